From an optimization exercise on the open Yosys and OpenROAD flow, aimed at small area and a short achievable clock period; shortcuts taken in it are not production practice. RTL that was checked went through simulation tests only; none was proved equivalent to the original. The runs stand in the order in which they began. Some may have run side by side, so a run need not build on the results above it, and the first need not be the original design. Not every run is shown, and edits may drop behaviour that the tests do not exercise. The RTL of runs 1 to 7, 16, 20 and 24 was laid out without a check of its function. No activity file was given, so power comes from the tool's default toggle rates.

--- flow/config.mk ---
export PLATFORM = sky130hd
export DESIGN_NAME = pwroff_engine
export DESIGN_NICKNAME = pwroff_engine
export VERILOG_FILES = /design/flow/design.v
export SDC_FILE = /design/flow/constraint.sdc
export NUM_CORES = 4
export LEC_CHECK = 0
export CAP_MARGIN = 20
export CORE_MARGIN = 2
export CORE_UTILIZATION = 40
export SLEW_MARGIN = 20
--- flow/constraint.sdc ---
create_clock -name core_clock -period 20.0 [get_ports {clk}]
set_input_delay 4.0000 -clock core_clock [delete_from_list [all_inputs] [get_ports {clk}]]
set_output_delay 4.0000 -clock core_clock [all_outputs]
set_load 0.01 [all_outputs]
--- flow/design.v ---
module pwroff_engine (
    input  wire        clk,
    input  wire        rst_n,         
    input  wire [31:0] base,
    input  wire [31:0] tick_rate,
    input  wire        trig_valid,
    input  wire [7:0]  trig_reason,
    output wire        ret_valid,
    output wire        ret_handled,
    input  wire        ret_ready,
    output wire        bus_valid,
    output wire        bus_write,
    output wire [31:0] bus_addr,
    output wire [7:0]  bus_wdata,
    input  wire        bus_ready,
    input  wire [7:0]  bus_rdata,
    output wire        slp_valid,
    output wire [6:0]  slp_units,
    input  wire        slp_ready,
    output wire        diag_valid,
    output wire [7:0]  diag_code,
    output wire [31:0] diag_data,
    input  wire        diag_ready,
    output wire [31:0] status
);
    localparam [3:0] S_IDLE         = 4'd0;
    localparam [3:0] S_CFG          = 4'd1;
    localparam [3:0] S_TX_POLL      = 4'd2;
    localparam [3:0] S_TX_WRITE     = 4'd3;
    localparam [3:0] S_RX_POLL      = 4'd4;
    localparam [3:0] S_RX_SLEEP     = 4'd5;
    localparam [3:0] S_RX_DATA      = 4'd6;
    localparam [3:0] S_DIAG_SHORT   = 4'd7;
    localparam [3:0] S_SETTLE_FLUSH = 4'd8;
    localparam [3:0] S_DIAG_CSUM    = 4'd9;
    localparam [3:0] S_DIAG_NAK     = 4'd10;
    localparam [3:0] S_POST_OK      = 4'd11;
    localparam [3:0] S_DIAG_EXH     = 4'd12;
    localparam [3:0] S_EXH_SLEEP    = 4'd13;
    localparam [3:0] S_RETURN       = 4'd14;
    localparam [3:0] S_DONE         = 4'd15;
    reg  [3:0]  st;
    reg         pend;        
    reg         hs;          
    reg         lsr;         
    reg         nh;          
    reg         flt;         
    reg  [1:0]  cmd;
    reg  [1:0]  att;
    reg  [2:0]  fl;          
    reg         fm;          
    reg  [5:0]  cnt;         
    reg  [3:0]  k;           
    reg         cf;          
    reg  [7:0]  acc;
    reg  [31:0] R;
    reg  [29:0] A;
    wire st_bus  = (st == S_CFG) || (st == S_TX_POLL) || (st == S_TX_WRITE) ||
                   (st == S_RX_POLL) || (st == S_RX_DATA);
    wire st_slp  = (st == S_RX_SLEEP) || (st == S_SETTLE_FLUSH) ||
                   (st == S_POST_OK) || (st == S_EXH_SLEEP);
    wire st_diag = (st == S_DIAG_SHORT) || (st == S_DIAG_CSUM) ||
                   (st == S_DIAG_NAK) || (st == S_DIAG_EXH);
    wire st_ret  = (st == S_RETURN);
    wire fire = pend && ((st_bus && bus_ready) || (st_slp && slp_ready) ||
                         (st_diag && diag_ready) || (st_ret && ret_ready));
    assign bus_valid  = pend && st_bus;
    assign slp_valid  = pend && st_slp;
    assign diag_valid = pend && st_diag;
    assign ret_valid  = (pend && st_ret) || nh;
    assign ret_handled = !nh;
    assign bus_write = st[0];                        
    assign bus_addr  = {A, 2'b00};
    assign bus_wdata = R[31:24];
    wire   u1   = !st[3];                            
    wire   u10  = st[3] && st[0];                    
    wire   u100 = st[3] && !st[0];                   
    assign slp_units = {u100, u100, 1'b0, u10, u100, u10, u1};
    assign diag_code = {5'd0, st[3] && st[2], st[3] && !st[2], st[1]};
    assign diag_data = R;
    wire rd = (st == S_RETURN) || (st == S_DONE);
    wire sh0 = (cmd != 2'd0) || rd;
    wire sh1 = (cmd == 2'd2) || rd;
    wire sh2 = rd;
    wire [2:0] cfg_j = (st == S_CFG) ? cnt[2:0] : ((st == S_IDLE) ? 3'd0 : 3'd7);
    assign status = {flt, 6'd0, flt, 4'b0000,
                     sh2 && fl[2], sh2 && !fl[2],
                     sh1 && fl[1], sh1 && !fl[1],
                     sh0 && fl[0], sh0 && !fl[0],
                     2'b00, att, cmd, 1'b0, cfg_j, st};
    reg [2:0] idx;
    always @(*) begin
        case (st)
            S_CFG:
                case (cnt[2:0])
                    3'd0: idx = 3'd3;    
                    3'd1: idx = 3'd0;    
                    3'd2: idx = 3'd1;    
                    3'd3: idx = 3'd3;    
                    3'd4: idx = 3'd1;    
                    3'd5: idx = 3'd2;    
                    default: idx = 3'd4;  
                endcase
            S_TX_POLL, S_RX_POLL: idx = 3'd5;    
            default: idx = 3'd0;                 
        endcase
    end
    always @(posedge clk)
        A <= base[31:2] + {27'd0, idx};
    wire       dividing = (st == S_CFG) && fm;
    wire [7:0] addb = dividing ? 8'd181 : R[7:0];            
    wire       cin  = cf && (st == S_CFG) && !fm;
    wire [8:0] sum  = {1'b0, acc} + {1'b0, addb} + {8'd0, cin};
    wire       ge   = sum[8];                                
    wire       tbit = tick_rate[5'd31 - cnt[4:0]];
    reg [7:0] txb;
    always @(*) begin
        if (fm)
            txb = 8'hFF;
        else
            case ({cmd, cnt[1:0]})
                4'b0000: txb = 8'h01;
                4'b0001: txb = 8'h35;
                4'b0010: txb = 8'h00;
                4'b0011: txb = 8'hCA;
                4'b0100: txb = 8'h00;
                4'b0101: txb = 8'h0C;
                4'b0110: txb = 8'hF4;
                4'b1000: txb = 8'h00;
                4'b1001: txb = 8'h06;
                default: txb = 8'hFA;
            endcase
    end
    reg [7:0] inb;
    always @(*) begin
        case (st)
            S_CFG:
                case (cnt[2:0])
                    3'd0: inb = 8'h83;
                    3'd1, 3'd2: inb = sum[7:0];
                    3'd3: inb = 8'h1B;
                    3'd5: inb = 8'h07;
                    default: inb = 8'h00;
                endcase
            S_TX_WRITE:   inb = txb;
            S_DIAG_SHORT: inb = (k == 4'd0) ? {6'd0, cnt[1:0]} : 8'h00;
            S_DIAG_EXH:   inb = (k == 4'd0) ? {6'd0, cmd} : 8'h00;
            S_DIAG_NAK:   inb = 8'h00;
            default:      inb = R[7:0];
        endcase
    end
    wire [7:0] ack1   = (cmd == 2'd0) ? 8'h35 : ((cmd == 2'd1) ? 8'h0C : 8'h06);
    wire       ack_ok = (R[7:0] == 8'h01) && (R[15:8] == ack1) && (R[23:16] == 8'h00);
    wire       csum_ok = (acc == 8'h00);
    wire [5:0] cnt1   = cnt + 6'd1;
    wire [5:0] txlen  = fm ? 6'd40 : ((cmd == 2'd0) ? 6'd4 : 6'd3);
    wire reason_ok = (trig_reason == 8'h01) || (trig_reason == 8'h02);
    wire prep = !pend && !hs;
    reg r_top, r_sh, r_q;    
    always @(*) begin
        r_top = 1'b0;
        r_sh  = 1'b0;
        r_q   = 1'b0;
        if (hs) begin
            if (st == S_CFG && cnt[2:0] == 3'd1)
                r_sh = 1'b1;                     
        end else if (prep) begin
            case (st)
                S_CFG:      if (fm) r_q = (cnt != 6'd20); else r_top = 1'b1;
                S_TX_WRITE: r_top = 1'b1;
                S_RX_DATA:  r_sh = (cnt < 6'd4);
                S_DIAG_SHORT, S_DIAG_NAK, S_DIAG_EXH: r_sh = 1'b1;
                S_DIAG_CSUM: r_sh = (k != 4'd4);
                default: ;
            endcase
        end
    end
    wire cap = fire && (st == S_RX_DATA) && (cnt < 6'd4);
    always @(posedge clk) begin
        if (cap)
            R[31:24] <= bus_rdata;
        else if (r_top || r_sh)
            R[31:24] <= inb;
        if (r_sh)
            R[23:0] <= R[31:8];
        else if (r_q)
            R[15:0] <= {R[14:0], ge};
    end
    always @(posedge clk) begin
        lsr <= (st == S_TX_POLL) ? bus_rdata[5] : bus_rdata[0];
        if (!rst_n) begin
            st   <= S_IDLE;
            pend <= 1'b0;
            hs   <= 1'b0;
            nh   <= 1'b0;
            flt  <= 1'b0;
            cmd  <= 2'd0;
            att  <= 2'd0;
            fl   <= 3'd0;
            fm   <= 1'b0;
            cnt  <= 6'd0;
            k    <= 4'd0;
            cf   <= 1'b0;
        end else begin
            hs <= fire;
            if (fire)
                pend <= 1'b0;
            if (nh && ret_ready)
                nh <= 1'b0;
            if ((st == S_IDLE || st == S_DONE) && trig_valid && !flt) begin
                if (!reason_ok) begin
                    nh <= 1'b1;
                end else if (st == S_DONE) begin
                    flt <= 1'b1;
                end else begin
                    st  <= S_CFG;
                    fm  <= 1'b1;
                    cnt <= 6'd0;
                    acc <= 8'd0;
                    cf  <= 1'b0;
                end
            end
            if (fire && st == S_RETURN)
                st <= S_DONE;
            if (hs) begin
                case (st)
                    S_CFG: begin
                        cnt <= cnt1;
                        if (cnt[2:0] == 3'd6) begin
                            cmd <= 2'd0;
                            att <= 2'd1;
                            fm  <= 1'b0;
                            cnt <= 6'd0;
                            st  <= S_TX_POLL;
                        end
                    end
                    S_TX_POLL:
                        if (lsr) st <= S_TX_WRITE;
                    S_TX_WRITE: begin
                        cnt <= cnt1;
                        if (cnt1 == txlen) begin
                            if (fm) begin
                                st <= S_SETTLE_FLUSH;
                            end else begin
                                cnt <= 6'd0;
                                k   <= 4'd1;
                                st  <= S_RX_POLL;
                            end
                        end else begin
                            st <= S_TX_POLL;
                        end
                    end
                    S_RX_SLEEP: begin
                        k  <= k + 4'd1;
                        st <= S_RX_POLL;
                    end
                    S_DIAG_SHORT: begin
                        fm  <= 1'b1;
                        cnt <= 6'd0;
                        st  <= S_TX_POLL;
                    end
                    S_SETTLE_FLUSH: begin
                        cnt <= 6'd0;
                        k   <= 4'd1;
                        st  <= S_RX_POLL;
                    end
                    S_DIAG_CSUM: begin
                        k  <= 4'd0;
                        st <= S_DIAG_NAK;
                    end
                    S_POST_OK, S_EXH_SLEEP: begin
                        fl[cmd] <= st[2];            
                        if (cmd != 2'd2) begin
                            cmd <= cmd + 2'd1;
                            att <= 2'd1;
                            fm  <= 1'b0;
                            cnt <= 6'd0;
                            st  <= S_TX_POLL;
                        end else begin
                            st <= S_RETURN;
                        end
                    end
                    S_DIAG_EXH: st <= S_EXH_SLEEP;
                    default: ;
                endcase
                if (st == S_RX_POLL && lsr)
                    st <= S_RX_DATA;
                else if (st == S_RX_POLL && k != 4'd10)
                    st <= S_RX_SLEEP;
                if (st == S_RX_DATA) begin
                    cnt <= cnt1;
                    k   <= 4'd1;
                    st  <= S_RX_POLL;
                end
                if ((st == S_RX_POLL && !lsr && k == 4'd10) ||
                    (st == S_RX_DATA && cnt1 == 6'd40) || (st == S_DIAG_NAK)) begin
                    k <= 4'd0;
                    if (fm || st == S_DIAG_NAK) begin
                        if (att != 2'd3) begin
                            att <= att + 2'd1;
                            fm  <= 1'b0;
                            cnt <= 6'd0;
                            st  <= S_TX_POLL;
                        end else begin
                            st <= S_DIAG_EXH;
                        end
                    end else if (cnt < 6'd4) begin
                        st <= S_DIAG_SHORT;
                    end else begin
                        acc <= 8'd0;
                        st  <= S_DIAG_CSUM;
                    end
                end
            end else if (prep) begin
                case (st)
                    S_IDLE, S_DONE: ;
                    S_CFG:
                        if (fm) begin
                            if (cnt != 6'd20) begin
                                acc <= {ge ? sum[6:0] : acc[6:0], tbit};
                                cnt <= cnt1;
                            end else begin
                                cf  <= ge;
                                acc <= 8'd0;
                                fm  <= 1'b0;
                                cnt <= 6'd0;
                            end
                        end else begin
                            if (cnt[2:0] == 3'd1 || cnt[2:0] == 3'd2)
                                cf <= sum[8];
                            pend <= 1'b1;
                        end
                    S_DIAG_SHORT, S_DIAG_NAK, S_DIAG_EXH: begin
                        k <= k + 4'd1;
                        if (k == 4'd3)
                            pend <= 1'b1;
                    end
                    S_DIAG_CSUM:
                        if (k != 4'd4) begin
                            acc <= sum[7:0];
                            k   <= k + 4'd1;
                        end else if (!csum_ok) begin
                            pend <= 1'b1;
                        end else if (ack_ok) begin
                            st <= S_POST_OK;
                        end else begin
                            k  <= 4'd0;
                            st <= S_DIAG_NAK;
                        end
                    default: pend <= 1'b1;
                endcase
            end
        end
    end
endmodule
--- flow/run.sh ---
#!/bin/bash
# synth_recipe.tcl (not shown) runs the flow's synth.tcl, then flattens the netlist and writes it again
# the make line also repeats each setting of config.mk as NAME=value (left out here)
make -C /OpenROAD-flow-scripts/flow DESIGN_CONFIG=/design/flow/config.mk WORK_HOME=/design/flow/orfs CLKGATE_MAP_FILE= SYNTH_SCRIPT=/design/flow/synth_recipe.tcl finish
==> impl_metrics.csv, run 1 <==
group,metric,value,unit
timing,slew_headroom,33.8,%
timing,rsz0062_at_grt,"false",
clocking,clkLatencyLatePin,0.36,ns
route,first_iter_violations,492,
route,routed_wl,24.3,mm
yosys,yosys_warnings,1,
route,ant_nets,0,
job,max-cap-violations,0,
clocking,ctsHoldBuffers,0,
floorplan,fp.dieH,141,um
timing,tns,0,ns
route,wl_per_cell,20.1,um
timing,hold_viol,0,
timing,finalSetupViolCount,0,
layout,drive_gt1_share,8.89,%
worst_setup_path,timing.rr.start,"st[0]",
floorplan,rows,49,
global_route,antenna_found_initial,0,
timing,fin_hold_ws,0.485,ns
layout,fillers,1745,
worst_setup_path,crit_type,"reg -> out",
clocking,ctsResizeCount,0,
place,port_buffers,188,
clocking,cts_setup_buffers,0,
worst_setup_path,rr_worst_depth,13,
worst_setup_path,r2r_end,"R[28]",
global_route,grt_pass1_vias,6687,
yosys,synth_comb_area_leader,"simple AND/OR/NAND/NOR gates",
worst_setup_path,critPathMaxFanout,45,
worst_hold_path,hold_depth,2,
power,p_leak,0.00358,uW
clocking,cts_root_buf,"clkbuf_16",
clocking,numCtsBuffers,9,
worst_setup_path,r2r_setup_slack,15.32,ns
yosys,synth_adder_area_share,5.32,%
yosys,syn_inst,825,
yosys,yosysUniqueCellTypes,101,
floorplan,design.die.area,19800,um2
floorplan,coreArea,18100,um2
yosys,synth_xor_area_share,4.69,%
layout,area_growth,28.3,%
timing,max_freq,151,MHz
yosys,syn_area,7470,um2
power,p_per_area,47.0,nW/um2
worst_hold_path,hp-class,"reg -> reg",
worst_setup_path,required,16.00,ns
clocking,htreeDepth,3,
place,dpl.hpwl,18.3,mm
floorplan,die_x,141,um
yosys,synthMuxAreaShare,6.80,%
clocking,clk_pin_slew,0.08,ns
global_route,grt_max_degree,46,
yosys,synth_compound_area_share,20.4,%
worst_hold_path,min-delay-start,"fl[0]",
worst_setup_path,start_kind,"flip-flop",
yosys,synth_edf_count,40,
yosys,syn_avg_cell_area,9.06,um2
yosys,synthSimpleGateAreaFrac,22.3,%
outcome,status,"no timing/DRC/antenna violations",
layout,fin_nets,1091,
timing,worst_pin_slew,0.983,ns
worst_hold_path,hold_path_end,"fl[0]",
yosys,synthArstFlopShare,0,%
worst_setup_path,end_kind,"output port",
layout,antennaDiodeCount,0,
floorplan,initial_core_util,41.2,%
yosys,ys_seq_area_share,31.6,%
place,gp_congestion,0.905,
worst_setup_path,critical_path_arrival,2.64,ns
timing,maxSlewViolCount,0,
global_route,grt_overflow,0,
route,drcViolationCount,0,
floorplan,io_pins,212,
global_route,grt_pass1_wl,37.8,mm
route,viasPerCell,5.82,
timing,clock_skew,0.0108,ns
clocking,cts_tree,"built",
timing,period_needed,6.64,ns
power,ir_worst_vdd,0.0000401,V
timing,period_share,33.2,%
yosys,ys_ff_latch,98,
layout,seqCellArea,2360,um2
clocking,cts_buffer_depth,2,
layout,multi_input_area,4530,um2
route,first_pass_iters,5,
global_route,grtUsageTotal,24.1,%
yosys,ys.flop_type,"dfxtp_1",
clocking,cts_sinks,98,
route,vias,7028,
==> cells in the mapped netlist (4+ instances only) <==
cell type | count | area (um2)
a211o_1 | 4 | 35.0
a211oi_1 | 8 | 60.1
a21o_1 | 8 | 60.1
a21oi_1 | 47 | 235
a22oi_1 | 8 | 60.1
a32oi_1 | 9 | 78.8
and2_1 | 12 | 75.1
and3_1 | 15 | 93.8
buf_1 | 5 | 18.8
buf_2 | 14 | 70.1
buf_4 | 44 | 330
buf_6 | 5 | 56.3
clkbuf_1 | 13 | 48.8
dfxtp_1 | 58 | 1160
edfxtp_1 | 40 | 1200
ha_1 | 27 | 338
inv_1 | 32 | 120
mux2_1 | 7 | 78.8
mux2_2 | 17 | 191
mux2i_1 | 8 | 80.1
mux4_2 | 7 | 158
nand2_1 | 59 | 221
nand2b_1 | 14 | 87.6
nand3_1 | 34 | 170
nand3b_1 | 4 | 30.0
nand4_1 | 9 | 56.3
nor2_1 | 56 | 210
nor2b_1 | 16 | 100
nor3_1 | 12 | 60.1
nor3b_1 | 5 | 37.5
nor4_1 | 13 | 81.3
nor4bb_1 | 4 | 40.0
o211ai_1 | 7 | 52.6
o21a_1 | 8 | 60.1
o21ai_0 | 33 | 165
o22ai_1 | 7 | 43.8
o31a_1 | 4 | 35.0
o32ai_1 | 6 | 52.6
or2_2 | 5 | 31.3
or3_1 | 4 | 25.0
xnor2_1 | 25 | 219
xor2_1 | 15 | 131
==> registers in the layout, summed over array words and instances (netlist names), 3 cells and up <==
signal and cells:
A 30, R 32, acc 8, cnt 6, fl 3, k 4
st 4
==> cell type report <==
type,instances,area share (%)
clock buffers,10,2.61
flip-flops and latches,98,24.6
repair buffers,199,20.5
clock inverters,6,0.666
inverters,35,1.37
multi-input cells,631,47.2
well taps,229,2.99
==> critical path, cell delays in order, from the launching register on <==
cell,delay (ns)
dfxtp_1,0.31
buf_4,0.42
nor2b_1,0.73
nand3_1,0.17
nand2_1,0.11
clkdlybuf4s50_1,0.53
==> metrics by stage <==
step	worst slack, ns	power [uW]	cells	utilization, %	cell area [um2]
final	13.36	451	1208	52.8	9590
after CTS	13.39	455	1208	52.8	9590
after global placement	13.40	269	1192	51.1	9270
after floorplan	14.22	241	845	-	7550
after global routing	13.25	466	1208	52.8	9590
after detailed placement	13.40	269	1192	51.1	9270
==> cell usage in the layout, fill, tap and decap left out, drive strengths merged, types with 8 or more instances in the layout <==
cell type,instances
clkdlybuf4s50,188
nand2,61
dfxtp,58
nor2,57
a21oi,49
edfxtp,40
inv,37
nand3,35
o21ai,34
ha,27
xnor2,25
mux2,24
conb,21
nor4,17
nor2b,16
and3,16
xor2,15
nand2b,14
nor3,13
and2,12
buf,11
clkbuf,10
nand4,9
a32oi,9
a211oi,9
a22oi,9
a21o,8
o21a,8
mux2i,8
==> where the power goes <==
| part | internal [uW] | switching [uW] | total, uW |
|---|---|---|---|
| registers | 211 | 2.70 | 214 |
| clock network | 95.7 | 90.1 | 186 |
| logic | 29.3 | 21.6 | 50.9 |
| total | 336 | 114 | 451 |
==> worst max-delay path by stage <==
stage               startpoint    endpoint
floorplan              base[2]       A[22]
global placement       base[2]       A[22]
detailed placement     base[2]       A[22]
CTS                      st[1]   ret_valid
global route            cmd[0]  status[15]
finish                   st[1]   ret_valid
==> layer usage <==
layer | GRT usage [%] | part of all wire, % | vias up
met4 | 5.79 | 1.5 | 0
met3 | 6.39 | 8.7 | 39
met5 | 0 | 0 | -
met2 | 39.4 | 46 | 306
met1 | 31.9 | 43 | 3361
li1 | - | - | 3322
==> cells by family (layout without fill, tap and decap cells) <==
group                      count (synthesis)  after routing
xor gates and xnor gates                  40             40
other                                      1             21
DFF                                       98             98
buffers and inverters                    116            250
AOI/OAI and AO/OA                        208            208
and+or+nand+nor                          293            293
adders and majority gates                 30             30
muxes                                     39             39
==> inputs of run 2 (changes only) <==
==> flow/design.v (replaced) <==
module pwroff_engine (
    input  wire        clk,
    input  wire        rst_n,         
    input  wire [31:0] base,
    input  wire [31:0] tick_rate,
    input  wire        trig_valid,
    input  wire [7:0]  trig_reason,
    output wire        ret_valid,
    output wire        ret_handled,
    input  wire        ret_ready,
    output wire        bus_valid,
    output wire        bus_write,
    output wire [31:0] bus_addr,
    output wire [7:0]  bus_wdata,
    input  wire        bus_ready,
    input  wire [7:0]  bus_rdata,
    output wire        slp_valid,
    output wire [6:0]  slp_units,
    input  wire        slp_ready,
    output wire        diag_valid,
    output wire [7:0]  diag_code,
    output wire [31:0] diag_data,
    input  wire        diag_ready,
    output wire [31:0] status
);
    localparam [3:0] S_IDLE         = 4'd0;
    localparam [3:0] S_CFG          = 4'd1;
    localparam [3:0] S_TX_POLL      = 4'd2;
    localparam [3:0] S_TX_WRITE     = 4'd3;
    localparam [3:0] S_RX_POLL      = 4'd4;
    localparam [3:0] S_RX_SLEEP     = 4'd5;
    localparam [3:0] S_RX_DATA      = 4'd6;
    localparam [3:0] S_DIAG_SHORT   = 4'd7;
    localparam [3:0] S_SETTLE_FLUSH = 4'd8;
    localparam [3:0] S_DIAG_CSUM    = 4'd9;
    localparam [3:0] S_DIAG_NAK     = 4'd10;
    localparam [3:0] S_POST_OK      = 4'd11;
    localparam [3:0] S_DIAG_EXH     = 4'd12;
    localparam [3:0] S_EXH_SLEEP    = 4'd13;
    localparam [3:0] S_RETURN       = 4'd14;
    localparam [3:0] S_DONE         = 4'd15;
    reg  [3:0]  st;
    reg         pend;        
    reg         hs;          
    reg         lsr;         
    reg         nh;          
    reg         flt;         
    reg  [1:0]  cmd;
    reg  [1:0]  att;
    reg  [2:0]  fl;          
    reg         fm;          
    reg  [5:0]  cnt;         
    reg  [3:0]  k;           
    reg  [7:0]  acc;
    reg  [31:0] R;
    reg  [29:0] A;
    wire s_idle   = (st == S_IDLE);
    wire s_cfg    = (st == S_CFG);
    wire s_txp    = (st == S_TX_POLL);
    wire s_txw    = (st == S_TX_WRITE);
    wire s_rxp    = (st == S_RX_POLL);
    wire s_rxd    = (st == S_RX_DATA);
    wire s_done   = (st == S_DONE);
    wire s_ret    = (st == S_RETURN);
    wire st_bus  = s_cfg || s_txp || s_txw || s_rxp || s_rxd;
    wire st_slp  = (st == S_RX_SLEEP) || (st == S_SETTLE_FLUSH) ||
                   (st == S_POST_OK) || (st == S_EXH_SLEEP);
    wire st_diag = (st == S_DIAG_SHORT) || (st == S_DIAG_CSUM) ||
                   (st == S_DIAG_NAK) || (st == S_DIAG_EXH);
    wire fire = pend && ((st_bus && bus_ready) || (st_slp && slp_ready) ||
                         (st_diag && diag_ready) || (s_ret && ret_ready));
    assign bus_valid  = pend && st_bus;
    assign slp_valid  = pend && st_slp;
    assign diag_valid = pend && st_diag;
    assign ret_valid  = (pend && s_ret) || nh;
    assign ret_handled = !nh;
    assign bus_write = st[0];                        
    assign bus_addr  = {A, 2'b00};
    assign bus_wdata = R[31:24];
    wire   u1   = !st[3];                            
    wire   u10  = st[3] && st[0];                    
    wire   u100 = st[3] && !st[0];                   
    assign slp_units = {u100, u100, 1'b0, u10, u100, u10, u1};
    assign diag_code = {5'd0, st[3] && st[2], st[3] && !st[2], st[1]};
    assign diag_data = R;
    wire rd  = s_ret || s_done;
    wire sh0 = (cmd != 2'd0) || rd;
    wire sh1 = (cmd == 2'd2) || rd;
    wire sh2 = rd;
    wire [2:0] cfg_j = s_cfg ? cnt[2:0] : (s_idle ? 3'd0 : 3'd7);
    assign status = {flt, 6'd0, flt, 4'b0000,
                     sh2 && fl[2], sh2 && !fl[2],
                     sh1 && fl[1], sh1 && !fl[1],
                     sh0 && fl[0], sh0 && !fl[0],
                     2'b00, att, cmd, 1'b0, cfg_j, st};
    reg [2:0] idx;
    always @(*) begin
        if (s_cfg)
            case (cnt[2:0])
                3'd0: idx = 3'd3;        
                3'd1: idx = 3'd0;        
                3'd2: idx = 3'd1;        
                3'd3: idx = 3'd3;        
                3'd4: idx = 3'd1;        
                3'd5: idx = 3'd2;        
                default: idx = 3'd4;     
            endcase
        else if (s_txp || s_rxp)
            idx = 3'd5;                  
        else
            idx = 3'd0;                  
    end
    always @(posedge clk)
        A <= base[31:2] + {27'd0, idx};
    wire       dividing = s_cfg && fm;
    wire [8:0] sum  = {1'b0, acc} + {1'b0, dividing ? 8'd181 : R[7:0]};   
    wire       ge   = sum[8];                                
    wire       tbit = tick_rate[5'd31 - cnt[4:0]];
    reg [7:0] txb;
    always @(*) begin
        if (fm)
            txb = 8'hFF;
        else
            case ({cmd, cnt[1:0]})
                4'b0000: txb = 8'h01;
                4'b0001: txb = 8'h35;
                4'b0010: txb = 8'h00;
                4'b0011: txb = 8'hCA;
                4'b0100: txb = 8'h00;
                4'b0101: txb = 8'h0C;
                4'b0110: txb = 8'hF4;
                4'b1000: txb = 8'h00;
                4'b1001: txb = 8'h06;
                default: txb = 8'hFA;
            endcase
    end
    reg [7:0] inb;
    always @(*) begin
        case (st)
            S_CFG:
                case (cnt[2:0])
                    3'd0: inb = 8'h83;
                    3'd1, 3'd2: inb = sum[7:0];
                    3'd3: inb = 8'h1B;
                    3'd5: inb = 8'h07;
                    default: inb = 8'h00;
                endcase
            S_TX_WRITE:   inb = txb;
            S_DIAG_SHORT: inb = (k == 4'd0) ? {6'd0, cnt[1:0]} : 8'h00;
            S_DIAG_EXH:   inb = (k == 4'd0) ? {6'd0, cmd} : 8'h00;
            S_DIAG_NAK:   inb = 8'h00;
            default:      inb = R[7:0];
        endcase
    end
    wire [7:0] ack1   = (cmd == 2'd0) ? 8'h35 : ((cmd == 2'd1) ? 8'h0C : 8'h06);
    wire       ack_ok = (R[7:0] == 8'h01) && (R[15:8] == ack1) && (R[23:16] == 8'h00);
    wire [5:0] cnt1   = cnt + 6'd1;
    wire       last   = fm ? (cnt == 6'd39) : (cnt[1:0] == ((cmd == 2'd0) ? 2'd3 : 2'd2));
    wire       reason_ok = (trig_reason == 8'h01) || (trig_reason == 8'h02);
    wire       prep = !pend && !hs;
    reg [3:0] st_n;
    reg       pend_n, nh_n, flt_n, fm_n;
    reg [1:0] cmd_n, att_n;
    reg [2:0] fl_n;
    reg [5:0] cnt_n;
    reg [3:0] k_n;
    reg [7:0] acc_n;
    reg       r_top, r_sh, r_q;    
    reg       done, fail;
    always @(*) begin
        st_n   = st;
        pend_n = pend && !fire;
        nh_n   = nh && !ret_ready;
        flt_n  = flt;
        fm_n   = fm;
        cmd_n  = cmd;
        att_n  = att;
        fl_n   = fl;
        cnt_n  = cnt;
        k_n    = k;
        acc_n  = acc;
        r_top  = 1'b0;
        r_sh   = 1'b0;
        r_q    = 1'b0;
        done   = 1'b0;
        fail   = 1'b0;
        if ((s_idle || s_done) && trig_valid && !flt) begin
            if (!reason_ok) begin
                nh_n = 1'b1;
            end else if (s_done) begin
                flt_n = 1'b1;
            end else begin
                st_n  = S_CFG;
                fm_n  = 1'b1;
                cnt_n = 6'd0;
                acc_n = 8'd0;
            end
        end
        if (fire && s_ret)
            st_n = S_DONE;
        if (hs) begin
            case (st)
                S_CFG: begin
                    cnt_n = cnt1;
                    r_sh  = (cnt[2:0] == 3'd1);          
                    if (cnt[2:0] == 3'd6) begin
                        cmd_n = 2'd0;
                        att_n = 2'd1;
                        fm_n  = 1'b0;
                        cnt_n = 6'd0;
                        st_n  = S_TX_POLL;
                    end
                end
                S_TX_POLL:
                    if (lsr) st_n = S_TX_WRITE;
                S_TX_WRITE: begin
                    cnt_n = cnt1;
                    if (!last) begin
                        st_n = S_TX_POLL;
                    end else if (fm) begin
                        st_n = S_SETTLE_FLUSH;
                    end else begin
                        cnt_n = 6'd0;
                        k_n   = 4'd1;
                        st_n  = S_RX_POLL;
                    end
                end
                S_RX_POLL:
                    if (lsr) st_n = S_RX_DATA;
                    else if (k != 4'd10) st_n = S_RX_SLEEP;
                    else done = 1'b1;
                S_RX_SLEEP: begin
                    k_n  = k + 4'd1;
                    st_n = S_RX_POLL;
                end
                S_RX_DATA: begin
                    cnt_n = cnt1;
                    k_n   = 4'd1;
                    st_n  = S_RX_POLL;
                    done  = (cnt == 6'd39);
                end
                S_DIAG_SHORT: begin
                    fm_n  = 1'b1;
                    cnt_n = 6'd0;
                    st_n  = S_TX_POLL;
                end
                S_SETTLE_FLUSH: begin
                    cnt_n = 6'd0;
                    k_n   = 4'd1;
                    st_n  = S_RX_POLL;
                end
                S_DIAG_CSUM: begin
                    k_n  = 4'd0;
                    st_n = S_DIAG_NAK;
                end
                S_DIAG_NAK:
                    fail = 1'b1;
                S_POST_OK, S_EXH_SLEEP: begin
                    fl_n[cmd] = st[2];                   
                    if (cmd != 2'd2) begin
                        cmd_n = cmd + 2'd1;
                        att_n = 2'd1;
                        fm_n  = 1'b0;
                        cnt_n = 6'd0;
                        st_n  = S_TX_POLL;
                    end else begin
                        st_n = S_RETURN;
                    end
                end
                S_DIAG_EXH:
                    st_n = S_EXH_SLEEP;
                default: ;
            endcase
            if (done) begin
                k_n = 4'd0;
                if (fm) begin
                    fail = 1'b1;
                end else if (cnt < 6'd4) begin
                    st_n = S_DIAG_SHORT;
                end else begin
                    acc_n = 8'd0;
                    st_n  = S_DIAG_CSUM;
                end
            end
            if (fail) begin
                if (att != 2'd3) begin
                    att_n = att + 2'd1;
                    fm_n  = 1'b0;
                    cnt_n = 6'd0;
                    st_n  = S_TX_POLL;
                end else begin
                    st_n = S_DIAG_EXH;
                end
            end
        end else if (prep) begin
            case (st)
                S_IDLE, S_DONE: ;
                S_CFG:
                    if (fm) begin
                        if (cnt != 6'd20) begin
                            acc_n = {ge ? sum[6:0] : acc[6:0], tbit};
                            cnt_n = cnt1;
                            r_q   = 1'b1;
                        end else begin
                            acc_n = {7'd0, ge};
                            fm_n  = 1'b0;
                            cnt_n = 6'd0;
                        end
                    end else begin
                        r_top  = 1'b1;
                        if (cnt[0])
                            acc_n = {7'd0, sum[8]};      
                        pend_n = 1'b1;
                    end
                S_TX_WRITE: begin
                    r_top  = 1'b1;
                    pend_n = 1'b1;
                end
                S_RX_DATA: begin
                    r_sh   = (cnt < 6'd4);
                    pend_n = 1'b1;
                end
                S_DIAG_SHORT, S_DIAG_NAK, S_DIAG_EXH: begin
                    r_sh   = 1'b1;
                    k_n    = k + 4'd1;
                    pend_n = (k == 4'd3);
                end
                S_DIAG_CSUM:
                    if (k != 4'd4) begin
                        r_sh  = 1'b1;
                        acc_n = sum[7:0];
                        k_n   = k + 4'd1;
                    end else if (acc != 8'h00) begin
                        pend_n = 1'b1;
                    end else if (ack_ok) begin
                        st_n = S_POST_OK;
                    end else begin
                        k_n  = 4'd0;
                        st_n = S_DIAG_NAK;
                    end
                default:
                    pend_n = 1'b1;
            endcase
        end
    end
    wire cap = fire && s_rxd && (cnt < 6'd4);
    always @(posedge clk) begin
        if (cap)
            R[31:24] <= bus_rdata;
        else if (r_top || r_sh)
            R[31:24] <= inb;
        if (r_sh)
            R[23:0] <= R[31:8];
        else if (r_q)
            R[15:0] <= {R[14:0], ge};
    end
    always @(posedge clk) begin
        lsr <= s_txp ? bus_rdata[5] : bus_rdata[0];
        hs  <= fire;
        fm  <= fm_n;
        fl  <= fl_n;
        cnt <= cnt_n;
        k   <= k_n;
        acc <= acc_n;
        if (!rst_n) begin
            st   <= S_IDLE;
            pend <= 1'b0;
            nh   <= 1'b0;
            flt  <= 1'b0;
            cmd  <= 2'd0;
            att  <= 2'd0;
        end else begin
            st   <= st_n;
            pend <= pend_n;
            nh   <= nh_n;
            flt  <= flt_n;
            cmd  <= cmd_n;
            att  <= att_n;
        end
    end
endmodule
==> flow/flow/run.sh (new file) <==
#!/bin/bash
# The standard layout, with the synthesis buffers removed, small port
# buffers and power recovery (downsizing gates off the critical paths).
set -euo pipefail
bash standard.sh \
  REMOVE_ABC_BUFFERS=1 \
  "BUFFER_PORTS_ARGS=-buffer_cell sky130_fd_sc_hd__buf_1" \
  RECOVER_POWER=100 \
  finish > standard.log 2>&1
==> flow/standard.sh (new file) <==
#!/bin/bash
# synth_recipe.tcl (not shown) runs the flow's synth.tcl, then flattens the netlist and writes it again
# the make line also repeats each setting of config.mk as NAME=value (left out here)
make -C /OpenROAD-flow-scripts/flow DESIGN_CONFIG=/design/flow/config.mk WORK_HOME=/design/flow/orfs CLKGATE_MAP_FILE= SYNTH_SCRIPT=/design/flow/synth_recipe.tcl "${@:-finish}"
removed: flow/run.sh
==> impl_metrics.csv, run 2 <==
group,metric,value,unit
yosys,ys_ff_latch,97,
clocking,clkLatencyLatePin,0.37,ns
yosys,synth_top_cell_by_area,"edfxtp_1",
worst_setup_path,crit_chain,"clkbuf_1 > nand2_1 > o221ai_1 > and2_0 > buf_1",
clocking,numCtsBuffers,9,
route,drcViolationCount,0,
yosys,syn_avg_cell_area,9.00,um2
worst_setup_path,required,16.00,ns
timing,clock_skew,0.0108,ns
layout,largestRegisters,"R (32), A (30), acc (8)",
layout,multi_input_area,4100,um2
worst_setup_path,end_kind,"output port",
layout,area_growth,13.0,%
timing,hold_viol,0,
worst_setup_path,crit_family,"buffers and inverters",
route,first_iter_violations,577,
global_route,grt_overflow,0,
global_route,grt_max_degree,40,
worst_setup_path,max_stage_delay,1.24,ns
clocking,cts_root_buf,"clkbuf_16",
worst_setup_path,cp_slowest_cell,"clkbuf_1",
layout,seqCellArea,2330,um2
timing,finalSetupViolCount,0,
floorplan,fp.dieH,136,um
layout,largest_reg_flops,32,
yosys,synth.area.top_cells,"edfxtp_1, dfxtp_1, buf_4, ha_1, xnor2_1",
worst_setup_path,critical_path_arrival,3.21,ns
yosys,ys.flop_type,"dfxtp_1",
power,power,540,uW
layout,largest-register,"R",
clocking,cts_buffer_depth,2,
floorplan,design.die.area,18600,um2
clocking,htreeDepth,3,
timing,rsz0062_at_grt,"false",
global_route,grtUsageTotal,22.3,%
place,dpl.hpwl,15.7,mm
yosys,yosysUniqueCellTypes,86,
timing,worst_pin_slew,2.36,ns
global_route,antenna_found_initial,0,
clocking,cts_tree,"built",
yosys,syn_inst,778,
layout,final_cell_mix,"buf_1, dfxtp_1, nand2_1",
place,gp_congestion,0.915,
outcome,so.violations,"capacitance limit, slew limit",
yosys,synthArstFlopShare,0,%
floorplan,die_x,136,um
route,vias,6487,
timing,maxSlewViolCount,103,
layout,drive_gt1_share,7.09,%
worst_setup_path,start_kind,"flip-flop",
outcome,status,"complete, but fails checks",
timing,period_needed,7.21,ns
clocking,cts_sinks,97,
floorplan,coreArea,17200,um2
floorplan,initial_core_util,40.8,%
timing,period_share,36.1,%
floorplan,rows,48,
timing,tns,0,ns
layout,fillers,1771,
worst_hold_path,hp-class,"reg -> reg",
clocking,ctsHoldBuffers,0,
power,ir_worst_vdd,0.0000486,V
layout,layout_commonest_cell,"buf_1",
clocking,ctsResizeCount,0,
power,p_per_area,68.3,nW/um2
route,wl_per_cell,18.2,um
clocking,cts_setup_buffers,0,
global_route,grt_pass1_wl,31.9,mm
yosys,synth_top_cells_by_count,"dfxtp_1, nand2_1, nor2_1",
timing,slew_headroom,-57.1,%
yosys,syn_area,7000,um2
worst_setup_path,crit_buf_inv,2,
job,max-cap-violations,4,
layout,fin_nets,1040,
clocking,clk_pin_slew,0.08,ns
route,first_pass_iters,5,
yosys,synth_top_area_share,16.7,%
route,routed_wl,21.0,mm
floorplan,io_pins,212,
place,port_buffers,188,
route,ant_nets,0,
worst_setup_path,crit_type,"reg -> out",
route,viasPerCell,5.61,
yosys,ys_seq_area_share,33.3,%
layout,antennaDiodeCount,0,
timing,max_freq,139,MHz
global_route,grt_pass1_vias,5946,
layout,final_util,46.1,%
yosys,synth_edf_count,39,
yosys,yosys_warnings,1,
power,p_leak,0.00295,uW
worst_setup_path,critPathMaxFanout,37,
[run 2: path summary, 6_finish.rpt]
| check | startpoint | end | slack [ns] | depth (start not counted) |
|---|---|---|---|---|
| setup / recovery | st[1] | diag_valid | 12.79 | 5 |
| hold / removal | att[0] | att[0] | 0.48 | 2 |
| setup reg to reg | st[1] | R[5] | 14.18 | 6 |
| hold reg to reg | att[0] | att[0] | 0.48 | 2 |
[run 2: stage by stage]
step / cell area (um2) / hold WS (ns) / instances / worst slack (ns)
6_report: 7910 / 0.481 / 1156 / 12.79
5_1_grt: 7910 / 0.496 / 1156 / 12.56
4_1_cts: 7950 / 0.489 / 1156 / 13.60
3_5_place_dp: 7630 / 0.475 / 1140 / 13.62
3_3_place_gp: 7630 / 0.471 / 1140 / 13.63
2_1_floorplan: 6580 / 0.474 / 719 / 14.20
[run 2: area by class of cell]
| type | instances | share of cell area [%] |
|---|---|---|
| timing repair buffer | 196 | 9.54 |
| multi-input combinational | 589 | 51.9 |
| inverter | 33 | 1.57 |
| clock inverter | 7 | 1.14 |
| sequential | 97 | 29.5 |
| tap | 225 | 3.56 |
| clock buffer | 9 | 2.85 |
[run 2: tightest hold or removal path, delay by kind of cell (launching register included)]
kind | cells | cell delay [ns]
DFF | 1 | 0.34
AOI/OAI and AO/OA | 1 | 0.05
buffers and inverters | 1 | 0.06
[run 2: cells by family after synthesis]
group           share of synthesized area [%]
mux                                      7.69
compound gates                           17.7
simple gates                             22.4
buf+inv                                  8.79
flops                                    33.3
other cells                            0.0536
xor+xnor                                 5.00
fa+ha+maj                                5.04
[run 2: power by group]
part | switching [uW] | total [uW] | internal, uW
sequential | 13.9 | 228 | 215
combinational | 68.8 | 122 | 53.4
clock | 88.9 | 190 | 101
total | 172 | 540 | 369
[run 2: routing by layer]
layer  track usage, %  vias to the layer above  part of all wire [%]
li1                 -                     3097                     -
met1             29.9                     3090                    42
met2             36.5                      269                    48
met3             4.47                       31                   7.7
met4             6.42                        0                   1.8
met5                0                        -                     0
==> inputs of run 3 (changes only) <==
==> flow/flow/run.sh (replaced) <==
#!/bin/bash
# The standard layout, with the synthesis buffers removed, small port
# buffers, and timing repair after CTS aiming well past the clock period.
set -euo pipefail
bash standard.sh \
  REMOVE_ABC_BUFFERS=1 \
  "BUFFER_PORTS_ARGS=-buffer_cell sky130_fd_sc_hd__buf_1" \
  SETUP_SLACK_MARGIN=15.5 \
  finish > standard.log 2>&1
==> impl_metrics.csv, run 3 <==
group,metric,value,unit
outcome,status,"no timing/DRC/antenna violations",
floorplan,rows,48,
timing,hold_viol,0,
yosys,ys_ff_latch,97,
worst_setup_path,crit_buf_inv,4,
place,dp.cells,1140,
clocking,cts_buffer_depth,2,
yosys,synth_top_cell_by_area,"edfxtp_1",
layout,antennaDiodeCount,0,
layout,final_cell_mix,"buf_4, buf_1, buf_6",
timing,maxSlewViolCount,0,
timing,tns,0,ns
floorplan,coreArea,17200,um2
worst_setup_path,crit_type,"reg -> out",
worst_setup_path,crit_chain,"buf_12 > buf_4 > buf_8 > nor3_4 > nand2_1 > buf_2",
clocking,htreeDepth,3,
yosys,yosys_warnings,1,
job,max-cap-violations,0,
layout,fin_nets,1168,
worst_hold_path,hp-class,"reg -> reg",
worst_setup_path,timing.rr.start,"st[1]",
global_route,antenna_found_initial,0,
worst_hold_path,min-delay-start,"R[26]",
yosys,synthArstFlopShare,0,%
layout,multi_input_area,4830,um2
global_route,grt_overflow,0,
worst_setup_path,critPathMaxFanout,8,
timing,worst_pin_slew,0.920,ns
yosys,syn_area,7000,um2
route,viasPerCell,5.74,
floorplan,fp.dieH,136,um
route,ant_nets,0,
timing,finalSetupViolCount,0,
floorplan,die_x,136,um
place,dpl.hpwl,15.7,mm
power,power.switching,181,uW
timing,period_needed,5.55,ns
worst_setup_path,crit_start,"st[1]",
yosys,synth.area.top_cells,"edfxtp_1, dfxtp_1, buf_4, ha_1, xnor2_1",
timing,max_freq,180,MHz
clocking,cts_tree,"built",
global_route,grt_max_degree,23,
place,port_buffers,188,
layout,layout_commonest_cell,"buf_4",
floorplan,design.die.area,18600,um2
power,ir_worst_vdd,0.0000475,V
clocking,numCtsBuffers,9,
worst_setup_path,start_kind,"flip-flop",
yosys,syn_avg_cell_area,9.00,um2
worst_setup_path,max_stage_delay,0.34,ns
yosys,yosysUniqueCellTypes,86,
power,pwr-share-comb,24.5,%
power,p_seq_share,41.2,%
global_route,grt_pass1_wl,35.9,mm
route,vias,7367,
layout,largest_reg_flops,32,
place,post-place-ws,13.62,ns
route,first_iter_violations,675,
place,gp_congestion,0.915,
route,first_pass_iters,6,
clocking,cts_root_buf,"clkbuf_16",
route,wl_per_cell,19.7,um
worst_setup_path,critical_path_arrival,1.55,ns
global_route,grt_pass1_vias,6725,
layout,largestRegisters,"R (32), A (30), acc (8)",
clocking,clk_pin_slew,0.08,ns
timing,slew_headroom,38.7,%
timing,rsz0062_at_grt,"true",
timing,period_share,27.8,%
layout,drive_gt1_share,40.8,%
layout,final_area,10400,um2
layout,final_util,60.4,%
global_route,grtUsageTotal,25.3,%
yosys,synth_top_cells_by_count,"dfxtp_1, nand2_1, nor2_1",
worst_setup_path,crit_family,"buffers and inverters",
yosys,synth_edf_count,39,
power,p_clk_share,34.4,%
worst_setup_path,required,16.00,ns
route,drcViolationCount,0,
clocking,cts_sinks,97,
layout,largest-register,"R",
layout,final_cells,1284,
yosys,synth_top_area_share,16.7,%
place,placed_cell_area,7630,um2
layout,seqCellArea,2370,um2
layout,area_growth,48.2,%
yosys,ys_seq_area_share,33.3,%
timing,setup_slack,14.45,ns
yosys,ys.flop_type,"dfxtp_1",
route,routed_wl,25.3,mm
power,p_per_area,53.7,nW/um2
floorplan,initial_core_util,40.8,%
yosys,syn_inst,778,
worst_setup_path,end_kind,"output port",
power,swShare,32.4,%
power,intPower,376,uW
power,p_leak,0.00431,uW
worst_setup_path,cp_slowest_cell,"dfxtp_2",
timing,clock_skew,0.0106,ns
floorplan,io_pins,212,
layout,fillers,1487,
clocking,clkLatencyLatePin,0.37,ns
==> run 3: cell counts after synthesis <==
No cell type changed its count.
==> run 3: logic make-up (layout without fill, tap and decap cells) <==
kind of cell | count (synthesis) | after routing | share of synthesized area (%)
other | 1 | 21 | 0.0536
buffers and inverters | 112 | 372 | 8.79
XOR/XNOR | 40 | 40 | 5.00
flip-flops | 97 | 97 | 33.3
adder cells (fa/ha/maj) | 27 | 27 | 5.04
AND/OR/NAND/NOR | 287 | 288 | 22.4
multiplexers | 39 | 39 | 7.69
AO/OA/AOI/OAI | 175 | 175 | 17.7
==> run 3: timing repair <==
action | CTS | global route
setup buffers | 79 | 42
pin swaps | 51 | 54
endpoints found under the setup margin | 170 | 169
hold buffers | 0 | 0
cloned | 6 | 1
gates resized for setup | 245 | 141
==> run 3: layout make-up <==
| class | count | area share, % |
|---|---|---|
| multi-input cells | 590 | 46.6 |
| repair buffers | 323 | 23.5 |
| flip-flops and latches | 97 | 22.9 |
| well taps | 225 | 2.71 |
| clock buffers | 9 | 2.17 |
| inverters | 33 | 1.34 |
| clock inverters | 7 | 0.869 |
==> run 3: stage by stage <==
stage / total power [uW] / hold WS [ns]
3_3_place_gp: 352 / 0.471
2_1_floorplan: 315 / 0.474
5_1_grt: 577 / 0.500
6_report: 557 / 0.488
3_5_place_dp: 353 / 0.475
4_1_cts: 547 / 0.494
==> run 3: final timing paths <==
| kind | slack (ns) | cells after the start | end |
|---|---|---|---|
| max reg2reg | 15.40 | 15 | acc[5] |
| min | 0.49 | 0 | R[18] |
| min reg2reg | 0.49 | 0 | R[18] |
| max | 14.45 | 6 | status[6] |
==> run 3: layer usage <==
| layer | wire length (um) | vias to the layer above | GRT usage [%] |
|---|---|---|---|
| li1 | - | 3367 | - |
| met1 | 9730 | 3523 | 31.6 |
| met2 | 12500 | 392 | 42.2 |
| met3 | 2080 | 85 | 5.85 |
| met4 | 916 | 0 | 9.55 |
| met5 | 0 | - | 0 |
==> run 3: worst reg2reg max path, stage by stage (launching register included) <==
cell	delay, ns
dfxtp_2	0.34
buf_12	0.14
buf_4	0.14
buf_8	0.13
buf_4	0.14
buf_4	0.16
nor4b_4	0.51
nand2_1	0.41
and2_1	0.34
fa_1	0.43
a211oi_1	0.38
o21bai_1	0.19
o22ai_2	0.51
mux2i_1	0.33
o221ai_1	0.15
and3_1	0.20
==> run 3: power by group through the flow <==
| stage | Combinational, uW | Clock (uW) | Sequential [uW] |
|---|---|---|---|
| after floorplan | 80.2 | 0 | 234 |
| after global placement | 120 | 0 | 233 |
| after detailed placement | 120 | 0 | 232 |
| after CTS | 126 | 193 | 228 |
| after global routing | 147 | 199 | 231 |
| final | 136 | 191 | 229 |
==> inputs of run 4 (changes only) <==
--- a/flow/flow/run.sh
+++ b/flow/flow/run.sh
@@ -5,5 +5,5 @@
 bash standard.sh \
   REMOVE_ABC_BUFFERS=1 \
   "BUFFER_PORTS_ARGS=-buffer_cell sky130_fd_sc_hd__buf_1" \
-  SETUP_SLACK_MARGIN=15.5 \
+  SETUP_SLACK_MARGIN=14.0 \
   finish > standard.log 2>&1
==> impl_metrics.csv, run 4 <==
group,metric,value,unit
worst_setup_path,critPathMaxFanout,37,
layout,drive_gt1_share,8.38,%
timing,slew_headroom,40.5,%
layout,area_growth,13.9,%
timing,period_needed,5.93,ns
timing,hold_viol,0,
place,port_buffers,188,
timing,setup_slack,14.07,ns
power,power.switching,171,uW
power,swShare,31.6,%
clocking,clk_pin_slew,0.08,ns
yosys,yosys_warnings,1,
power,power,540,uW
place,dpl.hpwl,15.7,mm
clocking,ctsHoldBuffers,0,
route,first_pass_iters,5,
job,max-cap-violations,0,
floorplan,io_pins,212,
outcome,status,"no timing/DRC/antenna violations",
global_route,grtUsageTotal,22.3,%
worst_setup_path,end_kind,"output port",
global_route,grt_pass1_wl,31.9,mm
timing,clock_skew,0.00931,ns
layout,final_cell_mix,"buf_1, nand2_1, dfxtp_1",
clocking,clkLatencyLatePin,0.36,ns
floorplan,initial_core_util,40.8,%
clocking,cts_root_buf,"clkbuf_16",
yosys,ys.flop_type,"dfxtp_1",
timing,period_share,29.7,%
global_route,grt_max_degree,40,
layout,largest-register,"R",
place,placed_cell_area,7630,um2
floorplan,die_x,136,um
clocking,htreeDepth,3,
floorplan,coreArea,17200,um2
timing,worst_pin_slew,0.878,ns
yosys,synth_top_cell_by_area,"edfxtp_1",
global_route,grt_pass1_vias,5952,
layout,largestRegisters,"R (32), A (30), acc (8)",
power,ir_worst_vdd,0.0000478,V
layout,final_area,7980,um2
worst_setup_path,start_kind,"flip-flop",
yosys,ys_seq_area_share,33.3,%
worst_setup_path,required,16.00,ns
route,wl_per_cell,18.2,um
global_route,antenna_found_initial,0,
layout,fin_nets,1040,
clocking,cts_tree,"built",
floorplan,fp.dieH,136,um
yosys,synthArstFlopShare,0,%
timing,fin_hold_ws,0.480,ns
place,post-place-ws,13.62,ns
layout,multi_input_area,4130,um2
yosys,syn_inst,778,
timing,maxSlewViolCount,0,
route,viasPerCell,5.64,
clocking,cts_buffer_depth,2,
yosys,synth_top_cells_by_count,"dfxtp_1, nand2_1, nor2_1",
global_route,grt_overflow,0,
route,routed_wl,21.0,mm
power,p_per_area,67.7,nW/um2
worst_hold_path,hp-class,"reg -> reg",
floorplan,design.die.area,18600,um2
worst_setup_path,critical_path_arrival,1.93,ns
clocking,cts_sinks,97,
route,first_iter_violations,459,
yosys,synth_edf_count,39,
power,p_seq_share,42.3,%
yosys,yosysUniqueCellTypes,86,
yosys,ys_ff_latch,97,
timing,finalSetupViolCount,0,
floorplan,rows,48,
power,pwr-share-comb,22.7,%
timing,tns,0,ns
power,intPower,369,uW
layout,largest_reg_flops,32,
clocking,cts_setup_buffers,0,
timing,max_freq,169,MHz
power,p_leak,0.00297,uW
layout,fillers,1756,
yosys,synth_top_area_share,16.7,%
route,vias,6517,
timing,rsz0062_at_grt,"true",
route,drcViolationCount,0,
place,gp_congestion,0.915,
yosys,synth.area.top_cells,"edfxtp_1, dfxtp_1, buf_4, ha_1, xnor2_1",
worst_setup_path,crit_type,"reg -> out",
route,ant_nets,0,
layout,seqCellArea,2340,um2
yosys,syn_area,7000,um2
layout,antennaDiodeCount,0,
clocking,numCtsBuffers,9,
yosys,syn_avg_cell_area,9.00,um2
layout,layout_commonest_cell,"buf_1",
power,p_clk_share,35.0,%
==> run 4: cell counts after synthesis <==
No cell type changed its count.
==> run 4: cells by family after synthesis <==
kind of cell	share of synthesized area, %
other cells	0.0536
simple gates	22.4
buf+inv	8.79
fa+ha+maj	5.04
compound gates	17.7
mux	7.69
xor+xnor	5.00
flops	33.3
==> run 4: layout make-up <==
class                   count  share of cell area, %
flip-flops and latches     97                   29.3
clock buffers               9                   2.82
well taps                 225                   3.53
inverters                  33                   1.58
clock inverters             7                   1.13
repair buffers            196                   9.84
multi-input cells         589                   51.8
==> run 4: routing by layer <==
| metal | vias up | wire length, um | global-route usage, % |
|---|---|---|---|
| li1 | 3099 | - | - |
| met1 | 3108 | 9020 | 29.8 |
| met2 | 273 | 10100 | 36.6 |
| met3 | 37 | 1490 | 4.25 |
| met4 | 0 | 424 | 6.48 |
| met5 | - | 0 | 0 |
==> run 4: final timing paths <==
kind / start / depth (start not counted) / slack (ns) / end
worst max-delay path: st[1] / 5 / 14.07 / diag_valid
worst min-delay path: att[0] / 2 / 0.48 / att[0]
worst max register to register: st[3] / 11 / 15.80 / acc[5]
worst min register to register: att[0] / 2 / 0.48 / att[0]
==> run 4: through the flow <==
stage | cells | util [%]
floorplan | 719 | -
global placement | 1140 | 44.4
detailed placement | 1140 | 44.4
CTS | 1156 | 46.4
global route | 1156 | 46.4
finish | 1156 | 46.4
==> run 4: worst max-delay path: stages, from the launching register on <==
cell,delay (ns)
dfxtp_1,0.33
buf_6,0.28
nand2_1,0.25
o221ai_1,0.37
and2_1,0.18
buf_1,0.15
==> run 4: timing repair <==
action | in CTS | in global routing
endpoints found under the hold margin | 0 | 0
gates resized for setup | 9 | 2
endpoints found under the setup margin | 14 | 4
==> run 4: power by group through the flow <==
stage	clock network, uW	logic (uW)	registers (uW)
floorplan	0	80.2	234
finish	189	122	229
global route	198	134	230
detailed placement	0	120	232
CTS	193	121	228
global placement	0	120	233
==> inputs of run 5 (changes only) <==
--- a/flow/design.v
+++ b/flow/design.v
@@ -40,14 +40,15 @@
     localparam [3:0] S_RETURN       = 4'd14;
     localparam [3:0] S_DONE         = 4'd15;
     reg  [3:0]  st;
-    reg         pend;        
+    reg         vbus, vslp, vdiag, vret;     
+    reg         hnd;         
     reg         hs;          
     reg         lsr;         
-    reg         nh;          
     reg         flt;         
+    reg         cfgd;        
     reg  [1:0]  cmd;
     reg  [1:0]  att;
-    reg  [2:0]  fl;          
+    reg  [5:0]  res;         
     reg         fm;          
     reg  [5:0]  cnt;         
     reg  [3:0]  k;           
@@ -67,13 +68,14 @@
                    (st == S_POST_OK) || (st == S_EXH_SLEEP);
     wire st_diag = (st == S_DIAG_SHORT) || (st == S_DIAG_CSUM) ||
                    (st == S_DIAG_NAK) || (st == S_DIAG_EXH);
-    wire fire = pend && ((st_bus && bus_ready) || (st_slp && slp_ready) ||
-                         (st_diag && diag_ready) || (s_ret && ret_ready));
-    assign bus_valid  = pend && st_bus;
-    assign slp_valid  = pend && st_slp;
-    assign diag_valid = pend && st_diag;
-    assign ret_valid  = (pend && s_ret) || nh;
-    assign ret_handled = !nh;
+    wire pend = vbus || vslp || vdiag || vret;
+    wire fire = (vbus && bus_ready) || (vslp && slp_ready) ||
+                (vdiag && diag_ready) || (vret && ret_ready);
+    assign bus_valid   = vbus;
+    assign slp_valid   = vslp;
+    assign diag_valid  = vdiag;
+    assign ret_valid   = vret;
+    assign ret_handled = hnd;
     assign bus_write = st[0];                        
     assign bus_addr  = {A, 2'b00};
     assign bus_wdata = R[31:24];
@@ -83,16 +85,8 @@
     assign slp_units = {u100, u100, 1'b0, u10, u100, u10, u1};
     assign diag_code = {5'd0, st[3] && st[2], st[3] && !st[2], st[1]};
     assign diag_data = R;
-    wire rd  = s_ret || s_done;
-    wire sh0 = (cmd != 2'd0) || rd;
-    wire sh1 = (cmd == 2'd2) || rd;
-    wire sh2 = rd;
-    wire [2:0] cfg_j = s_cfg ? cnt[2:0] : (s_idle ? 3'd0 : 3'd7);
-    assign status = {flt, 6'd0, flt, 4'b0000,
-                     sh2 && fl[2], sh2 && !fl[2],
-                     sh1 && fl[1], sh1 && !fl[1],
-                     sh0 && fl[0], sh0 && !fl[0],
-                     2'b00, att, cmd, 1'b0, cfg_j, st};
+    wire [2:0] cfg_j = cnt[2:0] | {3{cfgd}};
+    assign status = {flt, 6'd0, flt, 4'b0000, res, 2'b00, att, cmd, 1'b0, cfg_j, st};
     reg [2:0] idx;
     always @(*) begin
         if (s_cfg)
@@ -146,8 +140,8 @@
                     default: inb = 8'h00;
                 endcase
             S_TX_WRITE:   inb = txb;
-            S_DIAG_SHORT: inb = (k == 4'd0) ? {6'd0, cnt[1:0]} : 8'h00;
-            S_DIAG_EXH:   inb = (k == 4'd0) ? {6'd0, cmd} : 8'h00;
+            S_DIAG_SHORT: inb = !(k[1] || k[0]) ? {6'd0, cnt[1:0]} : 8'h00;
+            S_DIAG_EXH:   inb = !(k[1] || k[0]) ? {6'd0, cmd} : 8'h00;
             S_DIAG_NAK:   inb = 8'h00;
             default:      inb = R[7:0];
         endcase
@@ -155,13 +149,17 @@
     wire [7:0] ack1   = (cmd == 2'd0) ? 8'h35 : ((cmd == 2'd1) ? 8'h0C : 8'h06);
     wire       ack_ok = (R[7:0] == 8'h01) && (R[15:8] == ack1) && (R[23:16] == 8'h00);
     wire [5:0] cnt1   = cnt + 6'd1;
-    wire       last   = fm ? (cnt == 6'd39) : (cnt[1:0] == ((cmd == 2'd0) ? 2'd3 : 2'd2));
+    wire       c39    = cnt[5] && cnt[2] && cnt[1] && cnt[0];     
+    wire       c20    = cnt[4] && cnt[2];                         
+    wire       clt4   = !(cnt[5] || cnt[4] || cnt[3] || cnt[2]);
+    wire       k10    = k[3] && k[1];                             
+    wire       last   = fm ? c39 : (cnt[1:0] == ((cmd == 2'd0) ? 2'd3 : 2'd2));
     wire       reason_ok = (trig_reason == 8'h01) || (trig_reason == 8'h02);
     wire       prep = !pend && !hs;
     reg [3:0] st_n;
-    reg       pend_n, nh_n, flt_n, fm_n;
+    reg       go, flt_n, fm_n, cfgd_n, hnd_n, ret_nh;
     reg [1:0] cmd_n, att_n;
-    reg [2:0] fl_n;
+    reg [5:0] res_n;
     reg [5:0] cnt_n;
     reg [3:0] k_n;
     reg [7:0] acc_n;
@@ -169,13 +167,15 @@
     reg       done, fail;
     always @(*) begin
         st_n   = st;
-        pend_n = pend && !fire;
-        nh_n   = nh && !ret_ready;
+        go     = 1'b0;
+        ret_nh = 1'b0;
+        hnd_n  = hnd;
         flt_n  = flt;
         fm_n   = fm;
+        cfgd_n = cfgd;
         cmd_n  = cmd;
         att_n  = att;
-        fl_n   = fl;
+        res_n  = res;
         cnt_n  = cnt;
         k_n    = k;
         acc_n  = acc;
@@ -186,16 +186,21 @@
         fail   = 1'b0;
         if ((s_idle || s_done) && trig_valid && !flt) begin
             if (!reason_ok) begin
-                nh_n = 1'b1;
+                ret_nh = 1'b1;
+                hnd_n  = 1'b0;
             end else if (s_done) begin
                 flt_n = 1'b1;
             end else begin
-                st_n  = S_CFG;
-                fm_n  = 1'b1;
-                cnt_n = 6'd0;
-                acc_n = 8'd0;
+                st_n = S_CFG;
+                fm_n = 1'b1;
             end
         end
+        if (s_idle) begin
+            cnt_n = 6'd0;
+            acc_n = 8'd0;
+        end
+        if (fire && vret)
+            hnd_n = 1'b1;
         if (fire && s_ret)
             st_n = S_DONE;
         if (hs) begin
@@ -204,11 +209,12 @@
                     cnt_n = cnt1;
                     r_sh  = (cnt[2:0] == 3'd1);          
                     if (cnt[2:0] == 3'd6) begin
-                        cmd_n = 2'd0;
-                        att_n = 2'd1;
-                        fm_n  = 1'b0;
-                        cnt_n = 6'd0;
-                        st_n  = S_TX_POLL;
+                        cfgd_n = 1'b1;
+                        cmd_n  = 2'd0;
+                        att_n  = 2'd1;
+                        fm_n   = 1'b0;
+                        cnt_n  = 6'd0;
+                        st_n   = S_TX_POLL;
                     end
                 end
                 S_TX_POLL:
@@ -227,7 +233,7 @@
                 end
                 S_RX_POLL:
                     if (lsr) st_n = S_RX_DATA;
-                    else if (k != 4'd10) st_n = S_RX_SLEEP;
+                    else if (!k10) st_n = S_RX_SLEEP;
                     else done = 1'b1;
                 S_RX_SLEEP: begin
                     k_n  = k + 4'd1;
@@ -237,7 +243,7 @@
                     cnt_n = cnt1;
                     k_n   = 4'd1;
                     st_n  = S_RX_POLL;
-                    done  = (cnt == 6'd39);
+                    done  = c39;
                 end
                 S_DIAG_SHORT: begin
                     fm_n  = 1'b1;
@@ -256,7 +262,11 @@
                 S_DIAG_NAK:
                     fail = 1'b1;
                 S_POST_OK, S_EXH_SLEEP: begin
-                    fl_n[cmd] = st[2];                   
+                    case (cmd)
+                        2'd0:    res_n[1:0] = {st[2], !st[2]};
+                        2'd1:    res_n[3:2] = {st[2], !st[2]};
+                        default: res_n[5:4] = {st[2], !st[2]};
+                    endcase
                     if (cmd != 2'd2) begin
                         cmd_n = cmd + 2'd1;
                         att_n = 2'd1;
@@ -275,7 +285,7 @@
                 k_n = 4'd0;
                 if (fm) begin
                     fail = 1'b1;
-                end else if (cnt < 6'd4) begin
+                end else if (clt4) begin
                     st_n = S_DIAG_SHORT;
                 end else begin
                     acc_n = 8'd0;
@@ -292,12 +302,12 @@
                     st_n = S_DIAG_EXH;
                 end
             end
-        end else if (prep) begin
+        end else if (!pend) begin
             case (st)
                 S_IDLE, S_DONE: ;
                 S_CFG:
                     if (fm) begin
-                        if (cnt != 6'd20) begin
+                        if (!c20) begin
                             acc_n = {ge ? sum[6:0] : acc[6:0], tbit};
                             cnt_n = cnt1;
                             r_q   = 1'b1;
@@ -307,31 +317,31 @@
                             cnt_n = 6'd0;
                         end
                     end else begin
-                        r_top  = 1'b1;
+                        r_top = 1'b1;
                         if (cnt[0])
                             acc_n = {7'd0, sum[8]};      
-                        pend_n = 1'b1;
+                        go = 1'b1;
                     end
                 S_TX_WRITE: begin
-                    r_top  = 1'b1;
-                    pend_n = 1'b1;
+                    r_top = 1'b1;
+                    go    = 1'b1;
                 end
                 S_RX_DATA: begin
-                    r_sh   = (cnt < 6'd4);
-                    pend_n = 1'b1;
+                    r_sh = clt4;
+                    go   = 1'b1;
                 end
                 S_DIAG_SHORT, S_DIAG_NAK, S_DIAG_EXH: begin
-                    r_sh   = 1'b1;
-                    k_n    = k + 4'd1;
-                    pend_n = (k == 4'd3);
+                    r_sh = 1'b1;
+                    k_n  = k + 4'd1;
+                    go   = k[1] && k[0];             
                 end
                 S_DIAG_CSUM:
-                    if (k != 4'd4) begin
+                    if (!k[2]) begin                 
                         r_sh  = 1'b1;
                         acc_n = sum[7:0];
                         k_n   = k + 4'd1;
                     end else if (acc != 8'h00) begin
-                        pend_n = 1'b1;
+                        go = 1'b1;
                     end else if (ack_ok) begin
                         st_n = S_POST_OK;
                     end else begin
@@ -339,11 +349,11 @@
                         st_n = S_DIAG_NAK;
                     end
                 default:
-                    pend_n = 1'b1;
+                    go = 1'b1;
             endcase
         end
     end
-    wire cap = fire && s_rxd && (cnt < 6'd4);
+    wire cap = vbus && bus_ready && s_rxd && clt4;
     always @(posedge clk) begin
         if (cap)
             R[31:24] <= bus_rdata;
@@ -356,26 +366,37 @@
     end
     always @(posedge clk) begin
         lsr <= s_txp ? bus_rdata[5] : bus_rdata[0];
-        hs  <= fire;
         fm  <= fm_n;
-        fl  <= fl_n;
-        cnt <= cnt_n;
         k   <= k_n;
         acc <= acc_n;
         if (!rst_n) begin
-            st   <= S_IDLE;
-            pend <= 1'b0;
-            nh   <= 1'b0;
-            flt  <= 1'b0;
-            cmd  <= 2'd0;
-            att  <= 2'd0;
+            st    <= S_IDLE;
+            vbus  <= 1'b0;
+            vslp  <= 1'b0;
+            vdiag <= 1'b0;
+            vret  <= 1'b0;
+            hnd   <= 1'b1;
+            hs    <= 1'b0;
+            flt   <= 1'b0;
+            cfgd  <= 1'b0;
+            cmd   <= 2'd0;
+            att   <= 2'd0;
+            res   <= 6'd0;
+            cnt   <= 6'd0;
         end else begin
-            st   <= st_n;
-            pend <= pend_n;
-            nh   <= nh_n;
-            flt  <= flt_n;
-            cmd  <= cmd_n;
-            att  <= att_n;
+            st    <= st_n;
+            vbus  <= vbus ? !bus_ready : (go && st_bus);
+            vslp  <= vslp ? !slp_ready : (go && st_slp);
+            vdiag <= vdiag ? !diag_ready : (go && st_diag);
+            vret  <= vret ? !ret_ready : ((go && s_ret) || ret_nh);
+            hnd   <= hnd_n;
+            hs    <= fire;
+            flt   <= flt_n;
+            cfgd  <= cfgd_n;
+            cmd   <= cmd_n;
+            att   <= att_n;
+            res   <= res_n;
+            cnt   <= cnt_n;
         end
     end
 endmodule
--- a/flow/flow/run.sh
+++ b/flow/flow/run.sh
@@ -5,5 +5,5 @@
 bash standard.sh \
   REMOVE_ABC_BUFFERS=1 \
   "BUFFER_PORTS_ARGS=-buffer_cell sky130_fd_sc_hd__buf_1" \
-  SETUP_SLACK_MARGIN=14.0 \
+  SETUP_SLACK_MARGIN=14.6 \
   finish > standard.log 2>&1
==> impl_metrics.csv, run 5 <==
group,metric,value,unit
outcome,status,"no timing/DRC/antenna violations",
yosys,synth_adder_area_share,4.73,%
worst_setup_path,crit_start,"base[2]",
timing,clock_skew,0.0111,ns
layout,antennaDiodeCount,0,
route,routed_wl,21.7,mm
power,intPower,354,uW
layout,largest-register,"R",
place,dp.cells,1151,
route,drt-met1-wl,9.29,mm
yosys,yosys_warnings,1,
yosys,syn_area,7080,um2
worst_setup_path,timing.rr.start,"st[1]",
clocking,clkLatencyLatePin,0.36,ns
global_route,grt_overflow,0,
route,wl_met3,1.79,mm
yosys,synthSimpleGateAreaFrac,21.3,%
route,first_iter_violations,565,
global_route,antenna_found_initial,0,
floorplan,design.die.area,18800,um2
yosys,synth_edf_count,36,
route,wl_per_cell,18.4,um
worst_setup_path,critPathMaxFanout,5,
worst_hold_path,hold_depth,2,
power,p_leak,0.00305,uW
layout,final_cells,1177,
global_route,grt_pass1_wl,32.6,mm
route,route.met2.wl,10.2,mm
layout,drive_gt1_share,11.7,%
yosys,synthMuxAreaShare,6.10,%
global_route,grtUsageTotal,22.3,%
power,ir_worst_vdd,0.0000462,V
power,p_clk_share,39.4,%
route,highest_layer,"met4",
clocking,numCtsBuffers,9,
place,gp_congestion,0.874,
yosys,synth_compound_area_share,19.9,%
floorplan,fp.dieH,137,um
worst_setup_path,rr_worst_depth,11,
yosys,ys_ff_latch,104,
timing,worst_pin_slew,0.910,ns
yosys,synth_top_area_share,19.2,%
worst_setup_path,required,20.25,ns
yosys,synth_top_cells_by_count,"dfxtp_1, nand2_1, nor2_1",
timing,period_needed,5.43,ns
timing,hold_viol,0,
clocking,cts_tree,"built",
route,drcViolationCount,0,
power,p_per_area,58.8,nW/um2
timing,max_freq,184,MHz
timing,period_share,27.1,%
clocking,cts_sinks,104,
route,vias,6726,
yosys,synthMostInstantiatedCell,"dfxtp_1",
clocking,cts_buffer_depth,2,
layout,largest_reg_flops,32,
floorplan,die_x,137,um
worst_setup_path,endpoint,"A[26]",
clocking,cts_root_buf,"clkbuf_16",
layout,final_cell_mix,"buf_1, dfxtp_1, nand2_1",
floorplan,coreArea,17300,um2
clocking,htreeDepth,3,
timing,slew_headroom,39.1,%
layout,layout_commonest_cell,"buf_1",
floorplan,rows,48,
timing,tns,0,ns
route,ant_nets,0,
floorplan,io_pins,212,
yosys,yosysUniqueCellTypes,86,
place,dpl.hpwl,15.7,mm
place,port_buffers,180,
global_route,grt_max_degree,43,
global_route,grt_pass1_vias,5943,
power,power.switching,134,uW
yosys,syn_avg_cell_area,8.89,um2
yosys,ys.flop_type,"dfxtp_1",
power,pwr-share-comb,13.8,%
yosys,synth_xor_area_share,4.70,%
yosys,synth.area.top_cells,"dfxtp_1, edfxtp_1, buf_4, ha_1, nand2_1",
yosys,synth_comb_area_leader,"simple AND/OR/NAND/NOR gates",
worst_setup_path,crit_type,"in -> reg",
power,p_seq_share,46.8,%
worst_setup_path,end_kind,"flip-flop",
worst_hold_path,hp-class,"reg -> reg",
yosys,ys_seq_area_share,34.5,%
timing,finalSetupViolCount,0,
clocking,clk_pin_slew,0.08,ns
worst_setup_path,r2r_end,"acc[1]",
worst_setup_path,start_kind,"input pin",
floorplan,initial_core_util,40.9,%
layout,largestRegisters,"R (32), A (30), acc (8)",
yosys,synthArstFlopShare,0,%
worst_setup_path,critical_path_arrival,5.67,ns
yosys,syn_inst,797,
route,viasPerCell,5.71,
power,swShare,27.5,%
worst_setup_path,r2r_setup_slack,16.25,ns
timing,maxSlewViolCount,0,
route,first_pass_iters,5,
layout,fin_nets,1058,
timing,rsz0062_at_grt,"true",
yosys,synth_top_cell_by_area,"dfxtp_1",
job,max-cap-violations,0,
layout,area_growth,17.1,%
-- run 5: final cells by class --
| type | instances | area (um2) |
|---|---|---|
| Tap cell | 225 | 282 |
| Clock buffer | 12 | 289 |
| Clock inverter | 4 | 35.0 |
| Sequential cell | 104 | 2450 |
| Inverter | 34 | 133 |
| Fill cell | 1735 | 9000 |
| Multi-Input combinational cell | 598 | 4180 |
| Timing Repair Buffer | 200 | 922 |
-- run 5: cells by family after synthesis --
| family | Yosys count |
|---|---|
| fa+ha+maj | 26 |
| buf+inv | 115 |
| other cells | 1 |
| simple gates | 276 |
| mux | 32 |
| xor+xnor | 38 |
| flops | 104 |
| compound gates | 205 |
-- run 5: stage by stage --
stage / hold slack [ns] / utilization [%] / area [um2] / total power (uW) / setup slack [ns]
after floorplan: 0.464 / - / 6660 / 271 / 14.15
after global placement: 0.458 / 44.5 / 7700 / 296 / 13.77
after detailed placement: 0.471 / 44.5 / 7700 / 297 / 13.75
after CTS: 0.487 / 47.1 / 8140 / 490 / 14.54
after global routing: 0.504 / 48.0 / 8300 / 506 / 14.49
final: 0.483 / 48.0 / 8300 / 488 / 14.57
-- run 5: metal layers --
layer	vias up	GRT usage (%)
met5	-	0
met4	0	6.19
met3	43	4.70
met2	329	35.5
met1	3165	30.6
li1	3189	-
-- run 5: worst min path at each step --
stage | from | endpoint | slack (ns)
final | att[1] | att[1] | 0.48
after CTS | res[5] | res[5] | 0.49
after global routing | R[28] | R[20] | 0.50
after detailed placement | res[5] | res[5] | 0.47
after global placement | res[5] | res[5] | 0.46
after floorplan | acc[7] | acc[7] | 0.46
-- run 5: what timing repair did --
item                       CTS  global route
pin swaps                    5             2
gates cloned                 0             3
setup endpoints to repair   22            23
hold buffers                 0             0
setup buffers                2             5
gates resized for setup     30            12
-- run 5: worst max-delay path, stage by stage --
cell	delay, ns
buf_1	0.09
ha_2	0.19
inv_2	0.04
fa_2	0.36
nor2b_4	0.13
o2111ai_2	0.15
or2_4	0.28
nor2_4	0.17
nand3_1	0.11
xnor2_1	0.14
-- run 5: power by group through the flow --
stage / registers [uW] / clock network [uW] / logic (uW)
6_report: 228 / 192 / 67.1
5_1_grt: 229 / 204 / 73.3
4_1_cts: 229 / 197 / 64.4
3_5_place_dp: 233 / 0 / 63.2
3_3_place_gp: 233 / 0 / 63.0
2_1_floorplan: 238 / 0 / 32.8
==> inputs of run 6 (changes only) <==
--- a/flow/flow/run.sh
+++ b/flow/flow/run.sh
@@ -5,5 +5,5 @@
 bash standard.sh \
   REMOVE_ABC_BUFFERS=1 \
   "BUFFER_PORTS_ARGS=-buffer_cell sky130_fd_sc_hd__buf_1" \
-  SETUP_SLACK_MARGIN=14.6 \
+  SETUP_SLACK_MARGIN=14.3 \
   finish > standard.log 2>&1
==> impl_metrics.csv, run 6 <==
group,metric,value,unit
yosys,synth_adder_area_share,4.73,%
timing,clock_skew,0.0118,ns
place,port_buffers,180,
timing,period_share,28.0,%
route,routed_wl,21.1,mm
floorplan,fp.dieH,137,um
layout,layout_commonest_cell,"buf_1",
global_route,grtUsageTotal,22.2,%
layout,fillers,1757,
timing,maxSlewViolCount,0,
yosys,synthSimpleGateAreaFrac,21.3,%
yosys,ys_seq_area_share,34.5,%
yosys,synth_edf_count,36,
place,gp_congestion,0.874,
route,viasPerCell,5.66,
outcome,status,"no timing/DRC/antenna violations",
route,first_iter_violations,492,
clocking,clk_pin_slew,0.08,ns
layout,largest-register,"R",
floorplan,initial_core_util,40.9,%
yosys,yosysUniqueCellTypes,86,
floorplan,coreArea,17300,um2
floorplan,design.die.area,18800,um2
worst_setup_path,required,16.00,ns
yosys,synth_top_cells_by_count,"dfxtp_1, nand2_1, nor2_1",
clocking,cts_tree,"built",
yosys,synth_top_area_share,19.2,%
layout,drive_gt1_share,9.02,%
worst_setup_path,crit_family,"buffers and inverters",
yosys,ys.flop_type,"dfxtp_1",
layout,largestRegisters,"R (32), A (30), acc (8)",
yosys,syn_area,7080,um2
worst_setup_path,crit_buf_inv,3,
job,max-cap-violations,0,
timing,worst_pin_slew,0.847,ns
power,p_leak,0.00295,uW
timing,max_freq,179,MHz
yosys,synth.area.top_cells,"dfxtp_1, edfxtp_1, buf_4, ha_1, nand2_1",
layout,fin_nets,1048,
route,vias,6600,
timing,period_needed,5.60,ns
layout,final_cell_mix,"buf_1, dfxtp_1, nand2_1",
worst_setup_path,max_stage_delay,0.35,ns
timing,hold_viol,0,
clocking,numCtsBuffers,9,
timing,rsz0062_at_grt,"false",
worst_setup_path,critPathMaxFanout,33,
yosys,yosys_warnings,1,
yosys,synthArstFlopShare,0,%
global_route,grt_max_degree,43,
yosys,syn_avg_cell_area,8.89,um2
clocking,clkLatencyLatePin,0.36,ns
worst_setup_path,crit_chain,"buf_4 > clkinvlp_4 > buf_1",
yosys,synthMuxAreaShare,6.10,%
timing,slew_headroom,43.3,%
layout,largest_reg_flops,32,
route,drcViolationCount,0,
yosys,synthMostInstantiatedCell,"dfxtp_1",
worst_setup_path,start_kind,"flip-flop",
global_route,antenna_found_initial,0,
clocking,cts_setup_buffers,0,
clocking,cts_buffer_depth,2,
floorplan,io_pins,212,
worst_hold_path,hp-class,"reg -> reg",
layout,area_growth,14.0,%
floorplan,rows,48,
power,p_per_area,60.3,nW/um2
floorplan,die_x,137,um
global_route,grt_pass1_wl,32.4,mm
worst_setup_path,cp_slowest_cell,"buf_4",
place,dpl.hpwl,15.7,mm
global_route,grt_overflow,0,
power,power,487,uW
power,ir_worst_vdd,0.0000464,V
route,wl_per_cell,18.0,um
timing,finalSetupViolCount,0,
yosys,ys_ff_latch,104,
worst_setup_path,crit_type,"reg -> out",
route,ant_nets,0,
timing,tns,0,ns
clocking,cts_root_buf,"clkbuf_16",
worst_setup_path,critical_path_arrival,1.60,ns
global_route,grt_pass1_vias,5895,
clocking,htreeDepth,3,
worst_setup_path,end_kind,"output port",
clocking,cts_sinks,104,
yosys,synth_xor_area_share,4.70,%
route,first_pass_iters,5,
yosys,syn_inst,797,
yosys,synth_comb_area_leader,"simple AND/OR/NAND/NOR gates",
layout,antennaDiodeCount,0,
yosys,synth_compound_area_share,19.9,%
yosys,synth_top_cell_by_area,"dfxtp_1",
==> run 6: final cells by class <==
class | instances | area, um2 | share of cell area, %
Clock buffer | 12 | 289 | 3.58
Clock inverter | 4 | 35.0 | 0.434
Inverter | 34 | 131 | 1.63
Multi-Input combinational cell | 598 | 4140 | 51.2
Sequential cell | 104 | 2440 | 30.3
Tap cell | 225 | 282 | 3.49
Timing Repair Buffer | 190 | 758 | 9.39
==> run 6: power breakdown <==
part	leakage [uW]	switching (uW)	internal (uW)	total (uW)
Combinational	0.00190	41.6	23.1	64.7
Sequential	0.000885	4.17	224	229
Clock	0.000162	88.3	105	193
Total	0.00295	134	353	487
==> run 6: layer usage <==
layer / vias to the layer above / wire length [um] / GRT usage [%]
met5: - / 0 / 0
li1: 3172 / - / -
met3: 32 / 1550 / 4.74
met4: 0 / 370 / 6.01
met1: 3079 / 9300 / 30.5
met2: 317 / 9840 / 35.3
==> run 6: tightest hold or removal path, stage by stage (launching register included) <==
cell and delay [ns]:
dfxtp_1 0.32, nand2_1 0.05, a21boi_0 0.07
==> run 6: worst paths after layout <==
check               from      endpoint  slack [ns]  depth (start not counted)
setup / recovery   st[3]  slp_units[0]       14.40                          3
hold / removal    res[5]        res[5]        0.48                          2
setup reg to reg   st[0]        acc[1]       16.25                         11
hold reg to reg   res[5]        res[5]        0.48                          2
==> run 6: cell families (layout without fill, tap and decap cells) <==
family / count (synthesis) / in the layout
other cells: 1 / 21
compound gates: 205 / 205
xor+xnor: 38 / 38
simple gates: 276 / 276
flops: 104 / 104
fa+ha+maj: 26 / 26
buf+inv: 115 / 240
mux: 32 / 32
==> run 6: what timing repair did <==
item | CTS | global route
gates resized for setup | 3 | 9
endpoints found under the setup margin | 8 | 18
hold buffers | 0 | 0
==> run 6: metrics by stage <==
step	cell area (um2)	instances	hold slack (ns)	util, %	setup WS, ns
global placement	7700	1151	0.458	44.5	13.77
global route	8070	1167	0.504	46.7	14.32
CTS	8040	1167	0.487	46.5	14.31
detailed placement	7700	1151	0.471	44.5	13.75
finish	8070	1167	0.479	46.7	14.40
floorplan	6660	736	0.464	-	14.15
==> inputs of run 7 (changes only) <==
==> flow/flow/run.sh (replaced) <==
#!/bin/bash
# The standard layout (standard.sh) with:
#  - the standard synthesis script, its ABC step given an area script;
#  - the synthesis buffers removed at floorplan;
#  - small port buffers;
#  - timing repair after CTS aiming past the clock period (setup margin).
set -euo pipefail
W=$PWD
{ head -n 1 synth_recipe.tcl; cat flow/abc_override.tcl; tail -n +2 synth_recipe.tcl; } > synth_area.tcl
export AREA_ABC_SCRIPT=$W/flow/area.abc
bash standard.sh \
  SYNTH_SCRIPT=$W/synth_area.tcl \
  REMOVE_ABC_BUFFERS=1 \
  "BUFFER_PORTS_ARGS=-buffer_cell sky130_fd_sc_hd__buf_1" \
  SETUP_SLACK_MARGIN=14.5 \
  finish > standard.log 2>&1
==> flow/flow/abc_override.tcl (new file) <==
# Map the logic with an area-oriented ABC script (flow/area.abc) in place of
# the speed script; every other argument (liberty, dont_use cells, delay
# target) is kept. The flip-flops are mapped before ABC runs, so they are the
# standard synthesis's.
proc abc {args} {
  set i [lsearch -exact $args -script]
  if { $i >= 0 } {
    set args [lreplace $args $i [expr {$i + 1}] -script $::env(AREA_ABC_SCRIPT)]
  }
  yosys abc {*}$args
}
==> flow/flow/area.abc (new file) <==
&get -n
&st
&dch
&nf -R 1000
&put
==> impl_metrics.csv, run 7 <==
group,metric,value,unit
clocking,htreeDepth,3,
floorplan,initial_core_util,40.4,%
timing,setup_slack,13.82,ns
floorplan,io_pins,212,
timing,finalSetupViolCount,0,
yosys,synthArstFlopShare,0,%
timing,slew_headroom,25.3,%
yosys,ys_ff_latch,104,
layout,antennaDiodeCount,0,
layout,final_area,7920,um2
global_route,grt_overflow,0,
route,first_iter_violations,499,
timing,tns,0,ns
layout,largest_reg_flops,32,
yosys,yosys_warnings,1,
clocking,clkLatencyLatePin,0.36,ns
layout,layout_commonest_cell,"buf_1",
worst_setup_path,r2r_end,"acc[5]",
timing,rsz0062_at_grt,"true",
layout,final_util,50.4,%
route,vias,6451,
floorplan,design.die.area,16900,um2
floorplan,die_x,130,um
place,gp_congestion,0.893,
clocking,ctsHoldBuffers,0,
worst_setup_path,rr_worst_depth,19,
layout,fin_nets,1061,
worst_setup_path,required,20.25,ns
place,placed_cell_area,7130,um2
worst_setup_path,end_kind,"flip-flop",
yosys,synthMostInstantiatedCell,"nand2_1",
worst_setup_path,timing.rr.start,"st[0]",
route,first_pass_iters,5,
clocking,numCtsBuffers,9,
worst_setup_path,start_kind,"input pin",
global_route,grt_util_met1,31.8,%
yosys,ys.flop_type,"dfxtp_1",
timing,hold_viol,0,
place,dpl.hpwl,14.3,mm
worst_setup_path,critical_path_arrival,6.43,ns
yosys,synth_top_cells_by_count,"nand2_1, nor2_1, dfxtp_1",
timing,period_needed,6.18,ns
power,p_per_area,55.3,nW/um2
route,routed_wl,20.0,mm
worst_setup_path,critPathMaxFanout,2,
timing,clock_skew,0.00602,ns
yosys,synth.area.top_cells,"dfxtp_1, edfxtp_1, nand2_1, a21oi_1, o21ai_0",
timing,period_share,30.9,%
yosys,synth_edf_count,36,
timing,maxSlewViolCount,0,
yosys,syn_area,6350,um2
layout,area_growth,24.8,%
job,max-cap-violations,0,
timing,max_freq,162,MHz
yosys,yosysUniqueCellTypes,63,
yosys,ys_seq_area_share,38.5,%
global_route,top_usage_layer,"met2",
route,drcViolationCount,0,
clocking,cts_sinks,104,
clocking,cts_buffer_depth,2,
global_route,grt_pass1_vias,5838,
clocking,cts_root_buf,"clkbuf_16",
clocking,cts_tree,"built",
timing,worst_pin_slew,1.11,ns
worst_setup_path,r2r_setup_slack,15.05,ns
clocking,clk_pin_slew,0.07,ns
global_route,grt_use_met3,5.08,%
route,wl_per_cell,17.1,um
worst_setup_path,endpoint,"A[10]",
floorplan,fp.dieH,130,um
route,ant_nets,0,
power,p_leak,0.00288,uW
floorplan,coreArea,15700,um2
floorplan,rows,46,
place,post-place-ws,12.93,ns
yosys,syn_avg_cell_area,8.66,um2
layout,largest-register,"R",
global_route,grtUsageTotal,23.3,%
route,viasPerCell,5.51,
layout,drive_gt1_share,10.4,%
layout,final_cell_mix,"buf_1, nand2_1, nor2_1",
yosys,syn_inst,733,
worst_setup_path,crit_start,"base[2]",
worst_setup_path,crit_type,"in -> reg",
global_route,antenna_found_initial,0,
place,port_buffers,180,
global_route,grt.met2_usage,37.9,%
layout,largestRegisters,"R (32), A (30), acc (8)",
global_route,grt_max_degree,38,
worst_hold_path,hp-class,"reg -> reg",
power,ir_worst_vdd,0.0000502,V
outcome,status,"no timing/DRC/antenna violations",
yosys,synth_top_cell_by_area,"dfxtp_1",
yosys,synth_top_area_share,21.4,%
global_route,grt_pass1_wl,30.6,mm
## run 7: changes by cell type in the layout (fill, tap and decap cells not counted), sizes merged, moves of 9 or more
cell    before  now
nand2b      20   11
nor2        50   77
buf        190  225
nand2       60   90
o21ai       39   59
nand3       31   22
clkinv       1   24
and3        15    5
a211oi      12    1
nand4       14    5
a21oi       44   65
inv         36    3
## run 7: critical path, cell delays in order
cell	delay, ns
buf_1	0.08
ha_2	0.19
clkinv_2	0.05
fa_2	0.22
nor2b_4	0.05
o21ai_2	0.16
nor2_2	0.07
nand3_2	0.10
nor2_4	0.04
buf_4	0.13
buf_4	0.12
buf_4	0.12
buf_4	0.12
buf_4	0.12
buf_4	0.12
buf_4	0.12
buf_4	0.12
buf_4	0.12
buf_4	0.13
buf_4	0.13
xor2_1	0.14
## run 7: area by class of cell
class                   instances  area (um2)
clock buffers                  12         246
clock inverters                 4        35.0
fillers                      1533        7790
inverters                      24        95.1
multi-input cells             586        3760
flip-flops and latches        104        2450
well taps                     216         270
repair buffers                225        1070
## run 7: report_power, final
part	switching [uW]	internal, uW	total (uW)
clock	83.2	89.7	173
sequential	4.26	222	226
combinational	24.3	14.4	38.7
## run 7: cells by family after synthesis
kind of cell,synth area share [%]
simple gates,20.3
mux,5.12
buf+inv,6.03
fa+ha+maj,4.97
other cells,0.0591
xor+xnor,5.24
compound gates,19.8
flops,38.5
## run 7: worst min-delay path by stage
stage,slack [ns],endpoint,cells past startpoint,startpoint
floorplan,0.46,res[1],2,res[1]
global placement,0.43,res[5],2,res[5]
detailed placement,0.43,res[1],2,res[1]
CTS,0.44,res[1],2,res[1]
global route,0.47,res[1],2,res[1]
finish,0.44,res[5],2,res[5]
## run 7: repair_timing
action | CTS | global route
cloned | 0 | 0
pin swaps | 9 | 7
gates resized for setup | 33 | 27
setup endpoints to repair | 28 | 25
hold endpoints to repair | 0 | 0
setup buffers | 29 | 10
## run 7: metrics by stage
| stage | total power, uW | hold slack (ns) | instances |
|---|---|---|---|
| 2_1_floorplan | 250 | 0.461 | 714 |
| 3_3_place_gp | 267 | 0.430 | 1116 |
| 3_5_place_dp | 268 | 0.434 | 1116 |
| 4_1_cts | 441 | 0.444 | 1161 |
| 5_1_grt | 454 | 0.467 | 1171 |
| 6_report | 438 | 0.443 | 1171 |
## run 7: per-layer routing
layer | share of wire [%] | vias up
li1 | - | 3068
met1 | 44 | 3045
met2 | 47 | 310
met5 | 0 | -
met4 | 1.7 | 0
met3 | 7.4 | 28
==> inputs of run 8 (changes only) <==
--- a/flow/design.v
+++ b/flow/design.v
@@ -104,8 +104,33 @@
         else
             idx = 3'd0;                  
     end
+    wire [3:0]  lo = {1'b0, base[4:2]} + {1'b0, idx};
+    wire [26:0] hb = base[31:5];
+    reg  [3:0]  pb;              
     always @(posedge clk)
-        A <= base[31:2] + {27'd0, idx};
+        pb <= {&hb[23:0], &hb[17:0], &hb[11:0], &hb[5:0]};
+    wire [26:0] hc;
+    genvar n;
+    generate
+        for (n = 0; n < 27; n = n + 1) begin : g_hc
+            localparam integer J = n / 6;        
+            localparam integer S = J * 6;        
+            wire in_blk, below;
+            if (n == S) begin : g_first
+                assign in_blk = 1'b1;
+            end else begin : g_rest
+                assign in_blk = &hb[n-1:S];
+            end
+            if (J == 0) begin : g_b0
+                assign below = 1'b1;
+            end else begin : g_bj
+                assign below = pb[J-1];
+            end
+            assign hc[n] = lo[3] && below && in_blk;
+        end
+    endgenerate
+    always @(posedge clk)
+        A <= {hb ^ hc, lo[2:0]};
     wire       dividing = s_cfg && fm;
     wire [8:0] sum  = {1'b0, acc} + {1'b0, dividing ? 8'd181 : R[7:0]};   
     wire       ge   = sum[8];                                
@@ -195,10 +220,10 @@
                 fm_n = 1'b1;
             end
         end
-        if (s_idle) begin
+        if (s_idle)
             cnt_n = 6'd0;
+        if (s_idle || (hs && (s_rxp || s_rxd)))
             acc_n = 8'd0;
-        end
         if (fire && vret)
             hnd_n = 1'b1;
         if (fire && s_ret)
@@ -288,7 +313,6 @@
                 end else if (clt4) begin
                     st_n = S_DIAG_SHORT;
                 end else begin
-                    acc_n = 8'd0;
                     st_n  = S_DIAG_CSUM;
                 end
             end
@@ -306,21 +330,20 @@
             case (st)
                 S_IDLE, S_DONE: ;
                 S_CFG:
-                    if (fm) begin
-                        if (!c20) begin
-                            acc_n = {ge ? sum[6:0] : acc[6:0], tbit};
-                            cnt_n = cnt1;
-                            r_q   = 1'b1;
-                        end else begin
-                            acc_n = {7'd0, ge};
+                    if (fm && !c20) begin
+                        acc_n = {ge ? sum[6:0] : acc[6:0], tbit};
+                        cnt_n = cnt1;
+                        r_q   = 1'b1;
+                    end else begin
+                        if (fm || cnt[0])
+                            acc_n = {7'd0, sum[8]};
+                        if (fm) begin
                             fm_n  = 1'b0;
                             cnt_n = 6'd0;
+                        end else begin
+                            r_top = 1'b1;
+                            go    = 1'b1;
                         end
-                    end else begin
-                        r_top = 1'b1;
-                        if (cnt[0])
-                            acc_n = {7'd0, sum[8]};      
-                        go = 1'b1;
                     end
                 S_TX_WRITE: begin
                     r_top = 1'b1;
==> flow/flow/run.sh (replaced) <==
#!/bin/bash
# The standard layout, with the synthesis buffers removed, small port
# buffers, and timing repair after CTS aiming well past the clock period.
set -euo pipefail
bash standard.sh \
  REMOVE_ABC_BUFFERS=1 \
  "BUFFER_PORTS_ARGS=-buffer_cell sky130_fd_sc_hd__buf_1" \
  SETUP_SLACK_MARGIN=14.6 \
  finish > standard.log 2>&1
removed: flow/flow/abc_override.tcl
removed: flow/flow/area.abc
==> impl_metrics.csv, run 8 <==
group,metric,value,unit
power,p_seq_share,50.2,%
timing,tns,0,ns
clocking,cts_buffer_depth,2,
timing,clock_skew,0.00874,ns
route,routed_wl,20.6,mm
clocking,clk_pin_slew,0.08,ns
worst_setup_path,end_kind,"output port",
place,gp_congestion,0.876,
global_route,grtUsageTotal,21.6,%
route,viasPerCell,5.53,
place,dpl.hpwl,15.5,mm
worst_hold_path,hp-class,"reg -> reg",
power,pwr-share-comb,10.2,%
yosys,synth_compound_area_share,18.4,%
power,p_leak,0.00307,uW
yosys,synthMostInstantiatedCell,"dfxtp_1",
route,first_iter_violations,578,
clocking,numCtsBuffers,9,
timing,max_freq,186,MHz
layout,layout_commonest_cell,"buf_1",
yosys,ys_ff_latch,108,
worst_setup_path,max_stage_delay,0.41,ns
layout,largest_reg_flops,32,
power,power.switching,127,uW
yosys,synth_comb_area_leader,"simple AND/OR/NAND/NOR gates",
yosys,syn_inst,807,
worst_setup_path,cp_slowest_cell,"dfxtp_4",
clocking,htreeDepth,3,
floorplan,rows,48,
global_route,grt_max_degree,43,
yosys,synth_top_area_share,20.2,%
route,vias,6584,
timing,finalSetupViolCount,0,
global_route,grt_pass1_wl,31.3,mm
yosys,synthSimpleGateAreaFrac,20.8,%
yosys,synth.area.top_cells,"dfxtp_1, edfxtp_1, ha_1, buf_4, a21oi_1",
floorplan,design.die.area,18900,um2
layout,final_cell_mix,"buf_1, dfxtp_1, nor2_1",
timing,period_share,26.9,%
yosys,ys.flop_type,"dfxtp_1",
clocking,ctsHoldBuffers,0,
layout,largestRegisters,"R (32), A (30), acc (8)",
layout,largest-register,"R",
yosys,syn_avg_cell_area,8.83,um2
floorplan,initial_core_util,41.0,%
floorplan,io_pins,212,
clocking,clkLatencyLatePin,0.36,ns
global_route,grt_overflow,0,
worst_setup_path,critical_path_arrival,1.39,ns
worst_setup_path,crit_chain,"buf_12 > clkinvlp_4 > nor2_2 > buf_1",
layout,antennaDiodeCount,0,
floorplan,fp.dieH,137,um
worst_setup_path,crit_type,"reg -> out",
layout,final_area,8160,um2
clocking,cts_tree,"built",
timing,slew_headroom,27.2,%
place,placed_cell_area,7740,um2
yosys,synth_edf_count,36,
clocking,cts_sinks,108,
power,intPower,337,uW
job,max-cap-violations,0,
timing,maxSlewViolCount,0,
worst_setup_path,start_kind,"flip-flop",
layout,area_growth,14.6,%
layout,multi_input_area,4070,um2
timing,hold_viol,0,
yosys,synthArstFlopShare,0,%
layout,drive_gt1_share,7.98,%
place,port_buffers,188,
yosys,yosys_warnings,1,
timing,period_needed,5.39,ns
timing,worst_pin_slew,1.09,ns
worst_setup_path,critPathMaxFanout,17,
yosys,synth_top_cells_by_count,"dfxtp_1, nor2_1, a21oi_1",
yosys,synth_adder_area_share,5.48,%
route,wl_per_cell,17.3,um
floorplan,die_x,137,um
global_route,antenna_found_initial,0,
yosys,synth_top_cell_by_area,"dfxtp_1",
layout,fin_nets,1077,
route,drcViolationCount,0,
yosys,synthMuxAreaShare,7.36,%
worst_setup_path,required,16.00,ns
yosys,synth_xor_area_share,3.93,%
global_route,grt_pass1_vias,5869,
route,ant_nets,0,
yosys,yosysUniqueCellTypes,84,
outcome,status,"no timing/DRC/antenna violations",
route,first_pass_iters,5,
power,ir_worst_vdd,0.0000422,V
power,p_clk_share,39.6,%
clocking,cts_root_buf,"clkbuf_16",
power,p_per_area,56.9,nW/um2
floorplan,coreArea,17400,um2
yosys,ys_seq_area_share,35.4,%
yosys,syn_area,7120,um2
timing,rsz0062_at_grt,"true",
worst_setup_path,r2r_setup_slack,16.10,ns
layout,fillers,1738,
power,swShare,27.4,%
layout,seqCellArea,2530,um2
timing,fin_hold_ws,0.474,ns
-- run 8: changes by cell type after synthesis, sizes merged, moves of 6 or more --
cell    previous run  this run
clkinv            24         1
nor2              77        70
mux2i              1        22
nand3             22        36
clkbuf             0        24
xor2              17        11
ha                22        28
nand2             90        56
inv                0        27
and3               5        11
buf               39        57
-- run 8: cells by family after synthesis --
family / count (synthesis)
fa+ha+maj: 30
other cells: 1
flops: 108
compound gates: 203
mux: 43
xor+xnor: 32
buf+inv: 109
simple gates: 281
-- run 8: final timing paths --
path | cells past startpoint | endpoint | start
setup / recovery | 4 | diag_code[2] | st[3]
hold / removal | 2 | hnd | hnd
setup reg to reg | 13 | acc[7] | st[2]
hold reg to reg | 2 | hnd | hnd
-- run 8: worst max-delay path: cells and delay by family, from the launching register on --
family                 cells  cell delay [ns]
buffers and inverters      3             0.46
AND/OR/NAND/NOR            1             0.14
flip-flops                 1             0.41
-- run 8: layout make-up --
cell class                      instances  share of cell area, %
Tap cell                              225                   3.45
Clock inverter                          7                  0.966
Inverter                               28                   1.38
Multi-Input combinational cell        610                   49.8
Clock buffer                            9                   2.76
Timing Repair Buffer                  203                   10.6
Sequential cell                       108                   31.0
-- run 8: stage by stage --
| step | instances | total power (uW) | setup slack [ns] | util, % |
|---|---|---|---|---|
| after floorplan | 746 | 264 | 14.27 | - |
| after global placement | 1168 | 284 | 14.50 | 44.6 |
| after detailed placement | 1168 | 285 | 14.46 | 44.6 |
| after CTS | 1188 | 467 | 14.54 | 46.8 |
| after global routing | 1190 | 482 | 14.57 | 47.0 |
| final | 1190 | 464 | 14.61 | 47.0 |
-- run 8: routing by layer --
layer  up-vias  wire [um]  GRT usage, %  part of all wire, %
met5         -          0             0                    0
met4         0        461          7.85                  2.2
met3        26       1250          3.16                  6.1
met2       284       9730          34.2                   47
met1      3092       9200          29.9                   45
li1       3182          -             -                    -
-- run 8: power groups by stage --
stage          Combinational, uW  Sequential, uW  Clock, uW
2_1_floorplan               20.3             244          0
3_3_place_gp                46.3             238          0
3_5_place_dp                46.5             238          0
4_1_cts                     47.1             233        187
5_1_grt                     51.8             234        196
6_report                    47.4             233        184
-- run 8: what timing repair did --
item,4_1_cts,5_1_grt
pin swaps,0,1
setup buffers,3,2
cloned,1,0
endpoints found under the setup margin,11,9
resized for setup,9,8
==> inputs of run 9 (changes only) <==
==> flow/flow/run.sh (replaced) <==
#!/bin/bash
# The standard layout (standard.sh) with:
#  - the standard synthesis script, its ABC step given an area script;
#  - the synthesis buffers removed at floorplan;
#  - small port buffers;
#  - timing repair after CTS aiming past the clock period (setup margin).
set -euo pipefail
W=$PWD
{ head -n 1 synth_recipe.tcl; cat flow/abc_override.tcl; tail -n +2 synth_recipe.tcl; } > synth_area.tcl
export AREA_ABC_SCRIPT=$W/flow/area.abc
bash standard.sh \
  SYNTH_SCRIPT=$W/synth_area.tcl \
  REMOVE_ABC_BUFFERS=1 \
  "BUFFER_PORTS_ARGS=-buffer_cell sky130_fd_sc_hd__buf_1" \
  SETUP_SLACK_MARGIN=14.5 \
  finish > standard.log 2>&1
==> flow/flow/abc_override.tcl (new file) <==
# Map the logic with an area-oriented ABC script (flow/area.abc) in place of
# the speed script; every other argument (liberty, dont_use cells, delay
# target) is kept. The flip-flops are mapped before ABC runs, so they are the
# standard synthesis's.
proc abc {args} {
  set i [lsearch -exact $args -script]
  if { $i >= 0 } {
    set args [lreplace $args $i [expr {$i + 1}] -script $::env(AREA_ABC_SCRIPT)]
  }
  yosys abc {*}$args
}
==> flow/flow/area.abc (new file) <==
&get -n
&st
&dch
&nf -R 1000
&put
==> impl_metrics.csv, run 9 <==
group,metric,value,unit
timing,maxSlewViolCount,0,
worst_setup_path,r2r_end,"acc[0]",
yosys,yosysUniqueCellTypes,59,
floorplan,rows,46,
worst_setup_path,required,16.00,ns
worst_setup_path,endpoint,"diag_code[1]",
floorplan,die_x,131,um
layout,area_growth,17.6,%
layout,fillers,1651,
layout,antennaDiodeCount,0,
global_route,grt_max_degree,35,
clocking,cts_root_buf,"clkbuf_16",
yosys,ys_ff_latch,108,
yosys,syn_area,6420,um2
clocking,ctsHoldBuffers,0,
timing,clock_skew,0.00936,ns
outcome,status,"no timing/DRC/antenna violations",
yosys,synth_top_cell_by_area,"dfxtp_1",
timing,slew_headroom,26.0,%
place,dpl.hpwl,15.2,mm
place,gp_congestion,0.923,
yosys,synth.area.top_cells,"dfxtp_1, edfxtp_1, a21oi_1, ha_1, o21ai_0",
worst_setup_path,crit_type,"reg -> out",
place,dp.cells,1111,
yosys,synth_edf_count,36,
timing,period_share,27.5,%
yosys,ys.flop_type,"dfxtp_1",
worst_setup_path,start_kind,"flip-flop",
timing,worst_pin_slew,1.11,ns
power,ir_worst_vdd,0.0000361,V
clocking,clk_pin_slew,0.07,ns
yosys,syn_avg_cell_area,8.90,um2
worst_setup_path,end_kind,"output port",
route,first_pass_iters,5,
timing,finalSetupViolCount,0,
layout,largestRegisters,"R (32), A (30), acc (8)",
power,p_per_area,62.4,nW/um2
yosys,synth_top_cells_by_count,"a21oi_1, nand2_1, dfxtp_1",
floorplan,design.die.area,17100,um2
floorplan,io_pins,212,
timing,max_freq,182,MHz
route,vias,6172,
worst_hold_path,min-delay-start,"hnd",
layout,fin_nets,1023,
global_route,grt_overflow,0,
global_route,antenna_found_initial,0,
worst_setup_path,rr_worst_depth,18,
clocking,cts_sinks,108,
yosys,synthArstFlopShare,0,%
layout,final_cell_mix,"buf_1, a21oi_1, nand2_1",
clocking,cts_tree,"built",
global_route,grtUsageTotal,22.8,%
layout,final_cells,1127,
floorplan,initial_core_util,40.7,%
worst_setup_path,timing.rr.start,"st[1]",
timing,rsz0062_at_grt,"true",
yosys,ys_seq_area_share,39.3,%
layout,drive_gt1_share,4.39,%
global_route,grt_pass1_wl,29.8,mm
job,max-cap-violations,0,
floorplan,coreArea,15800,um2
worst_setup_path,crit_start,"st[2]",
layout,largest_reg_flops,32,
route,drcViolationCount,0,
clocking,htreeDepth,3,
yosys,synthMostInstantiatedCell,"a21oi_1",
floorplan,fp.dieH,131,um
route,ant_nets,0,
clocking,clkLatencyLatePin,0.36,ns
layout,largest-register,"R",
power,p_leak,0.00276,uW
timing,hold_viol,0,
route,wl_per_cell,17.8,um
worst_setup_path,critPathMaxFanout,18,
layout,layout_commonest_cell,"buf_1",
yosys,syn_inst,721,
clocking,cts_setup_buffers,0,
yosys,synth_top_area_share,22.5,%
clocking,cts_buffer_depth,2,
worst_setup_path,r2r_setup_slack,15.19,ns
timing,period_needed,5.49,ns
timing,tns,0,ns
route,first_iter_violations,565,
clocking,numCtsBuffers,9,
worst_hold_path,hp-class,"reg -> reg",
route,routed_wl,20.0,mm
global_route,grt_pass1_vias,5489,
route,viasPerCell,5.48,
yosys,yosys_warnings,1,
place,port_buffers,188,
worst_setup_path,critical_path_arrival,1.49,ns
run 9: cell count changes after synthesis, moves of 18 or more:
cell / before / now
clkbuf_1: 24 / 0
mux2i_1: 22 / 4
nor2_1: 70 / 45
nand2_1: 55 / 76
a21oi_1: 61 / 85
clkinv_1: 1 / 24
inv_1: 27 / 0
run 9: layout make-up:
cell class	count	area [um2]	area share, %
multi-input combinational	570	3620	48.0
clock inverter	7	65.1	0.862
timing repair buffer	193	744	9.86
clock buffer	9	225	2.98
tap	216	270	3.58
inverter	24	90.1	1.19
sequential	108	2530	33.5
run 9: critical path, stage by stage (launching register included):
cell	delay [ns]
dfxtp_4	0.47
clkinv_1	0.17
nand2_2	0.19
clkinv_1	0.16
buf_1	0.15
run 9: stage by stage:
step / util, % / setup WS, ns / instance area (um2) / total power (uW) / hold WS (ns)
finish: 47.9 / 14.51 / 7550 / 471 / 0.488
global route: 47.9 / 14.41 / 7550 / 489 / 0.513
CTS: 47.6 / 14.45 / 7510 / 474 / 0.498
detailed placement: 45.8 / 14.16 / 7220 / 296 / 0.480
global placement: 45.8 / 14.19 / 7220 / 296 / 0.473
floorplan: - / 14.56 / 6200 / 272 / 0.451
run 9: what timing repair did:
| action | 4_1_cts | 5_1_grt |
|---|---|---|
| setup endpoints to repair | 6 | 7 |
| gates resized for setup | 4 | 6 |
| pin swaps | 0 | 1 |
run 9: power breakdown:
| group | leakage (uW) | internal [uW] | switching, uW | total (uW) |
|---|---|---|---|---|
| clock | 0.000146 | 87.8 | 90.7 | 179 |
| sequential | 0.000922 | 232 | 6.90 | 239 |
| combinational | 0.00169 | 19.1 | 34.5 | 53.6 |
| total | 0.00276 | 339 | 132 | 471 |
run 9: logic make-up after synthesis:
group                    share of synthesized area (%)
AND/OR/NAND/NOR                                   19.2
AO/OA/AOI/OAI                                     19.5
flip-flops                                        39.3
buffers and inverters                             5.97
adder cells (fa/ha/maj)                           6.08
XOR/XNOR                                          3.96
multiplexers                                      5.89
other                                           0.0584
run 9: how the worst min path moves through the flow:
| stage | endpoint | cells after the start | slack (ns) |
|---|---|---|---|
| 2_1_floorplan | acc[7] | 2 | 0.45 |
| 3_3_place_gp | R[16] | 0 | 0.47 |
| 3_5_place_dp | R[16] | 0 | 0.48 |
| 4_1_cts | R[16] | 0 | 0.50 |
| 5_1_grt | R[20] | 0 | 0.51 |
| 6_report | hnd | 2 | 0.49 |
run 9: per-layer routing:
| metal | share of wire (%) | global-route usage, % | vias to the layer above |
|---|---|---|---|
| met5 | 0 | 0 | - |
| met4 | 2.5 | 9.14 | 0 |
| met3 | 4.9 | 3.42 | 33 |
| met2 | 47 | 36.1 | 213 |
| met1 | 45 | 31.4 | 2939 |
| li1 | - | - | 2987 |
==> inputs of run 10 (changes only) <==
--- a/flow/flow/run.sh
+++ b/flow/flow/run.sh
@@ -13,4 +13,5 @@
   REMOVE_ABC_BUFFERS=1 \
   "BUFFER_PORTS_ARGS=-buffer_cell sky130_fd_sc_hd__buf_1" \
   SETUP_SLACK_MARGIN=14.5 \
+  CTS_BUF_LIST=sky130_fd_sc_hd__clkbuf_8 \
   finish > standard.log 2>&1
==> impl_metrics.csv, run 10 <==
group,metric,value,unit
worst_setup_path,required,16.00,ns
place,dpl.hpwl,15.2,mm
yosys,synth_top_cell_by_area,"dfxtp_1",
route,viasPerCell,5.41,
clocking,cts_buffer_depth,2,
clocking,cts_tree,"built",
worst_setup_path,critical_path_arrival,1.41,ns
worst_setup_path,crit_type,"reg -> out",
route,drcViolationCount,0,
yosys,synth_comb_area_leader,"compound AO/OA/AOI/OAI gates",
floorplan,io_pins,212,
layout,final_cells,1132,
timing,period_needed,5.41,ns
global_route,grt_pass1_vias,5470,
yosys,syn_area,6420,um2
layout,largestRegisters,"R (32), A (30), acc (8)",
worst_setup_path,cp_slowest_cell,"dfxtp_4",
place,port_buffers,188,
clocking,clk_pin_slew,0.10,ns
yosys,ys_seq_area_share,39.3,%
floorplan,design.die.area,17100,um2
timing,worst_pin_slew,1.09,ns
timing,hold_viol,0,
yosys,synth_xor_area_share,3.96,%
clocking,cts_sinks,108,
timing,rsz0062_at_grt,"false",
global_route,grtUsageTotal,22.6,%
timing,maxSlewViolCount,0,
yosys,synthMostInstantiatedCell,"a21oi_1",
timing,slew_headroom,27.3,%
worst_setup_path,max_stage_delay,0.41,ns
route,first_iter_violations,528,
power,ir_worst_vdd,0.0000315,V
layout,layout_commonest_cell,"buf_1",
floorplan,coreArea,15800,um2
yosys,synth_edf_count,36,
power,p_leak,0.00273,uW
timing,finalSetupViolCount,0,
route,wl_per_cell,17.5,um
yosys,syn_avg_cell_area,8.90,um2
layout,largest_reg_flops,32,
layout,area_growth,16.4,%
place,dp.cells,1111,
layout,fin_nets,1027,
floorplan,die_x,131,um
floorplan,rows,46,
worst_setup_path,crit_chain,"clkinv_1 > nand2_2 > clkinv_1 > buf_1",
yosys,synth_top_cells_by_count,"a21oi_1, nand2_1, dfxtp_1",
place,placed_cell_area,7220,um2
timing,tns,0,ns
clocking,numCtsBuffers,9,
worst_setup_path,path_common_cell,"clkinv_1",
yosys,synthArstFlopShare,0,%
layout,final_area,7470,um2
clocking,ctsHoldBuffers,0,
yosys,yosysUniqueCellTypes,59,
global_route,grt_overflow,0,
layout,largest-register,"R",
yosys,synthMuxAreaShare,5.89,%
global_route,grt_pass1_wl,29.6,mm
yosys,synth_top_area_share,22.5,%
yosys,syn_inst,721,
worst_hold_path,hp-class,"reg -> reg",
worst_setup_path,start_kind,"flip-flop",
layout,drive_gt1_share,4.70,%
clocking,cts_root_buf,"clkbuf_8",
route,first_pass_iters,6,
route,ant_nets,0,
layout,fillers,1661,
power,p_per_area,57.0,nW/um2
yosys,synthSimpleGateAreaFrac,19.2,%
timing,period_share,27.0,%
global_route,antenna_found_initial,0,
yosys,synth_adder_area_share,6.08,%
clocking,clkLatencyLatePin,0.40,ns
yosys,yosys_warnings,1,
layout,final_cell_mix,"buf_1, a21oi_1, nand2_1",
outcome,status,"no timing/DRC/antenna violations",
yosys,synth_compound_area_share,19.5,%
yosys,ys.flop_type,"dfxtp_1",
timing,max_freq,185,MHz
route,routed_wl,19.8,mm
yosys,ys_ff_latch,108,
global_route,grt_max_degree,35,
yosys,synth.area.top_cells,"dfxtp_1, edfxtp_1, a21oi_1, ha_1, o21ai_0",
clocking,htreeDepth,3,
worst_setup_path,end_kind,"output port",
place,gp_congestion,0.923,
route,vias,6126,
floorplan,fp.dieH,131,um
job,max-cap-violations,0,
timing,clock_skew,0.0162,ns
worst_setup_path,critPathMaxFanout,9,
floorplan,initial_core_util,40.7,%
## run 10: through the flow
step	util [%]	hold WS, ns	total power (uW)	worst slack (ns)
floorplan	-	0.451	272	14.56
global placement	45.8	0.473	296	14.19
detailed placement	45.8	0.480	296	14.16
CTS	47.0	0.504	429	14.40
global route	47.3	0.523	444	14.49
finish	47.3	0.493	426	14.59
## run 10: power breakdown
group	leakage [uW]	internal, uW	switching, uW
clock	0.0000996	48.5	84.9
combinational	0.00171	19.5	34.7
sequential	0.000922	232	6.46
total	0.00273	300	126
## run 10: path summary, 6_finish.rpt
check	slack [ns]	start	cells after the start	to
hold / removal	0.49	hnd	2	hnd
setup / recovery	14.59	st[2]	4	diag_code[1]
hold reg to reg	0.49	hnd	2	hnd
setup reg to reg	15.22	st[1]	18	acc[0]
## run 10: cells by family after synthesis
family	count (synthesis)
fa+ha+maj	30
xor+xnor	29
simple gates	248
mux	26
compound gates	216
buf+inv	63
flops	108
other cells	1
## run 10: final cells by class
cell class,count,area [um2],share of cell area [%]
Clock inverter,7,65.1,0.871
Tap cell,216,270,3.62
Clock buffer,9,124,1.66
Inverter,24,90.1,1.21
Timing Repair Buffer,197,774,10.4
Sequential cell,108,2530,33.9
Antenna cell,1,2.50,0.0335
Multi-Input combinational cell,570,3610,48.3
## run 10: per-layer routing
metal | GRT usage (%) | wire [um]
met1 | 31.3 | 9010
met2 | 36.3 | 9530
met3 | 3.42 | 912
met4 | 7.70 | 397
met5 | 0 | 0
## run 10: worst max-delay path: cells and delay by family, from the launching register on
family,cells,cell delay (ns)
flops,1,0.41
buf+inv,3,0.43
simple gates,1,0.17
## run 10: timing repair
item,CTS,global route
endpoints found under the setup margin,7,7
setup buffers,0,4
gates resized for setup,5,4
==> inputs of run 11 (changes only) <==
--- a/flow/design.v
+++ b/flow/design.v
@@ -41,7 +41,6 @@
     localparam [3:0] S_DONE         = 4'd15;
     reg  [3:0]  st;
     reg         vbus, vslp, vdiag, vret;     
-    reg         hnd;         
     reg         hs;          
     reg         lsr;         
     reg         flt;         
@@ -75,7 +74,7 @@
     assign slp_valid   = vslp;
     assign diag_valid  = vdiag;
     assign ret_valid   = vret;
-    assign ret_handled = hnd;
+    assign ret_handled = st[3] && !st[0];          
     assign bus_write = st[0];                        
     assign bus_addr  = {A, 2'b00};
     assign bus_wdata = R[31:24];
@@ -134,7 +133,9 @@
     wire       dividing = s_cfg && fm;
     wire [8:0] sum  = {1'b0, acc} + {1'b0, dividing ? 8'd181 : R[7:0]};   
     wire       ge   = sum[8];                                
-    wire       tbit = tick_rate[5'd31 - cnt[4:0]];
+    wire [15:0] xh = tick_rate[31:16];
+    wire [3:0]  xl = tick_rate[15:12];
+    wire       tbit = cnt[4] ? xl[~cnt[1:0]] : xh[~cnt[3:0]];
     reg [7:0] txb;
     always @(*) begin
         if (fm)
@@ -177,12 +178,12 @@
     wire       c39    = cnt[5] && cnt[2] && cnt[1] && cnt[0];     
     wire       c20    = cnt[4] && cnt[2];                         
     wire       clt4   = !(cnt[5] || cnt[4] || cnt[3] || cnt[2]);
-    wire       k10    = k[3] && k[1];                             
+    wire       k10    = k[3] && k[0];                             
     wire       last   = fm ? c39 : (cnt[1:0] == ((cmd == 2'd0) ? 2'd3 : 2'd2));
     wire       reason_ok = (trig_reason == 8'h01) || (trig_reason == 8'h02);
     wire       prep = !pend && !hs;
     reg [3:0] st_n;
-    reg       go, flt_n, fm_n, cfgd_n, hnd_n, ret_nh;
+    reg       go, flt_n, fm_n, cfgd_n, ret_nh;
     reg [1:0] cmd_n, att_n;
     reg [5:0] res_n;
     reg [5:0] cnt_n;
@@ -194,7 +195,6 @@
         st_n   = st;
         go     = 1'b0;
         ret_nh = 1'b0;
-        hnd_n  = hnd;
         flt_n  = flt;
         fm_n   = fm;
         cfgd_n = cfgd;
@@ -212,7 +212,6 @@
         if ((s_idle || s_done) && trig_valid && !flt) begin
             if (!reason_ok) begin
                 ret_nh = 1'b1;
-                hnd_n  = 1'b0;
             end else if (s_done) begin
                 flt_n = 1'b1;
             end else begin
@@ -224,8 +223,6 @@
             cnt_n = 6'd0;
         if (s_idle || (hs && (s_rxp || s_rxd)))
             acc_n = 8'd0;
-        if (fire && vret)
-            hnd_n = 1'b1;
         if (fire && s_ret)
             st_n = S_DONE;
         if (hs) begin
@@ -252,7 +249,7 @@
                         st_n = S_SETTLE_FLUSH;
                     end else begin
                         cnt_n = 6'd0;
-                        k_n   = 4'd1;
+                        k_n   = 4'd0;
                         st_n  = S_RX_POLL;
                     end
                 end
@@ -266,7 +263,7 @@
                 end
                 S_RX_DATA: begin
                     cnt_n = cnt1;
-                    k_n   = 4'd1;
+                    k_n   = 4'd0;
                     st_n  = S_RX_POLL;
                     done  = c39;
                 end
@@ -277,7 +274,7 @@
                 end
                 S_SETTLE_FLUSH: begin
                     cnt_n = 6'd0;
-                    k_n   = 4'd1;
+                    k_n   = 4'd0;
                     st_n  = S_RX_POLL;
                 end
                 S_DIAG_CSUM: begin
@@ -389,6 +386,8 @@
     end
     always @(posedge clk) begin
         lsr <= s_txp ? bus_rdata[5] : bus_rdata[0];
+        hs  <= fire;
+        cnt[5:3] <= cnt_n[5:3];
         fm  <= fm_n;
         k   <= k_n;
         acc <= acc_n;
@@ -398,28 +397,24 @@
             vslp  <= 1'b0;
             vdiag <= 1'b0;
             vret  <= 1'b0;
-            hnd   <= 1'b1;
-            hs    <= 1'b0;
             flt   <= 1'b0;
             cfgd  <= 1'b0;
             cmd   <= 2'd0;
             att   <= 2'd0;
             res   <= 6'd0;
-            cnt   <= 6'd0;
+            cnt[2:0] <= 3'd0;         
         end else begin
             st    <= st_n;
             vbus  <= vbus ? !bus_ready : (go && st_bus);
             vslp  <= vslp ? !slp_ready : (go && st_slp);
             vdiag <= vdiag ? !diag_ready : (go && st_diag);
             vret  <= vret ? !ret_ready : ((go && s_ret) || ret_nh);
-            hnd   <= hnd_n;
-            hs    <= fire;
             flt   <= flt_n;
             cfgd  <= cfgd_n;
             cmd   <= cmd_n;
             att   <= att_n;
             res   <= res_n;
-            cnt   <= cnt_n;
+            cnt[2:0] <= cnt_n[2:0];
         end
     end
 endmodule
==> impl_metrics.csv, run 11 <==
group,metric,value,unit
route,vias,5809,
timing,worst_pin_slew,0.986,ns
yosys,synth_top_cell_by_area,"dfxtp_1",
timing,rsz0062_at_grt,"false",
route,wl_per_cell,16.8,um
timing,period_needed,5.39,ns
clocking,cts_buffer_depth,2,
layout,layout_commonest_cell,"buf_1",
floorplan,initial_core_util,41.0,%
timing,finalSetupViolCount,0,
place,port_buffers,176,
global_route,grt_max_degree,30,
timing,period_share,27.0,%
yosys,yosysUniqueCellTypes,56,
job,max-cap-violations,0,
floorplan,design.die.area,16600,um2
worst_setup_path,max_stage_delay,0.38,ns
yosys,ys_seq_area_share,40.1,%
worst_setup_path,r2r_setup_slack,15.63,ns
timing,clock_skew,0.0152,ns
worst_setup_path,crit_start,"st[2]",
timing,hold_viol,0,
global_route,antenna_found_initial,1,
yosys,syn_area,6240,um2
global_route,grt.met2_usage,35.3,%
worst_hold_path,hold_depth,2,
worst_setup_path,start_kind,"flip-flop",
layout,largestRegisters,"R (32), A (30), acc (8)",
worst_setup_path,critPathMaxFanout,8,
power,ir_worst_vdd,0.0000642,V
yosys,syn_avg_cell_area,8.90,um2
worst_setup_path,crit_family,"buffers and inverters",
worst_setup_path,end_kind,"output port",
yosys,yosys_warnings,1,
worst_setup_path,crit_type,"reg -> out",
global_route,grt_use_met3,5.49,%
worst_setup_path,timing.rr.start,"st[1]",
yosys,synth_top_area_share,22.8,%
worst_hold_path,min-delay-start,"res[5]",
outcome,status,"no timing/DRC/antenna violations",
layout,final_cell_mix,"buf_1, nand2_1, dfxtp_1",
timing,slew_headroom,34.3,%
place,gp_congestion,0.953,
worst_setup_path,rr_worst_depth,18,
floorplan,die_x,129,um
timing,tns,0,ns
global_route,grt_util_met1,29.3,%
route,viasPerCell,5.43,
layout,antennaDiodeCount,0,
yosys,ys.flop_type,"dfxtp_1",
clocking,cts_sinks,107,
route,routed_wl,18.0,mm
place,dpl.hpwl,13.6,mm
timing,maxSlewViolCount,0,
worst_hold_path,hp-class,"reg -> reg",
clocking,numCtsBuffers,9,
global_route,top_usage_layer,"met2",
clocking,cts_tree,"built",
clocking,htreeDepth,3,
power,p_per_area,63.9,nW/um2
global_route,grt_pass1_vias,5403,
worst_setup_path,crit_buf_inv,3,
yosys,syn_inst,701,
floorplan,coreArea,15200,um2
floorplan,rows,45,
yosys,synth.area.top_cells,"dfxtp_1, edfxtp_1, ha_1, a21oi_1, nand2_1",
clocking,clk_pin_slew,0.10,ns
worst_setup_path,cp_slowest_cell,"dfxtp_4",
clocking,cts_root_buf,"clkbuf_8",
worst_setup_path,crit_chain,"buf_4 > nand2_1 > clkinv_1 > buf_1",
worst_setup_path,required,16.00,ns
layout,largest-register,"R",
floorplan,fp.dieH,129,um
yosys,synthArstFlopShare,0,%
route,first_iter_violations,505,
yosys,ys_ff_latch,107,
global_route,grtUsageTotal,21.9,%
layout,fin_nets,994,
worst_setup_path,r2r_end,"acc[0]",
global_route,grt_pass1_wl,28.5,mm
yosys,synth_top_cells_by_count,"nand2_1, dfxtp_1, a21oi_1",
timing,max_freq,185,MHz
yosys,synth_edf_count,36,
layout,largest_reg_flops,32,
layout,area_growth,15.8,%
global_route,grt_overflow,0,
layout,final_area,7220,um2
route,first_pass_iters,5,
power,p_leak,0.00267,uW
route,ant_nets,0,
clocking,clkLatencyLatePin,0.40,ns
place,placed_cell_area,6950,um2
route,drcViolationCount,0,
worst_setup_path,critical_path_arrival,1.39,ns
layout,drive_gt1_share,4.76,%
yosys,synthMostInstantiatedCell,"nand2_1",
floorplan,io_pins,212,
worst_hold_path,hold_path_end,"res[5]",
-- run 11: cell count changes in the layout (fill, tap and decap cells not counted), moves of 4 or more --
cell     change
a21oi_1     -23
o22ai_1      -4
and2_0       -5
nor2_1      +10
nand2_1      +6
o21a_1       +4
o21ai_0     -12
and3_1       -5
buf_1       -11
-- run 11: how the worst max path moves through the flow --
stage,endpoint,slack [ns],depth (start not counted)
2_1_floorplan,st[0],14.35,8
5_1_grt,st[0],14.46,9
6_report,diag_code[2],14.61,4
3_5_place_dp,st[0],14.02,9
3_3_place_gp,st[0],14.01,9
4_1_cts,diag_code[1],14.33,4
-- run 11: tightest hold or removal path, cell delays in order, from the launching register on --
cell	delay, ns
dfxtp_1	0.33
clkinv_1	0.04
a21oi_1	0.04
-- run 11: through the flow --
step	hold WS [ns]	setup WS [ns]	power (uW)	utilization [%]	instances
floorplan	0.461	14.35	293	-	682
global placement	0.431	14.01	323	45.7	1050
detailed placement	0.429	14.02	323	45.7	1050
CTS	0.452	14.33	464	47.1	1066
global route	0.486	14.46	483	47.5	1070
finish	0.446	14.61	462	47.5	1070
-- run 11: cell families (layout without fill, tap and decap cells) --
family | Yosys count | in the layout | share of synthesized area [%]
simple gates | 247 | 247 | 18.9
compound gates | 196 | 196 | 19.1
flops | 107 | 107 | 40.1
buf+inv | 66 | 227 | 6.32
xor+xnor | 31 | 31 | 4.35
fa+ha+maj | 30 | 30 | 6.26
mux | 23 | 23 | 4.97
other cells | 1 | 21 | 0.0601
-- run 11: timing repair --
action	in CTS	in global routing
setup buffers	0	3
hold endpoints to repair	0	0
hold buffers	0	0
resized for setup	6	9
endpoints found under the setup margin	10	11
pin swaps	0	2
-- run 11: layout make-up --
cell class                 instances  area [um2]
clock inverter                     7        76.3
sequential                       107        2510
inverter                          27         101
multi-input combinational        548        3450
tap                              188         235
timing repair buffer             184         718
fill                            1561        7980
clock buffer                       9         124
-- run 11: power by group --
part	switching [uW]	internal (uW)
Combinational	47.8	27.1
Clock	82.7	59.2
Sequential	11.1	234
-- run 11: per-layer routing --
layer	wire length [um]	vias up
li1	-	2861
met1	8010	2667
met2	8240	254
met3	1450	27
met4	311	0
met5	0	-
==> inputs of run 12 (changes only) <==
--- a/flow/flow/run.sh
+++ b/flow/flow/run.sh
@@ -12,6 +12,7 @@
   SYNTH_SCRIPT=$W/synth_area.tcl \
   REMOVE_ABC_BUFFERS=1 \
   "BUFFER_PORTS_ARGS=-buffer_cell sky130_fd_sc_hd__buf_1" \
-  SETUP_SLACK_MARGIN=14.5 \
+  SETUP_SLACK_MARGIN=14.8 \
+  SKIP_REPAIR_TIE_FANOUT=1 \
   CTS_BUF_LIST=sky130_fd_sc_hd__clkbuf_8 \
   finish > standard.log 2>&1
==> impl_metrics.csv, run 12 <==
group,metric,value,unit
floorplan,initial_core_util,41.0,%
clocking,cts_buffer_depth,2,
worst_setup_path,crit_chain,"buf_1 > or4_1 > a211oi_2 > nor2b_4 > a311o_1 > o32a_1 > nor3_1 > a21oi_1 > o21a_1",
yosys,synth_top_cells_by_count,"nand2_1, dfxtp_1, a21oi_1",
global_route,grt_pass1_wl,28.7,mm
worst_setup_path,timing.rr.start,"st[0]",
route,ant_nets,0,
worst_setup_path,max_stage_delay,0.53,ns
worst_setup_path,rr_worst_depth,16,
floorplan,design.die.area,16600,um2
floorplan,rows,45,
power,p_leak,0.00274,uW
clocking,clk_pin_slew,0.11,ns
global_route,grt_pass1_vias,5545,
layout,area_growth,18.8,%
yosys,ys_ff_latch,107,
power,p_per_area,61.6,nW/um2
timing,slew_headroom,28.0,%
clocking,numCtsBuffers,9,
floorplan,coreArea,15200,um2
layout,layout_commonest_cell,"buf_1",
worst_setup_path,critical_path_arrival,5.67,ns
yosys,synth_edf_count,36,
layout,final_area,7420,um2
route,first_pass_iters,5,
yosys,synth_top_cell_by_area,"dfxtp_1",
clocking,cts_tree,"built",
yosys,synthMostInstantiatedCell,"nand2_1",
worst_setup_path,cp_slowest_cell,"or4_1",
worst_hold_path,hold_path_end,"res[1]",
global_route,grtUsageTotal,22.0,%
clocking,htreeDepth,3,
yosys,yosys_warnings,1,
yosys,syn_avg_cell_area,8.90,um2
layout,final_cell_mix,"buf_1, nand2_1, dfxtp_1",
timing,period_share,26.6,%
floorplan,io_pins,212,
yosys,ys_seq_area_share,40.1,%
layout,largest-register,"R",
clocking,cts_sinks,107,
clocking,cts_root_buf,"clkbuf_8",
worst_setup_path,crit_type,"in -> reg",
layout,antennaDiodeCount,0,
layout,largest_reg_flops,32,
layout,drive_gt1_share,9.14,%
route,wl_per_cell,17.1,um
timing,tns,0,ns
place,port_buffers,176,
yosys,synth_top_area_share,22.8,%
floorplan,die_x,129,um
place,dp.cells,1029,
floorplan,fp.dieH,129,um
worst_setup_path,end_kind,"flip-flop",
yosys,synth.area.top_cells,"dfxtp_1, edfxtp_1, ha_1, a21oi_1, nand2_1",
timing,hold_viol,0,
worst_hold_path,hold_depth,2,
clocking,clkLatencyLatePin,0.40,ns
worst_setup_path,required,20.34,ns
layout,final_cells,1063,
yosys,syn_inst,701,
layout,largestRegisters,"R (32), A (30), acc (8)",
power,ir_worst_vdd,0.0000470,V
route,vias,5890,
place,placed_cell_area,6880,um2
route,drcViolationCount,0,
outcome,status,"no timing/DRC/antenna violations",
yosys,yosysUniqueCellTypes,56,
yosys,synthArstFlopShare,0,%
worst_hold_path,min-delay-start,"res[1]",
timing,finalSetupViolCount,0,
route,first_iter_violations,494,
yosys,ys.flop_type,"dfxtp_1",
timing,clock_skew,0.0105,ns
layout,fin_nets,987,
clocking,ctsHoldBuffers,0,
route,routed_wl,18.2,mm
place,dpl.hpwl,13.6,mm
job,max-cap-violations,0,
timing,worst_pin_slew,1.08,ns
worst_setup_path,r2r_end,"acc[2]",
worst_setup_path,critPathMaxFanout,3,
timing,period_needed,5.33,ns
place,gp_congestion,0.932,
yosys,syn_area,6240,um2
worst_setup_path,start_kind,"input pin",
global_route,grt_max_degree,30,
route,viasPerCell,5.54,
timing,rsz0062_at_grt,"true",
global_route,antenna_found_initial,0,
worst_hold_path,hp-class,"reg -> reg",
timing,maxSlewViolCount,0,
timing,max_freq,188,MHz
global_route,grt_overflow,0,
worst_setup_path,r2r_setup_slack,15.83,ns
==> run 12: cell counts after synthesis <==
Identical to the previous run, type by type.
==> run 12: metrics by stage <==
stage	power [uW]	hold WS, ns	util (%)	setup slack (ns)
after global routing	481	0.480	48.8	14.58
after floorplan	293	0.461	-	14.35
after CTS	458	0.457	47.5	14.70
after detailed placement	323	0.437	45.2	14.05
final	457	0.453	48.8	14.67
after global placement	323	0.432	45.2	14.03
==> run 12: how the worst max path moves through the flow <==
stage                   startpoint            to  slack (ns)  depth (start not counted)
floorplan           trig_reason[5]         st[0]       14.35                          8
finish              trig_reason[6]         st[0]       14.67                          9
CTS                          st[2]  diag_code[1]       14.70                          4
detailed placement  trig_reason[5]         st[0]       14.05                          9
global route        trig_reason[6]         st[0]       14.58                          9
global placement    trig_reason[5]         st[0]       14.03                          9
==> run 12: cell families (layout without fill, tap and decap cells) <==
group | after synthesis | count (layout) | share of synthesized area (%)
AO/OA/AOI/OAI | 196 | 196 | 19.1
XOR/XNOR | 31 | 31 | 4.35
adder cells (fa/ha/maj) | 30 | 30 | 6.26
buffers and inverters | 66 | 240 | 6.32
flip-flops | 107 | 107 | 40.1
multiplexers | 23 | 23 | 4.97
other | 1 | 1 | 0.0601
AND/OR/NAND/NOR | 247 | 247 | 18.9
==> run 12: report_power, final <==
| part | total [uW] | leakage (uW) | switching [uW] | internal, uW |
|---|---|---|---|---|
| registers | 245 | 0.000915 | 11.4 | 233 |
| clock network | 134 | 0.0000969 | 82.5 | 51.4 |
| logic | 78.3 | 0.00173 | 48.8 | 29.4 |
| total | 457 | 0.00274 | 143 | 314 |
==> run 12: metal layers <==
layer / up-vias / wire length (um) / GRT usage [%] / share of wire, %
met1: 2797 / 8250 / 29.0 / 45
met5: - / 0 / 0 / 0
met4: 0 / 352 / 6.39 / 1.9
met2: 202 / 8420 / 35.6 / 46
li1: 2870 / - / - / -
met3: 21 / 1160 / 6.07 / 6.4
==> run 12: critical path: cells and delay by family <==
| kind | cells | cell delay [ns] |
|---|---|---|
| AO/OA/AOI/OAI | 5 | 0.83 |
| buffers and inverters | 1 | 0.06 |
| AND/OR/NAND/NOR | 3 | 0.78 |
==> run 12: final cells by class <==
cell class | count | area, um2
clock inverter | 6 | 56.3
timing repair buffer | 197 | 900
tap | 188 | 235
clock buffer | 10 | 138
inverter | 27 | 115
multi-input combinational | 528 | 3440
fill | 1504 | 7790
sequential | 107 | 2530
==> run 12: timing repair <==
item                       in CTS  in global routing
pin swaps                       6                  4
gates resized for setup        39                 25
setup endpoints to repair      34                 21
setup buffers                   7                 11
==> inputs of run 13 (changes only) <==
--- a/flow/flow/run.sh
+++ b/flow/flow/run.sh
@@ -12,7 +12,9 @@
   SYNTH_SCRIPT=$W/synth_area.tcl \
   REMOVE_ABC_BUFFERS=1 \
   "BUFFER_PORTS_ARGS=-buffer_cell sky130_fd_sc_hd__buf_1" \
-  SETUP_SLACK_MARGIN=14.8 \
+  SETUP_SLACK_MARGIN=14.6 \
+  MATCH_CELL_FOOTPRINT=0 \
   SKIP_REPAIR_TIE_FANOUT=1 \
+  GPL_TIMING_DRIVEN=1 \
   CTS_BUF_LIST=sky130_fd_sc_hd__clkbuf_8 \
   finish > standard.log 2>&1
==> impl_metrics.csv, run 13 <==
group,metric,value,unit
worst_setup_path,required,16.00,ns
yosys,ys.flop_type,"dfxtp_1",
floorplan,io_pins,212,
yosys,ys_seq_area_share,40.1,%
clocking,clk_pin_slew,0.12,ns
clocking,cts_tree,"built",
worst_setup_path,end_kind,"output port",
worst_setup_path,crit_type,"reg -> out",
timing,rsz0062_at_grt,"true",
global_route,grt_overflow,0,
outcome,status,"no timing/DRC/antenna violations",
layout,layout_commonest_cell,"buf_1",
power,ir_worst_vdd,0.0000464,V
yosys,synthMostInstantiatedCell,"nand2_1",
clocking,htreeDepth,3,
floorplan,coreArea,15200,um2
global_route,grt_pass1_wl,28.6,mm
yosys,yosysUniqueCellTypes,56,
layout,drive_gt1_share,5.79,%
worst_setup_path,critical_path_arrival,1.37,ns
route,vias,5876,
route,drcViolationCount,0,
route,route.met2.wl,8.20,mm
timing,slew_headroom,32.4,%
worst_hold_path,min-delay-start,"res[1]",
worst_setup_path,cp_slowest_cell,"dfxtp_4",
route,first_pass_iters,5,
place,placed_cell_area,6880,um2
power,p_per_area,63.1,nW/um2
layout,antennaDiodeCount,0,
global_route,grt_pass1_vias,5522,
clocking,ctsHoldBuffers,0,
layout,area_growth,15.1,%
route,highest_layer,"met4",
clocking,cts_root_buf,"clkbuf_8",
clocking,numCtsBuffers,9,
timing,max_freq,186,MHz
worst_setup_path,crit_family,"buffers and inverters",
route,viasPerCell,5.59,
job,max-cap-violations,0,
worst_setup_path,crit_buf_inv,3,
yosys,ys_ff_latch,107,
layout,fin_nets,975,
yosys,synth_edf_count,36,
timing,finalSetupViolCount,0,
layout,largest_reg_flops,32,
floorplan,rows,45,
worst_setup_path,crit_chain,"clkinv_1 > nand2_2 > clkinv_1 > buf_1",
power,p_leak,0.00261,uW
yosys,synthArstFlopShare,0,%
yosys,syn_inst,701,
layout,final_area,7180,um2
route,routed_wl,17.9,mm
yosys,synth_top_cell_by_area,"dfxtp_1",
worst_setup_path,critPathMaxFanout,5,
yosys,synth_top_area_share,22.8,%
route,drt-met1-wl,7.99,mm
clocking,clkLatencyLatePin,0.40,ns
floorplan,fp.dieH,129,um
floorplan,initial_core_util,41.0,%
timing,clock_skew,0.0122,ns
layout,final_cell_mix,"buf_1, nand2_1, dfxtp_1",
global_route,grtUsageTotal,22.0,%
timing,worst_pin_slew,1.01,ns
layout,fillers,1540,
yosys,yosys_warnings,1,
clocking,cts_buffer_depth,2,
route,first_iter_violations,605,
global_route,antenna_found_initial,0,
yosys,synth.area.top_cells,"dfxtp_1, edfxtp_1, ha_1, a21oi_1, nand2_1",
worst_setup_path,timing.rr.start,"st[0]",
layout,largest-register,"R",
place,gp_congestion,0.932,
timing,period_needed,5.37,ns
worst_setup_path,start_kind,"flip-flop",
yosys,syn_area,6240,um2
layout,largestRegisters,"R (32), A (30), acc (8)",
route,ant_nets,0,
worst_setup_path,max_stage_delay,0.37,ns
global_route,grt_max_degree,30,
yosys,syn_avg_cell_area,8.90,um2
timing,hold_viol,0,
place,dpl.hpwl,13.6,mm
worst_setup_path,crit_start,"st[2]",
clocking,cts_sinks,107,
place,port_buffers,176,
worst_hold_path,hp-class,"reg -> reg",
route,wl_per_cell,17.0,um
timing,maxSlewViolCount,0,
floorplan,design.die.area,16600,um2
yosys,synth_top_cells_by_count,"nand2_1, dfxtp_1, a21oi_1",
timing,period_share,26.9,%
timing,tns,0,ns
route,wl_met3,1.30,mm
worst_setup_path,path_common_cell,"clkinv_1",
floorplan,die_x,129,um
## run 13: cell counts after synthesis
No cell type changed its count.
## run 13: worst min-delay path: stages (launching register included)
cell and delay [ns]:
dfxtp_1 0.33, clkinv_1 0.04, a21oi_1 0.04
## run 13: cell families (layout without fill, tap and decap cells)
group	after synthesis	in the layout	share of synthesized area (%)
simple gates	247	247	18.9
compound gates	196	196	19.1
flops	107	107	40.1
buf+inv	66	228	6.32
xor+xnor	31	31	4.35
fa+ha+maj	30	30	6.26
mux	23	23	4.97
other cells	1	1	0.0601
## run 13: worst paths after layout
check	end	slack, ns	depth (start not counted)
worst max register to register	acc[0]	15.71	17
worst max-delay path	diag_code[1]	14.63	4
worst min register to register	res[1]	0.45	2
worst min-delay path	res[1]	0.45	2
## run 13: final cells by class
| type | count | area, um2 | share of cell area [%] |
|---|---|---|---|
| sequential | 107 | 2520 | 35.0 |
| clock buffer | 10 | 138 | 1.92 |
| inverter | 27 | 105 | 1.46 |
| tap | 188 | 235 | 3.27 |
| clock inverter | 6 | 56.3 | 0.784 |
| multi-input combinational | 528 | 3410 | 47.4 |
| timing repair buffer | 185 | 728 | 10.1 |
## run 13: through the flow
step                      hold slack (ns)  std cells  power (uW)  utilization (%)  worst slack [ns]
after CTS                           0.457       1047         456             46.8             14.47
after global routing                0.480       1051         478             47.3             14.55
after global placement              0.432       1029         323             45.2             14.03
after detailed placement            0.437       1029         323             45.2             14.05
final                               0.454       1051         453             47.3             14.63
after floorplan                     0.461        662         293                -             14.35
## run 13: layer usage
layer	up-vias	global-route usage [%]
met4	0	6.33
met1	2767	29.0
li1	2849	-
met2	236	35.3
met5	-	0
met3	24	6.07
## run 13: repair_timing
item | 4_1_cts | 5_1_grt
pin swaps | 1 | 6
endpoints found under the hold margin | 0 | 0
endpoints found under the setup margin | 13 | 21
setup buffers | 2 | 4
gates resized for setup | 14 | 7
## run 13: where the power goes
group          internal (uW)  switching [uW]
logic                   27.2            47.5
clock network           51.4            82.0
registers                234            11.4
==> inputs of run 14 (changes only) <==
--- a/flow/flow/run.sh
+++ b/flow/flow/run.sh
@@ -15,6 +15,6 @@
   SETUP_SLACK_MARGIN=14.6 \
   MATCH_CELL_FOOTPRINT=0 \
   SKIP_REPAIR_TIE_FANOUT=1 \
-  GPL_TIMING_DRIVEN=1 \
+  CORE_UTILIZATION=65 \
   CTS_BUF_LIST=sky130_fd_sc_hd__clkbuf_8 \
   finish > standard.log 2>&1
==> impl_metrics.csv, run 14 <==
group,metric,value,unit
outcome,status,"no timing/DRC/antenna violations",
route,vias,6073,
yosys,ys_ff_latch,107,
global_route,grt_pass1_vias,5767,
yosys,syn_avg_cell_area,8.90,um2
route,ant_nets,0,
layout,fillers,711,
floorplan,io_pins,212,
worst_setup_path,required,20.33,ns
place,gp_congestion,0.965,
layout,largest-register,"R",
timing,worst_pin_slew,1.09,ns
worst_setup_path,start_kind,"input pin",
yosys,synth_top_cell_by_area,"dfxtp_1",
layout,seqCellArea,2510,um2
power,p_leak,0.00262,uW
layout,drive_gt1_share,5.67,%
layout,final_area,7100,um2
yosys,ys.flop_type,"dfxtp_1",
route,wl_per_cell,18.5,um
route,first_iter_violations,397,
timing,clock_skew,0.00818,ns
worst_setup_path,critical_path_arrival,5.74,ns
floorplan,fp.dieH,102,um
floorplan,initial_core_util,67.2,%
timing,finalSetupViolCount,0,
worst_setup_path,end_kind,"flip-flop",
yosys,syn_inst,701,
yosys,yosys_warnings,1,
clocking,numCtsBuffers,9,
yosys,synth_top_area_share,22.8,%
timing,maxSlewViolCount,0,
worst_setup_path,critPathMaxFanout,3,
timing,rsz0062_at_grt,"true",
timing,hold_viol,0,
floorplan,design.die.area,10400,um2
yosys,yosysUniqueCellTypes,56,
timing,setup_slack,14.60,ns
floorplan,coreArea,9280,um2
worst_setup_path,max_stage_delay,0.54,ns
yosys,synthMostInstantiatedCell,"nand2_1",
timing,tns,0,ns
yosys,synthArstFlopShare,0,%
timing,period_needed,5.40,ns
yosys,syn_area,6240,um2
layout,largest_reg_flops,32,
clocking,cts_root_buf,"clkbuf_8",
worst_setup_path,crit_chain,"buf_1 > or4_1 > a211oi_2 > nor2b_4 > a311o_1 > o32a_1 > nor3_2 > a21oi_1 > o21a_1",
worst_hold_path,hp-class,"reg -> reg",
layout,largestRegisters,"R (32), A (30), acc (8)",
clocking,ctsHoldBuffers,0,
worst_setup_path,crit_type,"in -> reg",
worst_setup_path,cp_slowest_cell,"or4_1",
layout,area_growth,13.8,%
layout,antennaDiodeCount,0,
layout,layout_commonest_cell,"buf_1",
place,placed_cell_area,6810,um2
timing,max_freq,185,MHz
layout,final_cell_mix,"buf_1, nand2_1, dfxtp_1",
global_route,grt_overflow,0,
route,routed_wl,18.4,mm
place,dpl.hpwl,13.8,mm
clocking,cts_sinks,107,
power,ir_worst_vdd,0.0000655,V
global_route,grt_max_degree,30,
route,drcViolationCount,0,
global_route,grt_pass1_wl,28.1,mm
route,first_pass_iters,4,
place,port_buffers,176,
timing,fin_hold_ws,0.450,ns
timing,period_share,27.0,%
clocking,clkLatencyLatePin,0.38,ns
clocking,clk_pin_slew,0.11,ns
yosys,synth_edf_count,36,
timing,slew_headroom,26.8,%
floorplan,rows,35,
clocking,htreeDepth,3,
layout,fin_nets,976,
global_route,grtUsageTotal,34.6,%
yosys,synth_top_cells_by_count,"nand2_1, dfxtp_1, a21oi_1",
clocking,cts_buffer_depth,2,
place,post-place-ws,14.04,ns
global_route,antenna_found_initial,0,
yosys,synth.area.top_cells,"dfxtp_1, edfxtp_1, ha_1, a21oi_1, nand2_1",
yosys,ys_seq_area_share,40.1,%
power,p_per_area,64.7,nW/um2
clocking,cts_tree,"built",
floorplan,die_x,102,um
job,max-cap-violations,0,
route,viasPerCell,6.12,
layout,multi_input_area,3390,um2
[run 14: cell counts after synthesis]
No cell type changed its count.
[run 14: critical path: cells and delay by family]
family / cells / cell delay [ns]
AO/OA/AOI/OAI: 5 / 0.88
AND/OR/NAND/NOR: 3 / 0.79
buffers and inverters: 1 / 0.06
[run 14: final cells by class]
type	instances	area share [%]
Sequential cell	107	35.4
Multi-Input combinational cell	528	47.7
Clock buffer	9	1.75
Timing Repair Buffer	186	10.3
Inverter	27	1.48
Clock inverter	7	1.04
Tap cell	129	2.27
[run 14: power breakdown]
group | internal [uW] | switching [uW] | total (uW)
clock | 54.3 | 82.5 | 137
sequential | 234 | 12.0 | 246
combinational | 27.5 | 49.0 | 76.5
[run 14: worst paths after layout]
path                  startpoint      to  slack [ns]  cells past startpoint
hold / removal            res[5]  res[5]        0.45                      2
hold reg to reg           res[5]  res[5]        0.45                      2
setup / recovery  trig_reason[5]   st[0]       14.60                      9
setup reg to reg           st[1]  acc[0]       15.51                     18
[run 14: per-stage QoR]
step / util (%) / instances / total power (uW)
global route: 76.5 / 993 / 475
global placement: 73.3 / 971 / 320
floorplan: - / 662 / 293
detailed placement: 73.3 / 971 / 323
finish: 76.5 / 993 / 459
CTS: 75.8 / 988 / 455
[run 14: metal layers]
metal / track usage, % / vias to the layer above / part of all wire, %
li1: - / 2852 / -
met3: 6.91 / 43 / 7.9
met4: 14.1 / 0 / 2.8
met2: 60.9 / 349 / 51
met5: 0 / - / 0
met1: 41.4 / 2829 / 38
[run 14: cells by family after synthesis]
| group | share of synthesized area [%] |
|---|---|
| other cells | 0.0601 |
| simple gates | 18.9 |
| fa+ha+maj | 6.26 |
| flops | 40.1 |
| xor+xnor | 4.35 |
| buf+inv | 6.32 |
| compound gates | 19.1 |
| mux | 4.97 |
[run 14: what timing repair did]
| action | CTS | global route |
|---|---|---|
| gates resized for setup | 13 | 7 |
| pin swaps | 2 | 3 |
| setup endpoints to repair | 13 | 11 |
| setup buffers | 1 | 5 |
==> inputs of run 15 (changes only) <==
--- a/flow/flow/run.sh
+++ b/flow/flow/run.sh
@@ -15,6 +15,5 @@
   SETUP_SLACK_MARGIN=14.6 \
   MATCH_CELL_FOOTPRINT=0 \
   SKIP_REPAIR_TIE_FANOUT=1 \
-  CORE_UTILIZATION=65 \
   CTS_BUF_LIST=sky130_fd_sc_hd__clkbuf_8 \
   finish > standard.log 2>&1
==> impl_metrics.csv, run 15 <==
group,metric,value,unit
outcome,status,"no timing/DRC/antenna violations",
worst_hold_path,hold_path_end,"res[1]",
timing,slew_headroom,32.4,%
worst_setup_path,timing.rr.start,"st[0]",
floorplan,initial_core_util,41.0,%
power,p_leak,0.00261,uW
worst_setup_path,r2r_setup_slack,15.71,ns
clocking,cts_buffer_depth,2,
job,max-cap-violations,0,
yosys,syn_area,6240,um2
worst_setup_path,critical_path_arrival,1.37,ns
worst_setup_path,r2r_end,"acc[0]",
clocking,clkLatencyLatePin,0.40,ns
global_route,grtUsageTotal,22.0,%
yosys,syn_avg_cell_area,8.90,um2
place,gp_congestion,0.932,
timing,rsz0062_at_grt,"true",
clocking,numCtsBuffers,9,
timing,max_freq,186,MHz
power,intPower,312,uW
floorplan,fp.dieH,129,um
timing,finalSetupViolCount,0,
global_route,grt_pass1_wl,28.6,mm
timing,worst_pin_slew,1.01,ns
timing,tns,0,ns
yosys,synth_edf_count,36,
place,dpl.hpwl,13.6,mm
timing,hold_viol,0,
layout,final_util,47.3,%
layout,drive_gt1_share,5.79,%
worst_setup_path,start_kind,"flip-flop",
worst_setup_path,required,16.00,ns
worst_setup_path,max_stage_delay,0.37,ns
global_route,grt_overflow,0,
power,swShare,31.1,%
yosys,synth_top_area_share,22.8,%
worst_setup_path,critPathMaxFanout,5,
layout,layout_commonest_cell,"buf_1",
global_route,grt_pass1_vias,5522,
route,drcViolationCount,0,
place,port_buffers,176,
global_route,grt_max_degree,30,
worst_setup_path,crit_chain,"clkinv_1 > nand2_2 > clkinv_1 > buf_1",
power,power.switching,141,uW
power,p_clk_share,29.4,%
worst_setup_path,path_common_cell,"clkinv_1",
route,routed_wl,17.9,mm
route,first_iter_violations,605,
place,dp.cells,1029,
clocking,htreeDepth,3,
power,p_per_area,63.1,nW/um2
worst_hold_path,hold_depth,2,
global_route,antenna_found_initial,0,
layout,largestRegisters,"R (32), A (30), acc (8)",
yosys,ys.flop_type,"dfxtp_1",
worst_setup_path,rr_worst_depth,17,
timing,clock_skew,0.0122,ns
layout,area_growth,15.1,%
yosys,ys_ff_latch,107,
route,viasPerCell,5.59,
route,vias,5876,
layout,final_cells,1051,
floorplan,rows,45,
route,ant_nets,0,
power,p_seq_share,54.1,%
layout,fin_nets,975,
clocking,cts_tree,"built",
layout,largest-register,"R",
worst_setup_path,cp_slowest_cell,"dfxtp_4",
yosys,synth_top_cell_by_area,"dfxtp_1",
worst_setup_path,crit_type,"reg -> out",
yosys,yosysUniqueCellTypes,56,
layout,largest_reg_flops,32,
route,first_pass_iters,5,
route,wl_per_cell,17.0,um
worst_hold_path,min-delay-start,"res[1]",
timing,fin_hold_ws,0.454,ns
floorplan,die_x,129,um
layout,final_cell_mix,"buf_1, nand2_1, dfxtp_1",
floorplan,coreArea,15200,um2
power,pwr-share-comb,16.5,%
yosys,yosys_warnings,1,
floorplan,io_pins,212,
timing,period_needed,5.37,ns
yosys,synth_top_cells_by_count,"nand2_1, dfxtp_1, a21oi_1",
yosys,synthArstFlopShare,0,%
timing,period_share,26.9,%
yosys,synthMostInstantiatedCell,"nand2_1",
clocking,cts_sinks,107,
worst_setup_path,end_kind,"output port",
yosys,synth.area.top_cells,"dfxtp_1, edfxtp_1, ha_1, a21oi_1, nand2_1",
clocking,cts_root_buf,"clkbuf_8",
timing,maxSlewViolCount,0,
floorplan,design.die.area,16600,um2
clocking,ctsHoldBuffers,0,
layout,antennaDiodeCount,0,
clocking,clk_pin_slew,0.12,ns
yosys,syn_inst,701,
yosys,ys_seq_area_share,40.1,%
worst_hold_path,hp-class,"reg -> reg",
power,ir_worst_vdd,0.0000464,V
run 15: cell counts after synthesis:
Identical to the previous run, type by type.
run 15: cell families (layout without fill, tap and decap cells):
| family | Yosys count | after routing | synth area share (%) |
|---|---|---|---|
| simple gates | 247 | 247 | 18.9 |
| compound gates | 196 | 196 | 19.1 |
| flops | 107 | 107 | 40.1 |
| buf+inv | 66 | 228 | 6.32 |
| xor+xnor | 31 | 31 | 4.35 |
| fa+ha+maj | 30 | 30 | 6.26 |
| mux | 23 | 23 | 4.97 |
| other cells | 1 | 1 | 0.0601 |
run 15: what timing repair did:
item | CTS | global route
setup buffers | 2 | 4
resized for setup | 14 | 7
pin swaps | 1 | 6
setup endpoints to repair | 13 | 21
run 15: stage by stage:
stage                     worst slack [ns]  total power (uW)  cell area [um2]
final                                14.63               453             7180
after global routing                 14.55               478             7180
after CTS                            14.47               456             7120
after detailed placement             14.05               323             6880
after global placement               14.03               323             6880
after floorplan                      14.35               293             5950
run 15: layout make-up:
class | count | area (um2)
Fill cell | 1540 | 8020
Clock inverter | 6 | 56.3
Inverter | 27 | 105
Timing Repair Buffer | 185 | 728
Multi-Input combinational cell | 528 | 3410
Tap cell | 188 | 235
Sequential cell | 107 | 2520
Clock buffer | 10 | 138
run 15: layer usage:
layer | wire length, um | vias to the layer above | global-route usage [%]
li1 | - | 2849 | -
met1 | 7990 | 2767 | 29.0
met2 | 8200 | 236 | 35.3
met3 | 1300 | 24 | 6.07
met4 | 362 | 0 | 6.33
met5 | 0 | - | 0
run 15: how the worst max path moves through the flow:
stage,from,end,slack (ns),depth (start not counted)
global route,st[2],diag_code[1],14.55,4
floorplan,trig_reason[5],st[0],14.35,8
global placement,trig_reason[5],st[0],14.03,9
finish,st[2],diag_code[1],14.63,4
CTS,st[2],diag_code[1],14.47,4
detailed placement,trig_reason[5],st[0],14.05,9
run 15: worst max-delay path, delay by kind of cell, from the launching register on:
family / cells / cell delay (ns)
buf+inv: 3 / 0.45
flops: 1 / 0.37
simple gates: 1 / 0.15
run 15: power groups by stage:
stage / Combinational (uW) / Clock, uW / Sequential [uW]
2_1_floorplan: 41.4 / 0 / 252
3_3_place_gp: 72.4 / 0 / 250
3_5_place_dp: 72.2 / 0 / 250
4_1_cts: 73.1 / 138 / 246
5_1_grt: 84.1 / 147 / 247
6_report: 74.7 / 133 / 245
==> inputs of run 16 (changes only) <==
--- a/flow/design.v
+++ b/flow/design.v
@@ -44,7 +44,10 @@
     reg         hs;          
     reg         lsr;         
     reg         flt;         
-    reg         cfgd;        
+    reg  [2:0]  cj;          
+    reg  [5:0]  od;          
+    reg         tacc;        
+    reg  [2:0]  breg;        
     reg  [1:0]  cmd;
     reg  [1:0]  att;
     reg  [5:0]  res;         
@@ -74,17 +77,20 @@
     assign slp_valid   = vslp;
     assign diag_valid  = vdiag;
     assign ret_valid   = vret;
-    assign ret_handled = st[3] && !st[0];          
+    assign ret_handled = od[5];
     assign bus_write = st[0];                        
     assign bus_addr  = {A, 2'b00};
     assign bus_wdata = R[31:24];
-    wire   u1   = !st[3];                            
-    wire   u10  = st[3] && st[0];                    
-    wire   u100 = st[3] && !st[0];                   
-    assign slp_units = {u100, u100, 1'b0, u10, u100, u10, u1};
-    assign diag_code = {5'd0, st[3] && st[2], st[3] && !st[2], st[1]};
+    always @(posedge clk)
+        od <= {st[3] && !st[0],                      
+               st[3] && st[2], st[3] && !st[2],      
+               st[3] && !st[0],                      
+               st[3] && st[0],                       
+               !st[3]};                              
+    assign slp_units = {od[2], od[2], 1'b0, od[1], od[2], od[1], od[0]};
+    assign diag_code = {5'd0, od[4], od[3], st[1]};
     assign diag_data = R;
-    wire [2:0] cfg_j = cnt[2:0] | {3{cfgd}};
+    wire [2:0] cfg_j = cj;
     assign status = {flt, 6'd0, flt, 4'b0000, res, 2'b00, att, cmd, 1'b0, cfg_j, st};
     reg [2:0] idx;
     always @(*) begin
@@ -103,7 +109,9 @@
         else
             idx = 3'd0;                  
     end
-    wire [3:0]  lo = {1'b0, base[4:2]} + {1'b0, idx};
+    always @(posedge clk)
+        breg <= base[4:2];
+    wire [3:0]  lo = {1'b0, breg} + {1'b0, idx};
     wire [26:0] hb = base[31:5];
     reg  [3:0]  pb;              
     always @(posedge clk)
@@ -183,7 +191,7 @@
     wire       reason_ok = (trig_reason == 8'h01) || (trig_reason == 8'h02);
     wire       prep = !pend && !hs;
     reg [3:0] st_n;
-    reg       go, flt_n, fm_n, cfgd_n, ret_nh;
+    reg       go, flt_n, fm_n, ret_nh;
     reg [1:0] cmd_n, att_n;
     reg [5:0] res_n;
     reg [5:0] cnt_n;
@@ -197,7 +205,6 @@
         ret_nh = 1'b0;
         flt_n  = flt;
         fm_n   = fm;
-        cfgd_n = cfgd;
         cmd_n  = cmd;
         att_n  = att;
         res_n  = res;
@@ -214,11 +221,12 @@
                 ret_nh = 1'b1;
             end else if (s_done) begin
                 flt_n = 1'b1;
-            end else begin
-                st_n = S_CFG;
-                fm_n = 1'b1;
             end
         end
+        if (tacc) begin
+            st_n = S_CFG;
+            fm_n = 1'b1;
+        end
         if (s_idle)
             cnt_n = 6'd0;
         if (s_idle || (hs && (s_rxp || s_rxd)))
@@ -231,7 +239,6 @@
                     cnt_n = cnt1;
                     r_sh  = (cnt[2:0] == 3'd1);          
                     if (cnt[2:0] == 3'd6) begin
-                        cfgd_n = 1'b1;
                         cmd_n  = 2'd0;
                         att_n  = 2'd1;
                         fm_n   = 1'b0;
@@ -398,7 +405,8 @@
             vdiag <= 1'b0;
             vret  <= 1'b0;
             flt   <= 1'b0;
-            cfgd  <= 1'b0;
+            cj    <= 3'd0;
+            tacc  <= 1'b0;
             cmd   <= 2'd0;
             att   <= 2'd0;
             res   <= 6'd0;
@@ -410,7 +418,8 @@
             vdiag <= vdiag ? !diag_ready : (go && st_diag);
             vret  <= vret ? !ret_ready : ((go && s_ret) || ret_nh);
             flt   <= flt_n;
-            cfgd  <= cfgd_n;
+            cj    <= s_cfg ? cnt[2:0] : (s_idle ? 3'd0 : 3'd7);
+            tacc  <= s_idle && trig_valid && !flt && reason_ok;
             cmd   <= cmd_n;
             att   <= att_n;
             res   <= res_n;
==> impl_metrics.csv, run 16 <==
group,metric,value,unit
outcome,status,"no timing/DRC/antenna violations",
route,vias,5975,
floorplan,io_pins,212,
clocking,cts_sinks,118,
worst_setup_path,rr_worst_depth,12,
timing,maxSlewViolCount,0,
worst_hold_path,hold_path_end,"A[0]",
clocking,clk_pin_slew,0.07,ns
layout,layout_commonest_cell,"buf_1",
worst_setup_path,start_kind,"input pin",
clocking,htreeDepth,4,
yosys,syn_inst,714,
timing,period_needed,5.36,ns
floorplan,coreArea,15800,um2
worst_setup_path,r2r_setup_slack,15.89,ns
layout,largest-register,"R",
floorplan,fp.dieH,131,um
timing,rsz0062_at_grt,"true",
worst_setup_path,r2r_end,"A[25]",
power,swShare,28.3,%
route,first_iter_violations,463,
timing,clock_skew,0.0118,ns
layout,largestRegisters,"R (32), A (30), acc (8)",
place,port_buffers,176,
clocking,cts_buffer_depth,2,
worst_setup_path,required,20.31,ns
power,ir_worst_vdd,0.0000469,V
global_route,antenna_found_initial,0,
global_route,grt_overflow,0,
layout,largest_reg_flops,32,
layout,fillers,1602,
timing,max_freq,187,MHz
floorplan,die_x,131,um
worst_setup_path,end_kind,"flip-flop",
global_route,grt_pass1_wl,29.3,mm
place,dpl.hpwl,13.9,mm
timing,hold_viol,0,
clocking,numCtsBuffers,17,
power,pwr-share-comb,13.1,%
yosys,ys_seq_area_share,42.1,%
yosys,synth_top_area_share,25.4,%
timing,worst_pin_slew,1.02,ns
yosys,synth.area.top_cells,"dfxtp_1, edfxtp_1, a21oi_1, ha_1, nand2_1",
route,routed_wl,18.3,mm
timing,slew_headroom,31.7,%
yosys,synth_top_cell_by_area,"dfxtp_1",
floorplan,design.die.area,17200,um2
timing,period_share,26.8,%
yosys,synth_edf_count,36,
layout,fin_nets,995,
route,ant_nets,0,
floorplan,initial_core_util,40.9,%
floorplan,rows,46,
power,intPower,410,uW
yosys,syn_area,6470,um2
route,first_pass_iters,5,
route,viasPerCell,5.40,
worst_setup_path,critical_path_arrival,5.67,ns
yosys,ys.flop_type,"dfxtp_1",
worst_setup_path,timing.rr.start,"cnt[0]",
power,power.switching,162,uW
worst_hold_path,min-delay-start,"breg[0]",
worst_hold_path,hp-class,"reg -> reg",
clocking,clkLatencyLatePin,0.44,ns
yosys,synth_top_cells_by_count,"dfxtp_1, a21oi_1, nand2_1",
power,p_leak,0.00280,uW
job,max-cap-violations,0,
global_route,grtUsageTotal,21.2,%
clocking,ctsHoldBuffers,0,
worst_hold_path,hold_depth,1,
yosys,synthArstFlopShare,0,%
yosys,synthMostInstantiatedCell,"dfxtp_1",
timing,tns,0,ns
yosys,ys_ff_latch,118,
layout,multi_input_area,3420,um2
power,p_seq_share,46.6,%
global_route,grt_pass1_vias,5670,
layout,final_cell_mix,"buf_1, dfxtp_1, nand2_1",
route,drcViolationCount,0,
clocking,cts_tree,"built",
layout,seqCellArea,2730,um2
power,p_clk_share,40.3,%
yosys,yosys_warnings,1,
worst_setup_path,critPathMaxFanout,4,
power,power,572,uW
global_route,grt_max_degree,30,
clocking,cts_root_buf,"clkbuf_8",
worst_setup_path,crit_type,"in -> reg",
route,wl_per_cell,16.6,um
power,p_per_area,74.9,nW/um2
yosys,yosysUniqueCellTypes,57,
layout,antennaDiodeCount,0,
place,gp_congestion,0.962,
layout,drive_gt1_share,5.95,%
yosys,syn_avg_cell_area,9.06,um2
timing,finalSetupViolCount,0,
layout,area_growth,18.0,%
layout,final_util,48.3,%
==> run 16: power groups by stage <==
stage / combinational (uW) / clock [uW] / sequential, uW
2_1_floorplan: 41.2 / 0 / 274
3_3_place_gp: 73.2 / 0 / 272
3_5_place_dp: 73.6 / 0 / 272
4_1_cts: 74.2 / 237 / 266
5_1_grt: 83.6 / 247 / 268
6_report: 74.9 / 231 / 267
==> run 16: how the worst max path moves through the flow <==
stage | start | endpoint | slack [ns] | depth (start not counted)
after global placement | bus_ready | st[0] | 13.89 | 9
after global routing | bus_ready | st[1] | 14.53 | 11
after floorplan | bus_ready | st[0] | 14.30 | 8
after CTS | bus_ready | st[1] | 14.56 | 11
after detailed placement | bus_ready | st[0] | 13.93 | 9
final | bus_ready | st[0] | 14.64 | 9
==> run 16: layout make-up <==
| cell class | count | area share (%) |
|---|---|---|
| tap | 216 | 3.54 |
| clock inverter | 14 | 2.28 |
| clock buffer | 18 | 3.24 |
| inverter | 23 | 1.13 |
| sequential | 118 | 35.7 |
| timing repair buffer | 182 | 9.39 |
| multi-input combinational | 536 | 44.7 |
==> run 16: timing repair <==
action                     CTS  global route
setup endpoints to repair    5             6
gates resized for setup      7            10
pin swaps                    3             1
setup buffers                0             2
==> run 16: per-stage QoR <==
step | setup slack [ns] | hold WS [ns] | instance area, um2 | instances
6_report | 14.64 | 0.458 | 7640 | 1107
5_1_grt | 14.53 | 0.486 | 7640 | 1107
4_1_cts | 14.56 | 0.461 | 7590 | 1105
3_5_place_dp | 13.93 | 0.443 | 7160 | 1073
3_3_place_gp | 13.89 | 0.441 | 7160 | 1073
2_1_floorplan | 14.30 | 0.432 | 6190 | 677
==> run 16: cells by family after synthesis <==
logic type / share of synthesized area (%)
AO/OA/AOI/OAI: 18.3
XOR/XNOR: 4.33
adder cells (fa/ha/maj): 6.03
buffers and inverters: 5.63
flip-flops: 42.1
multiplexers: 5.32
other: 0.0579
AND/OR/NAND/NOR: 18.2
==> run 16: worst max-delay path, stage by stage <==
cell	delay (ns)
buf_8	0.10
a222oi_1	0.30
nand2_1	0.13
and3_4	0.21
or3_4	0.35
o21ai_2	0.13
o311ai_1	0.11
o311ai_1	0.25
a21oi_1	0.11
==> run 16: layer usage <==
metal	up-vias	part of all wire (%)	GRT usage, %
li1	2927	-	-
met1	2810	44	27.6
met2	213	48	34.9
met3	25	6.0	4.90
met4	0	1.9	7.07
met5	-	0	0
==> inputs of run 17 (changes only) <==
==> flow/design.v: back to that of run 11 <==
--- a/flow/flow/run.sh
+++ b/flow/flow/run.sh
@@ -12,7 +12,7 @@
   SYNTH_SCRIPT=$W/synth_area.tcl \
   REMOVE_ABC_BUFFERS=1 \
   "BUFFER_PORTS_ARGS=-buffer_cell sky130_fd_sc_hd__buf_1" \
-  SETUP_SLACK_MARGIN=14.6 \
+  SETUP_SLACK_MARGIN=14.7 \
   MATCH_CELL_FOOTPRINT=0 \
   SKIP_REPAIR_TIE_FANOUT=1 \
   CTS_BUF_LIST=sky130_fd_sc_hd__clkbuf_8 \
==> impl_metrics.csv, run 17 <==
group,metric,value,unit
timing,setup_slack,14.66,ns
layout,fillers,1530,
clocking,cts_root_buf,"clkbuf_8",
yosys,synth_top_area_share,22.8,%
global_route,grtUsageTotal,22.0,%
global_route,antenna_found_initial,0,
power,p_per_area,62.6,nW/um2
floorplan,die_x,129,um
worst_setup_path,crit_type,"in -> reg",
timing,tns,0,ns
worst_setup_path,crit_buf_inv,1,
floorplan,initial_core_util,41.0,%
timing,hold_viol,0,
layout,final_cell_mix,"buf_1, nand2_1, dfxtp_1",
route,first_iter_violations,545,
clocking,clkLatencyLatePin,0.40,ns
place,placed_cell_area,6880,um2
place,gp_congestion,0.932,
route,vias,5889,
yosys,synth_top_cell_by_area,"dfxtp_1",
layout,largest-register,"R",
yosys,ys_ff_latch,107,
timing,rsz0062_at_grt,"true",
yosys,synth.area.top_cells,"dfxtp_1, edfxtp_1, ha_1, a21oi_1, nand2_1",
job,max-cap-violations,0,
layout,seqCellArea,2530,um2
worst_setup_path,cp_slowest_cell,"or4_1",
worst_setup_path,crit_family,"compound AO/OA/AOI/OAI gates",
yosys,syn_inst,701,
floorplan,coreArea,15200,um2
place,post-place-ws,14.05,ns
timing,maxSlewViolCount,0,
floorplan,io_pins,212,
clocking,ctsHoldBuffers,0,
route,first_pass_iters,5,
worst_setup_path,start_kind,"input pin",
yosys,ys.flop_type,"dfxtp_1",
clocking,numCtsBuffers,9,
layout,multi_input_area,3430,um2
global_route,grt_max_degree,30,
layout,final_area,7240,um2
outcome,status,"no timing/DRC/antenna violations",
clocking,cts_sinks,107,
route,ant_nets,0,
yosys,yosys_warnings,1,
layout,largestRegisters,"R (32), A (30), acc (8)",
layout,area_growth,16.1,%
clocking,htreeDepth,3,
timing,clock_skew,0.0113,ns
timing,worst_pin_slew,1.01,ns
power,p_leak,0.00265,uW
floorplan,fp.dieH,129,um
clocking,cts_buffer_depth,2,
yosys,synthMostInstantiatedCell,"nand2_1",
power,ir_worst_vdd,0.0000464,V
place,dp.cells,1029,
worst_setup_path,critPathMaxFanout,3,
worst_setup_path,crit_chain,"buf_1 > or4_1 > a211oi_2 > nor2b_4 > a311o_1 > o32a_1 > nor3_1 > a21oi_1 > o21a_1",
floorplan,rows,45,
worst_hold_path,hp-class,"reg -> reg",
route,drcViolationCount,0,
route,routed_wl,18.0,mm
worst_setup_path,end_kind,"flip-flop",
power,power,454,uW
floorplan,design.die.area,16600,um2
yosys,syn_area,6240,um2
timing,period_share,26.7,%
worst_setup_path,required,20.34,ns
layout,fin_nets,976,
yosys,syn_avg_cell_area,8.90,um2
layout,drive_gt1_share,7.06,%
layout,final_cells,1052,
timing,slew_headroom,32.6,%
clocking,cts_tree,"built",
layout,largest_reg_flops,32,
global_route,grt_pass1_wl,28.7,mm
timing,finalSetupViolCount,0,
timing,period_needed,5.34,ns
route,wl_per_cell,17.1,um
yosys,yosysUniqueCellTypes,56,
yosys,synthArstFlopShare,0,%
place,port_buffers,176,
yosys,ys_seq_area_share,40.1,%
global_route,grt_pass1_vias,5546,
layout,antennaDiodeCount,0,
place,dpl.hpwl,13.6,mm
route,viasPerCell,5.60,
layout,layout_commonest_cell,"buf_1",
yosys,synth_top_cells_by_count,"nand2_1, dfxtp_1, a21oi_1",
worst_setup_path,max_stage_delay,0.53,ns
yosys,synth_edf_count,36,
worst_setup_path,critical_path_arrival,5.69,ns
clocking,clk_pin_slew,0.11,ns
timing,max_freq,187,MHz
global_route,grt_overflow,0,
==> run 17: area by class of cell <==
type	count	share of cell area [%]
Multi-Input combinational cell	528	47.3
Sequential cell	107	34.9
Timing Repair Buffer	186	10.4
Tap cell	188	3.25
Clock buffer	10	1.90
Inverter	27	1.45
Clock inverter	6	0.777
==> run 17: metrics by stage <==
stage	util, %	hold WS (ns)
2_1_floorplan	-	0.461
3_3_place_gp	45.2	0.432
3_5_place_dp	45.2	0.437
4_1_cts	47.2	0.457
5_1_grt	47.6	0.480
6_report	47.6	0.453
==> run 17: worst reg2reg max path, stage by stage, from the launching register on <==
cell and delay (ns):
dfxtp_2 0.54, nand2b_1 0.34, nor3_1 0.08, buf_4 0.21
nand2_1 0.29, nand2b_1 0.10, ha_1 0.22, fa_1 0.43
nand3_1 0.09, nand2_1 0.09, a21o_1 0.19, a21o_1 0.20
a21o_1 0.19, a21oi_2 0.51, o21ai_0 0.19, nand3_1 0.12
o21ai_0 0.08, a21oi_1 0.14, o22ai_1 0.09
==> run 17: cell families (layout without fill, tap and decap cells) <==
kind of cell	Yosys count	in the layout	synth area share, %
and+or+nand+nor	247	247	18.9
DFF	107	107	40.1
AOI/OAI and AO/OA	196	196	19.1
adders and majority gates	30	30	6.26
muxes	23	23	4.97
buffers and inverters	66	229	6.32
xor gates and xnor gates	31	31	4.35
other	1	1	0.0601
==> run 17: timing repair <==
item / in CTS / in global routing
setup endpoints to repair: 20 / 24
resized for setup: 21 / 20
pin swaps: 3 / 1
setup buffers: 7 / 0
==> run 17: worst paths after layout <==
path / start / endpoint / slack [ns] / cells past startpoint
max: trig_reason[5] / st[0] / 14.66 / 9
min: res[1] / res[1] / 0.45 / 2
max reg2reg: st[1] / acc[0] / 15.78 / 18
min reg2reg: res[1] / res[1] / 0.45 / 2
==> run 17: report_power, final <==
part | total (uW) | internal, uW | switching [uW]
Combinational | 75.3 | 27.4 | 47.9
Clock | 134 | 51.4 | 82.2
Sequential | 245 | 233 | 11.4
Total | 454 | 312 | 142
==> run 17: per-layer routing <==
layer  global-route usage [%]  share of wire [%]
met4                     6.33                2.1
met5                        0                  0
met3                     6.07                6.8
met2                     35.5                 46
met1                     29.1                 45
==> inputs of run 18 (changes only) <==
--- a/flow/flow/run.sh
+++ b/flow/flow/run.sh
@@ -12,7 +12,7 @@
   SYNTH_SCRIPT=$W/synth_area.tcl \
   REMOVE_ABC_BUFFERS=1 \
   "BUFFER_PORTS_ARGS=-buffer_cell sky130_fd_sc_hd__buf_1" \
-  SETUP_SLACK_MARGIN=14.7 \
+  SETUP_SLACK_MARGIN=14.4 \
   MATCH_CELL_FOOTPRINT=0 \
   SKIP_REPAIR_TIE_FANOUT=1 \
   CTS_BUF_LIST=sky130_fd_sc_hd__clkbuf_8 \
==> impl_metrics.csv, run 18 <==
group,metric,value,unit
worst_setup_path,r2r_end,"acc[2]",
clocking,ctsHoldBuffers,0,
worst_setup_path,path_common_cell,"clkinv_1",
route,first_iter_violations,517,
yosys,synthArstFlopShare,0,%
place,dpl.hpwl,13.6,mm
power,ir_worst_vdd,0.0000468,V
power,intPower,312,uW
power,p_leak,0.00257,uW
global_route,antenna_found_initial,0,
floorplan,die_x,129,um
route,ant_nets,0,
global_route,grt_overflow,0,
place,gp_congestion,0.932,
layout,fin_nets,969,
worst_setup_path,critical_path_arrival,1.52,ns
power,p_per_area,63.7,nW/um2
timing,max_freq,181,MHz
clocking,cts_buffer_depth,2,
yosys,synth_top_area_share,22.8,%
timing,tns,0,ns
worst_setup_path,end_kind,"output port",
floorplan,coreArea,15200,um2
worst_setup_path,crit_family,"buffers and inverters",
power,pwr-share-comb,16.1,%
clocking,cts_root_buf,"clkbuf_8",
floorplan,initial_core_util,41.0,%
power,p_clk_share,29.5,%
worst_setup_path,crit_chain,"clkinv_1 > nand2_2 > clkinv_1 > buf_1",
job,max-cap-violations,0,
timing,worst_pin_slew,1.01,ns
route,vias,5799,
place,dp.cells,1029,
timing,slew_headroom,32.5,%
timing,rsz0062_at_grt,"true",
floorplan,fp.dieH,129,um
worst_setup_path,crit_buf_inv,3,
route,viasPerCell,5.55,
route,wl_per_cell,17.0,um
place,post-place-ws,14.05,ns
worst_setup_path,cp.depth,4,
global_route,grt_pass1_wl,28.5,mm
yosys,synth.area.top_cells,"dfxtp_1, edfxtp_1, ha_1, a21oi_1, nand2_1",
yosys,yosys_warnings,1,
worst_setup_path,rr_worst_depth,17,
floorplan,io_pins,212,
layout,largest_reg_flops,32,
layout,largestRegisters,"R (32), A (30), acc (8)",
timing,period_share,27.6,%
outcome,status,"no timing/DRC/antenna violations",
floorplan,rows,45,
worst_setup_path,max_stage_delay,0.47,ns
clocking,cts_sinks,107,
timing,maxSlewViolCount,0,
place,port_buffers,176,
yosys,synth_top_cell_by_area,"dfxtp_1",
layout,antennaDiodeCount,0,
clocking,cts_tree,"built",
worst_hold_path,hp-class,"reg -> reg",
global_route,grt_pass1_vias,5519,
timing,setup_slack,14.48,ns
clocking,clk_pin_slew,0.11,ns
yosys,synth_edf_count,36,
floorplan,design.die.area,16600,um2
power,power.switching,140,uW
worst_setup_path,critPathMaxFanout,18,
layout,drive_gt1_share,4.08,%
route,drcViolationCount,0,
worst_setup_path,start_kind,"flip-flop",
clocking,ctsResizeCount,4,
worst_setup_path,r2r_setup_slack,15.58,ns
yosys,syn_avg_cell_area,8.90,um2
layout,final_cell_mix,"buf_1, nand2_1, dfxtp_1",
power,swShare,31.1,%
yosys,synthMostInstantiatedCell,"nand2_1",
layout,largest-register,"R",
worst_setup_path,timing.rr.start,"st[1]",
timing,finalSetupViolCount,0,
worst_setup_path,crit_type,"reg -> out",
yosys,syn_inst,701,
yosys,yosysUniqueCellTypes,56,
clocking,clkLatencyLatePin,0.39,ns
worst_setup_path,crit_start,"st[2]",
worst_setup_path,required,16.00,ns
clocking,numCtsBuffers,9,
worst_setup_path,cp_slowest_cell,"dfxtp_4",
global_route,grtUsageTotal,21.9,%
power,p_seq_share,54.4,%
yosys,ys_seq_area_share,40.1,%
timing,period_needed,5.52,ns
clocking,cts_setup_buffers,0,
global_route,grt_max_degree,30,
layout,layout_commonest_cell,"buf_1",
route,routed_wl,17.8,mm
clocking,htreeDepth,3,
layout,area_growth,13.8,%
worst_hold_path,min-delay-start,"res[1]",
timing,hold_viol,0,
yosys,ys.flop_type,"dfxtp_1",
yosys,syn_area,6240,um2
layout,final_cells,1045,
timing,clock_skew,0.00969,ns
worst_setup_path,endpoint,"diag_code[1]",
yosys,synth_top_cells_by_count,"nand2_1, dfxtp_1, a21oi_1",
yosys,ys_ff_latch,107,
route,first_pass_iters,6,
run 18: worst min path at each step:
stage          endpoint  slack [ns]  cells past startpoint
2_1_floorplan    res[1]        0.46                      2
3_3_place_gp     res[1]        0.43                      2
3_5_place_dp     res[5]        0.44                      2
4_1_cts          res[1]        0.46                      2
5_1_grt          res[3]        0.48                      2
6_report         res[1]        0.45                      2
run 18: logic make-up after synthesis:
group / count (synthesis) / synth area share, %
AOI/OAI and AO/OA: 196 / 19.1
xor gates and xnor gates: 31 / 4.35
adders and majority gates: 30 / 6.26
buffers and inverters: 66 / 6.32
DFF: 107 / 40.1
muxes: 23 / 4.97
other: 1 / 0.0601
and+or+nand+nor: 247 / 18.9
run 18: cell type report:
cell class              count  area (um2)
fillers                  1544        8100
multi-input cells         528        3370
flip-flops and latches    107        2510
repair buffers            179         683
well taps                 188         235
clock buffers              10         138
inverters                  27         101
clock inverters             6        56.3
run 18: metal layers:
metal / up-vias / share of wire [%] / track usage [%]
met3: 25 / 6.8 / 6.11
met5: - / 0 / 0
met1: 2714 / 45 / 28.8
met2: 217 / 46 / 35.3
li1: 2843 / - / -
met4: 0 / 1.9 / 6.27
run 18: power groups by stage:
stage / combinational (uW) / sequential (uW) / clock [uW]
after floorplan: 41.4 / 252 / 0
after global placement: 72.4 / 250 / 0
after detailed placement: 72.2 / 250 / 0
after CTS: 72.8 / 246 / 138
after global routing: 81.8 / 248 / 147
final: 72.8 / 246 / 133
run 18: tightest hold or removal path, stage by stage, from the launching register on:
cell and delay, ns:
dfxtp_1 0.33, clkinv_1 0.04, a21oi_1 0.04
run 18: through the flow:
step	total power (uW)	hold slack (ns)	util (%)	instance area (um2)
3_3_place_gp	323	0.432	45.2	6880
4_1_cts	456	0.457	46.6	7080
2_1_floorplan	293	0.461	-	5950
3_5_place_dp	323	0.437	45.2	6880
5_1_grt	476	0.480	46.7	7100
6_report	452	0.453	46.7	7100
==> inputs of run 19 (changes only) <==
--- a/flow/design.v
+++ b/flow/design.v
@@ -44,7 +44,6 @@
     reg         hs;          
     reg         lsr;         
     reg         flt;         
-    reg         cfgd;        
     reg  [1:0]  cmd;
     reg  [1:0]  att;
     reg  [5:0]  res;         
@@ -84,7 +83,7 @@
     assign slp_units = {u100, u100, 1'b0, u10, u100, u10, u1};
     assign diag_code = {5'd0, st[3] && st[2], st[3] && !st[2], st[1]};
     assign diag_data = R;
-    wire [2:0] cfg_j = cnt[2:0] | {3{cfgd}};
+    wire [2:0] cfg_j = cnt[2:0] | {3{att[1] || att[0]}};
     assign status = {flt, 6'd0, flt, 4'b0000, res, 2'b00, att, cmd, 1'b0, cfg_j, st};
     reg [2:0] idx;
     always @(*) begin
@@ -183,7 +182,7 @@
     wire       reason_ok = (trig_reason == 8'h01) || (trig_reason == 8'h02);
     wire       prep = !pend && !hs;
     reg [3:0] st_n;
-    reg       go, flt_n, fm_n, cfgd_n, ret_nh;
+    reg       go, flt_n, fm_n, ret_nh;
     reg [1:0] cmd_n, att_n;
     reg [5:0] res_n;
     reg [5:0] cnt_n;
@@ -197,7 +196,6 @@
         ret_nh = 1'b0;
         flt_n  = flt;
         fm_n   = fm;
-        cfgd_n = cfgd;
         cmd_n  = cmd;
         att_n  = att;
         res_n  = res;
@@ -231,7 +229,6 @@
                     cnt_n = cnt1;
                     r_sh  = (cnt[2:0] == 3'd1);          
                     if (cnt[2:0] == 3'd6) begin
-                        cfgd_n = 1'b1;
                         cmd_n  = 2'd0;
                         att_n  = 2'd1;
                         fm_n   = 1'b0;
@@ -398,7 +395,6 @@
             vdiag <= 1'b0;
             vret  <= 1'b0;
             flt   <= 1'b0;
-            cfgd  <= 1'b0;
             cmd   <= 2'd0;
             att   <= 2'd0;
             res   <= 6'd0;
@@ -410,7 +406,6 @@
             vdiag <= vdiag ? !diag_ready : (go && st_diag);
             vret  <= vret ? !ret_ready : ((go && s_ret) || ret_nh);
             flt   <= flt_n;
-            cfgd  <= cfgd_n;
             cmd   <= cmd_n;
             att   <= att_n;
             res   <= res_n;
--- a/flow/flow/run.sh
+++ b/flow/flow/run.sh
@@ -12,7 +12,7 @@
   SYNTH_SCRIPT=$W/synth_area.tcl \
   REMOVE_ABC_BUFFERS=1 \
   "BUFFER_PORTS_ARGS=-buffer_cell sky130_fd_sc_hd__buf_1" \
-  SETUP_SLACK_MARGIN=14.4 \
+  SETUP_SLACK_MARGIN=14.6 \
   MATCH_CELL_FOOTPRINT=0 \
   SKIP_REPAIR_TIE_FANOUT=1 \
   CTS_BUF_LIST=sky130_fd_sc_hd__clkbuf_8 \
==> impl_metrics.csv, run 19 <==
group,metric,value,unit
route,route.met2.wl,8.48,mm
worst_setup_path,max_stage_delay,0.47,ns
power,p_per_area,75.8,nW/um2
worst_setup_path,timing.rr.start,"st[2]",
yosys,syn_avg_cell_area,8.81,um2
layout,multi_input_area,3400,um2
timing,finalSetupViolCount,0,
route,drcViolationCount,0,
timing,period_share,26.6,%
route,highest_layer,"met4",
floorplan,fp.dieH,129,um
worst_setup_path,start_kind,"flip-flop",
outcome,status,"no timing/DRC/antenna violations",
yosys,synth_top_area_share,22.5,%
timing,tns,0,ns
yosys,synthMostInstantiatedCell,"nand2_1",
timing,rsz0062_at_grt,"true",
power,p_seq_share,47.5,%
worst_setup_path,required,16.00,ns
timing,maxSlewViolCount,0,
yosys,ys_seq_area_share,39.8,%
layout,largestRegisters,"R (32), A (30), acc (8)",
timing,max_freq,188,MHz
worst_setup_path,crit_family,"flip-flops",
yosys,yosys_warnings,1,
yosys,synth.area.top_cells,"dfxtp_1, edfxtp_1, ha_1, a21oi_1, o21ai_0",
power,power,545,uW
route,drt-met1-wl,8.00,mm
clocking,ctsHoldBuffers,0,
worst_setup_path,crit_buf_inv,2,
floorplan,initial_core_util,41.0,%
clocking,clkLatencyLatePin,0.39,ns
yosys,synthArstFlopShare,0,%
worst_hold_path,hp-class,"reg -> reg",
yosys,ys.flop_type,"dfxtp_1",
layout,antennaDiodeCount,0,
clocking,cts_sinks,106,
layout,largest_reg_flops,32,
global_route,grt_pass1_vias,5388,
global_route,grtUsageTotal,21.5,%
route,vias,5919,
worst_setup_path,cp_slowest_cell,"dfxtp_4",
worst_setup_path,rr_worst_depth,17,
yosys,syn_area,6230,um2
layout,area_growth,15.4,%
clocking,htreeDepth,3,
power,pwr-share-comb,25.6,%
global_route,grt_overflow,0,
yosys,synth_edf_count,36,
route,routed_wl,18.2,mm
route,wl_met3,1.32,mm
clocking,cts_root_buf,"clkbuf_8",
floorplan,io_pins,212,
layout,final_cell_mix,"buf_1, nand2_1, a21oi_1",
worst_hold_path,hold_path_end,"res[1]",
yosys,synth_top_cell_by_area,"dfxtp_1",
layout,drive_gt1_share,6.08,%
worst_setup_path,crit_chain,"clkinvlp_4 > nand2_1 > buf_1",
clocking,cts_buffer_depth,2,
layout,fin_nets,984,
yosys,ys_ff_latch,106,
job,max-cap-violations,0,
yosys,yosysUniqueCellTypes,55,
power,intPower,351,uW
timing,clock_skew,0.0103,ns
clocking,cts_tree,"built",
yosys,syn_inst,707,
place,gp_congestion,0.937,
power,power.switching,194,uW
clocking,clk_pin_slew,0.11,ns
place,port_buffers,176,
floorplan,rows,45,
worst_hold_path,min-delay-start,"res[1]",
layout,fillers,1554,
timing,period_needed,5.31,ns
place,dpl.hpwl,13.7,mm
worst_setup_path,crit_type,"reg -> out",
worst_setup_path,r2r_end,"acc[0]",
power,ir_worst_vdd,0.0000412,V
route,ant_nets,0,
route,first_iter_violations,663,
timing,hold_viol,0,
route,first_pass_iters,6,
floorplan,coreArea,15200,um2
yosys,synth_top_cells_by_count,"nand2_1, a21oi_1, dfxtp_1",
power,p_clk_share,26.9,%
timing,slew_headroom,31.4,%
floorplan,design.die.area,16600,um2
clocking,numCtsBuffers,9,
power,p_leak,0.00260,uW
route,wl_per_cell,17.1,um
layout,layout_commonest_cell,"buf_1",
worst_hold_path,hold_depth,2,
global_route,grt_pass1_wl,27.9,mm
worst_setup_path,r2r_setup_slack,15.80,ns
power,swShare,35.6,%
route,viasPerCell,5.59,
global_route,grt_max_degree,33,
floorplan,die_x,129,um
layout,largest-register,"R",
layout,seqCellArea,2510,um2
worst_setup_path,critical_path_arrival,1.31,ns
worst_setup_path,critPathMaxFanout,15,
global_route,antenna_found_initial,0,
worst_setup_path,end_kind,"output port",
timing,worst_pin_slew,1.03,ns
run 19: kinds of logic after synthesis:
kind of cell               Yosys count  synth area share [%]
AOI/OAI and AO/OA                  199                  18.6
DFF                                106                  39.8
xor gates and xnor gates            31                  4.36
other                                1                0.0602
muxes                               21                  4.86
buffers and inverters               62                  6.08
adders and majority gates           31                  6.47
and+or+nand+nor                    256                  19.7
run 19: final cells by class:
cell class	count	area share [%]
clock buffer	9	1.72
clock inverter	7	1.25
inverter	23	1.30
multi-input combinational	539	47.3
sequential	106	34.8
tap	188	3.27
timing repair buffer	187	10.3
run 19: per-layer routing:
layer  vias to the layer above  GRT usage, %
li1                       2876             -
met1                      2722          29.4
met2                       280          34.8
met3                        41          2.99
met4                         0          7.42
met5                         -             0
run 19: tightest hold or removal path: stages (launching register included):
cell and delay (ns):
dfxtp_1 0.33, clkinv_1 0.04, a21oi_1 0.04
run 19: power by group through the flow:
stage | Sequential [uW] | Combinational, uW | Clock, uW
detailed placement | 264 | 134 | 0
global route | 261 | 155 | 159
global placement | 264 | 135 | 0
CTS | 259 | 135 | 151
floorplan | 265 | 81.9 | 0
finish | 259 | 139 | 147
run 19: through the flow:
| stage | utilization (%) | setup WS, ns | hold slack, ns | instance area, um2 | instances |
|---|---|---|---|---|---|
| after floorplan | - | 14.51 | 0.461 | 5940 | 668 |
| after global placement | 45.2 | 14.27 | 0.432 | 6870 | 1036 |
| after detailed placement | 45.2 | 14.24 | 0.436 | 6870 | 1036 |
| after CTS | 46.8 | 14.60 | 0.454 | 7110 | 1052 |
| after global routing | 47.3 | 14.57 | 0.477 | 7190 | 1059 |
| final | 47.3 | 14.69 | 0.450 | 7190 | 1059 |
run 19: worst max-delay path by stage:
stage	from	end	slack (ns)	cells after the start
floorplan	tick_rate[20]	acc[0]	14.51	8
global placement	base[4]	A[14]	14.27	9
detailed placement	base[4]	A[20]	14.24	9
CTS	cnt[0]	status[4]	14.60	3
global route	trig_reason[1]	st[0]	14.57	10
finish	cnt[2]	status[6]	14.69	3
run 19: timing repair:
action	CTS	global route
setup endpoints to repair	12	17
hold endpoints to repair	0	0
resized for setup	15	9
setup buffers	0	7
==> inputs of run 20 (changes only) <==
--- a/flow/design.v
+++ b/flow/design.v
@@ -40,7 +40,7 @@
     localparam [3:0] S_RETURN       = 4'd14;
     localparam [3:0] S_DONE         = 4'd15;
     reg  [3:0]  st;
-    reg         vbus, vslp, vdiag, vret;     
+    reg         pend;        
     reg         hs;          
     reg         lsr;         
     reg         flt;         
@@ -66,13 +66,14 @@
                    (st == S_POST_OK) || (st == S_EXH_SLEEP);
     wire st_diag = (st == S_DIAG_SHORT) || (st == S_DIAG_CSUM) ||
                    (st == S_DIAG_NAK) || (st == S_DIAG_EXH);
-    wire pend = vbus || vslp || vdiag || vret;
-    wire fire = (vbus && bus_ready) || (vslp && slp_ready) ||
-                (vdiag && diag_ready) || (vret && ret_ready);
+    wire st_ret = s_ret || s_idle || s_done;
+    wire vbus   = pend && st_bus;
+    wire fire = pend && ((st_bus && bus_ready) || (st_slp && slp_ready) ||
+                         (st_diag && diag_ready) || (st_ret && ret_ready));
     assign bus_valid   = vbus;
-    assign slp_valid   = vslp;
-    assign diag_valid  = vdiag;
-    assign ret_valid   = vret;
+    assign slp_valid   = pend && st_slp;
+    assign diag_valid  = pend && st_diag;
+    assign ret_valid   = pend && st_ret;
     assign ret_handled = st[3] && !st[0];          
     assign bus_write = st[0];                        
     assign bus_addr  = {A, 2'b00};
@@ -390,10 +391,7 @@
         acc <= acc_n;
         if (!rst_n) begin
             st    <= S_IDLE;
-            vbus  <= 1'b0;
-            vslp  <= 1'b0;
-            vdiag <= 1'b0;
-            vret  <= 1'b0;
+            pend  <= 1'b0;
             flt   <= 1'b0;
             cmd   <= 2'd0;
             att   <= 2'd0;
@@ -401,10 +399,7 @@
             cnt[2:0] <= 3'd0;         
         end else begin
             st    <= st_n;
-            vbus  <= vbus ? !bus_ready : (go && st_bus);
-            vslp  <= vslp ? !slp_ready : (go && st_slp);
-            vdiag <= vdiag ? !diag_ready : (go && st_diag);
-            vret  <= vret ? !ret_ready : ((go && s_ret) || ret_nh);
+            pend  <= pend ? !fire : (go || ret_nh);
             flt   <= flt_n;
             cmd   <= cmd_n;
             att   <= att_n;
==> impl_metrics.csv, run 20 <==
group,metric,value,unit
timing,fin_hold_ws,0.447,ns
yosys,ys_ff_latch,103,
global_route,grt_overflow,0,
layout,fin_nets,1008,
route,ant_nets,0,
global_route,grt_pass1_vias,5779,
floorplan,design.die.area,16500,um2
yosys,yosysUniqueCellTypes,51,
worst_hold_path,hp-class,"reg -> reg",
floorplan,fp.dieH,129,um
yosys,synth_top_cell_by_area,"dfxtp_1",
clocking,numCtsBuffers,9,
route,drcViolationCount,0,
yosys,synth.area.top_cells,"dfxtp_1, edfxtp_1, ha_1, a21oi_1, o21ai_0",
yosys,synthArstFlopShare,0,%
floorplan,rows,45,
yosys,syn_area,6210,um2
global_route,grt_max_degree,41,
clocking,cts_tree,"built",
worst_setup_path,end_kind,"output port",
layout,drive_gt1_share,13.0,%
layout,largest-register,"R",
layout,antennaDiodeCount,0,
power,ir_worst_vdd,0.0000433,V
global_route,grtUsageTotal,22.3,%
route,viasPerCell,5.56,
timing,max_freq,175,MHz
place,port_buffers,176,
yosys,syn_inst,705,
floorplan,io_pins,212,
layout,final_cell_mix,"buf_1, nand2_1, a21oi_1",
worst_setup_path,crit_start,"st[2]",
timing,period_share,28.6,%
timing,finalSetupViolCount,0,
global_route,antenna_found_initial,0,
place,gp_congestion,0.880,
clocking,htreeDepth,3,
yosys,syn_avg_cell_area,8.81,um2
route,first_pass_iters,5,
clocking,clkLatencyLatePin,0.39,ns
yosys,synth_top_area_share,21.6,%
worst_setup_path,endpoint,"ret_valid",
clocking,cts_sinks,103,
clocking,clk_pin_slew,0.09,ns
floorplan,initial_core_util,40.9,%
timing,worst_pin_slew,0.928,ns
power,p_per_area,56.2,nW/um2
yosys,synthMostInstantiatedCell,"nand2_1",
outcome,status,"no timing/DRC/antenna violations",
worst_setup_path,required,16.00,ns
yosys,synth_edf_count,36,
floorplan,coreArea,15200,um2
job,max-cap-violations,0,
worst_setup_path,start_kind,"flip-flop",
floorplan,die_x,129,um
timing,hold_viol,0,
route,routed_wl,18.5,mm
place,dpl.hpwl,13.5,mm
timing,rsz0062_at_grt,"true",
route,wl_per_cell,17.1,um
layout,largest_reg_flops,32,
yosys,ys_seq_area_share,39.0,%
worst_setup_path,rr_worst_depth,18,
yosys,ys.flop_type,"dfxtp_1",
layout,layout_commonest_cell,"buf_1",
route,vias,6026,
worst_setup_path,crit_type,"reg -> out",
layout,final_area,7560,um2
clocking,cts_buffer_depth,2,
yosys,synth_top_cells_by_count,"nand2_1, dfxtp_1, a21oi_1",
timing,tns,0,ns
layout,largestRegisters,"R (32), A (30), acc (8)",
worst_setup_path,critPathMaxFanout,8,
clocking,cts_root_buf,"clkbuf_8",
worst_setup_path,r2r_end,"acc[0]",
worst_setup_path,critical_path_arrival,1.71,ns
timing,maxSlewViolCount,0,
power,p_leak,0.00281,uW
route,first_iter_violations,574,
layout,area_growth,21.7,%
timing,slew_headroom,38.1,%
worst_setup_path,r2r_setup_slack,15.67,ns
timing,period_needed,5.71,ns
place,placed_cell_area,6850,um2
global_route,grt_pass1_wl,29.1,mm
timing,clock_skew,0.0157,ns
yosys,yosys_warnings,1,
worst_setup_path,timing.rr.start,"st[1]",
[run 20: cell count changes in the layout (fill, tap and decap cells not counted), moves of 6 or more]
cell,delta
a31oi_1,-6
nor3_1,-6
buf_1,-6
nand2_2,+12
nand3_1,-10
buf_4,+22
nor2_4,+7
nand2_1,-14
[run 20: power breakdown]
group / internal (uW) / switching (uW)
clock network: 52.1 / 81.0
registers: 221 / 6.58
logic: 24.9 / 38.5
[run 20: layer usage]
layer / up-vias / part of all wire (%) / GRT usage [%]
met2: 259 / 47 / 36.2
li1: 2903 / - / -
met4: 0 / 3.7 / 11.2
met5: - / 0 / 0
met3: 53 / 6.9 / 3.49
met1: 2811 / 42 / 29.1
[run 20: metrics by stage]
step,total power [uW],instances,worst slack [ns],utilization [%]
5_1_grt,442,1083,14.19,49.7
3_3_place_gp,287,1034,13.88,45.0
6_report,425,1083,14.29,49.7
4_1_cts,425,1074,14.30,48.8
2_1_floorplan,264,666,14.28,-
3_5_place_dp,287,1034,13.89,45.0
[run 20: layout make-up]
cell class	count	area, um2
fillers	1468	7640
multi-input cells	538	3590
flip-flops and latches	103	2450
repair buffers	213	980
well taps	188	235
clock buffers	10	138
inverters	25	109
clock inverters	6	57.6
[run 20: worst min-delay path by stage]
stage          cells past startpoint     end    from
2_1_floorplan                      2  res[1]  res[1]
3_3_place_gp                       2  res[1]  res[1]
3_5_place_dp                       2  res[3]  res[3]
4_1_cts                            2  res[3]  res[3]
5_1_grt                            2  res[3]  res[3]
6_report                           2  res[3]  res[3]
[run 20: cell families after synthesis]
logic type | count (synthesis) | share of synthesized area (%)
flip-flops | 103 | 39.0
adder cells (fa/ha/maj) | 31 | 6.49
AO/OA/AOI/OAI | 185 | 17.2
other | 1 | 0.0604
XOR/XNOR | 33 | 4.65
multiplexers | 29 | 6.22
buffers and inverters | 64 | 6.22
AND/OR/NAND/NOR | 259 | 20.2
[run 20: worst max-delay path, cell delays in order (launching register included)]
cell	delay (ns)
dfxtp_4	0.39
buf_4	0.15
buf_6	0.13
nor4_4	0.13
buf_4	0.17
nor2_4	0.04
nand2_2	0.08
and2_0	0.12
buf_2	0.13
[run 20: timing repair]
| item | 4_1_cts | 5_1_grt |
|---|---|---|
| endpoints found under the hold margin | 0 | 0 |
| hold buffers | 0 | 0 |
| endpoints found under the setup margin | 18 | 15 |
| cloned | 0 | 0 |
| setup buffers | 24 | 9 |
| pin swaps | 10 | 6 |
| gates resized for setup | 63 | 22 |
==> inputs of run 21 (changes only) <==
--- a/flow/design.v
+++ b/flow/design.v
@@ -40,7 +40,7 @@
     localparam [3:0] S_RETURN       = 4'd14;
     localparam [3:0] S_DONE         = 4'd15;
     reg  [3:0]  st;
-    reg         pend;        
+    reg         vbus, vslp, vdiag, vret;     
     reg         hs;          
     reg         lsr;         
     reg         flt;         
@@ -66,14 +66,13 @@
                    (st == S_POST_OK) || (st == S_EXH_SLEEP);
     wire st_diag = (st == S_DIAG_SHORT) || (st == S_DIAG_CSUM) ||
                    (st == S_DIAG_NAK) || (st == S_DIAG_EXH);
-    wire st_ret = s_ret || s_idle || s_done;
-    wire vbus   = pend && st_bus;
-    wire fire = pend && ((st_bus && bus_ready) || (st_slp && slp_ready) ||
-                         (st_diag && diag_ready) || (st_ret && ret_ready));
+    wire pend = vbus || vslp || vdiag || vret;
+    wire fire = (vbus && bus_ready) || (vslp && slp_ready) ||
+                (vdiag && diag_ready) || (vret && ret_ready);
     assign bus_valid   = vbus;
-    assign slp_valid   = pend && st_slp;
-    assign diag_valid  = pend && st_diag;
-    assign ret_valid   = pend && st_ret;
+    assign slp_valid   = vslp;
+    assign diag_valid  = vdiag;
+    assign ret_valid   = vret;
     assign ret_handled = st[3] && !st[0];          
     assign bus_write = st[0];                        
     assign bus_addr  = {A, 2'b00};
@@ -391,7 +390,10 @@
         acc <= acc_n;
         if (!rst_n) begin
             st    <= S_IDLE;
-            pend  <= 1'b0;
+            vbus  <= 1'b0;
+            vslp  <= 1'b0;
+            vdiag <= 1'b0;
+            vret  <= 1'b0;
             flt   <= 1'b0;
             cmd   <= 2'd0;
             att   <= 2'd0;
@@ -399,7 +401,10 @@
             cnt[2:0] <= 3'd0;         
         end else begin
             st    <= st_n;
-            pend  <= pend ? !fire : (go || ret_nh);
+            vbus  <= vbus ? !bus_ready : (go && st_bus);
+            vslp  <= vslp ? !slp_ready : (go && st_slp);
+            vdiag <= vdiag ? !diag_ready : (go && st_diag);
+            vret  <= vret ? !ret_ready : ((go && s_ret) || ret_nh);
             flt   <= flt_n;
             cmd   <= cmd_n;
             att   <= att_n;
--- a/flow/flow/run.sh
+++ b/flow/flow/run.sh
@@ -15,5 +15,6 @@
   SETUP_SLACK_MARGIN=14.6 \
   MATCH_CELL_FOOTPRINT=0 \
   SKIP_REPAIR_TIE_FANOUT=1 \
+  POST_GLOBAL_ROUTE_TCL=$W/flow/post_grt.tcl \
   CTS_BUF_LIST=sky130_fd_sc_hd__clkbuf_8 \
   finish > standard.log 2>&1
==> flow/flow/post_grt.tcl (new file) <==
# After global routing: downsize gates that have slack to spare beyond the
# setup margin (area recovery), then repair slew and capacitance again.
log_cmd global_route -start_incremental
log_cmd repair_timing -recover_power 100 -setup_margin $::env(SETUP_SLACK_MARGIN) -verbose
log_cmd repair_design -verbose
detailed_placement
log_cmd global_route -end_incremental
log_cmd estimate_parasitics -global_routing
report_worst_slack
==> impl_metrics.csv, run 21 <==
group,metric,value,unit
outcome,status,"no timing/DRC/antenna violations",
floorplan,coreArea,15200,um2
yosys,ys_ff_latch,106,
worst_setup_path,crit_chain,"clkinvlp_2 > nand2_1 > buf_1",
yosys,synth_top_cells_by_count,"nand2_1, a21oi_1, dfxtp_1",
yosys,synth_top_cell_by_area,"dfxtp_1",
yosys,synthMuxAreaShare,4.86,%
power,pwr-share-comb,25.3,%
yosys,ys.flop_type,"dfxtp_1",
layout,drive_gt1_share,4.25,%
timing,hold_viol,0,
floorplan,fp.dieH,129,um
power,p_leak,0.00258,uW
clocking,clk_pin_slew,0.11,ns
yosys,syn_area,6230,um2
yosys,syn_avg_cell_area,8.81,um2
yosys,synth_comb_area_leader,"simple AND/OR/NAND/NOR gates",
worst_hold_path,hold_depth,2,
yosys,synthArstFlopShare,0,%
route,routed_wl,18.1,mm
floorplan,io_pins,212,
route,ant_nets,0,
clocking,cts_sinks,106,
route,first_pass_iters,6,
global_route,grt_pass1_wl,27.9,mm
route,drcViolationCount,0,
yosys,yosys_warnings,1,
global_route,antenna_found_initial,0,
timing,period_share,28.6,%
layout,final_cells,1059,
power,p_clk_share,27.1,%
floorplan,die_x,129,um
yosys,synthSimpleGateAreaFrac,19.7,%
layout,fin_nets,984,
worst_setup_path,critPathMaxFanout,11,
worst_hold_path,hp-class,"reg -> reg",
timing,clock_skew,0.0127,ns
worst_setup_path,timing.rr.start,"st[0]",
timing,period_needed,5.71,ns
worst_setup_path,start_kind,"flip-flop",
worst_setup_path,max_stage_delay,0.73,ns
global_route,grtUsageTotal,21.5,%
layout,layout_commonest_cell,"buf_1",
layout,area_growth,14.6,%
clocking,htreeDepth,3,
timing,finalSetupViolCount,0,
route,first_iter_violations,626,
clocking,ctsHoldBuffers,0,
worst_setup_path,rr_worst_depth,16,
job,max-cap-violations,0,
yosys,synth_xor_area_share,4.36,%
floorplan,rows,45,
clocking,cts_setup_buffers,0,
floorplan,initial_core_util,41.0,%
clocking,ctsResizeCount,15,
yosys,synthMostInstantiatedCell,"nand2_1",
route,vias,5992,
worst_setup_path,crit_type,"reg -> out",
power,intPower,350,uW
clocking,numCtsBuffers,9,
worst_setup_path,end_kind,"output port",
timing,maxSlewViolCount,0,
power,p_per_area,76.1,nW/um2
clocking,cts_tree,"built",
worst_hold_path,min-delay-start,"res[1]",
yosys,synth_compound_area_share,18.6,%
global_route,grt_max_degree,33,
power,ir_worst_vdd,0.0000412,V
route,wl_per_cell,17.1,um
place,dp.cells,1036,
layout,largest-register,"R",
power,p_seq_share,47.6,%
power,swShare,35.5,%
worst_setup_path,critical_path_arrival,1.71,ns
yosys,synth_adder_area_share,6.47,%
place,placed_cell_area,6870,um2
timing,slew_headroom,31.1,%
layout,largestRegisters,"R (32), A (30), acc (8)",
layout,largest_reg_flops,32,
yosys,ys_seq_area_share,39.8,%
timing,max_freq,175,MHz
yosys,synth_top_area_share,22.5,%
layout,final_area,7140,um2
worst_setup_path,r2r_setup_slack,15.61,ns
global_route,grt_pass1_vias,5388,
place,dpl.hpwl,13.7,mm
yosys,yosysUniqueCellTypes,55,
timing,tns,0,ns
layout,final_cell_mix,"buf_1, nand2_1, a21oi_1",
clocking,cts_root_buf,"clkbuf_8",
route,viasPerCell,5.66,
worst_setup_path,r2r_end,"acc[0]",
clocking,cts_buffer_depth,2,
worst_hold_path,hold_path_end,"res[1]",
place,port_buffers,176,
yosys,synth_edf_count,36,
clocking,clkLatencyLatePin,0.39,ns
worst_setup_path,required,16.00,ns
layout,antennaDiodeCount,0,
floorplan,design.die.area,16600,um2
worst_setup_path,cp_slowest_cell,"dfxtp_1",
global_route,grt_overflow,0,
place,gp_congestion,0.937,
yosys,synth.area.top_cells,"dfxtp_1, edfxtp_1, ha_1, a21oi_1, o21ai_0",
yosys,syn_inst,707,
timing,worst_pin_slew,1.03,ns
power,power.switching,193,uW
-- run 21: final cells by class --
| cell class | count | area, um2 |
|---|---|---|
| Sequential cell | 106 | 2490 |
| Clock buffer | 9 | 124 |
| Fill cell | 1574 | 8060 |
| Tap cell | 188 | 235 |
| Timing Repair Buffer | 187 | 734 |
| Clock inverter | 7 | 90.1 |
| Inverter | 23 | 91.3 |
| Multi-Input combinational cell | 539 | 3380 |
-- run 21: worst max-delay path, delay by kind of cell (launching register included) --
kind,cells,cell delay [ns]
DFF,1,0.73
buffers and inverters,2,0.48
and+or+nand+nor,1,0.11
-- run 21: per-stage QoR --
stage	setup slack, ns	total power (uW)	utilization (%)	hold WS [ns]
after CTS	14.60	545	46.8	0.454
after detailed placement	14.24	399	45.2	0.436
after floorplan	14.51	347	-	0.461
after global placement	14.27	398	45.2	0.432
final	14.29	543	47.0	0.450
-- run 21: how the worst max path moves through the flow --
| stage | from | endpoint | depth (start not counted) |
|---|---|---|---|
| 2_1_floorplan | tick_rate[20] | acc[0] | 8 |
| 4_1_cts | cnt[0] | status[4] | 3 |
| 3_5_place_dp | base[4] | A[20] | 9 |
| 3_3_place_gp | base[4] | A[14] | 9 |
| 6_report | cnt[0] | status[4] | 3 |
-- run 21: layer usage --
| layer | up-vias | part of all wire [%] | routed length, um | GRT usage, % |
|---|---|---|---|---|
| met1 | 2802 | 44 | 7920 | 29.4 |
| met4 | 0 | 2.0 | 363 | 7.42 |
| met2 | 279 | 47 | 8510 | 34.8 |
| met3 | 29 | 7.3 | 1320 | 2.99 |
| li1 | 2882 | - | - | - |
| met5 | - | 0 | 0 | 0 |
-- run 21: power by group through the flow --
stage / sequential [uW] / combinational (uW) / clock [uW]
2_1_floorplan: 265 / 81.9 / 0
3_3_place_gp: 264 / 135 / 0
3_5_place_dp: 264 / 134 / 0
6_report: 259 / 138 / 147
4_1_cts: 259 / 135 / 151
-- run 21: kinds of logic (layout without fill, tap and decap cells) --
family,Yosys count,in the layout
flip-flops,106,106
XOR/XNOR,31,31
AO/OA/AOI/OAI,199,199
other,1,1
buffers and inverters,62,226
multiplexers,21,21
AND/OR/NAND/NOR,256,256
adder cells (fa/ha/maj),31,31
==> inputs of run 22 (changes only) <==
--- a/flow/flow/run.sh
+++ b/flow/flow/run.sh
@@ -15,6 +15,5 @@
   SETUP_SLACK_MARGIN=14.6 \
   MATCH_CELL_FOOTPRINT=0 \
   SKIP_REPAIR_TIE_FANOUT=1 \
-  POST_GLOBAL_ROUTE_TCL=$W/flow/post_grt.tcl \
-  CTS_BUF_LIST=sky130_fd_sc_hd__clkbuf_8 \
+  "CTS_BUF_LIST=sky130_fd_sc_hd__clkbuf_4 sky130_fd_sc_hd__clkbuf_8" \
   finish > standard.log 2>&1
removed: flow/flow/post_grt.tcl
==> impl_metrics.csv, run 22 <==
group,metric,value,unit
outcome,status,"no timing/DRC/antenna violations",
worst_setup_path,crit_chain,"clkinvlp_4 > nand2_1 > buf_1",
global_route,grt_overflow,0,
clocking,ctsHoldBuffers,0,
yosys,yosys_warnings,1,
layout,fillers,1554,
timing,tns,0,ns
layout,drive_gt1_share,6.08,%
yosys,synth_top_area_share,22.5,%
layout,fin_nets,984,
worst_setup_path,end_kind,"output port",
power,p_clk_share,26.9,%
worst_setup_path,cp_slowest_cell,"dfxtp_4",
yosys,syn_area,6230,um2
yosys,synth.area.top_cells,"dfxtp_1, edfxtp_1, ha_1, a21oi_1, o21ai_0",
layout,area_growth,15.4,%
timing,rsz0062_at_grt,"true",
route,routed_wl,18.2,mm
timing,slew_headroom,31.4,%
layout,largest-register,"R",
power,ir_worst_vdd,0.0000412,V
clocking,clk_pin_slew,0.11,ns
job,max-cap-violations,0,
yosys,syn_avg_cell_area,8.81,um2
clocking,cts_sinks,106,
place,port_buffers,176,
floorplan,io_pins,212,
timing,worst_pin_slew,1.03,ns
layout,final_util,47.3,%
layout,largest_reg_flops,32,
timing,max_freq,188,MHz
route,wl_per_cell,17.1,um
clocking,htreeDepth,3,
layout,layout_commonest_cell,"buf_1",
worst_setup_path,crit_family,"flip-flops",
place,gp_congestion,0.937,
yosys,ys.flop_type,"dfxtp_1",
worst_setup_path,start_kind,"flip-flop",
power,p_seq_share,47.5,%
power,p_leak,0.00260,uW
global_route,grtUsageTotal,21.5,%
floorplan,coreArea,15200,um2
layout,antennaDiodeCount,0,
worst_setup_path,crit_buf_inv,2,
yosys,yosysUniqueCellTypes,55,
clocking,cts_tree,"built",
power,swShare,35.6,%
floorplan,initial_core_util,41.0,%
layout,largestRegisters,"R (32), A (30), acc (8)",
yosys,synth_top_cell_by_area,"dfxtp_1",
worst_hold_path,hp-class,"reg -> reg",
clocking,cts_root_buf,"clkbuf_8",
floorplan,die_x,129,um
route,viasPerCell,5.59,
worst_setup_path,r2r_setup_slack,15.80,ns
worst_setup_path,critPathMaxFanout,15,
global_route,grt_pass1_vias,5388,
global_route,grt_max_degree,33,
clocking,cts_buffer_depth,2,
power,p_per_area,75.8,nW/um2
yosys,ys_ff_latch,106,
yosys,syn_inst,707,
worst_setup_path,crit_type,"reg -> out",
timing,hold_viol,0,
yosys,ys_seq_area_share,39.8,%
power,intPower,351,uW
clocking,clkLatencyLatePin,0.39,ns
worst_setup_path,critical_path_arrival,1.31,ns
route,first_pass_iters,6,
timing,period_needed,5.31,ns
place,dpl.hpwl,13.7,mm
floorplan,fp.dieH,129,um
floorplan,design.die.area,16600,um2
timing,clock_skew,0.0103,ns
route,drcViolationCount,0,
yosys,synthArstFlopShare,0,%
yosys,synthMostInstantiatedCell,"nand2_1",
clocking,numCtsBuffers,9,
layout,final_cell_mix,"buf_1, nand2_1, a21oi_1",
yosys,synth_top_cells_by_count,"nand2_1, a21oi_1, dfxtp_1",
timing,maxSlewViolCount,0,
worst_setup_path,required,16.00,ns
yosys,synth_edf_count,36,
worst_setup_path,max_stage_delay,0.47,ns
floorplan,rows,45,
power,pwr-share-comb,25.6,%
timing,finalSetupViolCount,0,
global_route,antenna_found_initial,0,
timing,period_share,26.6,%
route,first_iter_violations,663,
global_route,grt_pass1_wl,27.9,mm
route,ant_nets,0,
power,power.switching,194,uW
route,vias,5919,
run 22: cell counts after synthesis:
No cell type changed its count.
run 22: power groups by stage:
| stage | logic (uW) | registers, uW | clock network (uW) |
|---|---|---|---|
| floorplan | 81.9 | 265 | 0 |
| global placement | 135 | 264 | 0 |
| detailed placement | 134 | 264 | 0 |
| CTS | 135 | 259 | 151 |
| global route | 155 | 261 | 159 |
| finish | 139 | 259 | 147 |
run 22: cell type report:
type | instances | area [um2] | share of cell area (%)
well taps | 188 | 235 | 3.27
flip-flops and latches | 106 | 2510 | 34.8
inverters | 23 | 93.8 | 1.30
multi-input cells | 539 | 3400 | 47.3
repair buffers | 187 | 744 | 10.3
clock buffers | 9 | 124 | 1.72
clock inverters | 7 | 90.1 | 1.25
run 22: metal layers:
layer  routed length, um  vias to the layer above  global-route usage (%)
met1                8000                     2722                    29.4
met2                8480                      280                    34.8
met4                 363                        0                    7.42
met3                1320                       41                    2.99
met5                   0                        -                       0
li1                    -                     2876                       -
run 22: cell families after synthesis:
family	share of synthesized area, %
buf+inv	6.08
simple gates	19.7
fa+ha+maj	6.47
mux	4.86
xor+xnor	4.36
other cells	0.0602
flops	39.8
compound gates	18.6
run 22: final timing paths:
| path | cells past startpoint | end | startpoint |
|---|---|---|---|
| hold reg to reg | 2 | res[1] | res[1] |
| hold / removal | 2 | res[1] | res[1] |
| setup reg to reg | 17 | acc[0] | st[2] |
| setup / recovery | 3 | status[6] | cnt[2] |
run 22: what timing repair did:
item	4_1_cts	5_1_grt
setup buffers	0	7
endpoints found under the setup margin	12	17
resized for setup	15	9
run 22: per-stage QoR:
step	power [uW]	instances	cell area (um2)	hold slack, ns	setup slack, ns
finish	545	1059	7190	0.450	14.69
global route	576	1059	7190	0.477	14.57
CTS	545	1052	7110	0.454	14.60
detailed placement	399	1036	6870	0.436	14.24
global placement	398	1036	6870	0.432	14.27
floorplan	347	668	5940	0.461	14.51
run 22: tightest hold or removal path, cell delays in order, from the launching register on:
cell and delay, ns:
dfxtp_1 0.33, clkinv_1 0.04, a21oi_1 0.04
==> inputs of run 23 (changes only) <==
==> flow/flow/run.sh (replaced) <==
#!/bin/bash
# The standard layout (standard.sh), with these changes:
#  - synthesis: the standard flow's synthesis script, its ABC step given an area-oriented
#    script (flow/abc_override.tcl, flow/area.abc); flip-flops are mapped
#    before ABC, so the registers are the standard synthesis's;
#  - the synthesis buffers are removed at floorplan;
#  - every port gets a buf_1 buffer;
#  - one tie cell drives all constant outputs;
#  - timing repair after CTS and global routing aims past the clock period
#    (setup margin 14.6 ns), with resizing free to change cell footprints;
#  - CTS builds the clock tree from clkbuf_8 cells.
# ORFS writes each step's log under orfs/logs; make's output goes to
# standard.log.
set -euo pipefail
W=$PWD
{ head -n 1 synth_recipe.tcl; cat flow/abc_override.tcl; tail -n +2 synth_recipe.tcl; } > synth_area.tcl
export AREA_ABC_SCRIPT=$W/flow/area.abc
bash standard.sh \
  SYNTH_SCRIPT=$W/synth_area.tcl \
  REMOVE_ABC_BUFFERS=1 \
  "BUFFER_PORTS_ARGS=-buffer_cell sky130_fd_sc_hd__buf_1" \
  SKIP_REPAIR_TIE_FANOUT=1 \
  SETUP_SLACK_MARGIN=14.6 \
  MATCH_CELL_FOOTPRINT=0 \
  CTS_BUF_LIST=sky130_fd_sc_hd__clkbuf_8 \
  finish > standard.log 2>&1
==> impl_metrics.csv, run 23 <==
group,metric,value,unit
clocking,numCtsBuffers,9,
worst_setup_path,crit_type,"reg -> out",
timing,fin_hold_ws,0.450,ns
yosys,synth_comb_area_leader,"simple AND/OR/NAND/NOR gates",
global_route,antenna_found_initial,0,
worst_setup_path,start_kind,"flip-flop",
clocking,cts_buffer_depth,2,
route,viasPerCell,5.59,
global_route,grt_max_degree,33,
place,dpl.hpwl,13.7,mm
layout,seqCellArea,2510,um2
timing,finalSetupViolCount,0,
worst_setup_path,end_kind,"output port",
timing,max_freq,188,MHz
power,p_leak,0.00260,uW
layout,antennaDiodeCount,0,
layout,largest-register,"R",
layout,multi_input_area,3400,um2
yosys,synth.area.top_cells,"dfxtp_1, edfxtp_1, ha_1, a21oi_1, o21ai_0",
route,routed_wl,18.2,mm
layout,largest_reg_flops,32,
yosys,ys_seq_area_share,39.8,%
timing,maxSlewViolCount,0,
layout,area_growth,15.4,%
global_route,grt_pass1_vias,5388,
yosys,syn_inst,707,
yosys,syn_avg_cell_area,8.81,um2
worst_setup_path,critical_path_arrival,1.31,ns
yosys,ys.flop_type,"dfxtp_1",
route,vias,5919,
floorplan,rows,45,
layout,fillers,1554,
timing,period_needed,5.31,ns
worst_hold_path,hold_depth,2,
yosys,synthArstFlopShare,0,%
worst_setup_path,r2r_end,"acc[0]",
timing,clock_skew,0.0103,ns
layout,largestRegisters,"R (32), A (30), acc (8)",
worst_setup_path,rr_worst_depth,17,
layout,fin_nets,984,
yosys,synth_edf_count,36,
layout,final_util,47.3,%
clocking,cts_sinks,106,
yosys,ys_ff_latch,106,
timing,rsz0062_at_grt,"true",
yosys,synth_xor_area_share,4.36,%
clocking,cts_tree,"built",
global_route,grt_overflow,0,
place,placed_cell_area,6870,um2
global_route,grt_pass1_wl,27.9,mm
floorplan,coreArea,15200,um2
worst_setup_path,timing.rr.start,"st[2]",
layout,final_area,7190,um2
yosys,yosys_warnings,1,
floorplan,design.die.area,16600,um2
job,max-cap-violations,0,
yosys,synth_compound_area_share,18.6,%
place,gp_congestion,0.937,
floorplan,io_pins,212,
route,wl_per_cell,17.1,um
clocking,clk_pin_slew,0.11,ns
floorplan,die_x,129,um
power,p_per_area,75.8,nW/um2
timing,slew_headroom,31.4,%
timing,worst_pin_slew,1.03,ns
layout,layout_commonest_cell,"buf_1",
power,ir_worst_vdd,0.0000412,V
outcome,status,"no timing/DRC/antenna violations",
yosys,synth_top_area_share,22.5,%
yosys,synth_top_cells_by_count,"nand2_1, a21oi_1, dfxtp_1",
yosys,synthMostInstantiatedCell,"nand2_1",
floorplan,fp.dieH,129,um
timing,period_share,26.6,%
route,first_iter_violations,663,
worst_setup_path,critPathMaxFanout,15,
worst_hold_path,min-delay-start,"res[1]",
worst_setup_path,r2r_setup_slack,15.80,ns
yosys,syn_area,6230,um2
layout,final_cell_mix,"buf_1, nand2_1, a21oi_1",
place,port_buffers,176,
timing,tns,0,ns
worst_setup_path,required,16.00,ns
power,power,545,uW
worst_hold_path,hold_path_end,"res[1]",
clocking,clkLatencyLatePin,0.39,ns
yosys,synth_adder_area_share,6.47,%
yosys,synth_top_cell_by_area,"dfxtp_1",
global_route,grtUsageTotal,21.5,%
route,first_pass_iters,6,
yosys,synthSimpleGateAreaFrac,19.7,%
route,ant_nets,0,
clocking,cts_root_buf,"clkbuf_8",
clocking,htreeDepth,3,
route,drcViolationCount,0,
worst_hold_path,hp-class,"reg -> reg",
yosys,synthMuxAreaShare,4.86,%
layout,drive_gt1_share,6.08,%
timing,hold_viol,0,
yosys,yosysUniqueCellTypes,55,
floorplan,initial_core_util,41.0,%
## run 23: cell counts after synthesis
Identical to the previous run, type by type.
## run 23: area by class of cell
class                      instances  area share [%]
tap                              188            3.27
multi-input combinational        539            47.3
sequential                       106            34.8
inverter                          23            1.30
clock inverter                     7            1.25
timing repair buffer             187            10.3
clock buffer                       9            1.72
## run 23: cells by family after synthesis
group / count (synthesis)
and+or+nand+nor: 256
AOI/OAI and AO/OA: 199
DFF: 106
buffers and inverters: 62
adders and majority gates: 31
xor gates and xnor gates: 31
muxes: 21
other: 1
## run 23: metal layers
metal	part of all wire, %	global-route usage, %	vias up
li1	-	-	2876
met1	44	29.4	2722
met2	47	34.8	280
met3	7.2	2.99	41
met4	2.0	7.42	0
met5	0	0	-
## run 23: critical path, cell delays in order, from the launching register on
cell and delay [ns]:
dfxtp_4 0.47, clkinvlp_4 0.21, nand2_1 0.09, buf_1 0.15
## run 23: per-stage QoR
stage | std cells | setup WS (ns)
detailed placement | 1036 | 14.24
CTS | 1052 | 14.60
global route | 1059 | 14.57
global placement | 1036 | 14.27
finish | 1059 | 14.69
floorplan | 668 | 14.51
## run 23: power breakdown
group	internal [uW]	switching, uW	total, uW
registers	240	19.5	259
clock network	61.3	85.2	147
logic	50.3	89.2	139
## run 23: worst max path at each step
stage / startpoint / endpoint / slack [ns]
2_1_floorplan: tick_rate[20] / acc[0] / 14.51
3_3_place_gp: base[4] / A[14] / 14.27
3_5_place_dp: base[4] / A[20] / 14.24
4_1_cts: cnt[0] / status[4] / 14.60
5_1_grt: trig_reason[1] / st[0] / 14.57
6_report: cnt[2] / status[6] / 14.69
## run 23: timing repair
item / CTS / global route
gates resized for setup: 15 / 9
endpoints found under the setup margin: 12 / 17
setup buffers: 0 / 7
pin swaps: 0 / 0
hold buffers: 0 / 0
hold endpoints to repair: 0 / 0
==> inputs of run 24 (changes only) <==
--- a/flow/design.v
+++ b/flow/design.v
@@ -46,7 +46,7 @@
     reg         flt;         
     reg  [1:0]  cmd;
     reg  [1:0]  att;
-    reg  [5:0]  res;         
+    reg  [2:0]  fl;          
     reg         fm;          
     reg  [5:0]  cnt;         
     reg  [3:0]  k;           
@@ -84,6 +84,11 @@
     assign diag_code = {5'd0, st[3] && st[2], st[3] && !st[2], st[1]};
     assign diag_data = R;
     wire [2:0] cfg_j = cnt[2:0] | {3{att[1] || att[0]}};
+    wire rd  = st[3] && st[2] && st[1];              
+    wire sh0 = (cmd != 2'd0) || rd;
+    wire sh1 = (cmd == 2'd2) || rd;
+    wire [5:0] res = {rd && fl[2], rd && !fl[2], sh1 && fl[1], sh1 && !fl[1],
+                      sh0 && fl[0], sh0 && !fl[0]};
     assign status = {flt, 6'd0, flt, 4'b0000, res, 2'b00, att, cmd, 1'b0, cfg_j, st};
     reg [2:0] idx;
     always @(*) begin
@@ -184,7 +189,7 @@
     reg [3:0] st_n;
     reg       go, flt_n, fm_n, ret_nh;
     reg [1:0] cmd_n, att_n;
-    reg [5:0] res_n;
+    reg [2:0] fl_n;
     reg [5:0] cnt_n;
     reg [3:0] k_n;
     reg [7:0] acc_n;
@@ -198,7 +203,7 @@
         fm_n   = fm;
         cmd_n  = cmd;
         att_n  = att;
-        res_n  = res;
+        fl_n   = fl;
         cnt_n  = cnt;
         k_n    = k;
         acc_n  = acc;
@@ -281,11 +286,7 @@
                 S_DIAG_NAK:
                     fail = 1'b1;
                 S_POST_OK, S_EXH_SLEEP: begin
-                    case (cmd)
-                        2'd0:    res_n[1:0] = {st[2], !st[2]};
-                        2'd1:    res_n[3:2] = {st[2], !st[2]};
-                        default: res_n[5:4] = {st[2], !st[2]};
-                    endcase
+                    fl_n[cmd] = st[2];
                     if (cmd != 2'd2) begin
                         cmd_n = cmd + 2'd1;
                         att_n = 2'd1;
@@ -386,6 +387,7 @@
         hs  <= fire;
         cnt[5:3] <= cnt_n[5:3];
         fm  <= fm_n;
+        fl  <= fl_n;
         k   <= k_n;
         acc <= acc_n;
         if (!rst_n) begin
@@ -397,7 +399,6 @@
             flt   <= 1'b0;
             cmd   <= 2'd0;
             att   <= 2'd0;
-            res   <= 6'd0;
             cnt[2:0] <= 3'd0;         
         end else begin
             st    <= st_n;
@@ -408,7 +409,6 @@
             flt   <= flt_n;
             cmd   <= cmd_n;
             att   <= att_n;
-            res   <= res_n;
             cnt[2:0] <= cnt_n[2:0];
         end
     end
==> impl_metrics.csv, run 24 <==
group,metric,value,unit
global_route,antenna_found_initial,0,
layout,drive_gt1_share,9.82,%
clocking,cts_buffer_depth,2,
clocking,cts_tree,"built",
yosys,syn_avg_cell_area,8.92,um2
clocking,ctsHoldBuffers,0,
layout,area_growth,18.2,%
layout,largest-register,"R",
layout,layout_commonest_cell,"buf_1",
place,port_buffers,176,
place,gp_congestion,0.945,
clocking,numCtsBuffers,9,
yosys,ys_seq_area_share,39.3,%
timing,period_share,27.0,%
yosys,ys_ff_latch,103,
worst_hold_path,hp-class,"reg -> reg",
layout,antennaDiodeCount,0,
route,viasPerCell,5.53,
route,first_iter_violations,404,
worst_setup_path,required,16.00,ns
outcome,status,"no timing/DRC/antenna violations",
route,wl_per_cell,17.4,um
timing,setup_slack,14.61,ns
global_route,grt_max_degree,35,
floorplan,fp.dieH,129,um
layout,fillers,1528,
timing,tns,0,ns
floorplan,io_pins,212,
route,vias,6014,
timing,period_needed,5.39,ns
place,dpl.hpwl,14.4,mm
place,post-place-ws,14.03,ns
yosys,synthArstFlopShare,0,%
yosys,syn_inst,700,
clocking,cts_root_buf,"clkbuf_8",
route,drcViolationCount,0,
floorplan,die_x,129,um
power,p_per_area,56.5,nW/um2
route,routed_wl,18.9,mm
clocking,htreeDepth,3,
yosys,synthMostInstantiatedCell,"nand2_1",
worst_setup_path,critical_path_arrival,1.39,ns
floorplan,coreArea,15300,um2
layout,largestRegisters,"R (32), A (30), acc (8)",
floorplan,design.die.area,16600,um2
global_route,grt_overflow,0,
worst_setup_path,rr_worst_depth,18,
clocking,clk_pin_slew,0.10,ns
yosys,synth_top_cells_by_count,"nand2_1, dfxtp_1, a21oi_1",
worst_setup_path,r2r_setup_slack,15.50,ns
worst_setup_path,crit_type,"reg -> out",
yosys,synth_top_cell_by_area,"dfxtp_1",
worst_setup_path,r2r_end,"acc[3]",
yosys,synth_top_area_share,20.5,%
global_route,grtUsageTotal,22.8,%
global_route,grt_pass1_wl,29.4,mm
timing,clock_skew,0.0151,ns
clocking,cts_sinks,103,
yosys,yosysUniqueCellTypes,53,
timing,max_freq,185,MHz
floorplan,rows,45,
timing,rsz0062_at_grt,"true",
yosys,yosys_warnings,1,
yosys,syn_area,6250,um2
timing,worst_pin_slew,1.02,ns
timing,hold_viol,0,
layout,final_cell_mix,"buf_1, nand2_1, a21oi_1",
floorplan,initial_core_util,40.9,%
layout,largest_reg_flops,32,
place,placed_cell_area,6920,um2
job,max-cap-violations,0,
timing,finalSetupViolCount,0,
route,first_pass_iters,5,
timing,maxSlewViolCount,0,
global_route,grt_pass1_vias,5524,
yosys,synth.area.top_cells,"dfxtp_1, edfxtp_1, ha_1, a21oi_1, buf_4",
yosys,synth_edf_count,39,
yosys,ys.flop_type,"dfxtp_1",
power,ir_worst_vdd,0.0000297,V
worst_setup_path,endpoint,"status[17]",
worst_setup_path,end_kind,"output port",
worst_setup_path,crit_start,"cmd[0]",
worst_setup_path,start_kind,"flip-flop",
timing,slew_headroom,31.9,%
clocking,clkLatencyLatePin,0.39,ns
worst_setup_path,timing.rr.start,"st[1]",
layout,fin_nets,991,
route,ant_nets,0,
power,p_leak,0.00275,uW
worst_setup_path,critPathMaxFanout,4,
layout,final_area,7380,um2
## run 24: layer usage
layer / global-route usage (%) / wire length, um / vias up
met5: 0 / 0 / -
met4: 8.82 / 558 / 0
met3: 4.49 / 1380 / 45
met2: 36.1 / 8670 / 272
met1: 30.9 / 8290 / 2808
li1: - / - / 2889
## run 24: cell families (layout without fill, tap and decap cells)
logic type,after synthesis,count (layout),share of synthesized area (%)
AO/OA/AOI/OAI,197,197,19.1
XOR/XNOR,32,32,4.49
adder cells (fa/ha/maj),33,33,6.85
buffers and inverters,65,241,6.25
flip-flops,103,103,39.3
multiplexers,24,24,5.17
other,1,1,0.0600
AND/OR/NAND/NOR,245,245,18.9
## run 24: how the worst min path moves through the flow
stage | cells after the start | slack [ns] | start | end
5_1_grt | 0 | 0.54 | R[26] | R[18]
3_3_place_gp | 0 | 0.49 | R[26] | R[18]
4_1_cts | 1 | 0.52 | vslp | vslp
2_1_floorplan | 2 | 0.49 | acc[7] | acc[7]
6_report | 0 | 0.52 | R[27] | R[19]
3_5_place_dp | 1 | 0.49 | vslp | vslp
## run 24: power breakdown
| part | switching (uW) | leakage [uW] | total [uW] | internal [uW] |
|---|---|---|---|---|
| Clock | 74.9 | 0.0000963 | 120 | 44.8 |
| Combinational | 42.5 | 0.00177 | 66.2 | 23.7 |
| Sequential | 9.08 | 0.000883 | 232 | 222 |
| Total | 126 | 0.00275 | 417 | 291 |
## run 24: cell type report
cell class	count	area [um2]	share of cell area (%)
inverters	26	120	1.63
clock inverters	7	41.3	0.559
clock buffers	9	124	1.68
repair buffers	199	845	11.4
well taps	211	264	3.58
multi-input cells	532	3500	47.4
flip-flops and latches	103	2490	33.7
## run 24: critical path, cell delays in order, from the launching register on
cell        delay, ns
dfxtp_4          0.37
clkinvlp_4       0.14
ha_4             0.21
nor2_4           0.11
nor2_1           0.05
clkbuf_2         0.13
## run 24: repair_timing
| action | in CTS | in global routing |
|---|---|---|
| endpoints found under the setup margin | 19 | 31 |
| setup buffers | 13 | 5 |
| pin swaps | 6 | 3 |
| gates resized for setup | 43 | 20 |
| endpoints found under the hold margin | 0 | 0 |
## run 24: per-stage QoR
| stage | util (%) | instances | power, uW | hold slack (ns) |
|---|---|---|---|---|
| 6_report | 48.4 | 1087 | 417 | 0.516 |
| 3_3_place_gp | 45.4 | 1053 | 299 | 0.485 |
| 4_1_cts | 47.9 | 1082 | 420 | 0.515 |
| 2_1_floorplan | - | 661 | 273 | 0.489 |
| 3_5_place_dp | 45.4 | 1053 | 300 | 0.488 |
| 5_1_grt | 48.4 | 1087 | 437 | 0.541 |

## static timing again, ports no longer ideal
The results above use ideal ports. As a check the final layouts listed here were re-extracted and re-timed, cells and wires unchanged. Step 1 assumes that a clkbuf_16 drives the clock port and a buf_2 every other input. Step 2, shift: input delay + t, output delay - t, t = (earliest + latest rising clock arrival at the registers) / 2. This alone moves slack from input paths to output paths. Three values: ideal, step 1, step 2; two values: the first two.
| run | t, ns | slack for setup (ns) | clock arrival spread, ns |
|---|---|---|---|
| run 1 | 0.400 | 13.362 / 13.320 / 13.408 | 0.012 / 0.012 |
| run 2 | 0.406 | 12.789 / 12.744 / 12.866 | 0.010 / 0.011 |
| run 3 | 0.408 | 14.447 / 14.402 / 14.151 | 0.011 / 0.011 |
| run 4 | 0.400 | 14.070 / 14.027 / 13.831 | 0.009 / 0.009 |
| run 5 | 0.400 | 14.571 / 14.590 / 14.190 | 0.011 / 0.011 |
| run 6 | 0.404 | 14.402 / 14.355 / 14.097 | 0.012 / 0.012 |
| run 7 | 0.397 | 13.817 / 13.820 / 13.423 | 0.007 / 0.007 |
| run 8 | 0.404 | 14.615 / 14.572 / 14.456 | 0.011 / 0.012 |
| run 9 | 0.406 | 14.508 / 14.460 / 14.237 | 0.010 / 0.011 |
| run 10 | 0.427 | 14.593 / 14.556 / 14.228 | 0.016 / 0.017 |
| run 11 | 0.429 | 14.605 / 14.568 / 14.191 | 0.016 / 0.015 |
| run 12 | 0.428 | 14.674 / 14.687 / 14.258 | 0.010 / 0.011 |
| run 13 | 0.426 | 14.629 / 14.591 / 14.240 | 0.012 / 0.013 |
| run 14 | 0.411 | 14.596 / 14.608 / 14.197 | 0.010 / 0.009 |
| run 15 | 0.426 | 14.629 / 14.591 / 14.240 | 0.012 / 0.013 |
| run 16 | 0.475 | 14.639 / 14.625 / 14.160 | 0.013 / 0.014 |
| run 17 | 0.428 | 14.659 / 14.674 / 14.246 | 0.012 / 0.012 |
| run 18 | 0.428 | 14.477 / 14.438 / 14.144 | 0.010 / 0.010 |
| run 19 | 0.424 | 14.686 / 14.650 / 14.301 | 0.010 / 0.011 |
| run 20 | 0.422 | 14.287 / 14.248 / 14.114 | 0.016 / 0.016 |
| run 21 | 0.425 | 14.287 / 14.250 / 14.237 | 0.013 / 0.012 |
| run 22 | 0.424 | 14.686 / 14.650 / 14.301 | 0.010 / 0.011 |
| run 23 | 0.424 | 14.686 / 14.650 / 14.301 | 0.010 / 0.011 |
| run 24 | 0.424 | 14.608 / 14.566 / 14.309 | 0.015 / 0.015 |
For run 16, which loses most, drivers alone change the setup slack by -0.014 ns; drivers and shift together by -0.479 ns.
